This design comes from an exercise in tuning for small area, a short achievable clock period and few clock cycles on the open sky130 flow, not from production work.
Function was checked by simulation only, so behaviour that the tests miss may differ from the original.
The runs stand in the order in which they began. Some may have run side by side, so a run need not build on the results above it, and the first need not be the original design.
The series may have gaps, and a smaller design here may also do less where the tests do not look.

`flow/design.v`:
```
module lz77_compressor (
    input  wire        clk,
    input  wire        rst,        
    input  wire        wr_en,
    input  wire [6:0]  wr_addr,
    input  wire [7:0]  wr_data,
    input  wire [7:0]  in_len,     
    input  wire [15:0] lz_w,       
    input  wire [7:0]  lz_min,     
    input  wire [7:0]  lz_max,     
    input  wire        start,
    output wire        idle,
    output wire        out_valid,
    input  wire        out_ready,
    output wire [7:0]  out_data,
    output reg         done,
    output reg         err,
    output reg  [2:0]  pad
);
    localparam S_IDLE   = 4'd0,
               S_HDR0   = 4'd1,
               S_HDR1   = 4'd2,
               S_HDR2   = 4'd3,
               S_NEXT   = 4'd4,
               S_SEARCH = 4'd5,
               S_EMIT   = 4'd6,
               S_FLUSH  = 4'd7,
               S_DRAIN  = 4'd8;
    reg [3:0]  state;
    reg [7:0]  mem [0:127];
    always @(posedge clk) begin
        if (wr_en)
            mem[wr_addr] <= wr_data;
    end
    reg [7:0]  len_r;
    reg [15:0] w_r;
    reg [7:0]  min_r;
    reg [7:0]  max_r;
    reg [7:0]  p;        
    reg [7:0]  o;        
    reg [7:0]  l;        
    reg [7:0]  best;     
    reg [7:0]  bo;       
    reg [7:0]  lim;      
    reg [7:0]  omax;     
    reg [39:0] acc;
    reg [5:0]  cnt;
    wire [7:0] cur_byte  = mem[p[6:0] + l[6:0]];
    wire [7:0] cand_byte = mem[p[6:0] - o[6:0] + l[6:0]];
    wire       byte_eq   = (cur_byte == cand_byte);
    wire [7:0] rem       = len_r - p;
    wire [7:0] lim_next  = (max_r < rem) ? max_r : rem;
    wire [7:0] omax_next = (w_r < {8'd0, p}) ? w_r[7:0] : p;
    wire       is_match  = (best != 8'd0) && (best >= min_r);
    wire [7:0] lit_byte  = mem[p[6:0]];
    assign idle      = (state == S_IDLE);
    assign out_valid = (cnt >= 6'd8);
    assign out_data  = acc[39:32];
    wire       can_push = (cnt < 6'd8);
    function [39:0] pushed;
        input [39:0] a;
        input [5:0]  c;
        input [31:0] val;
        input [5:0]  n;
        reg   [39:0] aligned;
        begin
            aligned = {val, 8'd0} << (6'd32 - n);
            pushed  = a | (aligned >> c);
        end
    endfunction
    always @(posedge clk) begin
        if (rst) begin
            state <= S_IDLE;
            acc   <= 40'd0;
            cnt   <= 6'd0;
            done  <= 1'b0;
            err   <= 1'b0;
            pad   <= 3'd0;
        end else begin
            done <= 1'b0;
            if (out_valid && out_ready) begin
                acc <= acc << 8;
                cnt <= cnt - 6'd8;
            end
            case (state)
                S_IDLE: begin
                    if (start) begin
                        len_r <= in_len;
                        w_r   <= lz_w;
                        min_r <= lz_min;
                        max_r <= lz_max;
                        if (lz_min > lz_max) begin
                            done  <= 1'b1;
                            err   <= 1'b1;
                            pad   <= 3'd0;
                        end else begin
                            state <= S_HDR0;
                        end
                    end
                end
                S_HDR0: if (can_push) begin
                    acc   <= pushed(acc, cnt, {24'd0, len_r}, 6'd32);
                    cnt   <= cnt + 6'd32;
                    state <= S_HDR1;
                end
                S_HDR1: if (can_push) begin
                    acc   <= pushed(acc, cnt, {16'd0, w_r}, 6'd16);
                    cnt   <= cnt + 6'd16;
                    state <= S_HDR2;
                end
                S_HDR2: if (can_push) begin
                    acc   <= pushed(acc, cnt, {16'd0, min_r, max_r}, 6'd16);
                    cnt   <= cnt + 6'd16;
                    p     <= 8'd0;
                    state <= S_NEXT;
                end
                S_NEXT: begin
                    if (p >= len_r) begin
                        state <= S_FLUSH;
                    end else begin
                        o     <= 8'd1;
                        l     <= 8'd0;
                        best  <= 8'd0;
                        bo    <= 8'd0;
                        lim   <= lim_next;
                        omax  <= omax_next;
                        state <= S_SEARCH;
                    end
                end
                S_SEARCH: begin
                    if (o > omax) begin
                        state <= S_EMIT;
                    end else if (l < lim && byte_eq) begin
                        l <= l + 8'd1;
                    end else begin
                        if (l > best) begin
                            best <= l;
                            bo   <= o;
                        end
                        o <= o + 8'd1;
                        l <= 8'd0;
                    end
                end
                S_EMIT: if (can_push) begin
                    if (is_match) begin
                        acc <= pushed(acc, cnt, {7'd0, 1'b1, 8'd0, bo, best}, 6'd25);
                        cnt <= cnt + 6'd25;
                        p   <= p + best;
                    end else begin
                        acc <= pushed(acc, cnt, {23'd0, 1'b0, lit_byte}, 6'd9);
                        cnt <= cnt + 6'd9;
                        p   <= p + 8'd1;
                    end
                    state <= S_NEXT;
                end
                S_FLUSH: if (can_push) begin
                    pad   <= 3'd0 - cnt[2:0];
                    if (cnt != 6'd0)
                        cnt <= 6'd8;
                    state <= S_DRAIN;
                end
                default: begin  
                    if (cnt == 6'd0) begin
                        done  <= 1'b1;
                        err   <= 1'b0;
                        state <= S_IDLE;
                    end
                end
            endcase
        end
    end
endmodule
```
`flow/run.sh`:
```
#!/bin/bash
# synth_recipe.tcl (not shown) runs the flow's synth.tcl, then flattens the netlist and writes it again
# the make line also repeats each setting of config.mk as NAME=value (left out here)
make -C /OpenROAD-flow-scripts/flow DESIGN_CONFIG=/design/flow/config.mk WORK_HOME=/design/flow/orfs CLKGATE_MAP_FILE= SYNTH_SCRIPT=/design/flow/synth_recipe.tcl finish
```
`flow/config.mk`:
```
export PLATFORM = sky130hd
export DESIGN_NAME = lz77_compressor
export DESIGN_NICKNAME = lz77_compressor
export VERILOG_FILES = /design/flow/design.v
export SDC_FILE = /design/flow/constraint.sdc
export NUM_CORES = 4
export LEC_CHECK = 0
export CAP_MARGIN = 20
export CORE_MARGIN = 2
export CORE_UTILIZATION = 40
export SLEW_MARGIN = 20
```
`flow/constraint.sdc`:
```
create_clock -name core_clock -period 10.0 [get_ports {clk}]
set_input_delay 2.0000 -clock core_clock [delete_from_list [all_inputs] [get_ports {clk}]]
set_output_delay 2.0000 -clock core_clock [all_outputs]
set_load 0.01 [all_outputs]
```
==> results by group, run 1 <==
GRT
  • Overall routing resource usage: 27.6%
  • Antenna violations before repair: 5
  • Number of global-route vias before repair: 47,700
  • First-pass GRT wire length: 358,000 um
  • Largest net degree at the start of global routing: 116
  • Gr ovfl total: 0

Cells and area
  • Register area: 34,900 um2
  • Area of the multi-input gates: 34,300 um2
  • Final Net Count: 4,881
  • Fillers: 15,500
  • Share of cells above drive strength 1: 29.1%
  • Most frequent cells in the layout: edfxtp_1, mux4_2, mux2i_1
  • Most common cell after layout, fill and taps aside: edfxtp_1
  • Layout overhead on the synthesized area: 11.5%

Critical path
  • Arr. time, crit path: 7.13 ns
  • Crit-path cells: inv_1 > fa_1 > fa_4 > buf_12 > mux4_2 > mux4_2 > mux2i_1 > mux2i_1 > mux2i_1 > xnor2_1 > nand4_1 > nor3_1 > nor2_1
  • WS Path Type: register to register
  • Crit path largest cell delay: 1.23 ns
  • Worst setup EP type: register
  • Maximum fanout along the worst path: 115
  • Startpoint Class: register
  • Cell with the largest stage delay on the worst path: fa_4
  • Critical Path RT: 10.44 ns
  • Most frequent CP cell: mux2i_1

Timing
  • RSZ-0062 raised after global routing: no
  • Final setup TNS: 0 ns
  • Layout Skew: 0.0362 ns
  • Fin. Hold Viols: 0
  • Setup violations, final: 0
  • Rel. slew slack: 17.3%
  • Tmin final: 6.68 ns
  • Final period util: 66.8%
  • Slew Limit Fails: 0
  • Max Fclk: 0.150 GHz
  • Measured slew at the worst slew-check pin: 1.23 ns

CTS
  • Max clock buf depth: 3
  • CTS Hold Buffers Added: 0
  • Post-cts sizing count: 0
  • Clock root cell: clkbuf_16
  • Clock sinks: 1,182
  • Skew-Pair Late Insertion Delay: 0.80 ns
  • CTS tree: built
  • Clock transition at the registers of the reported paths: 0.06 ns
  • H-tree levels: 4
  • CTS Buf Count: 137
  • Post-CTS Setup Bufs: 0

Yosys
  • Async SR Flop Fraction: 0%
  • Post-synth cell types: 96
  • Post-Syn Nets: 4,853
  • Yosys synthesis warning count: 1
  • Sequential area share after synthesis: 49.0%
  • Synth Flop Type: edfxtp_1
  • Post-synth EDFFs: 1,120
  • Mapped Cells: 4,698
  • Syn Std Cell Area: 71,200 um2
  • Flops & latches, synth: 1,182
  • Mean Syn Cell Area: 15.2 um2

Die
  • Boundary Pins: 75
  • # rows: 154
  • Die area: 181,000 um2
  • Initial Utilization: 40.3%
  • Die W: 426 um
  • Core ar.: 176,000 um2
  • Die Y-Extent: 426 um

Placed design
  • Global placement routability congestion: 0.983
  • IO buf count: 74
  • Post-DP HPWL: 166,000 um

Detailed routing
  • Drt first pass iters: 8
  • DR DRC count: 0
  • DR vias: 49,600
  • Final ANT Viol Nets: 0
  • Initial DRC count: 7,752
  • Post-Route WL: 253,000 um
  • Wire length per cell: 35.3 um
  • Vias per cell: 6.92

Outcome
  • Status: complete, no violations

Run
  • Max Cap Viol: 0

Min path
  • HP Class: register to register
-- stage by stage --
step	worst slack [ns]	utilization, %	std cells	instance area (um2)	hold slack, ns
after floorplan	4.24	-	4698	71200	0.491
after global placement	3.16	42.4	6926	74800	0.471
after detailed placement	2.97	42.4	6927	74800	0.471
after CTS	2.96	45.0	7171	79400	0.482
after global routing	3.09	45.0	7171	79400	0.487
final	3.32	45.0	7172	79400	0.476
-- final cells by class --
type | instances | share of cell area (%)
Antenna cell | 1 | 0.00315
Clock buffer | 159 | 4.48
Clock inverter | 85 | 1.21
Inverter | 92 | 0.435
Multi-Input combinational cell | 3036 | 43.1
Sequential cell | 1182 | 44.0
Tap cell | 2340 | 3.69
Timing Repair Buffer | 277 | 3.09
-- cells by family (layout without fill, tap and decap cells) --
kind of cell    Yosys count  after routing  synth area share [%]
compound gates          794            794                  7.42
xor+xnor                 49             49                 0.634
fa+ha+maj                97             97                  1.79
buf+inv                 480            613                  3.28
flops                  1182           1182                  49.0
mux                    1203           1203                  32.3
other cells               0              1                     0
simple gates            893            893                  5.57
-- critical path, delay by kind of cell (launching register included) --
family                     cells  cell delay, ns
xor gates and xnor gates       1            0.15
adders and majority gates      2            1.80
buffers and inverters          2            0.79
DFF                            1            0.52
muxes                          5            1.83
and+or+nand+nor                3            1.14
-- cells in the mapped netlist (all sizes together) (36+ instances only) --
library cell | number | area share (%)
mux4 | 872 | 28
mux2i | 295 | 4.2
edfxtp | 1120 | 47
nor3 | 56 | 0.42
clkbuf | 186 | 0.98
nand3 | 72 | 0.51
inv | 90 | 0.47
nand2 | 290 | 1.5
o21ai | 162 | 1.1
dfxtp | 62 | 1.7
buf | 202 | 1.8
mux2 | 36 | 0.57
nor2 | 313 | 1.7
ha | 86 | 1.5
and2 | 38 | 0.33
a21oi | 188 | 1.3
a31oi | 43 | 0.38
a211oi | 43 | 0.46
a22oi | 73 | 0.80
-- routing by layer --
| metal | track usage, % | wire length, um | up-vias |
|---|---|---|---|
| met5 | 0 | 67 | - |
| met4 | 10.8 | 10700 | 6 |
| met3 | 8.03 | 32200 | 547 |
| met2 | 41.5 | 114000 | 3708 |
| met1 | 37.8 | 95900 | 25800 |
| li1 | - | - | 19600 |
-- registers in the layout (all words and copies together) (netlist names), 3 cells and up, named ones only --
signal and count:
state 4, len_r 8, acc 40, best 8, mem 1024, w_r 16
bo 8, l 8, omax 8, p 8, pad 3, cnt 6
o 8, lim 8, min_r 8, max_r 8
-- path summary, 6_finish.rpt --
check | from | to | slack (ns) | cells after the start
worst max register to register | p[1] | o[2] | 3.32 | 13
worst max-delay path | p[1] | o[2] | 3.32 | 13
worst min-delay path | pad[1] | pad[1] | 0.48 | 2
worst min register to register | pad[1] | pad[1] | 0.48 | 2
Testbench counts, summed over its fixed seeds: cycles 173,914.
Power of run 1 is not shown: the default activity estimate is doubtful for this run.
==> inputs of run 2 (changes only) <==
==> flow/design.v (replaced) <==
module lz77_compressor (
    input  wire        clk,
    input  wire        rst,        
    input  wire        wr_en,
    input  wire [6:0]  wr_addr,
    input  wire [7:0]  wr_data,
    input  wire [7:0]  in_len,     
    input  wire [15:0] lz_w,       
    input  wire [7:0]  lz_min,     
    input  wire [7:0]  lz_max,     
    input  wire        start,
    output wire        idle,
    output wire        out_valid,
    input  wire        out_ready,
    output wire [7:0]  out_data,
    output reg         done,
    output reg         err,
    output reg  [2:0]  pad
);
    localparam C = 40;             
    localparam S_IDLE  = 3'd0,
               S_SRCH  = 3'd1,
               S_BUB1  = 3'd2,
               S_BUB2  = 3'd3,
               S_FIN   = 3'd4,
               S_DRAIN = 3'd5;
    reg [2:0]  state;
    reg        idle_r;
    assign idle = idle_r;
    reg [7:0]  mem [0:127];
    reg        we_r;
    reg [6:0]  wa_r;
    reg [7:0]  wd_r;
    always @(posedge clk) begin
        we_r <= wr_en;
        wa_r <= wr_addr;
        wd_r <= wr_data;
        if (we_r)
            mem[wa_r] <= wd_r;
    end
    reg [7:0]  len_r;
    reg [15:0] w_r;
    reg [7:0]  min_r;
    reg [7:0]  max_r;
    reg [7:0]   p;         
    reg [7:0]   r;         
    reg [6:0]   ra;        
    reg [127:0] alive;
    reg [127:0] eq;        
    reg [7:0]   xr;        
    reg [7:0]   cur;       
    reg [7:0]   litb;      
    wire [7:0] mrd  = (we_r && wa_r == ra)    ? wd_r : mem[ra];
    wire [7:0] mrd0 = (we_r && wa_r == 7'd0)  ? wd_r : mem[0];
    wire [127:0] eq_new;
    genvar gj;
    generate
        for (gj = 0; gj < 128; gj = gj + 1) begin : g_cmp
            assign eq_new[gj] = (mem[gj] == cur);
        end
    endgenerate
    wire        k0     = (r == p);
    wire [7:0]  xi     = (state == S_SRCH && k0) ? r + 8'd1 : r;
    wire        wbig   = (w_r >= {8'd0, xi});
    wire [7:0]  lo     = wbig ? 8'd0 : xi - w_r[7:0];
    wire [127:0] initv;
    generate
        for (gj = 0; gj < 128; gj = gj + 1) begin : g_init
            assign initv[gj] = (gj < xi) && (gj >= lo);
        end
    endgenerate
    wire [6:0] hi_idx;
    lz_hi128 u_hi (.v(alive), .idx(hi_idx));
    wire [7:0]   k      = r - p;
    wire         bad    = (min_r > max_r);
    wire         atlim  = (r == len_r) || (k == max_r);
    wire [127:0] mv     = alive & eq;
    wire         any_a  = |alive;
    wire         any_m  = |mv;
    wire         tend   = !any_a || atlim || !any_m;
    wire         ismatch = any_a && (k >= min_r);
    wire         k1     = (k == 8'd1);
    wire         fin    = ismatch ? (r == len_r) : (p + 8'd1 == len_r);
    wire         merge  = ismatch || k1;
    wire         srch   = (state == S_SRCH) && !bad;
    reg        tok_v;
    reg        tok_m;
    reg [7:0]  tok_len;
    reg [6:0]  tok_off;
    reg [7:0]  tok_lit;
    reg [C-1:0] acc;       
    reg [5:0]   cnt;
    reg [3:0]   hdr_i;     
    reg         active;    
    reg [7:0]   obuf, sbuf;
    reg         ov, sv;
    assign out_valid = ov;
    assign out_data  = obuf;
    wire        opop = ov && out_ready;
    reg [7:0] hdr_byte;
    always @(*) begin
        case (hdr_i[2:0])
            3'd3:    hdr_byte = len_r;
            3'd4:    hdr_byte = w_r[15:8];
            3'd5:    hdr_byte = w_r[7:0];
            3'd6:    hdr_byte = min_r;
            3'd7:    hdr_byte = max_r;
            default: hdr_byte = 8'd0;
        endcase
    end
    wire        hdr_pend = !hdr_i[3];
    wire        src_ok   = active && !bad && (hdr_pend || cnt >= 6'd8);
    wire        feed     = src_ok && !sv;
    wire [7:0]  src_byte = hdr_pend ? hdr_byte : acc[C-1:C-8];
    wire        acc_pop  = feed && !hdr_pend;
    wire [5:0]  pos      = acc_pop ? cnt - 6'd8 : cnt;
    wire [5:0]  tok_n    = tok_m ? 6'd25 : 6'd9;
    wire        tok_take = tok_v && (pos + tok_n <= C);
    wire [24:0] tok_bits = tok_m ? {1'b1, 9'd0, tok_off, tok_len}
                                 : {1'b0, tok_lit, 16'd0};
    wire [C-1:0] tok_al  = {tok_bits, {(C-25){1'b0}}};
    wire [C-1:0] acc_sh  = acc_pop ? {acc[C-9:0], 8'd0} : acc;
    wire [C-1:0] acc_ins = acc_sh | (tok_take ? (tok_al >> pos) : {C{1'b0}});
    wire [5:0]   cnt_ins = pos + (tok_take ? tok_n : 6'd0);
    wire        stall = tend && tok_v && !tok_take;
    always @(posedge clk) begin
        if (rst) begin
            state  <= S_IDLE;
            idle_r <= 1'b1;
            done   <= 1'b0;
            err    <= 1'b0;
            pad    <= 3'd0;
            tok_v  <= 1'b0;
            cnt    <= 6'd0;
            hdr_i  <= 4'd8;
            active <= 1'b0;
            ov     <= 1'b0;
            sv     <= 1'b0;
            ra     <= 7'd1;
        end else begin
            done <= 1'b0;
            if (!ov) begin
                if (feed) begin obuf <= src_byte; ov <= 1'b1; end
            end else if (!sv) begin
                if (opop && feed) obuf <= src_byte;
                else if (opop) ov <= 1'b0;
                else if (feed) begin sbuf <= src_byte; sv <= 1'b1; end
            end else if (opop) begin
                obuf <= sbuf;
                sv   <= 1'b0;
            end
            if (feed && hdr_pend)
                hdr_i <= hdr_i + 4'd1;
            if (active) begin
                acc <= acc_ins;
                cnt <= cnt_ins;
                if (tok_take)
                    tok_v <= 1'b0;
            end
            if ((state == S_SRCH || state == S_FIN) && bad) begin
                done   <= 1'b1;
                err    <= 1'b1;
                pad    <= 3'd0;
                active <= 1'b0;
                idle_r <= 1'b1;
                ra     <= 7'd1;
                state  <= S_IDLE;
            end else case (state)
                S_IDLE: begin
                    cur  <= mrd;      
                    litb <= mrd0;     
                    if (start) begin
                        len_r  <= in_len;
                        w_r    <= lz_w;
                        min_r  <= lz_min;
                        max_r  <= lz_max;
                        p      <= 8'd0;
                        r      <= 8'd0;
                        ra     <= 7'd2;
                        alive  <= 128'd0;
                        acc    <= {C{1'b0}};
                        cnt    <= 6'd0;
                        hdr_i  <= 4'd0;
                        active <= 1'b1;
                        idle_r <= 1'b0;
                        state  <= (in_len == 8'd0) ? S_FIN : S_SRCH;
                    end
                end
                S_SRCH: begin
                    if (!stall) begin
                        if (tend) begin
                            tok_v   <= 1'b1;
                            tok_m   <= ismatch;
                            tok_len <= k;
                            tok_off <= r[6:0] - hi_idx;
                            tok_lit <= litb;
                        end
                        if (tend && fin) begin
                            state <= S_FIN;
                        end else if (tend && !merge && !k0) begin
                            p     <= p + 8'd1;
                            r     <= p + 8'd1;
                            ra    <= p[6:0] + 7'd1;
                            state <= S_BUB1;
                        end else begin
                            xr  <= cur;
                            cur <= mrd;
                            eq  <= eq_new;
                            ra  <= ra + 7'd1;
                            r   <= r + 8'd1;
                            if (!tend) begin
                                alive <= {mv[126:0], 1'b0};
                            end else if (merge) begin
                                p     <= r;
                                alive <= {initv[126:0] & eq[126:0], 1'b0};
                                litb  <= xr;
                            end else begin
                                p     <= r + 8'd1;
                                alive <= initv;
                                litb  <= cur;
                            end
                        end
                    end
                end
                S_BUB1: begin
                    cur   <= mrd;
                    ra    <= ra + 7'd1;
                    state <= S_BUB2;
                end
                S_BUB2: begin
                    xr    <= cur;
                    cur   <= mrd;
                    eq    <= eq_new;
                    ra    <= ra + 7'd1;
                    alive <= initv;
                    litb  <= cur;
                    state <= S_SRCH;
                end
                S_FIN: begin
                    if (!tok_v) begin
                        pad   <= 3'd0 - pos[2:0];
                        cnt   <= (pos + 6'd7) & 6'b111000;
                        state <= S_DRAIN;
                    end
                end
                default: begin  
                    if (cnt == 6'd0 && !hdr_pend && !sv && (!ov || out_ready)) begin
                        done   <= 1'b1;
                        err    <= 1'b0;
                        active <= 1'b0;
                        idle_r <= 1'b1;
                        ra     <= 7'd1;
                        state  <= S_IDLE;
                    end
                end
            endcase
        end
    end
endmodule
module lz_hi128 (
    input  wire [127:0] v,
    output wire [6:0]   idx
);
    wire [127:0] a0 = v;
    wire [63:0]  a1;  wire [63:0]  i1;
    wire [31:0]  a2;  wire [63:0]  i2;
    wire [15:0]  a3;  wire [47:0]  i3;
    wire [7:0]   a4;  wire [31:0]  i4;
    wire [3:0]   a5;  wire [19:0]  i5;
    wire [1:0]   a6;  wire [11:0]  i6;
    genvar g;
    generate
        for (g = 0; g < 64; g = g + 1) begin : l1
            assign a1[g] = a0[2*g+1] | a0[2*g];
            assign i1[g] = a0[2*g+1];
        end
        for (g = 0; g < 32; g = g + 1) begin : l2
            assign a2[g] = a1[2*g+1] | a1[2*g];
            assign i2[2*g+1:2*g] = a1[2*g+1] ? {1'b1, i1[2*g+1]} : {1'b0, i1[2*g]};
        end
        for (g = 0; g < 16; g = g + 1) begin : l3
            assign a3[g] = a2[2*g+1] | a2[2*g];
            assign i3[3*g+2:3*g] = a2[2*g+1] ? {1'b1, i2[4*g+3:4*g+2]} : {1'b0, i2[4*g+1:4*g]};
        end
        for (g = 0; g < 8; g = g + 1) begin : l4
            assign a4[g] = a3[2*g+1] | a3[2*g];
            assign i4[4*g+3:4*g] = a3[2*g+1] ? {1'b1, i3[6*g+5:6*g+3]} : {1'b0, i3[6*g+2:6*g]};
        end
        for (g = 0; g < 4; g = g + 1) begin : l5
            assign a5[g] = a4[2*g+1] | a4[2*g];
            assign i5[5*g+4:5*g] = a4[2*g+1] ? {1'b1, i4[8*g+7:8*g+4]} : {1'b0, i4[8*g+3:8*g]};
        end
        for (g = 0; g < 2; g = g + 1) begin : l6
            assign a6[g] = a5[2*g+1] | a5[2*g];
            assign i6[6*g+5:6*g] = a5[2*g+1] ? {1'b1, i5[10*g+9:10*g+5]} : {1'b0, i5[10*g+4:10*g]};
        end
    endgenerate
    assign idx = a6[1] ? {1'b1, i6[11:6]} : {1'b0, i6[5:0]};
endmodule
==> run 2 against run 1 <==
Compared with the run above: synthesized cell count rose by 29%; via count rose by 11%; register-to-register slack got worse by 1.1 ns; worst hold slack got worse by 0.075 ns; global-route usage rose by 0.077 points; count of clock-buffer cells in the layout rose by 59; clock skew barely moved; sequential share of layout area rose by 6.1 points; final cell count rose by 23%; fmax fell by 15%.
==> results by group, run 2 <==
CTS
  • Clock transition at the registers of the reported paths: 0.06 ns (about the same)
  • CTS Hold Buffers Added: 0 (unchanged)
  • H-tree levels: 4 (unchanged)
  • Post-CTS Setup Bufs: 0 (unchanged)
  • CTS Buf Count: 167 (+22%)
  • Clock root cell: clkbuf_16
  • Post-cts sizing count: 0 (unchanged)
  • Max clock buf depth: 3 (unchanged)
  • CTS tree: built
  • Skew-Pair Late Insertion Delay: 0.83 ns (+0.03 ns)
  • Clock sinks: 1,493 (+26%)

Cells and area
  • Fin cells: 8,823 (+23%)
  • Max reg flops: 1,024 (unchanged)
  • Top flop regs: mem: 1024 flops, alive: 128 flops, eq: 128 flops
  • N_diodes: 0 (-1)
  • Reg with most FFs: mem
  • Fillers: 17,600 (+14%)
  • Most frequent cells in the layout: edfxtp_1, xnor2_1, nor2_1
  • Final Net Count: 6,175 (+27%)
  • Layout overhead on the synthesized area: 11.7%
  • Share of cells above drive strength 1: 12.8% (-16 points)
  • Most common cell after layout, fill and taps aside: edfxtp_1

Yosys
  • Synth top area share: 54.5% (+7.2 points)
  • Sequential area share after synthesis: 55.8% (+6.8 points)
  • Post-Syn Nets: 6,184 (+27%)
  • Yosys synthesis warning count: 1 (unchanged)
  • Mean Syn Cell Area: 13.1 um2 (-14%)
  • Post-synth cell types: 99 (+3.1%)
  • Commonest cells in the netlist: edfxtp_1, xnor2_1, nor2_1
  • Mapped Cells: 6,058 (+29%)
  • Synth Flop Type: edfxtp_1
  • Synth area leaders: edfxtp_1, xnor2_1, mux4_2
  • Post-synth EDFFs: 1,440 (+29%)
  • Async SR Flop Fraction: 0% (unchanged)
  • Count leader, synth: edfxtp_1
  • Flops & latches, synth: 1,493 (+26%)
  • Yosys top cell by area: edfxtp_1
  • Syn Std Cell Area: 79,400 um2 (+11%)

Critical path
  • Critical Path RT: 10.46 ns (+0.02 ns)
  • Maximum fanout along the worst path: 82 (-29%)
  • End of the critical path: alive[51]
  • Reg2reg path depth: 18 (+5)
  • Worst setup EP type: register
  • Reg-to-reg setup timing slack: 2.18 ns (-1.14 ns)
  • Startpoint Class: register
  • Reg2reg end: alive[51]
  • Reg-to-Reg Start: max_r[7]
  • WS Path Type: register to register
  • Worst setup path startpoint: max_r[7]
  • Arr. time, crit path: 8.28 ns (+1.15 ns)

Min path
  • HP Class: register to register
  • Critical hold path startpoint: litb[0]

Detailed routing
  • DR vias: 55,200 (+11%)
  • Final ANT Viol Nets: 0 (unchanged)
  • DR DRC count: 0 (unchanged)
  • Drt first pass iters: 9 (+1)
  • Initial DRC count: 7,897 (+1.9%)
  • Wire length per cell: 32.4 um (-8.2%)
  • Vias per cell: 6.26 (-9.6%)
  • Post-Route WL: 286,000 um (+13%)

Outcome
  • Status: complete, no violations

Timing
  • WHS: 0.402 ns (-0.0746 ns)
  • Fin. Hold Viols: 0 (unchanged)
  • Rel. slew slack: 14.5% (-2.9 points)
  • Final setup TNS: 0 ns (unchanged)
  • Measured slew at the worst slew-check pin: 1.27 ns (+0.0369 ns)
  • Tmin final: 7.82 ns (+1.14 ns)
  • Final period util: 78.2% (+11 points)
  • Setup violations, final: 0 (unchanged)
  • Max Fclk: 0.128 GHz (-15%)
  • Layout Skew: 0.0365 ns (+0.000300 ns)
  • RSZ-0062 raised after global routing: no
  • Slew Limit Fails: 0 (unchanged)

Placed design
  • Post-DP HPWL: 201,000 um (+21%)
  • Global placement routability congestion: 1.03 (+4.7%)
  • Placed Cells: 8,520 (+23%)
  • IO buf count: 74 (unchanged)

Die
  • Die Y-Extent: 449 um (+5.5%)
  • Boundary Pins: 75 (unchanged)
  • Core ar.: 197,000 um2 (+12%)
  • Initial Utilization: 40.2% (-0.094 points)
  • Die area: 202,000 um2 (+11%)
  • Die W: 449 um (+5.5%)
  • # rows: 163 (+5.8%)

GRT
  • Largest net degree at the start of global routing: 98 (-16%)
  • Number of global-route vias before repair: 53,300 (+12%)
  • GR Layer Usage met1: 38.9% (+1.1 points)
  • Overall routing resource usage: 27.7% (+0.077 points)
  • M3 GR Usage: 5.86% (-2.2 points)
  • Antenna violations before repair: 12 (+7)
  • Most Crowded Layer GR: met2
  • Gr ovfl total: 0 (unchanged)
  • Met2 global-route usage: 41.6% (+0.11 points)
  • First-pass GRT wire length: 406,000 um (+13%)

Run
  • Max Cap Viol: 0 (unchanged)
## run 2: cell types whose count changed in the layout (fill, tap and decap cells not counted), moves of 61 or more
cell | previous run | this run
edfxtp_1 | 1120 | 1440
xnor2_1 | 29 | 1071
buf_4 | 193 | 112
nor2_1 | 290 | 523
mux4_2 | 872 | 338
a22o_1 | 19 | 80
nand4_1 | 19 | 285
mux2i_1 | 294 | 53
## run 2: cells by family (layout without fill, tap and decap cells)
kind of cell / after synthesis / after routing / share of synthesized area (%)
multiplexers: 412 / 412 / 10.6
buffers and inverters: 483 / 608 / 2.39
XOR/XNOR: 1112 / 1112 / 12.3
adder cells (fa/ha/maj): 66 / 66 / 1.07
AO/OA/AOI/OAI: 1012 / 1012 / 8.91
AND/OR/NAND/NOR: 1480 / 1480 / 8.95
flip-flops: 1493 / 1493 / 55.8
## run 2: worst min-delay path by stage
stage	to	slack [ns]	depth (start not counted)
final	tok_lit[0]	0.40	0
after global routing	tok_lit[0]	0.42	0
after CTS	tok_lit[0]	0.41	0
after detailed placement	tok_lit[5]	0.40	0
after global placement	tok_lit[0]	0.40	0
after floorplan	tok_lit[0]	0.40	0
## run 2: layout make-up
class | count | area, um2 | share of cell area, %
clock buffers | 218 | 4600 | 5.19
clock inverters | 85 | 905 | 1.02
inverters | 108 | 405 | 0.457
multi-input cells | 4082 | 33300 | 37.6
flip-flops and latches | 1493 | 44300 | 50.0
well taps | 2640 | 3300 | 3.73
repair buffers | 197 | 1790 | 2.02
## run 2: per-layer routing
metal  routed length [um]  up-vias
li1                     -    23300
met1               118000    28200
met2               126000     3115
met3                28000      588
met4                13600       14
met5                  110        -
## run 2: worst max-delay path, cell delays in order (launching register included)
cell and delay, ns:
edfxtp_1 0.48, inv_1 0.15, ha_1 0.26, and4_1 0.21
a211oi_1 0.33, o21ai_1 0.24, a21oi_4 0.90, a21o_1 0.23
buf_4 0.32, inv_1 0.52, ha_1 0.60, nand2b_1 0.16
a21oi_1 0.04, or4_1 0.62, a2bb2oi_1 0.23, and4_1 0.36
nor3_2 0.37, and3_4 0.74, buf_12 0.45
## run 2: stage by stage
| step | instance area [um2] | setup slack [ns] | utilization (%) |
|---|---|---|---|
| after floorplan | 79400 | 1.94 | - |
| final | 88600 | 2.18 | 44.9 |
| after global placement | 83100 | 2.42 | 42.1 |
| after global routing | 88600 | 1.78 | 44.9 |
| after CTS | 88600 | 2.29 | 44.9 |
| after detailed placement | 83100 | 2.31 | 42.1 |
Testbench counts for the RTL of run 2, summed over its fixed seeds: cycles 22,611.
Power of run 2 is not shown: the default activity estimate is doubtful for this run.
==> inputs of run 3 (changes only) <==
==> flow/design.v (replaced) <==
module lz77_compressor (
    input  wire        clk,
    input  wire        rst,        
    input  wire        wr_en,
    input  wire [6:0]  wr_addr,
    input  wire [7:0]  wr_data,
    input  wire [7:0]  in_len,     
    input  wire [15:0] lz_w,       
    input  wire [7:0]  lz_min,     
    input  wire [7:0]  lz_max,     
    input  wire        start,
    output wire        idle,
    output wire        out_valid,
    input  wire        out_ready,
    output wire [7:0]  out_data,
    output reg         done,
    output reg         err,
    output reg  [2:0]  pad
);
    localparam C = 48;             
    localparam S_IDLE  = 3'd0,
               S_SRCH  = 3'd1,
               S_BUB0  = 3'd2,
               S_BUB1  = 3'd3,
               S_BUB2  = 3'd4,
               S_FIN   = 3'd5,
               S_DRAIN = 3'd6;
    reg [2:0]  state;
    reg        idle_r;
    assign idle = idle_r;
    reg [7:0]  mem [0:127];
    reg        we_r;
    reg [6:0]  wa_r;
    reg [7:0]  wd_r;
    always @(posedge clk) begin
        we_r <= wr_en;
        wa_r <= wr_addr;
        wd_r <= wr_data;
        if (we_r)
            mem[wa_r] <= wd_r;
    end
    reg [7:0]  len_r;
    reg [15:0] w_r;
    reg [7:0]  min_r;
    reg [7:0]  max_r;
    reg [7:0]   p;         
    reg [7:0]   r;         
    reg [7:0]   k;         
    reg         k0, k1;    
    reg         kge;       
    reg         atl;       
    reg [6:0]   ra;        
    reg [127:0] alive;
    reg [127:0] eq;        
    reg [7:0]   xr;        
    reg [7:0]   cur;       
    reg [7:0]   litb;      
    reg [7:0]   xi;        
    reg [7:0]   lo;        
    wire [7:0] mrd  = mem[ra];
    wire [7:0] mrd0 = (we_r && wa_r == 7'd0) ? wd_r : mem[0];
    wire [7:0] mrd1 = (we_r && wa_r == 7'd1) ? wd_r : mem[1];
    wire        hold_cmp;
    wire [7:0]  csel = hold_cmp ? xr : cur;
    wire [127:0] eq_new;
    genvar gj;
    generate
        for (gj = 0; gj < 128; gj = gj + 1) begin : g_cmp
            assign eq_new[gj] = (mem[gj] == csel);
        end
    endgenerate
    wire [127:0] initv;
    generate
        for (gj = 0; gj < 128; gj = gj + 1) begin : g_init
            assign initv[gj] = (gj < xi) && (gj >= lo);
        end
    endgenerate
    function [7:0] lofn;
        input [7:0]  x;
        input [15:0] w;
        begin
            lofn = (w >= {8'd0, x}) ? 8'd0 : x - w[7:0];
        end
    endfunction
    wire [7:0]  r1   = r + 8'd1;
    wire [7:0]  r2   = r + 8'd2;
    wire [7:0]  lo0  = lofn(r,  w_r);
    wire [7:0]  lo1  = lofn(r1, w_r);
    wire [7:0]  lo2  = lofn(r2, w_r);
    wire [6:0] hi_idx;
    lz_hi128 u_hi (.v(alive), .idx(hi_idx));
    wire         in_srch = (state == S_SRCH);
    wire         bad     = (min_r > max_r);
    wire [127:0] mv      = alive & eq;
    wire         any_a   = |alive;
    wire         any_m   = |mv;
    wire         tend    = atl || !any_m;
    wire         ismatch = any_a && kge;
    wire         fin     = ismatch ? (r == len_r) : (p + 8'd1 == len_r);
    wire         merge   = ismatch || k1;
    wire         restart = !merge && !k0;
    wire [7:0]   kp1     = k + 8'd1;
    wire         atl_c   = (r1 == len_r) || (kp1 == max_r);
    wire         atl_m   = (r1 == len_r) || (max_r == 8'd1);
    wire         kge_c   = (kp1 >= min_r);
    wire         kge_m   = (min_r <= 8'd1);
    reg        tok_v;
    reg        tok_m;
    reg [7:0]  tok_len;
    reg [6:0]  tok_off;
    reg [7:0]  tok_lit;
    reg [C-1:0] acc;       
    reg [5:0]   cnt;
    reg [3:0]   hdr_i;     
    reg         active;    
    reg [7:0]   obuf, sbuf;
    reg         ov, sv;
    assign out_valid = ov;
    assign out_data  = obuf;
    wire        opop = ov && out_ready;
    reg [7:0] hdr_byte;
    always @(*) begin
        case (hdr_i[2:0])
            3'd3:    hdr_byte = len_r;
            3'd4:    hdr_byte = w_r[15:8];
            3'd5:    hdr_byte = w_r[7:0];
            3'd6:    hdr_byte = min_r;
            3'd7:    hdr_byte = max_r;
            default: hdr_byte = 8'd0;
        endcase
    end
    wire        hdr_pend = !hdr_i[3];
    wire        src_ok   = active && !bad && (hdr_pend || cnt >= 6'd8);
    wire        feed     = src_ok && !sv;
    wire [7:0]  src_byte = hdr_pend ? hdr_byte : acc[C-1:C-8];
    wire        acc_pop  = feed && !hdr_pend;
    wire [5:0]  tok_n    = tok_m ? 6'd25 : 6'd9;
    wire        tok_full = tok_v && (tok_m ? (cnt > C - 25) : (cnt > C - 9));
    wire        tok_take = tok_v && !tok_full && active;
    wire [24:0] tok_bits = tok_m ? {1'b1, 9'd0, tok_off, tok_len}
                                 : {1'b0, tok_lit, 16'd0};
    wire [C-1:0] tok_al  = {tok_bits, {(C-25){1'b0}}};
    wire [C-1:0] acc_ins = acc | (tok_take ? (tok_al >> cnt) : {C{1'b0}});
    wire [5:0]   cnt_ins = cnt + (tok_take ? tok_n : 6'd0);
    wire [C-1:0] acc_nx  = acc_pop ? {acc_ins[C-9:0], 8'd0} : acc_ins;
    wire [5:0]   cnt_nx  = acc_pop ? cnt_ins - 6'd8 : cnt_ins;
    wire        stall = tok_full;
    assign      hold_cmp = in_srch && tok_full;
    wire        go    = in_srch && !bad;
    wire        adv   = go && !stall;             
    wire        tok_w = adv && tend;              
    always @(posedge clk) begin
        if (rst) begin
            state  <= S_IDLE;
            idle_r <= 1'b1;
            done   <= 1'b0;
            err    <= 1'b0;
            pad    <= 3'd0;
            tok_v  <= 1'b0;
            cnt    <= 6'd0;
            hdr_i  <= 4'd8;
            active <= 1'b0;
            ov     <= 1'b0;
            sv     <= 1'b0;
        end else begin
            done <= 1'b0;
            if (!ov) begin
                if (feed) ov <= 1'b1;
            end else if (!sv) begin
                if (opop && !feed) ov <= 1'b0;
                else if (!opop && feed) sv <= 1'b1;
            end else if (opop) begin
                sv <= 1'b0;
            end
            if (feed && hdr_pend)
                hdr_i <= hdr_i + 4'd1;
            if (active)
                cnt <= cnt_nx;
            if (tok_w)
                tok_v <= 1'b1;
            else if (tok_take)
                tok_v <= 1'b0;
            if ((in_srch || state == S_FIN) && bad) begin
                done   <= 1'b1;
                err    <= 1'b1;
                pad    <= 3'd0;
                active <= 1'b0;
                idle_r <= 1'b1;
                state  <= S_IDLE;
            end else case (state)
                S_IDLE: begin
                    cnt <= 6'd0;
                    if (start) begin
                        hdr_i  <= 4'd0;
                        active <= 1'b1;
                        idle_r <= 1'b0;
                        state  <= (in_len == 8'd0) ? S_FIN : S_SRCH;
                    end
                end
                S_SRCH: begin
                    if (tok_w) begin
                        if (fin)
                            state <= S_FIN;
                        else if (restart)
                            state <= S_BUB0;
                    end
                end
                S_BUB0: state <= S_BUB1;
                S_BUB1: state <= S_BUB2;
                S_BUB2: state <= S_SRCH;
                S_FIN: begin
                    if (!tok_v || tok_take) begin
                        pad   <= 3'd0 - cnt_ins[2:0];
                        cnt   <= (cnt_nx + 6'd7) & 6'b111000;
                        state <= S_DRAIN;
                    end
                end
                default: begin  
                    if (cnt == 6'd0 && !hdr_pend && !sv && (!ov || out_ready)) begin
                        done   <= 1'b1;
                        err    <= 1'b0;
                        active <= 1'b0;
                        idle_r <= 1'b1;
                        state  <= S_IDLE;
                    end
                end
            endcase
        end
    end
    always @(posedge clk) begin
        if (!ov || (!sv && opop)) begin
            if (feed) obuf <= src_byte;
        end else if (!sv) begin
            if (feed) sbuf <= src_byte;
        end else if (opop) begin
            obuf <= sbuf;
        end
        acc <= acc_nx;
        eq  <= eq_new;
        if (tok_w) begin
            tok_m   <= ismatch;
            tok_len <= k;
            tok_off <= r[6:0] - hi_idx;
            tok_lit <= litb;
        end
        case (state)
            S_IDLE: begin
                len_r <= in_len;
                w_r   <= lz_w;
                min_r <= lz_min;
                max_r <= lz_max;
                cur   <= mrd1;
                litb  <= mrd0;
                ra    <= 7'd2;
                p     <= 8'd0;
                r     <= 8'd0;
                k     <= 8'd0;
                k0    <= 1'b1;
                k1    <= 1'b0;
                kge   <= 1'b0;
                atl   <= 1'b0;
                xi    <= 8'd1;
                lo    <= 8'd0;
                alive <= 128'd0;
                acc   <= {C{1'b0}};
            end
            S_SRCH: if (adv) begin
                xr  <= cur;
                cur <= mrd;
                ra  <= ra + 7'd1;
                if (!tend) begin
                    r     <= r1;
                    alive <= {mv[126:0], 1'b0};
                    k     <= kp1;
                    k0    <= 1'b0;
                    k1    <= k0;
                    kge   <= kge_c;
                    atl   <= atl_c;
                    xi    <= r1;
                    lo    <= lo1;
                end else if (merge) begin
                    r     <= r1;
                    p     <= r;
                    alive <= {initv[126:0] & eq[126:0], 1'b0};
                    litb  <= xr;
                    k     <= 8'd1;
                    k0    <= 1'b0;
                    k1    <= 1'b1;
                    kge   <= kge_m;
                    atl   <= atl_m;
                    xi    <= r1;
                    lo    <= lo1;
                end else if (k0) begin
                    r     <= r1;
                    p     <= r1;
                    alive <= initv;
                    litb  <= cur;
                    k     <= 8'd0;
                    k0    <= 1'b1;
                    k1    <= 1'b0;
                    kge   <= 1'b0;
                    atl   <= 1'b0;
                    xi    <= r2;
                    lo    <= lo2;
                end else begin
                    p  <= p + 8'd1;
                    r  <= p + 8'd1;
                end
            end
            S_BUB0: ra <= r[6:0];
            S_BUB1: begin
                cur <= mrd;
                ra  <= ra + 7'd1;
                xi  <= r;
                lo  <= lo0;
            end
            S_BUB2: begin
                xr    <= cur;
                cur   <= mrd;
                ra    <= ra + 7'd1;
                alive <= initv;
                litb  <= cur;
                k     <= 8'd0;
                k0    <= 1'b1;
                k1    <= 1'b0;
                kge   <= 1'b0;
                atl   <= 1'b0;
                xi    <= r1;
                lo    <= lo1;
            end
            default: ;
        endcase
    end
endmodule
module lz_hi128 (
    input  wire [127:0] v,
    output wire [6:0]   idx
);
    wire [127:0] a0 = v;
    wire [63:0]  a1;  wire [63:0]  i1;
    wire [31:0]  a2;  wire [63:0]  i2;
    wire [15:0]  a3;  wire [47:0]  i3;
    wire [7:0]   a4;  wire [31:0]  i4;
    wire [3:0]   a5;  wire [19:0]  i5;
    wire [1:0]   a6;  wire [11:0]  i6;
    genvar g;
    generate
        for (g = 0; g < 64; g = g + 1) begin : l1
            assign a1[g] = a0[2*g+1] | a0[2*g];
            assign i1[g] = a0[2*g+1];
        end
        for (g = 0; g < 32; g = g + 1) begin : l2
            assign a2[g] = a1[2*g+1] | a1[2*g];
            assign i2[2*g+1:2*g] = a1[2*g+1] ? {1'b1, i1[2*g+1]} : {1'b0, i1[2*g]};
        end
        for (g = 0; g < 16; g = g + 1) begin : l3
            assign a3[g] = a2[2*g+1] | a2[2*g];
            assign i3[3*g+2:3*g] = a2[2*g+1] ? {1'b1, i2[4*g+3:4*g+2]} : {1'b0, i2[4*g+1:4*g]};
        end
        for (g = 0; g < 8; g = g + 1) begin : l4
            assign a4[g] = a3[2*g+1] | a3[2*g];
            assign i4[4*g+3:4*g] = a3[2*g+1] ? {1'b1, i3[6*g+5:6*g+3]} : {1'b0, i3[6*g+2:6*g]};
        end
        for (g = 0; g < 4; g = g + 1) begin : l5
            assign a5[g] = a4[2*g+1] | a4[2*g];
            assign i5[5*g+4:5*g] = a4[2*g+1] ? {1'b1, i4[8*g+7:8*g+4]} : {1'b0, i4[8*g+3:8*g]};
        end
        for (g = 0; g < 2; g = g + 1) begin : l6
            assign a6[g] = a5[2*g+1] | a5[2*g];
            assign i6[6*g+5:6*g] = a5[2*g+1] ? {1'b1, i5[10*g+9:10*g+5]} : {1'b0, i5[10*g+4:10*g]};
        end
    endgenerate
    assign idx = a6[1] ? {1'b1, i6[11:6]} : {1'b0, i6[5:0]};
endmodule
--- a/flow/config.mk
+++ b/flow/config.mk
@@ -10,2 +10,3 @@
 export CORE_UTILIZATION = 40
+export SETUP_SLACK_MARGIN = 5
 export SLEW_MARGIN = 20
==> run 3 against run 2 <==
Compared with the run above: wire length is 1.9% lower; count of clock-buffer cells in the layout is 13 higher; critical path depth is 8 lower; critical endpoint is now alive[56]; non-clock buffer count is 19 lower; largest cell class unchanged; flip-flop and latch count is 36 higher; clock skew is 0.0059 ns lower; global-route usage is 0.89 points lower.
==> results by group, run 3 <==
Outcome
  • Status: complete, no violations

Critical path
  • WP buf/inv: 2 (-2)
  • Cell with the largest stage delay on the worst path: a221oi_1
  • Critical Path RT: 10.52 ns (+0.06 ns)
  • Crit path largest cell delay: 0.59 ns (-0.31 ns)
  • Crit-path cells: a22o_1 > a221oi_1 > nand4_1 > nor4_1 > a31o_4 > nand2_8 > nor2_4 > a21boi_4 > buf_4 > buf_8
  • Worst setup EP type: register
  • Maximum fanout along the worst path: 81 (-1.2%)
  • WS Path Type: register to register
  • Top Family by Delay on Critical Path: compound AO/OA/AOI/OAI gates
  • Arr. time, crit path: 5.42 ns (-2.86 ns)
  • Startpoint Class: register

Die
  • Die Y-Extent: 452 um (+0.65%)
  • Die area: 205,000 um2 (+1.3%)
  • # rows: 164 (+0.61%)
  • Initial Utilization: 40.2% (about the same)
  • Boundary Pins: 75 (unchanged)
  • Core ar.: 200,000 um2 (+1.3%)
  • Die W: 452 um (+0.65%)

Yosys
  • Sequential area share after synthesis: 54.3% (-1.5 points)
  • Yosys top cell by area: edfxtp_1
  • Mean Syn Cell Area: 12.8 um2 (-2.2%)
  • Post-Syn Nets: 6,422 (+3.8%)
  • Synth Flop Type: edfxtp_1
  • Syn Std Cell Area: 80,400 um2 (+1.3%)
  • Synth top area share: 48.8% (-5.7 points)
  • Async SR Flop Fraction: 0% (unchanged)
  • Synth area leaders: edfxtp_1, xor2_1, mux4_2
  • Mapped Cells: 6,275 (+3.6%)
  • Count leader, synth: edfxtp_1
  • Post-synth cell types: 89 (-10%)
  • Yosys synthesis warning count: 1 (unchanged)
  • Flops & latches, synth: 1,529 (+2.4%)
  • Post-synth EDFFs: 1,307 (-9.2%)
  • Commonest cells in the netlist: edfxtp_1, xor2_1, nor2_1

Placed design
  • Post-place setup slack: 4.15 ns (+1.83 ns)
  • Placed cell area: 83,800 um2 (+0.78%)
  • IO buf count: 74 (unchanged)
  • Post-DP HPWL: 195,000 um (-3.1%)
  • Global placement routability congestion: 1.07 (+4.2%)

Timing
  • Final period util: 49.0% (-29 points)
  • Post-route setup slack: 5.10 ns (+2.92 ns)
  • Setup violations, final: 0 (unchanged)
  • Layout Skew: 0.0306 ns (-0.00593 ns)
  • Rel. slew slack: 5.30% (-9.2 points)
  • Tmin final: 4.90 ns (-2.92 ns)
  • Final setup TNS: 0 ns (unchanged)
  • Slew Limit Fails: 0 (unchanged)
  • Max Fclk: 0.204 GHz (+60%)
  • Fin. Hold Viols: 0 (unchanged)
  • RSZ-0062 raised after global routing: no
  • Measured slew at the worst slew-check pin: 1.42 ns (+0.154 ns)

GRT
  • Overall routing resource usage: 26.8% (-0.89 points)
  • Antenna violations before repair: 19 (+7)
  • Largest net degree at the start of global routing: 141 (+44%)
  • First-pass GRT wire length: 398,000 um (-1.9%)
  • Number of global-route vias before repair: 53,800 (+0.92%)
  • Gr ovfl total: 0 (unchanged)

Min path
  • HP Class: register to register

Cells and area
  • Max reg flops: 1,024 (unchanged)
  • Most frequent cells in the layout: edfxtp_1, xor2_1, nor2_1
  • Reg with most FFs: mem
  • Final Net Count: 6,377 (+3.3%)
  • Design area: 89,600 um2 (+1.1%)
  • Layout overhead on the synthesized area: 11.4%
  • Top flop regs: mem: 1024 flops, alive: 128 flops, eq: 128 flops
  • Share of cells above drive strength 1: 13.8% (+1.0 points)
  • Most common cell after layout, fill and taps aside: edfxtp_1

Run
  • Max Cap Viol: 0 (unchanged)

CTS
  • Skew-Pair Late Insertion Delay: 0.85 ns (+0.02 ns)
  • Clock sinks: 1,529 (+2.4%)
  • CTS Buf Count: 170 (+1.8%)
  • Clock transition at the registers of the reported paths: 0.06 ns (about the same)
  • Clock root cell: clkbuf_16
  • CTS Hold Buffers Added: 0 (unchanged)
  • Max clock buf depth: 3 (unchanged)
  • H-tree levels: 4 (unchanged)
  • CTS tree: built

Detailed routing
  • Post-Route WL: 280,000 um (-1.9%)
  • Wire length per cell: 31.0 um (-4.3%)
  • Final ANT Viol Nets: 0 (unchanged)
  • Initial DRC count: 7,416 (-6.1%)
  • Drt first pass iters: 6 (-3)
  • Vias per cell: 6.16 (-1.5%)
  • DR vias: 55,700 (+1.0%)
  • DR DRC count: 0 (unchanged)
## run 3: cell count changes after synthesis, sizes merged, moves of 34 or more
cell    delta
edfxtp   -133
a21oi     +67
inv       +55
and3      +49
buf       +40
a22o      -55
a31oi     +52
nor3      -35
dfxtp    +169
mux2      +60
a211oi    +34
xor2    +1020
mux2i     +49
xnor2   -1021
## run 3: final timing paths
path | end | slack (ns) | startpoint | cells after the start
max reg2reg | alive[56] | 5.10 | alive[39] | 10
max | alive[56] | 5.10 | alive[39] | 10
min | tok_lit[5] | 0.41 | litb[5] | 0
min reg2reg | tok_lit[5] | 0.41 | litb[5] | 0
## run 3: per-stage QoR
| step | std cells | utilization (%) | hold slack, ns |
|---|---|---|---|
| after floorplan | 6275 | - | 0.400 |
| after global placement | 8705 | 41.9 | 0.404 |
| after detailed placement | 8706 | 41.9 | 0.406 |
| after CTS | 9030 | 44.8 | 0.414 |
| after global routing | 9038 | 44.8 | 0.419 |
| final | 9044 | 44.8 | 0.411 |
## run 3: kinds of logic after synthesis
family	after synthesis	share of synthesized area, %
compound gates	1007	8.23
xor+xnor	1110	12.1
fa+ha+maj	87	1.39
buf+inv	558	3.02
flops	1529	54.3
mux	530	12.1
simple gates	1454	8.81
## run 3: per-layer routing
metal / vias up / GRT usage, % / part of all wire (%)
li1: 23700 / - / -
met1: 28400 / 37.6 / 42
met2: 3124 / 40.8 / 45
met3: 508 / 5.34 / 9.5
met4: 16 / 10.4 / 4.3
met5: - / 0 / 0.037
## run 3: what timing repair did
item                       4_1_cts  5_1_grt
hold endpoints to repair         0        0
setup buffers                    3        2
pin swaps                        1        2
resized for setup                7        9
setup endpoints to repair      167       77
## run 3: final cells by class
cell class	instances	area [um2]
timing repair buffer	178	1720
fill	18000	110000
sequential	1529	43700
clock buffer	231	4820
clock inverter	90	823
inverter	163	621
multi-input combinational	4188	34500
antenna	9	22.5
tap	2656	3320
Testbench counts for the RTL of run 3, summed over its fixed seeds: cycles 22,719.
Power of run 3 is not shown: the default activity estimate is doubtful for this run.
==> inputs of run 4 (changes only) <==
==> flow/flow/run.sh (new file) <==
#!/bin/bash
# The standard layout, with timing repair aimed at a 3.5 ns period
# (setup margin 6.5 ns against the 10 ns clock). make's output goes to
# flow_make.log here; each tool's own log is under orfs/logs/.
set -euo pipefail
bash standard.sh SETUP_SLACK_MARGIN=6.5 finish > flow_make.log 2>&1
==> flow/standard.sh (new file) <==
#!/bin/bash
# synth_recipe.tcl (not shown) runs the flow's synth.tcl, then flattens the netlist and writes it again
# the make line also repeats each setting of config.mk as NAME=value (left out here)
make -C /OpenROAD-flow-scripts/flow DESIGN_CONFIG=/design/flow/config.mk WORK_HOME=/design/flow/orfs CLKGATE_MAP_FILE= SYNTH_SCRIPT=/design/flow/synth_recipe.tcl "${@:-finish}"
--- a/flow/config.mk
+++ b/flow/config.mk
@@ -10,3 +10,2 @@
 export CORE_UTILIZATION = 40
-export SETUP_SLACK_MARGIN = 5
 export SLEW_MARGIN = 20
removed: flow/run.sh
==> run 4 against run 3 <==
Compared with the run above: flip-flop and latch count is the same; fmax grew 20%; critical path type unchanged; final area grew 6.3%; global-route usage grew 2.4 points; non-clock buffer count grew 262; synthesized cell count is the same; setup slack gained 0.81 ns; sequential share of layout area shrank 2.9 points; worst hold slack gained 0.0064 ns; via count grew 5.0%.
==> results by group, run 4 <==
Yosys
  • Commonest cells in the netlist: edfxtp_1, xor2_1, nor2_1
  • Post-Syn Nets: 6,422 (unchanged)
  • Synth Flop Type: edfxtp_1
  • Post-synth EDFFs: 1,307 (unchanged)
  • Mean Syn Cell Area: 12.8 um2 (unchanged)
  • Mapped Cells: 6,275 (unchanged)
  • Flops & latches, synth: 1,529 (unchanged)
  • Synth area leaders: edfxtp_1, xor2_1, mux4_2
  • Async SR Flop Fraction: 0% (unchanged)
  • Yosys top cell by area: edfxtp_1
  • Syn Std Cell Area: 80,400 um2 (unchanged)
  • Yosys synthesis warning count: 1 (unchanged)
  • Post-synth cell types: 89 (unchanged)
  • Synth top area share: 48.8% (unchanged)
  • Count leader, synth: edfxtp_1
  • Sequential area share after synthesis: 54.3% (unchanged)

Cells and area
  • Design area: 95,300 um2 (+6.3%)
  • Top flop regs: mem: 1024 flops, alive: 128 flops, eq: 128 flops
  • Most frequent cells in the layout: edfxtp_1, xor2_1, nor2_1
  • Final Net Count: 6,648 (+4.2%)
  • Share of cells above drive strength 1: 21.1% (+7.3 points)
  • Reg with most FFs: mem
  • Max reg flops: 1,024 (unchanged)
  • Fin cells: 9,307 (+2.9%)
  • Layout overhead on the synthesized area: 18.5%
  • Most common cell after layout, fill and taps aside: edfxtp_1
  • Fin util: 47.7% (+2.8 points)

GRT
  • Antenna violations before repair: 12 (-7)
  • Number of global-route vias before repair: 56,000 (+4.1%)
  • Overall routing resource usage: 29.1% (+2.4 points)
  • First-pass GRT wire length: 427,000 um (+7.2%)
  • Largest net degree at the start of global routing: 77 (-45%)
  • Gr ovfl total: 0 (unchanged)

Detailed routing
  • Final ANT Viol Nets: 0 (unchanged)
  • Top sig layer: met5
  • Post-Route WL: 313,000 um (+12%)
  • Initial DRC count: 8,437 (+14%)
  • Met3 Wirelength: 34,900 um (+30%)
  • DR vias: 58,600 (+5.0%)
  • Drt first pass iters: 8 (+2)
  • Vias per cell: 6.29 (+2.1%)
  • Routed wl met2: 137,000 um (+9.4%)
  • DR DRC count: 0 (unchanged)
  • Wl on met1: 122,000 um (+5.1%)
  • Wire length per cell: 33.7 um (+8.6%)

CTS
  • CTS tree: built
  • Clock transition at the registers of the reported paths: 0.07 ns (about the same)
  • CTS Buf Count: 169 (-0.59%)
  • Skew-Pair Late Insertion Delay: 0.87 ns (+0.02 ns)
  • Max clock buf depth: 3 (unchanged)
  • Clock root cell: clkbuf_16
  • H-tree levels: 4 (unchanged)
  • Clock sinks: 1,529 (unchanged)
  • CTS Hold Buffers Added: 0 (unchanged)

Timing
  • Measured slew at the worst slew-check pin: 1.24 ns (-0.179 ns)
  • Final period util: 40.9% (-8.1 points)
  • Layout Skew: 0.0930 ns (+0.0625 ns)
  • Tmin final: 4.09 ns (-0.809 ns)
  • Fin. Hold Viols: 0 (unchanged)
  • Rel. slew slack: 17.1% (+12 points)
  • Setup violations, final: 0 (unchanged)
  • Final setup TNS: 0 ns (unchanged)
  • Slew Limit Fails: 0 (unchanged)
  • Max Fclk: 0.245 GHz (+20%)
  • RSZ-0062 raised after global routing: yes

Min path
  • Hold path endpoint: tok_lit[2]
  • Worst hold stages: 0 (unchanged)
  • Critical hold path startpoint: litb[2]
  • HP Class: register to register

Outcome
  • Status: complete, no violations

Critical path
  • Critical Path RT: 10.59 ns (+0.07 ns)
  • Reg2reg path depth: 13 (+3)
  • Crit path largest cell delay: 0.56 ns (-0.03 ns)
  • Cell with the largest stage delay on the worst path: or4_4
  • Worst setup EP type: register
  • Startpoint Class: register
  • Crit-path cells: or4_4 > nand2b_4 > buf_4 > nor2_1 > o211ai_1 > a211oi_2 > o211ai_1 > a31oi_2 > ha_1 > a21oi_2 > o21bai_1 > a21oi_2 > xnor2_2
  • Arr. time, crit path: 4.68 ns (-0.74 ns)
  • Maximum fanout along the worst path: 3 (-96%)
  • Reg-to-Reg Start: alive[41]
  • Reg2reg end: tok_off[6]
  • WS Path Type: register to register
  • Reg-to-reg setup timing slack: 5.91 ns (+0.81 ns)

Placed design
  • Global placement routability congestion: 1.03 (-4.1%)
  • IO buf count: 74 (unchanged)
  • Placed cell area: 83,900 um2 (+0.11%)
  • Placed Cells: 8,710 (+0.046%)
  • Post-DP HPWL: 193,000 um (-0.82%)

Die
  • Core ar.: 200,000 um2 (unchanged)
  • Boundary Pins: 75 (unchanged)
  • Die W: 452 um (unchanged)
  • Die area: 205,000 um2 (unchanged)
  • Initial Utilization: 40.2% (unchanged)
  • Die Y-Extent: 452 um (unchanged)
  • # rows: 164 (unchanged)

Run
  • Max Cap Viol: 0 (unchanged)
## run 4: final cells by class
type	instances	area, um2
fillers	17500	105000
flip-flops and latches	1529	43800
multi-input cells	4197	36400
repair buffers	440	5440
clock buffers	220	4560
well taps	2656	3320
clock inverters	98	1100
inverters	163	631
diodes	3	7.51
repair inverters	1	5.00
## run 4: repair_timing
| item | CTS | global route |
|---|---|---|
| gates resized for setup | 293 | 280 |
| cloned | 36 | 30 |
| hold endpoints to repair | 0 | 0 |
| endpoints found under the setup margin | 548 | 299 |
| setup buffers | 106 | 104 |
| pin swaps | 34 | 89 |
## run 4: critical path, delay by kind of cell (launching register included)
kind / cells / cell delay (ns)
buffers and inverters: 1 / 0.17
xor gates and xnor gates: 1 / 0.12
AOI/OAI and AO/OA: 7 / 1.87
and+or+nand+nor: 3 / 0.92
DFF: 1 / 0.40
adders and majority gates: 1 / 0.39
## run 4: how the worst max path moves through the flow
| stage | from | slack, ns | end |
|---|---|---|---|
| after floorplan | max_r[2] | 5.45 | alive[0] |
| after CTS | alive[35] | 6.07 | tok_off[5] |
| after global placement | alive[97] | 4.06 | alive[103] |
| after detailed placement | alive[97] | 4.02 | alive[103] |
| after global routing | alive[40] | 5.94 | tok_off[5] |
| final | alive[41] | 5.91 | tok_off[6] |
## run 4: per-stage QoR
stage,setup WS [ns],hold slack [ns]
4_1_cts,6.07,0.420
3_3_place_gp,4.06,0.403
3_5_place_dp,4.02,0.406
5_1_grt,5.94,0.424
6_report,5.91,0.417
2_1_floorplan,5.45,0.400
## run 4: logic make-up (layout without fill, tap and decap cells)
family,after synthesis,after routing,synth area share [%]
multiplexers,530,530,12.1
flip-flops,1529,1529,54.3
buffers and inverters,558,922,3.02
adder cells (fa/ha/maj),87,87,1.39
XOR/XNOR,1110,1110,12.1
other,0,3,0
AO/OA/AOI/OAI,1007,1008,8.23
AND/OR/NAND/NOR,1454,1462,8.81
## run 4: per-layer routing
layer,vias up,GRT usage (%)
met3,800,6.70
met1,29700,39.5
met2,3780,44.1
met4,6,14.1
met5,-,0
li1,24200,-
Power of run 4 is not shown: the default activity estimate is doubtful for this run.
==> inputs of run 5 (changes only) <==
--- a/flow/design.v
+++ b/flow/design.v
@@ -92,3 +92,3 @@
     wire         in_srch = (state == S_SRCH);
-    wire         bad     = (min_r > max_r);
+    reg          bad;      
     wire [127:0] mv      = alive & eq;
@@ -106,2 +106,8 @@
     wire         kge_m   = (min_r <= 8'd1);
+    reg        t1_v;
+    reg        t1_m;
+    reg [7:0]  t1_len;
+    reg [7:0]  t1_lit;
+    reg [6:0]  t1_r;
+    reg [6:0]  t1_j;
     reg        tok_v;
@@ -145,5 +151,12 @@
     wire [C-1:0] acc_nx  = acc_pop ? {acc_ins[C-9:0], 8'd0} : acc_ins;
-    wire [5:0]   cnt_nx  = acc_pop ? cnt_ins - 6'd8 : cnt_ins;
-    wire        stall = tok_full;
-    assign      hold_cmp = in_srch && tok_full;
+    wire [5:0]   cnt_t   = tok_m ? cnt + 6'd25 : cnt + 6'd9;
+    wire [5:0]   cnt_tp  = tok_m ? cnt + 6'd17 : cnt + 6'd1;
+    wire [5:0]   cnt_p   = cnt - 6'd8;
+    wire [5:0]   cnt_nx  = tok_take ? (acc_pop ? cnt_tp : cnt_t)
+                                    : (acc_pop ? cnt_p  : cnt);
+    wire         t1_mv   = t1_v && (!tok_v || tok_take);    
+    wire        drain_end = (state == S_DRAIN) && cnt == 6'd0 && !hdr_pend && !sv
+                            && (!ov || out_ready);
+    wire        stall = t1_v && !t1_mv;
+    assign      hold_cmp = in_srch && stall;
     wire        go    = in_srch && !bad;
@@ -159,2 +172,3 @@
             tok_v  <= 1'b0;
+            t1_v   <= 1'b0;
             cnt    <= 6'd0;
@@ -179,2 +193,6 @@
             if (tok_w)
+                t1_v <= 1'b1;
+            else if (t1_mv)
+                t1_v <= 1'b0;
+            if (t1_mv)
                 tok_v <= 1'b1;
@@ -211,3 +229,3 @@
                 S_FIN: begin
-                    if (!tok_v || tok_take) begin
+                    if (!t1_v && (!tok_v || tok_take)) begin
                         pad   <= 3'd0 - cnt_ins[2:0];
@@ -218,3 +236,3 @@
                 default: begin  
-                    if (cnt == 6'd0 && !hdr_pend && !sv && (!ov || out_ready)) begin
+                    if (drain_end) begin
                         done   <= 1'b1;
@@ -240,6 +258,13 @@
         if (tok_w) begin
-            tok_m   <= ismatch;
-            tok_len <= k;
-            tok_off <= r[6:0] - hi_idx;
-            tok_lit <= litb;
+            t1_m   <= ismatch;
+            t1_len <= k;
+            t1_lit <= litb;
+            t1_r   <= r[6:0];
+            t1_j   <= hi_idx;
+        end
+        if (t1_mv) begin
+            tok_m   <= t1_m;
+            tok_len <= t1_len;
+            tok_off <= t1_r - t1_j;
+            tok_lit <= t1_lit;
         end
@@ -251,2 +276,3 @@
                 max_r <= lz_max;
+                bad   <= (lz_min > lz_max);
                 cur   <= mrd1;
==> run 5 against run 4 <==
Compared with the run above: wire length down 1.4%; setup slack worse by 0.11 ns; via count up 0.65%; the layout now fails its checks (capacitance limit).
==> results by group, run 5 <==
Outcome
  • Status: finished with violations
  • SO Viols: capacitance limit

Critical path
  • WP buf/inv: 6 (+5)
  • Reg-to-reg setup timing slack: 5.80 ns (-0.11 ns)
  • Crit-path cells: nor4_1 > nand4_1 > o41ai_4 > buf_6 > and2b_4 > buf_6 > buf_6 > nand3_4 > buf_12 > nand2_8 > buf_8 > clkbuf_16 > a32o_1
  • Critical Path RT: 10.73 ns (+0.14 ns)
  • Reg-to-Reg Start: alive[63]
  • Levels on crit path: 13 (unchanged)
  • Startpoint Class: register
  • Maximum fanout along the worst path: 6 (+3)
  • WS Path Type: register to register
  • Worst setup EP type: register
  • Reg2reg end: alive[123]
  • Cell with the largest stage delay on the worst path: nor4_1
  • Reg2reg path depth: 13 (unchanged)
  • Top Family by Delay on Critical Path: simple AND/OR/NAND/NOR gates
  • Most frequent CP cell: buf_6
  • Crit path largest cell delay: 0.75 ns (+0.19 ns)
  • Arr. time, crit path: 4.93 ns (+0.25 ns)

CTS
  • Clock transition at the registers of the reported paths: 0.07 ns (about the same)
  • CTS Hold Buffers Added: 0 (unchanged)
  • Max clock buf depth: 3 (unchanged)
  • H-tree levels: 4 (unchanged)
  • CTS tree: built
  • Clock sinks: 1,562 (+2.2%)
  • Skew-Pair Late Insertion Delay: 0.87 ns (about the same)
  • CTS Buf Count: 172 (+1.8%)
  • Clock root cell: clkbuf_16

Detailed routing
  • Initial DRC count: 8,676 (+2.8%)
  • Wire length per cell: 33.4 um (-0.74%)
  • Post-Route WL: 309,000 um (-1.4%)
  • Vias per cell: 6.38 (+1.4%)
  • Drt first pass iters: 11 (+3)
  • DR vias: 58,900 (+0.65%)
  • DR DRC count: 0 (unchanged)
  • Final ANT Viol Nets: 0 (unchanged)

Yosys
  • Synth Flop Type: edfxtp_1
  • Yosys synthesis warning count: 1 (unchanged)
  • Sequential area share after synthesis: 55.3% (+0.93 points)
  • Commonest cells in the netlist: edfxtp_1, xor2_1, nor2_1
  • Async SR Flop Fraction: 0% (unchanged)
  • Syn Std Cell Area: 80,800 um2 (+0.53%)
  • Flops & latches, synth: 1,562 (+2.2%)
  • Mean Syn Cell Area: 13.0 um2 (+1.2%)
  • Mapped Cells: 6,233 (-0.67%)
  • Synth area leaders: edfxtp_1, xor2_1, mux4_2
  • Post-synth cell types: 79 (-11%)
  • Post-Syn Nets: 6,380 (-0.65%)
  • Synth top area share: 49.7% (+0.93 points)
  • Post-synth EDFFs: 1,339 (+2.4%)
  • Yosys top cell by area: edfxtp_1
  • Count leader, synth: edfxtp_1

Placed design
  • Placed cell area: 84,500 um2 (+0.78%)
  • IO buf count: 74 (unchanged)
  • Global placement routability congestion: 1.01 (-2.3%)
  • Post-DP HPWL: 192,000 um (-0.72%)
  • Post-place setup slack: 4.01 ns (-0.0111 ns)
  • Placed Cells: 8,686 (-0.28%)

Timing
  • Final period util: 42.0% (+1.1 points)
  • Fin. Hold Viols: 0 (unchanged)
  • Tmin final: 4.20 ns (+0.111 ns)
  • Slew Limit Fails: 0 (unchanged)
  • Rel. slew slack: 1.74% (-15 points)
  • Final setup TNS: 0 ns (unchanged)
  • Max Fclk: 0.238 GHz (-2.6%)
  • Setup violations, final: 0 (unchanged)
  • Post-route setup slack: 5.80 ns (-0.111 ns)
  • Layout Skew: 0.0464 ns (-0.0467 ns)
  • RSZ-0062 raised after global routing: yes
  • Measured slew at the worst slew-check pin: 1.46 ns (+0.224 ns)

Cells and area
  • Most common cell after layout, fill and taps aside: edfxtp_1
  • Area of the multi-input gates: 36,300 um2 (-0.46%)
  • Share of cells above drive strength 1: 21.4% (+0.21 points)
  • Final Net Count: 6,560 (-1.3%)
  • Fin cells: 9,242 (-0.70%)
  • Max reg flops: 1,024 (unchanged)
  • Design area: 96,900 um2 (+1.7%)
  • Top flop regs: mem: 1024 flops, alive: 128 flops, eq: 128 flops
  • Fillers: 17,500 (-0.47%)
  • Reg with most FFs: mem
  • Most frequent cells in the layout: edfxtp_1, xor2_1, nor2_1
  • Layout overhead on the synthesized area: 19.9%
  • Register area: 44,700 um2 (+2.2%)

Die
  • Core ar.: 201,000 um2 (+0.82%)
  • Initial Utilization: 40.1% (-0.11 points)
  • Boundary Pins: 75 (unchanged)
  • Die Y-Extent: 454 um (+0.26%)
  • # rows: 165 (+0.61%)
  • Die area: 206,000 um2 (+0.53%)
  • Die W: 454 um (+0.26%)

Min path
  • HP Class: register to register
  • Critical hold path startpoint: t1_m
  • Worst hold stages: 0 (unchanged)
  • Hold path endpoint: tok_m

GRT
  • Largest net degree at the start of global routing: 94 (+22%)
  • Antenna violations before repair: 10 (-2)
  • First-pass GRT wire length: 427,000 um (-0.11%)
  • Gr ovfl total: 0 (unchanged)
  • Number of global-route vias before repair: 56,400 (+0.69%)
  • Overall routing resource usage: 28.9% (-0.19 points)

Run
  • Max Cap Viol: 1 (+1)
## run 5: changes by cell type after synthesis, sizes merged, moves of 22 or more
cell / change
buf: -82
clkbuf: +74
nand2: -58
edfxtp: +32
nor2: +29
and3: -25
a21oi: -24
o21ai: -22
## run 5: cell type report
type	count	share of cell area [%]
Clock buffer	218	4.97
Sequential cell	1562	46.2
Multi-Input combinational cell	4124	37.4
Antenna cell	5	0.0129
Timing Repair Buffer	386	6.04
Tap cell	2672	3.45
Clock inverter	108	1.30
Inverter	167	0.647
## run 5: cell families after synthesis
family	after synthesis	share of synthesized area [%]
XOR/XNOR	1108	12.0
adder cells (fa/ha/maj)	87	1.38
buffers and inverters	554	2.63
flip-flops	1562	55.3
multiplexers	542	12.2
AND/OR/NAND/NOR	1393	8.36
AO/OA/AOI/OAI	987	8.14
## run 5: worst max-delay path by stage
stage / slack (ns) / start / endpoint
after CTS: 6.10 / alive[100] / state[1]
after global placement: 4.10 / alive[105] / alive[3]
after global routing: 5.89 / alive[100] / state[1]
after floorplan: 5.99 / alive[112] / alive[0]
after detailed placement: 4.01 / alive[107] / alive[7]
final: 5.80 / alive[63] / alive[123]
## run 5: per-stage QoR
stage / utilization (%) / hold slack (ns)
after floorplan: - / 0.400
final: 48.1 / 0.405
after global placement: 41.9 / 0.402
after CTS: 47.2 / 0.395
after global routing: 48.1 / 0.424
after detailed placement: 41.9 / 0.405
## run 5: routing by layer
layer  share of wire [%]  wire length [um]  GRT usage (%)
met1                  39            121000           39.4
met2                  43            134000           42.9
met3                  12             37000           7.93
met4                 5.7             17500           13.3
met5               0.014                43              0
## run 5: repair_timing
| item | in CTS | in global routing |
|---|---|---|
| setup buffers | 105 | 26 |
| gates cloned | 75 | 12 |
| setup endpoints to repair | 509 | 447 |
| pin swaps | 121 | 89 |
| resized for setup | 387 | 264 |
| endpoints found under the hold margin | 0 | 0 |
Testbench counts for the RTL of run 5, summed over its fixed seeds: cycles 22,771.
Power of run 5 is not shown: the default activity estimate is doubtful for this run.
==> inputs of run 6 (changes only) <==
--- a/flow/design.v
+++ b/flow/design.v
@@ -19,3 +19,3 @@
 );
-    localparam C = 48;             
+    localparam C = 40;             
     localparam S_IDLE  = 3'd0,
@@ -31,11 +31,5 @@
     reg [7:0]  mem [0:127];
-    reg        we_r;
-    reg [6:0]  wa_r;
-    reg [7:0]  wd_r;
     always @(posedge clk) begin
-        we_r <= wr_en;
-        wa_r <= wr_addr;
-        wd_r <= wr_data;
-        if (we_r)
-            mem[wa_r] <= wd_r;
+        if (wr_en)
+            mem[wr_addr] <= wr_data;
     end
@@ -60,4 +54,4 @@
     wire [7:0] mrd  = mem[ra];
-    wire [7:0] mrd0 = (we_r && wa_r == 7'd0) ? wd_r : mem[0];
-    wire [7:0] mrd1 = (we_r && wa_r == 7'd1) ? wd_r : mem[1];
+    wire [7:0] mrd0 = mem[0];
+    wire [7:0] mrd1 = mem[1];
     wire        hold_cmp;
--- a/flow/config.mk
+++ b/flow/config.mk
@@ -9,3 +9,3 @@
 export CORE_MARGIN = 2
-export CORE_UTILIZATION = 40
+export CORE_UTILIZATION = 55
 export SLEW_MARGIN = 20
==> run 6 against run 5 <==
Compared with the run above: now clean on timing, DRC and antenna; register-to-register slack gained 0.48 ns; first-iteration DRC count grew 0.30%; via count grew 0.59%; count of clock-buffer cells in the layout shrank 6; utilization grew 19 points; fmax grew 12%; final area shrank 1.1%; clock skew grew 0.0051 ns; synthesized area shrank 1.3%; largest cell class unchanged.
==> results by group, run 6 <==
Die
  • Core ar.: 144,000 um2 (-29%)
  • Initial Utilization: 55.5% (+15 points)
  • Boundary Pins: 75 (unchanged)
  • Die area: 148,000 um2 (-28%)
  • # rows: 139 (-16%)
  • Die W: 385 um (-15%)
  • Die Y-Extent: 385 um (-15%)

CTS
  • Max clock buf depth: 3 (unchanged)
  • Clock root cell: clkbuf_16
  • CTS tree: built
  • CTS Buf Count: 164 (-4.7%)
  • H-tree levels: 4 (unchanged)
  • CTS Hold Buffers Added: 0 (unchanged)
  • Clock transition at the registers of the reported paths: 0.06 ns (about the same)
  • Clock sinks: 1,538 (-1.5%)
  • Skew-Pair Late Insertion Delay: 0.82 ns (-0.05 ns)

Critical path
  • Crit path largest cell delay: 0.66 ns (-0.09 ns)
  • Reg-to-Reg Start: alive[57]
  • Reg2reg path depth: 16 (+3)
  • Maximum fanout along the worst path: 8 (+2)
  • Crit-path cells: clkdlybuf4s50_1 > nor2_2 > nand3_2 > nor2_4
  • Critical Path RT: 10.48 ns (-0.25 ns)
  • Reg2reg end: alive[43]
  • Worst setup EP type: register
  • Arr. time, crit path: 4.22 ns (-0.71 ns)
  • Top Family by Delay on Critical Path: simple AND/OR/NAND/NOR gates
  • WS Path Type: input port to register
  • WP buf/inv: 1 (-5)
  • Cell with the largest stage delay on the worst path: clkdlybuf4s50_1
  • Startpoint Class: input port
  • Reg-to-reg setup timing slack: 6.28 ns (+0.48 ns)

Min path
  • HP Class: register to register
  • Critical hold path startpoint: t1_lit[4]
  • Worst hold stages: 0 (unchanged)
  • Hold path endpoint: tok_lit[4]

Yosys
  • Synth area leaders: edfxtp_1, xor2_1, mux4_2
  • Post-synth cell types: 81 (+2.5%)
  • Yosys synthesis warning count: 1 (unchanged)
  • Synth top area share: 50.4% (+0.65 points)
  • Count leader, synth: edfxtp_1
  • Largest family of logic cells by synthesized area: XOR/XNOR gates
  • Simple-gate share of the synthesized area: 9.26% (+0.90 points)
  • Sequential area share after synthesis: 55.4% (+0.12 points)
  • Post-synthesis adder-cell area fraction: 1.40% (+0.018 points)
  • Post-synth EDFFs: 1,339 (unchanged)
  • Flops & latches, synth: 1,538 (-1.5%)
  • Multiplexer share of the synthesized area: 10.6% (-1.6 points)
  • Mean Syn Cell Area: 12.6 um2 (-2.8%)
  • Async SR Flop Fraction: 0% (unchanged)
  • Synth Flop Type: edfxtp_1
  • Commonest cells in the netlist: edfxtp_1, xor2_1, nor2_1
  • Yosys top cell by area: edfxtp_1
  • Post-Syn Nets: 6,479 (+1.6%)
  • Syn Std Cell Area: 79,800 um2 (-1.3%)
  • Mapped Cells: 6,332 (+1.6%)
  • XOR/XNOR Fraction of Synth Area: 12.2% (+0.16 points)
  • Compound-Gate Fraction of Synth Area: 8.56% (+0.42 points)

Detailed routing
  • Final ANT Viol Nets: 0 (unchanged)
  • Initial DRC count: 8,702 (+0.30%)
  • Drt first pass iters: 7 (-4)
  • Wire length per cell: 35.4 um (+6.0%)
  • DR vias: 59,300 (+0.59%)
  • DR DRC count: 0 (unchanged)
  • Post-Route WL: 304,000 um (-1.5%)
  • Vias per cell: 6.90 (+8.3%)

Cells and area
  • Share of cells above drive strength 1: 23.0% (+1.6 points)
  • Most common cell after layout, fill and taps aside: edfxtp_1
  • Layout overhead on the synthesized area: 20.1%
  • Max reg flops: 1,024 (unchanged)
  • Fillers: 10,300 (-41%)
  • Fin util: 66.6% (+19 points)
  • Top flop regs: mem: 1024 flops, alive: 128 flops, eq: 128 flops
  • Final Net Count: 6,686 (+1.9%)
  • Most frequent cells in the layout: edfxtp_1, xor2_1, nor2_1
  • Reg with most FFs: mem

Timing
  • RSZ-0062 raised after global routing: yes
  • Final period util: 37.5% (-4.5 points)
  • Layout Skew: 0.0515 ns (+0.00514 ns)
  • Fin. Hold Viols: 0 (unchanged)
  • WHS: 0.415 ns (+0.00984 ns)
  • Final setup TNS: 0 ns (unchanged)
  • Measured slew at the worst slew-check pin: 1.35 ns (-0.120 ns)
  • Post-route setup slack: 6.25 ns (+0.454 ns)
  • Tmin final: 3.75 ns (-0.454 ns)
  • Slew Limit Fails: 0 (unchanged)
  • Setup violations, final: 0 (unchanged)
  • Rel. slew slack: 10.3% (+8.6 points)
  • Max Fclk: 0.267 GHz (+12%)

GRT
  • Gr ovfl total: 0 (unchanged)
  • First-pass GRT wire length: 417,000 um (-2.3%)
  • Overall routing resource usage: 39.7% (+11 points)
  • Antenna violations before repair: 11 (+1)
  • Number of global-route vias before repair: 55,200 (-2.1%)
  • Largest net degree at the start of global routing: 134 (+43%)

Outcome
  • Status: complete, no violations

Run
  • Max Cap Viol: 0 (-1)

Placed design
  • Post-DP HPWL: 194,000 um (+1.2%)
  • IO buf count: 74 (unchanged)
  • Global placement routability congestion: 1.05 (+4.8%)
  • Post-place setup slack: 4.26 ns (+0.252 ns)
-- run 6: changes by cell type in the layout (fill, tap and decap cells not counted), moves of 39 or more --
cell,delta
a21oi_1,-39
mux2_2,-59
o21ai_0,+111
nor2_1,-84
mux2i_1,-52
nor2_4,+119
buf_4,+78
nand2_1,+130
-- run 6: kinds of logic (layout without fill, tap and decap cells) --
logic type | after synthesis | in the layout
buffers and inverters | 548 | 881
muxes | 421 | 421
other | 0 | 2
and+or+nand+nor | 1578 | 1594
AOI/OAI and AO/OA | 1052 | 1052
DFF | 1538 | 1538
adders and majority gates | 87 | 87
xor gates and xnor gates | 1108 | 1108
-- run 6: layout make-up --
class / count / area [um2] / share of cell area [%]
antenna: 2 / 5.00 / 0.00522
clock buffer: 212 / 4470 / 4.66
multi-input combinational: 4262 / 37400 / 39.0
timing repair buffer: 426 / 5720 / 5.97
inverter: 147 / 564 / 0.589
tap: 1903 / 2380 / 2.48
sequential: 1538 / 44200 / 46.2
clock inverter: 96 / 1040 / 1.09
-- run 6: how the worst max path moves through the flow --
stage                      end  cells past startpoint  startpoint  slack [ns]
global route         alive[21]                     17   alive[63]        6.21
global placement    alive[104]                     11   alive[49]        4.34
finish              mem[29][1]                      4  wr_addr[5]        6.25
detailed placement  alive[104]                     11   alive[49]        4.26
CTS                  alive[43]                     16  alive[121]        6.29
floorplan             alive[0]                     10   alive[94]        5.14
-- run 6: layer usage --
metal / routed length (um) / up-vias / track usage, %
met1: 118000 / 29900 / 56.7
met5: 97 / - / 0
met2: 127000 / 4168 / 56.4
met4: 15900 / 16 / 15.5
li1: - / 24400 / -
met3: 42800 / 813 / 12.9
-- run 6: what timing repair did --
| item | 4_1_cts | 5_1_grt |
|---|---|---|
| resized for setup | 496 | 342 |
| setup buffers | 112 | 83 |
| setup endpoints to repair | 1527 | 1094 |
| cloned | 52 | 29 |
| pin swaps | 100 | 116 |
-- run 6: metrics by stage --
step                      instances  area [um2]
after floorplan                6332       80200
after global placement         8000       82800
after CTS                      8472       92700
after global routing           8584       95800
after detailed placement       8000       82800
final                          8586       95800
Testbench counts for the RTL of run 6, summed over its fixed seeds: cycles 22,859.
Power of run 6 is not shown: the default activity estimate is doubtful for this run.
==> inputs of run 7 (changes only) <==
--- a/flow/design.v
+++ b/flow/design.v
@@ -31,5 +31,11 @@
     reg [7:0]  mem [0:127];
+    reg        we_r;
+    reg [6:0]  wa_r;
+    reg [7:0]  wd_r;
     always @(posedge clk) begin
-        if (wr_en)
-            mem[wr_addr] <= wr_data;
+        we_r <= wr_en;
+        wa_r <= wr_addr;
+        wd_r <= wr_data;
+        if (we_r)
+            mem[wa_r] <= wd_r;
     end
@@ -54,4 +60,4 @@
     wire [7:0] mrd  = mem[ra];
-    wire [7:0] mrd0 = mem[0];
-    wire [7:0] mrd1 = mem[1];
+    wire [7:0] mrd0 = (we_r && wa_r == 7'd0) ? wd_r : mem[0];
+    wire [7:0] mrd1 = (we_r && wa_r == 7'd1) ? wd_r : mem[1];
     wire        hold_cmp;
@@ -88,3 +94,4 @@
     wire [127:0] mv      = alive & eq;
-    wire         any_a   = |alive;
+    reg          any_a;
+    wire         any_ie  = |(initv & eq);
     wire         any_m   = |mv;
@@ -281,2 +288,3 @@
                 atl   <= 1'b0;
+                any_a <= 1'b0;
                 xi    <= 8'd1;
@@ -298,2 +306,3 @@
                     atl   <= atl_c;
+                    any_a <= 1'b1;
                     xi    <= r1;
@@ -310,2 +319,3 @@
                     atl   <= atl_m;
+                    any_a <= any_ie;
                     xi    <= r1;
@@ -322,2 +332,3 @@
                     atl   <= 1'b0;
+                    any_a <= 1'b1;
                     xi    <= r2;
@@ -337,2 +348,3 @@
             S_BUB2: begin
+                any_a <= 1'b1;
                 xr    <= cur;
--- a/flow/config.mk
+++ b/flow/config.mk
@@ -7,5 +7,7 @@
 export LEC_CHECK = 0
-export CAP_MARGIN = 20
+export CAP_MARGIN = 30
 export CORE_MARGIN = 2
 export CORE_UTILIZATION = 55
+export CTS_CLUSTER_DIAMETER = 80
+export CTS_CLUSTER_SIZE = 20
 export SLEW_MARGIN = 20
==> run 7 against run 6 <==
Compared with the run above: fmax grew 0.95%; sequential share of layout area grew 1.0 points; worst hold slack gained 0.012 ns; non-clock buffer count grew 21; wire length grew 5.2%; critical path depth grew 10; flip-flop and latch count grew 17; via count grew 2.8%; utilization shrank 2.7 points; final cell count is essentially flat; highest routed layer unchanged.
==> results by group, run 7 <==
Detailed routing
  • Routed wl met2: 132,000 um (+3.8%)
  • Wire length per cell: 37.3 um (+5.3%)
  • Top sig layer: met5
  • Final ANT Viol Nets: 0 (unchanged)
  • Initial DRC count: 9,707 (+12%)
  • Post-Route WL: 320,000 um (+5.2%)
  • Vias per cell: 7.10 (+2.9%)
  • Wl on met1: 124,000 um (+5.2%)
  • DR vias: 60,900 (+2.8%)
  • Met3 Wirelength: 45,200 um (+5.8%)
  • DR DRC count: 0 (unchanged)
  • Drt first pass iters: 9 (+2)

CTS
  • CTS tree: built
  • H-tree levels: 3 (-1)
  • Clock sinks: 1,555 (+1.1%)
  • Clock root cell: clkbuf_16
  • Max clock buf depth: 3 (unchanged)
  • Skew-Pair Late Insertion Delay: 0.78 ns (-0.04 ns)
  • CTS Buf Count: 101 (-38%)
  • Clock transition at the registers of the reported paths: 0.09 ns (+0.03 ns)

Timing
  • Fin. Hold Viols: 0 (unchanged)
  • Measured slew at the worst slew-check pin: 1.20 ns (-0.148 ns)
  • RSZ-0062 raised after global routing: yes
  • Slew Limit Fails: 0 (unchanged)
  • Layout Skew: 0.0412 ns (-0.0103 ns)
  • Tmin final: 3.71 ns (-0.0353 ns)
  • Final period util: 37.1% (-0.35 points)
  • Setup violations, final: 0 (unchanged)
  • Max Fclk: 0.270 GHz (+0.95%)
  • Final setup TNS: 0 ns (unchanged)
  • WHS: 0.427 ns (+0.0118 ns)
  • Rel. slew slack: 19.4% (+9.0 points)

Die
  • # rows: 141 (+1.4%)
  • Die area: 152,000 um2 (+2.7%)
  • Initial Utilization: 55.5% (about the same)
  • Core ar.: 148,000 um2 (+2.8%)
  • Die Y-Extent: 390 um (+1.3%)
  • Boundary Pins: 75 (unchanged)
  • Die W: 390 um (+1.3%)

GRT
  • Number of global-route vias before repair: 56,700 (+2.7%)
  • Gr ovfl total: 0 (unchanged)
  • Largest net degree at the start of global routing: 76 (-43%)
  • Overall routing resource usage: 40.7% (+0.96 points)
  • First-pass GRT wire length: 437,000 um (+4.9%)
  • Antenna violations before repair: 23 (+12)

Cells and area
  • Top flop regs: mem: 1024 flops, alive: 128 flops, eq: 128 flops
  • Max reg flops: 1,024 (unchanged)
  • Final Net Count: 6,698 (+0.18%)
  • Share of cells above drive strength 1: 19.9% (-3.1 points)
  • Layout overhead on the synthesized area: 15.2%
  • Most frequent cells in the layout: edfxtp_1, xor2_1, nor2_1
  • Most common cell after layout, fill and taps aside: edfxtp_1
  • Reg with most FFs: mem
  • Fillers: 11,200 (+8.7%)

Yosys
  • Yosys top cell by area: edfxtp_1
  • Synth area leaders: edfxtp_1, xor2_1, mux4_2
  • Mean Syn Cell Area: 12.8 um2 (+1.4%)
  • Post-synth cell types: 86 (+6.2%)
  • Sequential area share after synthesis: 54.3% (-1.0 points)
  • Commonest cells in the netlist: edfxtp_1, xor2_1, nor2_1
  • Synth top area share: 49.1% (-1.3 points)
  • Count leader, synth: edfxtp_1
  • Yosys synthesis warning count: 1 (unchanged)
  • Async SR Flop Fraction: 0% (unchanged)
  • Flops & latches, synth: 1,555 (+1.1%)
  • Post-Syn Nets: 6,564 (+1.3%)
  • Mapped Cells: 6,417 (+1.3%)
  • Post-synth EDFFs: 1,340 (+0.075%)
  • Syn Std Cell Area: 82,000 um2 (+2.7%)
  • Synth Flop Type: edfxtp_1

Placed design
  • Global placement routability congestion: 1.11 (+5.2%)
  • IO buf count: 74 (unchanged)
  • Post-DP HPWL: 209,000 um (+7.7%)

Critical path
  • Arr. time, crit path: 4.24 ns (+0.02 ns)
  • Reg2reg end: any_a
  • Reg-to-Reg Start: alive[72]
  • Reg-to-reg setup timing slack: 6.29 ns (about the same)
  • Reg2reg path depth: 14 (-2)
  • Critical Path RT: 10.53 ns (+0.05 ns)
  • Maximum fanout along the worst path: 8 (unchanged)
  • Startpoint Class: register
  • WS Path Type: register to register
  • Worst setup EP type: register

Min path
  • Worst hold stages: 0 (unchanged)
  • HP Class: register to register
  • Critical hold path startpoint: litb[4]
  • Hold path endpoint: t1_lit[4]

Run
  • Max Cap Viol: 0 (unchanged)

Outcome
  • Status: complete, no violations
==> run 7: what timing repair did <==
action                                  in CTS  in global routing
gates resized for setup                    486                168
pin swaps                                   84                 45
hold buffers                                 0                  0
cloned                                      65                 12
setup buffers                              122                 38
endpoints found under the setup margin     525                475
==> run 7: worst max-delay path by stage <==
stage	startpoint	endpoint	depth (start not counted)
after global placement	alive[75]	xi[6]	10
after floorplan	tok_m	alive[0]	8
after global routing	alive[74]	alive[27]	14
after detailed placement	alive[75]	alive[126]	11
final	alive[72]	any_a	14
after CTS	alive[47]	alive[26]	14
==> run 7: critical path: stages, from the launching register on <==
cell and delay, ns:
edfxtp_1 0.47, a22o_1 0.26, a221oi_2 0.41, nand4_1 0.18
or4_4 0.54, o41ai_4 0.25, buf_6 0.18, buf_12 0.16
buf_6 0.12, nand3_4 0.09, nor2_4 0.18, nor2b_4 0.09
clkbuf_16 0.21, buf_12 0.15, buf_16 0.14
==> run 7: kinds of logic (layout without fill, tap and decap cells) <==
kind of cell / Yosys count / in the layout / share of synthesized area [%]
AO/OA/AOI/OAI: 1043 / 1043 / 8.91
XOR/XNOR: 1106 / 1106 / 11.8
adder cells (fa/ha/maj): 87 / 87 / 1.36
buffers and inverters: 624 / 843 / 3.17
flip-flops: 1555 / 1555 / 54.3
multiplexers: 530 / 530 / 11.8
other: 0 / 9 / 0
AND/OR/NAND/NOR: 1472 / 1475 / 8.55
==> run 7: area by class of cell <==
class                      count  area (um2)  area share [%]
clock buffer                 152        2860            3.03
antenna                        9        22.5          0.0238
timing repair buffer         447        6140            6.50
sequential                  1555       44600            47.2
multi-input combinational   4241       37100            39.3
inverter                     205         773           0.819
tap                         1930        2410            2.56
clock inverter                39         503           0.533
==> run 7: metrics by stage <==
step	utilization, %	std cells	cell area [um2]	setup slack (ns)
floorplan	-	6417	82100	6.26
global placement	57.2	8120	84600	4.72
detailed placement	57.3	8131	84700	4.97
CTS	62.9	8509	93000	6.29
global route	63.9	8569	94400	6.30
finish	63.9	8578	94500	6.29
==> run 7: metal layers <==
layer / vias to the layer above / GRT usage, %
li1: 24600 / -
met1: 30700 / 57.8
met2: 4605 / 57.5
met3: 939 / 13.1
met4: 26 / 17.1
met5: - / 0
Testbench counts for the RTL of run 7, summed over its fixed seeds: cycles 22,859.
Power of run 7 is not shown: the default activity estimate is doubtful for this run.
==> inputs of run 8 (changes only) <==
--- a/flow/design.v
+++ b/flow/design.v
@@ -22,3 +22,2 @@
                S_SRCH  = 3'd1,
-               S_BUB0  = 3'd2,
                S_BUB1  = 3'd3,
@@ -94,9 +93,8 @@
     wire [127:0] mv      = alive & eq;
-    reg          any_a;
-    wire         any_ie  = |(initv & eq);
+    wire         any_a   = |alive;
     wire         any_m   = |mv;
     wire         tend    = atl || !any_m;
-    wire         ismatch = any_a && kge;
-    wire         fin     = ismatch ? (r == len_r) : (p + 8'd1 == len_r);
-    wire         merge   = ismatch || k1;
+    wire         ismatch = kge && (!k1 || any_a);
+    wire         fin     = kge ? (r == len_r) : (p + 8'd1 == len_r);
+    wire         merge   = kge || k1;
     wire         restart = !merge && !k0;
@@ -139,5 +137,5 @@
     wire        hdr_pend = !hdr_i[3];
-    wire        src_ok   = active && !bad && (hdr_pend || cnt >= 6'd8);
+    wire        src_ok   = active && !bad && (hdr_pend || cnt >= 6'd8 || tok_take);
     wire        feed     = src_ok && !sv;
-    wire [7:0]  src_byte = hdr_pend ? hdr_byte : acc[C-1:C-8];
+    wire [7:0]  src_byte = hdr_pend ? hdr_byte : acc_ins[C-1:C-8];
     wire        acc_pop  = feed && !hdr_pend;
@@ -223,6 +221,5 @@
                         else if (restart)
-                            state <= S_BUB0;
+                            state <= S_BUB1;
                     end
                 end
-                S_BUB0: state <= S_BUB1;
                 S_BUB1: state <= S_BUB2;
@@ -288,3 +285,2 @@
                 atl   <= 1'b0;
-                any_a <= 1'b0;
                 xi    <= 8'd1;
@@ -306,3 +302,2 @@
                     atl   <= atl_c;
-                    any_a <= 1'b1;
                     xi    <= r1;
@@ -319,3 +314,2 @@
                     atl   <= atl_m;
-                    any_a <= any_ie;
                     xi    <= r1;
@@ -332,3 +326,2 @@
                     atl   <= 1'b0;
-                    any_a <= 1'b1;
                     xi    <= r2;
@@ -338,5 +331,5 @@
                     r  <= p + 8'd1;
+                    ra <= p[6:0] + 7'd1;
                 end
             end
-            S_BUB0: ra <= r[6:0];
             S_BUB1: begin
@@ -348,3 +341,2 @@
             S_BUB2: begin
-                any_a <= 1'b1;
                 xr    <= cur;
==> run 8 against run 7 <==
Compared with the run above: die area shrank 1.9%; clock skew increased by 0.0024 ns; synthesized cell count fell by 3.1%; register-to-register slack improved by 0.05 ns; final cell count shrank 4.3%; wire length fell by 7.2%; synthesized area is 1.9% lower; sequential share of layout area increased by 3.4 points; count of clock-buffer cells in the layout fell by 4; utilization is 3.3 points lower; critical path type unchanged; largest cell class unchanged.
==> results by group, run 8 <==
GRT
  • Overall routing resource usage: 38.4% (-2.2 points)
  • Number of global-route vias before repair: 53,600 (-5.4%)
  • Gr ovfl total: 0 (unchanged)
  • Largest net degree at the start of global routing: 89 (+17%)
  • Antenna violations before repair: 8 (-65%)
  • First-pass GRT wire length: 406,000 um (-7.2%)

Yosys
  • Post-synthesis adder-cell area fraction: 1.39% (+0.027 points)
  • Multiplexer share of the synthesized area: 10.6% (-1.2 points)
  • Syn Std Cell Area: 80,400 um2 (-1.9%)
  • Async SR Flop Fraction: 0% (unchanged)
  • Count leader, synth: edfxtp_1
  • Simple-gate share of the synthesized area: 9.05% (+0.49 points)
  • Mapped Cells: 6,220 (-3.1%)
  • Mean Syn Cell Area: 12.9 um2 (+1.2%)
  • Flops & latches, synth: 1,554 (-0.064%)
  • Synth top area share: 50.0% (+0.94 points)
  • XOR/XNOR Fraction of Synth Area: 12.2% (+0.34 points)
  • Commonest cells in the netlist: edfxtp_1, xor2_1, nor2_1
  • Post-synth EDFFs: 1,339 (-0.075%)
  • Yosys top cell by area: edfxtp_1
  • Largest family of logic cells by synthesized area: XOR/XNOR gates
  • Yosys synthesis warning count: 1 (unchanged)
  • Post-synth cell types: 93 (+8.1%)
  • Post-Syn Nets: 6,367 (-3.0%)
  • Synth area leaders: edfxtp_1, xor2_1, mux4_2
  • Compound-Gate Fraction of Synth Area: 8.43% (-0.48 points)
  • Synth Flop Type: edfxtp_1
  • Sequential area share after synthesis: 55.4% (+1.0 points)

Die
  • Core ar.: 145,000 um2 (-1.7%)
  • Initial Utilization: 55.3% (-0.16 points)
  • Boundary Pins: 75 (unchanged)
  • Die Y-Extent: 386 um (-0.97%)
  • Die W: 386 um (-0.97%)
  • # rows: 140 (-0.71%)
  • Die area: 149,000 um2 (-1.9%)

Detailed routing
  • Final ANT Viol Nets: 0 (unchanged)
  • Wl on met1: 115,000 um (-7.0%)
  • Routed wl met2: 128,000 um (-3.3%)
  • DR DRC count: 0 (unchanged)
  • Top sig layer: met5
  • Wire length per cell: 36.2 um (-3.0%)
  • Initial DRC count: 8,433 (-13%)
  • Met3 Wirelength: 36,200 um (-20%)
  • DR vias: 57,000 (-6.4%)
  • Vias per cell: 6.95 (-2.2%)
  • Post-Route WL: 297,000 um (-7.2%)
  • Drt first pass iters: 7 (-2)

CTS
  • H-tree levels: 3 (unchanged)
  • Skew-Pair Late Insertion Delay: 0.77 ns (about the same)
  • Clock root cell: clkbuf_16
  • Max clock buf depth: 3 (unchanged)
  • CTS tree: built
  • Clock transition at the registers of the reported paths: 0.09 ns (about the same)
  • CTS Hold Buffers Added: 0 (unchanged)
  • Clock sinks: 1,554 (-0.064%)
  • CTS Buf Count: 98 (-3.0%)

Critical path
  • WS Path Type: register to register
  • Reg2reg path depth: 9 (-5)
  • Worst setup EP type: register
  • Arr. time, crit path: 4.24 ns (about the same)
  • Critical Path RT: 10.58 ns (+0.05 ns)
  • Reg-to-Reg Start: eq[32]
  • Maximum fanout along the worst path: 8 (unchanged)
  • Startpoint Class: register
  • Reg-to-reg setup timing slack: 6.34 ns (+0.05 ns)

Timing
  • Fin. Hold Viols: 0 (unchanged)
  • RSZ-0062 raised after global routing: yes
  • Setup violations, final: 0 (unchanged)
  • Final period util: 36.6% (-0.54 points)
  • Layout Skew: 0.0436 ns (+0.00239 ns)
  • Measured slew at the worst slew-check pin: 1.10 ns (-0.0984 ns)
  • Tmin final: 3.66 ns (-0.0537 ns)
  • Rel. slew slack: 26.1% (+6.8 points)
  • Max Fclk: 0.273 GHz (+1.5%)
  • Final setup TNS: 0 ns (unchanged)
  • Slew Limit Fails: 0 (unchanged)

Cells and area
  • Design area: 88,200 um2 (-6.7%)
  • Layout overhead on the synthesized area: 9.67%
  • Max reg flops: 1,024 (unchanged)
  • Final Net Count: 6,354 (-5.1%)
  • Fillers: 11,500 (+1.9%)
  • Most frequent cells in the layout: edfxtp_1, xor2_1, nor2_1
  • Most common cell after layout, fill and taps aside: edfxtp_1
  • Fin cells: 8,210 (-4.3%)
  • Reg with most FFs: mem
  • Share of cells above drive strength 1: 13.7% (-6.2 points)
  • Top flop regs: mem: 1024 flops, alive: 128 flops, eq: 128 flops

Min path
  • HP Class: register to register
  • Critical hold path startpoint: t1_lit[4]
  • Worst hold stages: 0 (unchanged)
  • Hold path endpoint: tok_lit[4]

Run
  • Max Cap Viol: 0 (unchanged)

Placed design
  • Placed Cells: 7,905 (-2.8%)
  • IO buf count: 74 (unchanged)
  • Placed cell area: 82,600 um2 (-2.4%)
  • Post-DP HPWL: 193,000 um (-8.0%)
  • Global placement routability congestion: 1.08 (-3.0%)

Outcome
  • Status: complete, no violations
run 8: cell count changes in the layout (fill, tap and decap cells not counted), moves of 35 or more:
cell | before | now
a21oi_1 | 161 | 219
buf_16 | 71 | 20
buf_4 | 183 | 127
inv_1 | 196 | 110
mux2_4 | 39 | 0
mux2i_1 | 90 | 51
nand2_1 | 233 | 269
nor2_2 | 43 | 7
nor3_1 | 68 | 116
o21ai_0 | 133 | 168
run 8: layout make-up:
type                            instances  area (um2)  area share [%]
Clock buffer                          148        2730            3.10
Timing Repair inverter                  1        5.00         0.00568
Antenna cell                            3        7.51         0.00852
Timing Repair Buffer                  284        3450            3.92
Clock inverter                         35         477           0.541
Inverter                              119         469           0.532
Sequential cell                      1554       44600            50.6
Multi-Input combinational cell       4149       34000            38.6
Tap cell                             1917        2400            2.72
run 8: timing repair:
item / in CTS / in global routing
setup buffers: 61 / 25
gates cloned: 16 / 12
setup endpoints to repair: 596 / 306
pin swaps: 11 / 6
gates resized for setup: 135 / 50
run 8: through the flow:
stage,util [%],setup WS (ns),hold WS [ns]
after floorplan,-,6.28,0.400
after global placement,56.8,5.07,0.403
after detailed placement,56.8,4.86,0.405
after CTS,60.1,6.40,0.424
after global routing,60.6,6.39,0.435
final,60.6,6.34,0.419
run 8: how the worst max path moves through the flow:
stage          cells after the start  slack [ns]   start       end
2_1_floorplan                      7        6.28  cnt[5]  alive[0]
3_3_place_gp                      13        5.07  cnt[3]    cnt[5]
3_5_place_dp                      13        4.86  cnt[3]    cnt[5]
4_1_cts                           13        6.40  cnt[3]    cnt[5]
5_1_grt                           13        6.39  cnt[4]    cnt[5]
6_report                           9        6.34  eq[32]  register
run 8: critical path: stages, from the launching register on:
cell and delay [ns]:
dfxtp_1 0.54, a221oi_2 0.48, nand4_1 0.23, or4_4 0.60, o21ba_4 0.30, buf_12 0.16, nor3_4 0.20, buf_6 0.18
a22oi_1 0.07, o211ai_1 0.70
run 8: kinds of logic (layout without fill, tap and decap cells):
kind of cell | Yosys count | after routing
AOI/OAI and AO/OA | 992 | 993
other | 0 | 3
and+or+nand+nor | 1520 | 1520
buffers and inverters | 518 | 587
DFF | 1554 | 1554
muxes | 437 | 437
xor gates and xnor gates | 1112 | 1112
adders and majority gates | 87 | 87
run 8: metal layers:
| layer | vias up | global-route usage (%) |
|---|---|---|
| met5 | - | 0 |
| met4 | 4 | 18.0 |
| met3 | 721 | 10.4 |
| met2 | 3912 | 56.3 |
| met1 | 28900 | 53.4 |
| li1 | 23500 | - |
Testbench counts for the RTL of run 8, summed over its fixed seeds: cycles 22,611.
Power of run 8 is not shown: the default activity estimate is doubtful for this run.
==> inputs of run 9 (changes only) <==
--- a/flow/design.v
+++ b/flow/design.v
@@ -107,4 +107,3 @@
     reg        t1_m;
-    reg [7:0]  t1_len;
-    reg [7:0]  t1_lit;
+    reg [7:0]  t1_d;       
     reg [6:0]  t1_r;
@@ -113,5 +112,4 @@
     reg        tok_m;
-    reg [7:0]  tok_len;
+    reg [7:0]  tok_d;
     reg [6:0]  tok_off;
-    reg [7:0]  tok_lit;
     reg [C-1:0] acc;       
@@ -144,4 +142,4 @@
     wire        tok_take = tok_v && !tok_full && active;
-    wire [24:0] tok_bits = tok_m ? {1'b1, 9'd0, tok_off, tok_len}
-                                 : {1'b0, tok_lit, 16'd0};
+    wire [24:0] tok_bits = tok_m ? {1'b1, 9'd0, tok_off, tok_d}
+                                 : {1'b0, tok_d, 16'd0};
     wire [C-1:0] tok_al  = {tok_bits, {(C-25){1'b0}}};
@@ -257,4 +255,3 @@
             t1_m   <= ismatch;
-            t1_len <= k;
-            t1_lit <= litb;
+            t1_d   <= ismatch ? k : litb;
             t1_r   <= r[6:0];
@@ -264,5 +261,4 @@
             tok_m   <= t1_m;
-            tok_len <= t1_len;
+            tok_d   <= t1_d;
             tok_off <= t1_r - t1_j;
-            tok_lit <= t1_lit;
         end
==> run 9 against run 8 <==
Compared with the run above: still clean; fmax rose by 2.6%; wire length about the same; largest cell class unchanged; highest routed layer unchanged; utilization is 0.37 points higher; via count is 1.4% lower; clock skew increased by 0.0049 ns; first-iteration DRC count shrank 4.7%; final cell count down 0.57%; synthesized cell count decreased by 0.47%; sequential share of layout area is 0.38 points lower; count of clock-buffer cells in the layout decreased by 7; final area fell by 0.35%.
==> results by group, run 9 <==
Yosys
  • Synth top area share: 49.7% (-0.33 points)
  • Flops & latches, synth: 1,538 (-1.0%)
  • Post-synth EDFFs: 1,323 (-1.2%)
  • Post-synthesis adder-cell area fraction: 1.40% (+0.0075 points)
  • Compound-Gate Fraction of Synth Area: 7.59% (-0.84 points)
  • Yosys top cell by area: edfxtp_1
  • Synth Flop Type: edfxtp_1
  • Largest family of logic cells by synthesized area: XOR/XNOR gates
  • Async SR Flop Fraction: 0% (unchanged)
  • Multiplexer share of the synthesized area: 11.9% (+1.3 points)
  • Simple-gate share of the synthesized area: 9.02% (-0.033 points)
  • XOR/XNOR Fraction of Synth Area: 12.2% (+0.018 points)
  • Post-Syn Nets: 6,338 (-0.46%)
  • Synth area leaders: edfxtp_1, xor2_1, mux4_2
  • Sequential area share after synthesis: 55.1% (-0.30 points)
  • Count leader, synth: edfxtp_1
  • Mean Syn Cell Area: 12.9 um2 (about the same)
  • Yosys synthesis warning count: 1 (unchanged)
  • Commonest cells in the netlist: edfxtp_1, xor2_1, nor2_1
  • Syn Std Cell Area: 80,000 um2 (-0.53%)
  • Post-synth cell types: 90 (-3.2%)
  • Mapped Cells: 6,191 (-0.47%)

Detailed routing
  • Post-Route WL: 297,000 um (about the same)
  • Initial DRC count: 8,034 (-4.7%)
  • Drt first pass iters: 6 (-1)
  • Vias per cell: 6.89 (-0.84%)
  • Wire length per cell: 36.4 um (+0.60%)
  • Final ANT Viol Nets: 0 (unchanged)
  • DR vias: 56,200 (-1.4%)
  • DR DRC count: 0 (unchanged)

Die
  • Core ar.: 144,000 um2 (-0.95%)
  • Die Y-Extent: 385 um (-0.26%)
  • Die W: 385 um (-0.26%)
  • Boundary Pins: 75 (unchanged)
  • # rows: 139 (-0.71%)
  • Initial Utilization: 55.5% (+0.23 points)
  • Die area: 148,000 um2 (-0.53%)

GRT
  • Antenna violations before repair: 41 (+33)
  • First-pass GRT wire length: 412,000 um (+1.6%)
  • Number of global-route vias before repair: 53,400 (-0.45%)
  • Largest net degree at the start of global routing: 77 (-13%)
  • Overall routing resource usage: 39.4% (+0.99 points)
  • Gr ovfl total: 0 (unchanged)

Timing
  • Final setup TNS: 0 ns (unchanged)
  • Max Fclk: 0.281 GHz (+2.6%)
  • Layout Skew: 0.0485 ns (+0.00490 ns)
  • Fin. Hold Viols: 0 (unchanged)
  • RSZ-0062 raised after global routing: yes
  • Post-route setup slack: 6.44 ns (+0.0943 ns)
  • Slew Limit Fails: 0 (unchanged)
  • WHS: 0.416 ns (-0.00254 ns)
  • Final period util: 35.6% (-0.94 points)
  • Setup violations, final: 0 (unchanged)
  • Measured slew at the worst slew-check pin: 1.13 ns (+0.0363 ns)
  • Rel. slew slack: 23.5% (-2.6 points)
  • Tmin final: 3.56 ns (-0.0943 ns)

Placed design
  • IO buf count: 74 (unchanged)
  • Placed cell area: 82,400 um2 (-0.32%)
  • Post-place setup slack: 4.56 ns (-0.298 ns)
  • Post-DP HPWL: 198,000 um (+2.9%)
  • Global placement routability congestion: 1.09 (+0.86%)

Min path
  • HP Class: register to register
  • Hold path endpoint: tok_d[0]
  • Critical hold path startpoint: t1_d[0]
  • Worst hold stages: 0 (unchanged)

CTS
  • Max clock buf depth: 3 (unchanged)
  • H-tree levels: 3 (unchanged)
  • Skew-Pair Late Insertion Delay: 0.77 ns (about the same)
  • CTS Buf Count: 96 (-2.0%)
  • Clock sinks: 1,538 (-1.0%)
  • CTS Hold Buffers Added: 0 (unchanged)
  • Clock transition at the registers of the reported paths: 0.10 ns (about the same)
  • Clock root cell: clkbuf_16
  • CTS tree: built

Critical path
  • Critical Path RT: 10.50 ns (-0.08 ns)
  • Reg-to-reg setup timing slack: 6.44 ns (+0.09 ns)
  • Worst setup EP type: register
  • WS Path Type: register to register
  • Arr. time, crit path: 4.07 ns (-0.17 ns)
  • Maximum fanout along the worst path: 9 (+1)
  • Reg2reg path depth: 10 (+1)
  • Startpoint Class: register
  • Reg2reg end: t1_d[5]
  • Reg-to-Reg Start: alive[84]

Cells and area
  • Most common cell after layout, fill and taps aside: edfxtp_1
  • Top flop regs: mem: 1024 flops, alive: 128 flops, eq: 128 flops
  • Layout overhead on the synthesized area: 9.87%
  • Share of cells above drive strength 1: 14.1% (+0.38 points)
  • Design area: 87,800 um2 (-0.35%)
  • Max reg flops: 1,024 (unchanged)
  • Reg with most FFs: mem
  • Most frequent cells in the layout: edfxtp_1, xor2_1, nor2_1
  • Final Net Count: 6,316 (-0.60%)

Outcome
  • Status: complete, no violations

Run
  • Max Cap Viol: 0 (unchanged)
[run 9: layer usage]
metal  share of wire [%]  global-route usage (%)
met2                  44                    58.0
met4                 5.2                    16.7
met3                  12                    10.1
met1                  39                    55.7
met5               0.083                       0
[run 9: kinds of logic after synthesis]
family | Yosys count
mux | 521
buf+inv | 518
simple gates | 1536
compound gates | 880
fa+ha+maj | 87
flops | 1538
xor+xnor | 1111
[run 9: worst max-delay path by stage]
stage / from / end / slack (ns)
final: alive[84] / t1_d[5] / 6.44
after global routing: cnt[3] / cnt[5] / 6.43
after CTS: alive[105] / alive[34] / 6.50
after detailed placement: tok_m / eq[16] / 4.56
after global placement: tok_m / eq[42] / 4.46
after floorplan: cnt[5] / alive[0] / 6.30
[run 9: critical path: stages (launching register included)]
cell and delay [ns]:
edfxtp_1 0.49, nor2_1 0.35, nand4_1 0.32, nor2_2 0.39, nand4_2 0.35, nor3_4 0.27
buf_4 0.18, nand4_2 0.12, o31ai_4 0.28, buf_12 0.19, mux2_4 0.33
[run 9: final cells by class]
type | count | area [um2]
fill | 11300 | 56200
timing repair buffer | 274 | 3500
clock inverter | 34 | 442
clock buffer | 141 | 2650
inverter | 123 | 472
multi-input combinational | 4136 | 34300
sequential | 1538 | 44100
antenna | 14 | 35.0
tap | 1903 | 2380
[run 9: repair_timing]
action                     CTS  global route
setup buffers               55            21
setup endpoints to repair  514           231
pin swaps                   12             5
cloned                      26             3
gates resized for setup    162            42
[run 9: per-stage QoR]
step | std cells | utilization [%]
6_report | 8163 | 61.0
5_1_grt | 8151 | 61.0
4_1_cts | 8121 | 60.7
3_5_place_dp | 7865 | 57.2
3_3_place_gp | 7855 | 57.1
2_1_floorplan | 6191 | -
Testbench counts for the RTL of run 9, summed over its fixed seeds: cycles 22,611.
Power of run 9 is not shown: the default activity estimate is doubtful for this run.
==> inputs of run 10 (changes only) <==
--- a/flow/design.v
+++ b/flow/design.v
@@ -118,7 +118,7 @@
     reg         active;    
-    reg [7:0]   obuf, sbuf;
-    reg         ov, sv;
+    reg [7:0]   obuf;
+    reg         ov;
     assign out_valid = ov;
     assign out_data  = obuf;
-    wire        opop = ov && out_ready;
+    wire        oroom = !ov || out_ready;
     reg [7:0] hdr_byte;
@@ -136,3 +136,3 @@
     wire        src_ok   = active && !bad && (hdr_pend || cnt >= 6'd8 || tok_take);
-    wire        feed     = src_ok && !sv;
+    wire        feed     = src_ok && oroom;
     wire [7:0]  src_byte = hdr_pend ? hdr_byte : acc_ins[C-1:C-8];
@@ -154,4 +154,3 @@
     wire         t1_mv   = t1_v && (!tok_v || tok_take);    
-    wire        drain_end = (state == S_DRAIN) && cnt == 6'd0 && !hdr_pend && !sv
-                            && (!ov || out_ready);
+    wire        drain_end = (state == S_DRAIN) && cnt == 6'd0 && !hdr_pend && oroom;
     wire        stall = t1_v && !t1_mv;
@@ -174,13 +173,5 @@
             ov     <= 1'b0;
-            sv     <= 1'b0;
         end else begin
             done <= 1'b0;
-            if (!ov) begin
-                if (feed) ov <= 1'b1;
-            end else if (!sv) begin
-                if (opop && !feed) ov <= 1'b0;
-                else if (!opop && feed) sv <= 1'b1;
-            end else if (opop) begin
-                sv <= 1'b0;
-            end
+            ov <= feed || (ov && !out_ready);
             if (feed && hdr_pend)
@@ -244,9 +235,4 @@
     always @(posedge clk) begin
-        if (!ov || (!sv && opop)) begin
-            if (feed) obuf <= src_byte;
-        end else if (!sv) begin
-            if (feed) sbuf <= src_byte;
-        end else if (opop) begin
-            obuf <= sbuf;
-        end
+        if (feed)
+            obuf <= src_byte;
         acc <= acc_nx;
==> run 10 against run 9 <==
Compared with the run above: via count grew 3.0%; setup slack lost 0.012 ns; final cell count grew 0.31%; final area shrank 0.34%; fmax shrank 0.35%; worst hold slack gained 0.0091 ns; critical path type unchanged; critical endpoint is now t1_j[2]; highest routed layer unchanged.
==> results by group, run 10 <==
Timing
  • Setup violations, final: 0 (unchanged)
  • Final setup TNS: 0 ns (unchanged)
  • Final period util: 35.7% (+0.12 points)
  • Layout Skew: 0.0714 ns (+0.0229 ns)
  • Measured slew at the worst slew-check pin: 1.06 ns (-0.0700 ns)
  • Tmin final: 3.57 ns (+0.0124 ns)
  • RSZ-0062 raised after global routing: yes
  • Rel. slew slack: 28.6% (+5.0 points)
  • Fin. Hold Viols: 0 (unchanged)
  • Slew Limit Fails: 0 (unchanged)
  • Max Fclk: 0.280 GHz (-0.35%)

Yosys
  • Post-synth EDFFs: 1,315 (-0.60%)
  • Count leader, synth: edfxtp_1
  • Yosys synthesis warning count: 1 (unchanged)
  • Mapped Cells: 6,178 (-0.21%)
  • Commonest cells in the netlist: edfxtp_1, xor2_1, nor2_1
  • Flops & latches, synth: 1,529 (-0.59%)
  • Synth Flop Type: edfxtp_1
  • Sequential area share after synthesis: 55.3% (+0.26 points)
  • Yosys top cell by area: edfxtp_1
  • Synth top area share: 49.9% (+0.23 points)
  • Synth area leaders: edfxtp_1, xor2_1, mux4_2
  • Async SR Flop Fraction: 0% (unchanged)
  • Syn Std Cell Area: 79,100 um2 (-1.1%)
  • Post-synth cell types: 87 (-3.3%)
  • Post-Syn Nets: 6,325 (-0.21%)
  • Mean Syn Cell Area: 12.8 um2 (-0.85%)

Run
  • Max Cap Viol: 0 (unchanged)

Critical path
  • Reg-to-reg setup timing slack: 6.43 ns (about the same)
  • Arr. time, crit path: 4.00 ns (-0.07 ns)
  • Maximum fanout along the worst path: 5 (-4)
  • Startpoint Class: register
  • Critical Path RT: 10.42 ns (-0.08 ns)
  • Worst setup EP type: register
  • WS Path Type: register to register

GRT
  • Overall routing resource usage: 39.9% (+0.44 points)
  • Antenna violations before repair: 13 (-68%)
  • First-pass GRT wire length: 415,000 um (+0.65%)
  • Largest net degree at the start of global routing: 87 (+13%)
  • GR Layer Usage met1: 57.7% (+2.0 points)
  • Met2 global-route usage: 58.0% (about the same)
  • M3 GR Usage: 8.40% (-1.7 points)
  • Most Crowded Layer GR: met2
  • Gr ovfl total: 0 (unchanged)
  • Number of global-route vias before repair: 54,000 (+1.0%)

Die
  • Die area: 147,000 um2 (-1.0%)
  • # rows: 139 (unchanged)
  • Boundary Pins: 75 (unchanged)
  • Core ar.: 143,000 um2 (-0.60%)
  • Die W: 383 um (-0.52%)
  • Initial Utilization: 55.3% (-0.25 points)
  • Die Y-Extent: 383 um (-0.52%)

CTS
  • CTS Buf Count: 99 (+3.1%)
  • Clock root cell: clkbuf_16
  • Max clock buf depth: 3 (unchanged)
  • H-tree levels: 3 (unchanged)
  • CTS Hold Buffers Added: 0 (unchanged)
  • CTS tree: built
  • Clock sinks: 1,529 (-0.59%)
  • Clock transition at the registers of the reported paths: 0.09 ns (about the same)
  • Skew-Pair Late Insertion Delay: 0.79 ns (+0.02 ns)

Detailed routing
  • Vias per cell: 7.07 (+2.6%)
  • DR DRC count: 0 (unchanged)
  • Final ANT Viol Nets: 0 (unchanged)
  • Initial DRC count: 9,000 (+12%)
  • DR vias: 57,900 (+3.0%)
  • Wire length per cell: 37.3 um (+2.6%)
  • Post-Route WL: 306,000 um (+2.9%)
  • Drt first pass iters: 8 (+2)

Cells and area
  • Final Net Count: 6,343 (+0.43%)
  • Layout overhead on the synthesized area: 10.7%
  • Register area: 43,800 um2 (-0.60%)
  • Fillers: 11,300 (-0.062%)
  • Max reg flops: 1,024 (unchanged)
  • Share of cells above drive strength 1: 14.1% (+0.081 points)
  • Top flop regs: mem: 1024 flops, alive: 128 flops, eq: 128 flops
  • Most common cell after layout, fill and taps aside: edfxtp_1
  • Reg with most FFs: mem
  • Area of the multi-input gates: 34,000 um2 (-0.96%)
  • Most frequent cells in the layout: edfxtp_1, xor2_1, nor2_1

Placed design
  • Global placement routability congestion: 1.11 (+2.5%)
  • Post-DP HPWL: 199,000 um (+0.27%)
  • IO buf count: 74 (unchanged)

Min path
  • HP Class: register to register

Outcome
  • Status: complete, no violations
## run 10: changes by cell type in the layout (fill, tap and decap cells not counted), sizes merged, moves of 31 or more
cell / delta
a21oi: +107
a22oi: +34
a32o: +40
o22ai: -59
mux2i: -83
o221ai: -31
nor2: -141
nand3: +37
nor3: +35
## run 10: path summary, 6_finish.rpt
kind	depth (start not counted)	start	endpoint
worst max-delay path	8	alive[52]	t1_j[2]
worst max register to register	8	alive[52]	t1_j[2]
worst min-delay path	0	t1_d[4]	tok_d[4]
worst min register to register	0	t1_d[4]	tok_d[4]
## run 10: critical path, cell delays in order, from the launching register on
cell,delay (ns)
edfxtp_1,0.61
nor4_1,0.48
and3_1,0.27
nand3_1,0.34
a31oi_1,0.29
nor3b_1,0.11
a31oi_1,0.35
a21oi_1,0.12
o211ai_1,0.65
## run 10: final cells by class
type | instances | share of cell area [%]
Timing Repair inverter | 2 | 0.0186
Clock buffer | 148 | 3.20
Tap cell | 1903 | 2.72
Sequential cell | 1529 | 50.1
Multi-Input combinational cell | 4147 | 38.8
Clock inverter | 38 | 0.600
Antenna cell | 4 | 0.0114
Timing Repair Buffer | 294 | 4.05
Inverter | 123 | 0.552
## run 10: cell families after synthesis
kind of cell | share of synthesized area [%]
buffers and inverters | 2.63
AOI/OAI and AO/OA | 8.67
DFF | 55.3
xor gates and xnor gates | 12.3
muxes | 10.6
adders and majority gates | 1.41
and+or+nand+nor | 9.02
## run 10: through the flow
| stage | instance area [um2] | hold WS (ns) | utilization, % | std cells | worst slack (ns) |
|---|---|---|---|---|---|
| 2_1_floorplan | 79200 | 0.400 | - | 6178 | 5.77 |
| 4_1_cts | 86700 | 0.427 | 60.6 | 8141 | 6.39 |
| 3_3_place_gp | 81800 | 0.402 | 57.1 | 7872 | 4.77 |
| 5_1_grt | 87500 | 0.441 | 61.2 | 8185 | 6.37 |
| 3_5_place_dp | 81800 | 0.408 | 57.2 | 7875 | 4.81 |
| 6_report | 87500 | 0.425 | 61.2 | 8188 | 6.43 |
## run 10: repair_timing
item | 4_1_cts | 5_1_grt
gates cloned | 21 | 19
resized for setup | 131 | 67
endpoints found under the setup margin | 543 | 373
pin swaps | 14 | 13
setup buffers | 59 | 23
## run 10: layer usage
metal / share of wire [%] / vias to the layer above
met3: 12 / 803
met2: 43 / 4336
met4: 5.8 / 10
met5: 0.019 / -
li1: - / 23500
met1: 39 / 29300
Testbench counts for the RTL of run 10, summed over its fixed seeds: cycles 22,611.
Power of run 10 is not shown: the default activity estimate is doubtful for this run.
==> inputs of run 11 (changes only) <==
--- a/flow/config.mk
+++ b/flow/config.mk
@@ -9,3 +9,3 @@
 export CORE_MARGIN = 2
-export CORE_UTILIZATION = 55
+export CORE_UTILIZATION = 65
 export CTS_CLUSTER_DIAMETER = 80
==> run 11 against run 10 <==
Compared with the run above: utilization rose by 11 points; critical path depth down 2; flip-flop and latch count unchanged; first-iteration DRC count grew 15%; non-clock buffer count is 2 higher; setup slack lost 0.28 ns; fmax shrank 7.4%; clock skew shrank 0.039 ns; highest routed layer unchanged; still clean; synthesized area is the same; largest cell class unchanged; global-route usage up 5.9 points; final area shrank 0.84%; count of clock-buffer cells in the layout up 1.
==> results by group, run 11 <==
Outcome
  • Status: complete, no violations

GRT
  • Number of global-route vias before repair: 55,400 (+2.6%)
  • Overall routing resource usage: 45.8% (+5.9 points)
  • First-pass GRT wire length: 408,000 um (-1.7%)
  • Gr ovfl total: 0 (unchanged)
  • Largest net degree at the start of global routing: 103 (+18%)
  • Antenna violations before repair: 11 (-2)

Critical path
  • Critical Path RT: 10.52 ns (+0.10 ns)
  • Startpoint Class: register
  • Reg-to-Reg Start: xi[5]
  • Reg-to-reg setup timing slack: 6.14 ns (-0.28 ns)
  • Reg2reg path depth: 6 (-2)
  • Worst setup path startpoint: xi[5]
  • Arr. time, crit path: 4.38 ns (+0.38 ns)
  • End of the critical path: alive[114]
  • Worst setup EP type: register
  • Maximum fanout along the worst path: 15 (+10)
  • WS Path Type: register to register
  • Reg2reg end: alive[114]

Yosys
  • Post-synth cell types: 87 (unchanged)
  • Synth area leaders: edfxtp_1, xor2_1, mux4_2
  • Mean Syn Cell Area: 12.8 um2 (unchanged)
  • Yosys top cell by area: edfxtp_1
  • Syn Std Cell Area: 79,100 um2 (unchanged)
  • Mapped Cells: 6,178 (unchanged)
  • Post-Syn Nets: 6,325 (unchanged)
  • Synth Flop Type: edfxtp_1
  • Synth top area share: 49.9% (unchanged)
  • Commonest cells in the netlist: edfxtp_1, xor2_1, nor2_1
  • Yosys synthesis warning count: 1 (unchanged)
  • Count leader, synth: edfxtp_1
  • Post-synth EDFFs: 1,315 (unchanged)
  • Sequential area share after synthesis: 55.3% (unchanged)
  • Flops & latches, synth: 1,529 (unchanged)
  • Async SR Flop Fraction: 0% (unchanged)

Timing
  • Final period util: 38.6% (+2.8 points)
  • Final setup TNS: 0 ns (unchanged)
  • Fin. Hold Viols: 0 (unchanged)
  • Tmin final: 3.86 ns (+0.284 ns)
  • Rel. slew slack: 20.2% (-8.4 points)
  • RSZ-0062 raised after global routing: yes
  • Layout Skew: 0.0319 ns (-0.0394 ns)
  • WHS: 0.430 ns (+0.00510 ns)
  • Measured slew at the worst slew-check pin: 1.18 ns (+0.120 ns)
  • Max Fclk: 0.259 GHz (-7.4%)
  • Setup violations, final: 0 (unchanged)
  • Slew Limit Fails: 0 (unchanged)

Die
  • # rows: 127 (-8.6%)
  • Core ar.: 120,000 um2 (-16%)
  • Die Y-Extent: 353 um (-7.9%)
  • Boundary Pins: 75 (unchanged)
  • Initial Utilization: 65.8% (+10 points)
  • Die area: 125,000 um2 (-15%)
  • Die W: 353 um (-7.9%)

Cells and area
  • Reg with most FFs: mem
  • Max reg flops: 1,024 (unchanged)
  • Share of cells above drive strength 1: 13.5% (-0.59 points)
  • Most common cell after layout, fill and taps aside: edfxtp_1
  • Most frequent cells in the layout: edfxtp_1, xor2_1, nor2_1
  • Design area: 86,800 um2 (-0.84%)
  • Layout overhead on the synthesized area: 9.73%
  • Top flop regs: mem: 1024 flops, alive: 128 flops, eq: 128 flops
  • Final Net Count: 6,338 (-0.079%)

CTS
  • Skew-Pair Late Insertion Delay: 0.77 ns (-0.02 ns)
  • Max clock buf depth: 3 (unchanged)
  • Clock transition at the registers of the reported paths: 0.09 ns (about the same)
  • CTS Buf Count: 92 (-7.1%)
  • H-tree levels: 3 (unchanged)
  • Clock sinks: 1,529 (unchanged)
  • Clock root cell: clkbuf_16
  • CTS tree: built

Detailed routing
  • DR vias: 58,800 (+1.6%)
  • Initial DRC count: 10,400 (+15%)
  • Vias per cell: 7.46 (+5.5%)
  • Final ANT Viol Nets: 0 (unchanged)
  • Drt first pass iters: 7 (-1)
  • Wire length per cell: 37.3 um (-0.14%)
  • Post-Route WL: 294,000 um (-3.9%)
  • DR DRC count: 0 (unchanged)

Run
  • Max Cap Viol: 0 (unchanged)

Placed design
  • Post-DP HPWL: 192,000 um (-3.4%)
  • IO buf count: 74 (unchanged)
  • Placed cell area: 81,400 um2 (-0.55%)
  • Global placement routability congestion: 1.14 (+2.6%)

Min path
  • HP Class: register to register
## run 11: per-layer routing
layer  share of wire (%)  GRT usage [%]  up-vias
met1                  35           62.0    29000
met4                 7.3           24.6       10
met5               0.024              0        -
li1                    -              -    23500
met3                  15           15.0     1061
met2                  42           66.0     5239
## run 11: cell type report
class | instances | area, um2
Antenna cell | 4 | 10.0
Multi-Input combinational cell | 4146 | 34000
Inverter | 123 | 494
Tap cell | 1612 | 2020
Timing Repair inverter | 3 | 21.3
Sequential cell | 1529 | 43800
Clock inverter | 21 | 338
Timing Repair Buffer | 296 | 3600
Fill cell | 7898 | 33500
Clock buffer | 149 | 2550
## run 11: what timing repair did
item | in CTS | in global routing
pin swaps | 19 | 8
setup endpoints to repair | 561 | 364
cloned | 21 | 14
setup buffers | 55 | 39
hold buffers | 0 | 0
resized for setup | 146 | 65
## run 11: cell families (layout without fill, tap and decap cells)
group	Yosys count	in the layout	synth area share (%)
xor gates and xnor gates	1110	1110	12.3
muxes	437	437	10.6
and+or+nand+nor	1499	1502	9.02
other	0	4	0
buffers and inverters	507	592	2.63
DFF	1529	1529	55.3
adders and majority gates	87	87	1.41
AOI/OAI and AO/OA	1009	1010	8.67
## run 11: worst min-delay path by stage
stage / startpoint / end / depth (start not counted) / slack [ns]
after floorplan: t1_d[0] / tok_d[0] / 0 / 0.40
after global placement: t1_d[0] / tok_d[0] / 0 / 0.40
after detailed placement: t1_d[7] / tok_d[7] / 0 / 0.41
after CTS: t1_d[7] / tok_d[7] / 0 / 0.43
after global routing: t1_d[7] / tok_d[7] / 0 / 0.43
final: t1_d[6] / tok_d[6] / 0 / 0.43
## run 11: metrics by stage
step | worst slack (ns) | cells | util, %
after floorplan | 5.77 | 6178 | -
after global placement | 4.82 | 7572 | 67.6
after detailed placement | 4.77 | 7578 | 67.7
after CTS | 6.43 | 7824 | 71.4
after global routing | 6.42 | 7879 | 72.2
final | 6.14 | 7883 | 72.2
## run 11: critical path, stage by stage, from the launching register on
cell and delay [ns]:
edfxtp_1 0.80, nand2_1 0.52, or3_1 0.55, o32ai_1 0.96, nor2_1 0.21, mux2_4 0.33, a32o_2 0.26
Power of run 11 is not shown: the default activity estimate is doubtful for this run.
==> inputs of run 12 (changes only) <==
--- a/flow/config.mk
+++ b/flow/config.mk
@@ -9,3 +9,3 @@
 export CORE_MARGIN = 2
-export CORE_UTILIZATION = 65
+export CORE_UTILIZATION = 60
 export CTS_CLUSTER_DIAMETER = 80
==> run 12 against run 11 <==
Compared with the run above: via count fell by 1.6%; synthesized area did not move; wire length up 0.39%; utilization fell by 6.0 points; non-clock buffer count decreased by 17; worst hold slack got worse by 0.0059 ns; flip-flop and latch count did not move; setup slack improved by 0.14 ns; fmax grew 3.8%; synthesized cell count unchanged; critical path type unchanged.
==> results by group, run 12 <==
Yosys
  • Post-synth cell types: 87 (unchanged)
  • Synth area leaders: edfxtp_1, xor2_1, mux4_2
  • Synth Flop Type: edfxtp_1
  • Flops & latches, synth: 1,529 (unchanged)
  • Post-synth EDFFs: 1,315 (unchanged)
  • Post-Syn Nets: 6,325 (unchanged)
  • Yosys top cell by area: edfxtp_1
  • Commonest cells in the netlist: edfxtp_1, xor2_1, nor2_1
  • Syn Std Cell Area: 79,100 um2 (unchanged)
  • Synth top area share: 49.9% (unchanged)
  • Mapped Cells: 6,178 (unchanged)
  • Mean Syn Cell Area: 12.8 um2 (unchanged)
  • Count leader, synth: edfxtp_1
  • Yosys synthesis warning count: 1 (unchanged)
  • Async SR Flop Fraction: 0% (unchanged)
  • Sequential area share after synthesis: 55.3% (unchanged)

CTS
  • Max clock buf depth: 3 (unchanged)
  • H-tree levels: 3 (unchanged)
  • Clock sinks: 1,529 (unchanged)
  • CTS Hold Buffers Added: 0 (unchanged)
  • Clock transition at the registers of the reported paths: 0.08 ns (about the same)
  • Clock root cell: clkbuf_16
  • Skew-Pair Late Insertion Delay: 0.77 ns (about the same)
  • CTS Buf Count: 95 (+3.3%)
  • CTS tree: built

GRT
  • Overall routing resource usage: 42.5% (-3.3 points)
  • Antenna violations before repair: 11 (unchanged)
  • Largest net degree at the start of global routing: 88 (-15%)
  • Number of global-route vias before repair: 54,100 (-2.2%)
  • First-pass GRT wire length: 407,000 um (-0.17%)
  • Gr ovfl total: 0 (unchanged)

Detailed routing
  • Drt first pass iters: 7 (unchanged)
  • DR DRC count: 0 (unchanged)
  • DR vias: 57,800 (-1.6%)
  • Wire length per cell: 36.8 um (-1.3%)
  • Post-Route WL: 295,000 um (+0.39%)
  • Vias per cell: 7.22 (-3.3%)
  • Initial DRC count: 10,200 (-2.1%)
  • Final ANT Viol Nets: 0 (unchanged)

Critical path
  • Startpoint Class: register
  • Arr. time, crit path: 4.33 ns (-0.05 ns)
  • Critical Path RT: 10.61 ns (+0.09 ns)
  • Maximum fanout along the worst path: 18 (+3)
  • Worst setup EP type: register
  • WS Path Type: register to register

Die
  • Boundary Pins: 75 (unchanged)
  • Die Y-Extent: 367 um (+4.0%)
  • Die area: 135,000 um2 (+8.2%)
  • # rows: 133 (+4.7%)
  • Initial Utilization: 60.3% (-5.4 points)
  • Core ar.: 131,000 um2 (+9.0%)
  • Die W: 367 um (+4.0%)

Timing
  • Slew Limit Fails: 0 (unchanged)
  • Final setup TNS: 0 ns (unchanged)
  • Fin. Hold Viols: 0 (unchanged)
  • RSZ-0062 raised after global routing: yes
  • Measured slew at the worst slew-check pin: 1.34 ns (+0.156 ns)
  • Tmin final: 3.72 ns (-0.140 ns)
  • Layout Skew: 0.0596 ns (+0.0276 ns)
  • Rel. slew slack: 10.1% (-10 points)
  • Max Fclk: 0.269 GHz (+3.8%)
  • Setup violations, final: 0 (unchanged)
  • Final period util: 37.2% (-1.4 points)

Placed design
  • IO buf count: 74 (unchanged)
  • Global placement routability congestion: 1.10 (-3.8%)
  • Post-DP HPWL: 193,000 um (+0.65%)

Cells and area
  • Top flop regs: mem: 1024 flops, alive: 128 flops, eq: 128 flops
  • Register area: 43,800 um2 (about the same)
  • Fin util: 66.2% (-6.0 points)
  • Max reg flops: 1,024 (unchanged)
  • Layout overhead on the synthesized area: 9.73% (about the same)
  • Reg with most FFs: mem
  • Most frequent cells in the layout: edfxtp_1, xor2_1, nor2_1
  • Area of the multi-input gates: 33,900 um2 (-0.28%)
  • Fillers: 9,775 (+24%)
  • Share of cells above drive strength 1: 13.4% (-0.19 points)
  • Final Net Count: 6,322 (-0.25%)
  • Most common cell after layout, fill and taps aside: edfxtp_1

Outcome
  • Status: complete, no violations

Run
  • Max Cap Viol: 0 (unchanged)

Min path
  • HP Class: register to register
[run 12: cell counts after synthesis]
Identical to the previous run, type by type.
[run 12: worst max-delay path, stage by stage (launching register included)]
cell and delay, ns:
edfxtp_1 0.73, or2_2 0.67, nor3b_1 0.48, a21oi_1 0.13, a211oi_1 1.09, mux2_2 0.33, a32o_1 0.16
[run 12: metrics by stage]
stage	cell area, um2	cells	hold WS (ns)	setup WS, ns
after floorplan	79200	6178	0.400	5.77
after global placement	81500	7718	0.406	4.79
after detailed placement	81600	7723	0.405	4.81
after CTS	86000	7960	0.424	6.35
after global routing	86800	8007	0.431	6.47
final	86800	8014	0.424	6.28
[run 12: kinds of logic (layout without fill, tap and decap cells)]
kind of cell,count (synthesis),count (layout),synth area share [%]
other,0,7,0
buffers and inverters,507,578,2.63
muxes,437,437,10.6
and+or+nand+nor,1499,1500,9.02
adders and majority gates,87,87,1.41
AOI/OAI and AO/OA,1009,1011,8.67
DFF,1529,1529,55.3
xor gates and xnor gates,1110,1110,12.3
[run 12: per-layer routing]
layer  GRT usage (%)  vias to the layer above  routed length [um]
li1                -                    23400                   -
met1            59.7                    28900              109000
met2            60.9                     4664              125000
met3            12.2                      856               42300
met4            20.6                        6               18300
met5               0                        -                  33
[run 12: final timing paths]
check / end / from / cells after the start / slack (ns)
setup / recovery: alive[46] / lo[7] / 6 / 6.28
hold / removal: tok_d[5] / t1_d[5] / 0 / 0.42
setup reg to reg: alive[46] / lo[7] / 6 / 6.28
hold reg to reg: tok_d[5] / t1_d[5] / 0 / 0.42
[run 12: cell type report]
type	instances	area share, %
multi-input combinational	4145	39.0
clock buffer	150	3.06
tap	1755	2.53
inverter	123	0.553
timing repair inverter	2	0.0187
antenna	7	0.0202
clock inverter	24	0.461
timing repair buffer	279	3.86
sequential	1529	50.5
[run 12: timing repair]
action                                  4_1_cts  5_1_grt
cloned                                       19       10
setup buffers                                44       35
pin swaps                                    14       14
endpoints found under the setup margin      537      387
resized for setup                           108       63
hold endpoints to repair                      0        0
Power of run 12 is not shown: the default activity estimate is doubtful for this run.
==> inputs of run 13 (changes only) <==
==> flow/run.sh (new file) <==
#!/bin/bash
# synth_recipe.tcl (not shown) runs the flow's synth.tcl, then flattens the netlist and writes it again
# the make line also repeats each setting of config.mk as NAME=value (left out here)
make -C /OpenROAD-flow-scripts/flow DESIGN_CONFIG=/design/flow/config.mk WORK_HOME=/design/flow/orfs CLKGATE_MAP_FILE= SYNTH_SCRIPT=/design/flow/synth_recipe.tcl finish
--- a/flow/config.mk
+++ b/flow/config.mk
@@ -9,5 +9,6 @@
 export CORE_MARGIN = 2
-export CORE_UTILIZATION = 60
+export CORE_UTILIZATION = 55
 export CTS_CLUSTER_DIAMETER = 80
 export CTS_CLUSTER_SIZE = 20
+export SETUP_SLACK_MARGIN = 5
 export SLEW_MARGIN = 20
removed: flow/flow/run.sh
removed: flow/standard.sh
==> run 13 against run 12 <==
Compared with the run above: setup slack got worse by 1.2 ns; worst hold slack improved by 0.00071 ns; critical path type unchanged; synthesized area did not move; non-clock buffer count fell by 87; flip-flop and latch count did not move; count of clock-buffer cells in the layout did not move; first-iteration DRC count fell by 19%.
==> results by group, run 13 <==
Placed design
  • IO buf count: 74 (unchanged)
  • Global placement routability congestion: 1.09 (-1.1%)
  • Post-DP HPWL: 198,000 um (+2.7%)

Timing
  • Fin. Hold Viols: 0 (unchanged)
  • Final period util: 49.2% (+12 points)
  • Final setup TNS: 0 ns (unchanged)
  • Setup violations, final: 0 (unchanged)
  • Layout Skew: 0.0432 ns (-0.0164 ns)
  • Measured slew at the worst slew-check pin: 1.33 ns (-0.0112 ns)
  • Max Fclk: 0.203 GHz (-24%)
  • Rel. slew slack: 11.3% (+1.3 points)
  • Slew Limit Fails: 0 (unchanged)
  • Tmin final: 4.92 ns (+1.20 ns)
  • RSZ-0062 raised after global routing: no

Yosys
  • Synth area leaders: edfxtp_1, xor2_1, mux4_2
  • Yosys synthesis warning count: 1 (unchanged)
  • Post-synth EDFFs: 1,315 (unchanged)
  • Post-Syn Nets: 6,325 (unchanged)
  • Count leader, synth: edfxtp_1
  • Mapped Cells: 6,178 (unchanged)
  • Yosys top cell by area: edfxtp_1
  • Post-synthesis adder-cell area fraction: 1.41% (unchanged)
  • Mean Syn Cell Area: 12.8 um2 (unchanged)
  • Multiplexer share of the synthesized area: 10.6% (unchanged)
  • Sequential area share after synthesis: 55.3% (unchanged)
  • Flops & latches, synth: 1,529 (unchanged)
  • XOR/XNOR Fraction of Synth Area: 12.3% (unchanged)
  • Compound-Gate Fraction of Synth Area: 8.67% (unchanged)
  • Simple-gate share of the synthesized area: 9.02% (unchanged)
  • Synth top area share: 49.9% (unchanged)
  • Commonest cells in the netlist: edfxtp_1, xor2_1, nor2_1
  • Synth Flop Type: edfxtp_1
  • Post-synth cell types: 87 (unchanged)
  • Largest family of logic cells by synthesized area: XOR/XNOR gates
  • Async SR Flop Fraction: 0% (unchanged)
  • Syn Std Cell Area: 79,100 um2 (unchanged)

CTS
  • H-tree levels: 3 (unchanged)
  • CTS Hold Buffers Added: 0 (unchanged)
  • Clock root cell: clkbuf_16
  • CTS tree: built
  • Skew-Pair Late Insertion Delay: 0.77 ns (about the same)
  • Post-CTS Setup Bufs: 0 (-100%)
  • Clock transition at the registers of the reported paths: 0.09 ns (about the same)
  • Max clock buf depth: 3 (unchanged)
  • Clock sinks: 1,529 (unchanged)
  • CTS Buf Count: 98 (+3.2%)

Detailed routing
  • Final ANT Viol Nets: 0 (unchanged)
  • Routed wl met2: 122,000 um (-2.1%)
  • Post-Route WL: 282,000 um (-4.5%)
  • Wl on met1: 116,000 um (+6.0%)
  • DR DRC count: 0 (unchanged)
  • Drt first pass iters: 6 (-1)
  • Wire length per cell: 34.9 um (-5.2%)
  • Vias per cell: 6.89 (-4.5%)
  • DR vias: 55,600 (-3.8%)
  • Met3 Wirelength: 30,300 um (-28%)
  • Initial DRC count: 8,281 (-19%)
  • Top sig layer: met5

GRT
  • Antenna violations before repair: 14 (+3)
  • Largest net degree at the start of global routing: 96 (+9.1%)
  • First-pass GRT wire length: 398,000 um (-2.4%)
  • Overall routing resource usage: 37.9% (-4.5 points)
  • Gr ovfl total: 0 (unchanged)
  • Number of global-route vias before repair: 52,500 (-3.1%)

Cells and area
  • Share of cells above drive strength 1: 11.1% (-2.3 points)
  • Max reg flops: 1,024 (unchanged)
  • Layout overhead on the synthesized area: 7.62%
  • Final Net Count: 6,233 (-1.4%)
  • Most common cell after layout, fill and taps aside: edfxtp_1
  • Fillers: 11,400 (+17%)
  • N_diodes: 0 (-7)
  • Top flop regs: mem: 1024 flops, alive: 128 flops, eq: 128 flops
  • Most frequent cells in the layout: edfxtp_1, xor2_1, nor2_1
  • Reg with most FFs: mem

Run
  • Max Cap Viol: 0 (unchanged)

Critical path
  • Worst setup path startpoint: alive[67]
  • Worst setup EP type: register
  • Reg-to-reg setup timing slack: 5.08 ns (-1.20 ns)
  • Maximum fanout along the worst path: 61 (+43)
  • WS Path Type: register to register
  • Reg2reg end: alive[108]
  • Reg-to-Reg Start: alive[67]
  • Arr. time, crit path: 5.44 ns (+1.11 ns)
  • Reg2reg path depth: 9 (+3)
  • Critical Path RT: 10.52 ns (-0.09 ns)
  • Startpoint Class: register

Min path
  • Hold path endpoint: tok_d[6]
  • Critical hold path startpoint: t1_d[6]
  • Worst hold stages: 0 (unchanged)
  • HP Class: register to register

Die
  • Core ar.: 143,000 um2 (+9.2%)
  • Die Y-Extent: 383 um (+4.4%)
  • Initial Utilization: 55.3% (-5.1 points)
  • Die area: 147,000 um2 (+9.0%)
  • Die W: 383 um (+4.4%)
  • Boundary Pins: 75 (unchanged)
  • # rows: 139 (+4.5%)

Outcome
  • Status: complete, no violations
-- run 13: changes by cell type in the layout (fill, tap and decap cells not counted), moves of 7 or more --
cell	delta
nand2_1	+7
dlygate4sd2_1	-15
diode_2	-7
buf_4	-31
a221oi_1	+16
nor2_1	+7
buf_12	-10
clkdlybuf4s50_1	+16
buf_16	-14
a221oi_2	-16
bufbuf_16	-11
buf_6	-9
-- run 13: worst max-delay path by stage --
stage                             to  slack (ns)
after global routing       alive[50]        5.07
final                     alive[108]        5.08
after CTS                     cnt[4]        5.14
after detailed placement      cnt[4]        3.95
after global placement        cnt[4]        3.94
after floorplan               cnt[4]        5.19
-- run 13: cell families after synthesis --
family / count (synthesis)
AOI/OAI and AO/OA: 1009
xor gates and xnor gates: 1110
adders and majority gates: 87
buffers and inverters: 507
DFF: 1529
muxes: 437
and+or+nand+nor: 1499
-- run 13: routing by layer --
metal,global-route usage (%),vias up
li1,-,23200
met1,55.8,28200
met2,55.7,3585
met3,7.95,566
met4,13.9,16
met5,0,-
-- run 13: per-stage QoR --
step	area (um2)	hold WS, ns	utilization (%)	setup slack, ns	instances
2_1_floorplan	79100	0.400	-	5.19	6178
3_3_place_gp	81700	0.405	57.1	3.94	7876
3_5_place_dp	81800	0.407	57.2	3.95	7883
4_1_cts	85100	0.427	59.4	5.14	8066
5_1_grt	85100	0.435	59.5	5.07	8072
6_report	85100	0.425	59.5	5.08	8072
-- run 13: final cells by class --
cell class,instances,area [um2],area share [%]
clock buffers,150,2730,3.21
multi-input cells,4142,33400,39.3
inverters,123,464,0.545
clock inverters,33,482,0.566
repair buffers,192,1830,2.15
flip-flops and latches,1529,43800,51.5
well taps,1903,2380,2.80
-- run 13: worst max-delay path: stages, from the launching register on --
cell	delay (ns)
edfxtp_1	0.57
a22o_1	0.35
a221oi_1	0.51
nand4_1	0.18
or4_1	0.80
o21ai_4	0.22
buf_4	0.55
buf_4	0.75
mux2_2	0.41
a32o_1	0.25
-- run 13: timing repair --
item,in CTS,in global routing
gates resized for setup,2,3
hold endpoints to repair,0,0
pin swaps,0,0
setup endpoints to repair,2,2
Power of run 13 is not shown: the default activity estimate is doubtful for this run.
==> inputs of run 14 (changes only) <==
==> flow/flow/run.sh (new file) <==
#!/bin/bash
# The standard layout, with timing repair aimed at a 3.5 ns period
# (setup margin 6.5 ns against the 10 ns clock). make's output goes to
# flow_make.log here; each tool's own log is under orfs/logs/.
set -euo pipefail
bash standard.sh SETUP_SLACK_MARGIN=6.5 finish > flow_make.log 2>&1
==> flow/standard.sh (new file) <==
#!/bin/bash
# synth_recipe.tcl (not shown) runs the flow's synth.tcl, then flattens the netlist and writes it again
# the make line also repeats each setting of config.mk as NAME=value (left out here)
make -C /OpenROAD-flow-scripts/flow DESIGN_CONFIG=/design/flow/config.mk WORK_HOME=/design/flow/orfs CLKGATE_MAP_FILE= SYNTH_SCRIPT=/design/flow/synth_recipe.tcl "${@:-finish}"
--- a/flow/config.mk
+++ b/flow/config.mk
@@ -11,4 +11,3 @@
 export CTS_CLUSTER_DIAMETER = 80
-export CTS_CLUSTER_SIZE = 20
-export SETUP_SLACK_MARGIN = 5
+export CTS_CLUSTER_SIZE = 25
 export SLEW_MARGIN = 20
removed: flow/run.sh
==> run 14 against run 13 <==
Compared with the run above: clock skew increased by 0.0053 ns; first-iteration DRC count increased by 10%; global-route usage increased by 1.8 points; final cell count increased by 1.2%; non-clock buffer count increased by 93; final area increased by 2.5%; utilization increased by 1.5 points; setup slack improved by 1.3 ns; wire length increased by 7.3%; sequential share of layout area decreased by 1.3 points.
==> results by group, run 14 <==
Yosys
  • Post-Syn Nets: 6,325 (unchanged)
  • Sequential area share after synthesis: 55.3% (unchanged)
  • Synth top area share: 49.9% (unchanged)
  • Yosys top cell by area: edfxtp_1
  • Post-synth cell types: 87 (unchanged)
  • Mean Syn Cell Area: 12.8 um2 (unchanged)
  • Post-synth EDFFs: 1,315 (unchanged)
  • Synth area leaders: edfxtp_1, xor2_1, mux4_2
  • Mapped Cells: 6,178 (unchanged)
  • Yosys synthesis warning count: 1 (unchanged)
  • Syn Std Cell Area: 79,100 um2 (unchanged)
  • Count leader, synth: edfxtp_1
  • Flops & latches, synth: 1,529 (unchanged)
  • Synth Flop Type: edfxtp_1
  • Async SR Flop Fraction: 0% (unchanged)
  • Commonest cells in the netlist: edfxtp_1, xor2_1, nor2_1

Cells and area
  • Max reg flops: 1,024 (unchanged)
  • Top flop regs: mem: 1024 flops, alive: 128 flops, eq: 128 flops
  • Share of cells above drive strength 1: 14.0% (+2.9 points)
  • Reg with most FFs: mem
  • Layout overhead on the synthesized area: 10.4%
  • Fillers: 11,300 (-1.0%)
  • Design area: 87,300 um2 (+2.5%)
  • Most common cell after layout, fill and taps aside: edfxtp_1
  • Final Net Count: 6,328 (+1.5%)
  • Most frequent cells in the layout: edfxtp_1, xor2_1, nor2_1

Critical path
  • Most frequent CP cell: nor2_1
  • WS Path Type: register to register
  • Arr. time, crit path: 4.05 ns (-1.39 ns)
  • Critical Path RT: 10.48 ns (-0.04 ns)
  • Worst setup EP type: register
  • Crit-path cells: or3_1 > nor2_1 > nor2_1 > o211ai_1 > nor3_1 > a21oi_1 > o22ai_1
  • Top Family by Delay on Critical Path: simple AND/OR/NAND/NOR gates
  • WP buf/inv: 0 (-2)
  • Maximum fanout along the worst path: 15 (-75%)
  • Startpoint Class: register
  • Crit path largest cell delay: 0.70 ns (-0.10 ns)
  • Cell with the largest stage delay on the worst path: or3_1
  • Reg-to-Reg Start: xi[5]
  • Worst setup path startpoint: xi[5]

CTS
  • Max clock buf depth: 3 (unchanged)
  • CTS tree: built
  • Clock sinks: 1,529 (unchanged)
  • Clock root cell: clkbuf_16
  • H-tree levels: 3 (unchanged)
  • CTS Hold Buffers Added: 0 (unchanged)
  • Skew-Pair Late Insertion Delay: 0.78 ns (about the same)
  • CTS Buf Count: 93 (-5.1%)
  • Clock transition at the registers of the reported paths: 0.10 ns (about the same)

Detailed routing
  • Post-Route WL: 302,000 um (+7.3%)
  • DR DRC count: 0 (unchanged)
  • Drt first pass iters: 8 (+2)
  • Wire length per cell: 37.0 um (+6.1%)
  • DR vias: 57,400 (+3.2%)
  • Initial DRC count: 9,118 (+10%)
  • Vias per cell: 7.03 (+2.0%)
  • Final ANT Viol Nets: 0 (unchanged)

Timing
  • Max Fclk: 0.280 GHz (+38%)
  • Final setup TNS: 0 ns (unchanged)
  • Tmin final: 3.58 ns (-1.34 ns)
  • Layout Skew: 0.0485 ns (+0.00531 ns)
  • Fin. Hold Viols: 0 (unchanged)
  • Final period util: 35.8% (-13 points)
  • WHS: 0.432 ns (+0.00703 ns)
  • RSZ-0062 raised after global routing: yes
  • Measured slew at the worst slew-check pin: 1.09 ns (-0.235 ns)
  • Setup violations, final: 0 (unchanged)
  • Slew Limit Fails: 0 (unchanged)
  • Rel. slew slack: 27.0% (+16 points)

Min path
  • HP Class: register to register
  • Critical hold path startpoint: t1_d[7]

GRT
  • Gr ovfl total: 0 (unchanged)
  • Antenna violations before repair: 14 (unchanged)
  • Number of global-route vias before repair: 53,800 (+2.6%)
  • First-pass GRT wire length: 414,000 um (+4.1%)
  • Largest net degree at the start of global routing: 87 (-9.4%)
  • Overall routing resource usage: 39.7% (+1.8 points)

Run
  • Max Cap Viol: 0 (unchanged)

Die
  • # rows: 139 (unchanged)
  • Core ar.: 143,000 um2 (unchanged)
  • Die area: 147,000 um2 (unchanged)
  • Die Y-Extent: 383 um (unchanged)
  • Die W: 383 um (unchanged)
  • Boundary Pins: 75 (unchanged)
  • Initial Utilization: 55.3% (unchanged)

Placed design
  • Placed cell area: 81,800 um2 (about the same)
  • IO buf count: 74 (unchanged)
  • Post-DP HPWL: 199,000 um (+0.22%)
  • Global placement routability congestion: 1.11 (+2.4%)

Outcome
  • Status: complete, no violations
run 14: worst paths after layout:
check | endpoint | slack, ns | depth (start not counted)
max | alive[18] | 6.42 | 7
min | tok_d[7] | 0.43 | 0
max reg2reg | alive[18] | 6.42 | 7
min reg2reg | tok_d[7] | 0.43 | 0
run 14: cell type report:
class,instances,area [um2],share of cell area [%]
diodes,7,17.5,0.0201
flip-flops and latches,1529,43800,50.2
well taps,1903,2380,2.73
repair buffers,285,3370,3.86
inverters,123,483,0.553
clock buffers,112,2440,2.79
multi-input cells,4148,34000,38.9
repair inverters,1,8.76,0.0100
clock inverters,59,830,0.950
run 14: through the flow:
step / setup WS, ns / instances / utilization (%)
after floorplan: 5.77 / 6178 / -
after global placement: 4.77 / 7872 / 57.1
after detailed placement: 4.81 / 7875 / 57.2
after CTS: 6.43 / 8125 / 60.5
after global routing: 6.47 / 8162 / 61.0
final: 6.42 / 8167 / 61.0
run 14: per-layer routing:
layer	part of all wire [%]	vias up	GRT usage, %
met5	0.014	-	0
met4	5.5	6	17.9
met3	12	723	8.18
met2	43	4220	58.0
met1	39	29000	57.4
li1	-	23400	-
run 14: worst register-to-register path: cells and delay by family, from the launching register on:
| family | cells | cell delay (ns) |
|---|---|---|
| compound gates | 3 | 0.93 |
| flops | 1 | 0.69 |
| simple gates | 4 | 1.72 |
run 14: cells by family after synthesis:
group	Yosys count	share of synthesized area (%)
XOR/XNOR	1110	12.3
multiplexers	437	10.6
AO/OA/AOI/OAI	1009	8.67
buffers and inverters	507	2.63
adder cells (fa/ha/maj)	87	1.41
flip-flops	1529	55.3
AND/OR/NAND/NOR	1499	9.02
run 14: repair_timing:
item / in CTS / in global routing
resized for setup: 131 / 61
endpoints found under the setup margin: 542 / 383
endpoints found under the hold margin: 0 / 0
pin swaps: 15 / 17
setup buffers: 59 / 19
cloned: 20 / 15
Power of run 14 is not shown: the default activity estimate is doubtful for this run.
==> inputs of run 15 (changes only) <==
==> flow/flow/run.sh (replaced) <==
#!/bin/bash
# The standard layout, with timing repair aimed at a 3.3 ns period
# (setup margin 6.7 ns against the 10 ns clock). make's output goes to
# flow_make.log here; each tool's own log is under orfs/logs/.
set -euo pipefail
bash standard.sh SETUP_SLACK_MARGIN=6.7 finish > flow_make.log 2>&1
--- a/flow/config.mk
+++ b/flow/config.mk
@@ -11,3 +11,3 @@
 export CTS_CLUSTER_DIAMETER = 80
-export CTS_CLUSTER_SIZE = 25
+export CTS_CLUSTER_SIZE = 20
 export SLEW_MARGIN = 20
==> run 15 against run 14 <==
Compared with the run above: worst hold slack got worse by 0.013 ns; sequential share of layout area shrank 1.5 points; first-iteration DRC count is 4.2% higher.
==> results by group, run 15 <==
Outcome
  • Status: complete, no violations

Yosys
  • Syn Std Cell Area: 79,100 um2 (unchanged)
  • Post-synthesis adder-cell area fraction: 1.41% (unchanged)
  • Flops & latches, synth: 1,529 (unchanged)
  • Post-Syn Nets: 6,325 (unchanged)
  • Post-synth cell types: 87 (unchanged)
  • Largest family of logic cells by synthesized area: XOR/XNOR gates
  • Simple-gate share of the synthesized area: 9.02% (unchanged)
  • Synth Flop Type: edfxtp_1
  • Multiplexer share of the synthesized area: 10.6% (unchanged)
  • Synth top area share: 49.9% (unchanged)
  • Mean Syn Cell Area: 12.8 um2 (unchanged)
  • Commonest cells in the netlist: edfxtp_1, xor2_1, nor2_1
  • Synth area leaders: edfxtp_1, xor2_1, mux4_2
  • Count leader, synth: edfxtp_1
  • Mapped Cells: 6,178 (unchanged)
  • XOR/XNOR Fraction of Synth Area: 12.3% (unchanged)
  • Compound-Gate Fraction of Synth Area: 8.67% (unchanged)
  • Post-synth EDFFs: 1,315 (unchanged)
  • Async SR Flop Fraction: 0% (unchanged)
  • Sequential area share after synthesis: 55.3% (unchanged)
  • Yosys synthesis warning count: 1 (unchanged)
  • Yosys top cell by area: edfxtp_1

Placed design
  • Post-DP HPWL: 201,000 um (+0.95%)
  • IO buf count: 74 (unchanged)
  • Global placement routability congestion: 1.06 (-4.8%)
  • Post-place setup slack: 4.72 ns (-0.0912 ns)

Timing
  • Post-route setup slack: 6.36 ns (-0.0674 ns)
  • Rel. slew slack: 25.3% (-1.7 points)
  • Tmin final: 3.64 ns (+0.0674 ns)
  • Final setup TNS: 0 ns (unchanged)
  • Layout Skew: 0.0588 ns (+0.0102 ns)
  • Setup violations, final: 0 (unchanged)
  • RSZ-0062 raised after global routing: yes
  • WHS: 0.419 ns (-0.0130 ns)
  • Slew Limit Fails: 0 (unchanged)
  • Fin. Hold Viols: 0 (unchanged)
  • Measured slew at the worst slew-check pin: 1.11 ns (+0.0187 ns)
  • Final period util: 36.4% (+0.67 points)
  • Max Fclk: 0.274 GHz (-1.8%)

Critical path
  • Crit-path cells: a22o_1 > a221oi_4 > nand4_1 > or4_4 > buf_6 > o21ai_4 > buf_6 > buf_16 > a21oi_4 > clkbuf_16 > a32o_1
  • WS Path Type: register to register
  • Critical Path RT: 10.54 ns (+0.06 ns)
  • Worst setup EP type: register
  • Reg2reg path depth: 11 (+4)
  • Most frequent CP cell: buf_6
  • Top Family by Delay on Critical Path: compound AO/OA/AOI/OAI gates
  • End of the critical path: alive[16]
  • Startpoint Class: register
  • Cell with the largest stage delay on the worst path: or4_4
  • Arr. time, crit path: 4.18 ns (+0.13 ns)
  • Reg-to-Reg Start: alive[24]
  • Maximum fanout along the worst path: 7 (-8)
  • Reg2reg end: alive[16]
  • WP buf/inv: 4 (+4)
  • Crit path largest cell delay: 0.56 ns (-0.14 ns)
  • Reg-to-reg setup timing slack: 6.36 ns (-0.07 ns)
  • Levels on crit path: 11 (+4)
  • Worst setup path startpoint: alive[24]

Cells and area
  • Fillers: 10,900 (-3.5%)
  • Fin util: 62.9% (+1.9 points)
  • Most frequent cells in the layout: edfxtp_1, xor2_1, nor2_1
  • Top flop regs: mem: 1024 flops, alive: 128 flops, eq: 128 flops
  • Layout overhead on the synthesized area: 13.9%
  • Area of the multi-input gates: 34,600 um2 (+2.0%)
  • Most common cell after layout, fill and taps aside: edfxtp_1
  • Reg with most FFs: mem
  • Max reg flops: 1,024 (unchanged)
  • Share of cells above drive strength 1: 16.9% (+2.9 points)
  • Register area: 43,800 um2 (about the same)
  • Final Net Count: 6,437 (+1.7%)

CTS
  • Clock root cell: clkbuf_16
  • Clock transition at the registers of the reported paths: 0.09 ns (about the same)
  • Clock sinks: 1,529 (unchanged)
  • Max clock buf depth: 3 (unchanged)
  • H-tree levels: 3 (unchanged)
  • Skew-Pair Late Insertion Delay: 0.80 ns (+0.02 ns)
  • CTS Hold Buffers Added: 0 (unchanged)
  • CTS Buf Count: 102 (+9.7%)
  • CTS tree: built

GRT
  • Gr ovfl total: 0 (unchanged)
  • First-pass GRT wire length: 429,000 um (+3.6%)
  • Antenna violations before repair: 7 (-7)
  • Number of global-route vias before repair: 55,100 (+2.3%)
  • Overall routing resource usage: 41.5% (+1.7 points)
  • Largest net degree at the start of global routing: 74 (-15%)

Die
  • Core ar.: 143,000 um2 (unchanged)
  • Initial Utilization: 55.3% (unchanged)
  • # rows: 139 (unchanged)
  • Die W: 383 um (unchanged)
  • Boundary Pins: 75 (unchanged)
  • Die area: 147,000 um2 (unchanged)
  • Die Y-Extent: 383 um (unchanged)

Min path
  • HP Class: register to register

Detailed routing
  • Drt first pass iters: 8 (unchanged)
  • Initial DRC count: 9,504 (+4.2%)
  • Wire length per cell: 38.2 um (+3.0%)
  • Vias per cell: 7.12 (+1.3%)
  • Post-Route WL: 316,000 um (+4.5%)
  • Final ANT Viol Nets: 0 (unchanged)
  • DR vias: 59,000 (+2.7%)
  • DR DRC count: 0 (unchanged)

Run
  • Max Cap Viol: 0 (unchanged)
==> run 15: cell counts after synthesis <==
No cell type changed its count.
==> run 15: logic make-up after synthesis <==
| logic type | Yosys count |
|---|---|
| buffers and inverters | 507 |
| muxes | 437 |
| DFF | 1529 |
| adders and majority gates | 87 |
| and+or+nand+nor | 1499 |
| xor gates and xnor gates | 1110 |
| AOI/OAI and AO/OA | 1009 |
==> run 15: how the worst min path moves through the flow <==
| stage | start | endpoint | slack, ns | cells past startpoint |
|---|---|---|---|---|
| floorplan | t1_d[0] | tok_d[0] | 0.40 | 0 |
| global placement | t1_d[1] | tok_d[1] | 0.40 | 0 |
| detailed placement | t1_d[3] | tok_d[3] | 0.41 | 0 |
| CTS | t1_d[6] | tok_d[6] | 0.42 | 0 |
| global route | t1_d[6] | tok_d[6] | 0.43 | 0 |
| finish | t1_d[1] | tok_d[1] | 0.42 | 0 |
==> run 15: timing repair <==
item | 4_1_cts | 5_1_grt
pin swaps | 30 | 35
setup endpoints to repair | 564 | 531
cloned | 54 | 24
resized for setup | 310 | 155
setup buffers | 77 | 47
==> run 15: final cells by class <==
type | count | share of cell area (%)
flip-flops and latches | 1529 | 48.7
multi-input cells | 4151 | 38.4
repair buffers | 380 | 5.93
clock buffers | 147 | 3.10
well taps | 1903 | 2.64
clock inverters | 43 | 0.625
inverters | 123 | 0.553
repair inverters | 3 | 0.0264
diodes | 7 | 0.0194
==> run 15: stage by stage <==
step,cell area [um2],cells
6_report,90100,8286
5_1_grt,90100,8281
4_1_cts,88400,8202
3_5_place_dp,81900,7881
3_3_place_gp,81800,7874
2_1_floorplan,79200,6178
==> run 15: worst reg2reg max path: cells and delay by family (launching register included) <==
kind	cells	cell delay, ns
compound gates	5	1.21
simple gates	2	0.86
flops	1	0.53
buf+inv	4	0.80
==> run 15: layer usage <==
layer,track usage (%),wire [um],part of all wire (%),vias up
met5,0,59,0.019,-
met4,22.6,22500,7.1,8
met3,10.8,42600,13,1004
met2,59.1,132000,42,4665
met1,58.0,119000,38,29600
li1,-,-,-,23700
Power of run 15 is not shown: the default activity estimate is doubtful for this run.

-- what the ideal ports hide --
Ports are ideal in the flow. The routed layouts listed here were re-timed in OpenROAD. Step 1 (the two cells are an assumption about what drives the block):
set clk [get_ports {clk}]
set_driving_cell -lib_cell sky130_fd_sc_hd__clkbuf_16 $clk
set_driving_cell -lib_cell sky130_fd_sc_hd__buf_2 [delete_from_list [all_inputs] $clk]
Step 2 moves the port delays by t, midway between the first and last clock arrival at a register: inputs arrive t later, outputs are due t later. That takes back most of the time a late clock gives input paths. Three values: ideal ports, drivers, drivers and shift; two values: the first two.
run	shift t [ns]	setup slack, ns	worst hold slack (ns)
run 1	0.860	3.317 / 3.317 / 3.317	0.476 / 0.476 / 0.476
run 2	0.909	2.179 / 2.179 / 2.179	0.402 / 0.402 / 0.402
run 3	0.924	5.102 / 5.102 / 5.102	0.411 / 0.411 / 0.411
run 4	0.922	5.911 / 5.911 / 5.782	0.417 / 0.417 / 0.417
run 5	0.940	5.800 / 5.800 / 5.792	0.405 / 0.405 / 0.405
run 6	0.873	6.254 / 6.284 / 5.430	0.415 / 0.415 / 0.415
run 7	0.839	6.289 / 6.289 / 5.791	0.427 / 0.427 / 0.427
run 8	0.832	6.343 / 6.343 / 5.887	0.419 / 0.419 / 0.419
run 9	0.827	6.437 / 6.437 / 5.800	0.416 / 0.416 / 0.416
run 10	0.842	6.425 / 6.425 / 5.772	0.425 / 0.425 / 0.425
run 11	0.833	6.141 / 6.141 / 5.696	0.430 / 0.430 / 0.430
run 12	0.824	6.281 / 6.281 / 5.788	0.424 / 0.424 / 0.424
run 13	0.831	5.079 / 5.079 / 4.530	0.425 / 0.425 / 0.425
run 14	0.836	6.422 / 6.422 / 5.739	0.432 / 0.432 / 0.432
run 15	0.855	6.355 / 6.355 / 5.844	0.419 / 0.419 / 0.419
The setup slack of run 6, which loses most, moves by +0.030 ns with the drivers and by -0.824 ns with both steps.
